Background: an optimization exercise with open tools, aiming at small area and a short achievable clock period. Do not read the settings as production practice.
Where RTL was checked, it was by simulation tests only, not by an equivalence proof against the original.
The runs stand in the order in which they began. Some may have run side by side, so a run need not build on the results above it, and the first need not be the original design.
The series may have gaps, and a smaller design here may also do less where the tests do not look.
Function not checked in runs 2 to 10: the RTL went through the layout flow alone.
Power is estimated from default activity; no workload was simulated.

==> flow/design.v <==
module eac32_inspect (
    input  wire         clk,
    input  wire         rst,
    input  wire         in_valid,
    input  wire [127:0] in_data,
    input  wire [4:0]   in_nbytes,
    input  wire         in_last,
    output reg          rpt_valid,
    output reg  [31:0]  rpt_magic,
    output reg  [31:0]  rpt_sum,
    output reg  [31:0]  rpt_err,
    output reg  [31:0]  rpt_explen,
    output reg  [31:0]  rpt_lenf,
    output reg  [31:0]  rpt_lenb,
    output reg  [31:0]  rpt_flags
);
    localparam [15:0] CLASSID_SMALL = 16'h1111;
    localparam [15:0] CLASSID_LARGE = 16'h1114;
    localparam [31:0] EXPLEN_SMALL  = 32'h0004_0000;
    localparam [31:0] EXPLEN_LARGE  = 32'h0008_0000;
    reg [31:0] acc;
    reg [31:0] lenb;
    reg [31:0] magic;
    reg [31:0] hist [0:4];    
    wire [31:0] w [0:3];
    assign w[0] = in_data[127:96];
    assign w[1] = in_data[95:64];
    assign w[2] = in_data[63:32];
    assign w[3] = in_data[31:0];
    wire [2:0] nwords = in_nbytes[4:2];
    reg [31:0] acc_n;
    reg [31:0] lenb_n;
    reg [31:0] magic_n;
    reg [31:0] hist_n [0:4];
    reg [32:0] t;
    integer k, j;
    always @(*) begin
        acc_n   = acc;
        magic_n = magic;
        for (j = 0; j < 5; j = j + 1)
            hist_n[j] = hist[j];
        for (k = 0; k < 4; k = k + 1) begin
            if (k < nwords) begin
                t     = {1'b0, acc_n} + {1'b0, w[k]};
                acc_n = t[31:0] + {31'd0, t[32]};
                for (j = 4; j > 0; j = j - 1)
                    hist_n[j] = hist_n[j-1];
                hist_n[0] = w[k];
            end
        end
        if (lenb[31:2] == 30'd0 && nwords != 3'd0)
            magic_n = w[0];
        lenb_n = lenb + {27'd0, in_nbytes};
    end
    wire [29:0] lenw_n = lenb_n[31:2];
    wire        mp     = (lenw_n >= 30'd1);
    wire [31:0] m      = mp ? magic_n : 32'd0;
    wire        is_small  = mp && (m[31:16] == CLASSID_SMALL);
    wire        is_large  = mp && (m[31:16] == CLASSID_LARGE);
    wire        mok    = is_small || is_large;
    wire [31:0] exp_l  = is_small ? EXPLEN_SMALL : (is_large ? EXPLEN_LARGE : 32'd0);
    wire        sok    = mok && (lenb_n == exp_l);
    wire        dw     = (lenb_n[1:0] == 2'd0);
    wire        kb     = (lenb_n[9:0] == 10'd0);
    wire        a256   = (lenb_n[17:0] == 18'd0);
    wire        lp     = (lenw_n >= 30'd5);
    wire [31:0] lf     = lp ? hist_n[4] : 32'd0;
    wire        lok    = lp && (lf == lenb_n);
    wire        ck     = (acc_n == 32'hFFFF_FFFF);
    wire [31:0] flags = {12'd0,
                         ~lok, ~a256, (mok & ~sok), ~mok,
                         6'd0,
                         ck, lok, lp, a256, kb, dw, sok, is_large, mok, mp};
    always @(posedge clk) begin
        if (rst) begin
            acc       <= 32'd0;
            lenb      <= 32'd0;
            magic     <= 32'd0;
            for (j = 0; j < 5; j = j + 1)
                hist[j] <= 32'd0;
            rpt_valid <= 1'b0;
        end else begin
            rpt_valid <= 1'b0;
            if (in_valid) begin
                if (in_last) begin
                    rpt_valid  <= 1'b1;
                    rpt_magic  <= m;
                    rpt_sum    <= acc_n;
                    rpt_err    <= ~acc_n;
                    rpt_explen <= exp_l;
                    rpt_lenf   <= lf;
                    rpt_lenb   <= lenb_n;
                    rpt_flags  <= flags;
                    acc        <= 32'd0;
                    lenb       <= 32'd0;
                    magic      <= 32'd0;
                    for (j = 0; j < 5; j = j + 1)
                        hist[j] <= 32'd0;
                end else begin
                    acc   <= acc_n;
                    lenb  <= lenb_n;
                    magic <= magic_n;
                    for (j = 0; j < 5; j = j + 1)
                        hist[j] <= hist_n[j];
                end
            end
        end
    end
endmodule
==> flow/run.sh <==
#!/bin/bash
# synth_recipe.tcl (not shown) runs the flow's synth.tcl, then flattens the netlist and writes it again
# the make line also repeats each setting of config.mk as NAME=value (left out here)
make -C /OpenROAD-flow-scripts/flow DESIGN_CONFIG=/design/flow/config.mk WORK_HOME=/design/flow/orfs CLKGATE_MAP_FILE= SYNTH_SCRIPT=/design/flow/synth_recipe.tcl finish
==> flow/config.mk <==
export PLATFORM = sky130hd
export DESIGN_NAME = eac32_inspect
export DESIGN_NICKNAME = eac32_inspect
export VERILOG_FILES = /design/flow/design.v
export SDC_FILE = /design/flow/constraint.sdc
export NUM_CORES = 4
export LEC_CHECK = 0
export CAP_MARGIN = 20
export CORE_MARGIN = 2
export CORE_UTILIZATION = 40
export PLACE_DENSITY = 0.6
export SLEW_MARGIN = 20
==> flow/constraint.sdc <==
create_clock -name core_clock -period 25.0 [get_ports {clk}]
set_input_delay 5.0000 -clock core_clock [delete_from_list [all_inputs] [get_ports {clk}]]
set_output_delay 5.0000 -clock core_clock [all_outputs]
set_load 0.01 [all_outputs]
==> reports/qor.json, run 1 <==
{
  "p_sw_share_pct": 51.3,
  "finalHoldViolations": 0,
  "ctsHoldBuffers": 0,
  "worst_path_most_repeated_cell": "sky130_fd_sc_hd__ha_1",
  "die_w_um": 301,
  "antenna_found_initial": 11,
  "clock_power_share_pct": 13.7,
  "worst_path_largest_cell_delay_ns": 0.60,
  "worstHoldPathType": "reg2reg",
  "setup_violations": 0,
  "rows": 108,
  "clock_insertion_delay_worst_skew_ns": 0.64,
  "multiInputGateArea_um2": 23300,
  "synth-seq-area-share_pct": 29.5,
  "critPathKind": "in2reg",
  "pin_count_of_the_biggest_net_entering_global_routing": 148,
  "starting_utilization_of_the_core_area_pct": 40.5,
  "ff_latch_area_um2": 10400,
  "wl_per_cell_um": 26.0,
  "overflow": 0,
  "drtPass1Iterations": 6,
  "clock.fmax_ghz": 0.0421,
  "worst_slew_margin_rel_pct": 26.5,
  "cts_tree": "built",
  "detailed_place_hpwl_um": 117000,
  "power.switching_mw": 3.11,
  "place_inst": 5758,
  "synth_area_per_cell_um2": 7.96,
  "fp.dieArea_um2": 90600,
  "tightestPinTransition_ns": 1.09,
  "most-common-layout-cells": "670 x sky130_fd_sc_hd__nor2_1, 367 x sky130_fd_sc_hd__a21oi_1, 364 x sky130_fd_sc_hd__nand2_1",
  "ant_nets": 0,
  "p_per_area_nw_per_um2": 145,
  "syn_area_um2": 35300,
  "met2_usage_pct": 51.6,
  "grt_pass1_vias": 32800,
  "top_usage_layer": "met2",
  "critical_path.max_fanout": 8,
  "crit_path_dat_ns": 24.19,
  "finalCritPeriodShare_pct": 95.0,
  "post_route_cells_drive_above_1_share_pct": 8.48,
  "tns_ns": 0,
  "route.final.wire_length_um": 153000,
  "startpoint_type": "primary input",
  "rsz0062_at_grt": "false",
  "ir_drop_v": 0.000102,
  "fin_cells": 5863,
  "design.core.area_um2": 87200,
  "synth-edff-count": 176,
  "numPortBuffers": 313,
  "cts.reportedPaths.clkPinSlew_ns": 0.06,
  "final.setup_skew_ns": 0.0403,
  "grt_first_pass_wirelength_um": 221000,
  "clock_tree.htree_level_count": 2,
  "fillerInstances": 8590,
  "area_delta_synth_final_pct": 18.4,
  "synth_seq_cells": 433,
  "avgViaCountPerCell": 6.15,
  "timing.critical_path.to_type": "register",
  "timing.critical_path.slowest_stage_cell": "sky130_fd_sc_hd__or4_4",
  "clock_tree.buffer_depth": 3,
  "power_frac_seq_pct": 15.2,
  "grt_use_met3_pct": 4.93,
  "synthDistinctLibCells": 109,
  "async_reset_ff_share_pct": 0,
  "gpl.final_weighted_congestion": 1.02,
  "clk_root_buffer_cell": "sky130_fd_sc_hd__clkbuf_16",
  "ys_warn_count": 3,
  "netlist_instances": 4436,
  "result_of_the_run": "finished clean",
  "power.static_leakage_nw": 16.0,
  "grt_usage_pct": 32.4,
  "finish.net_count": 4944,
  "worst-endpoint-required_ns": 25.44,
  "route.vias.total": 36100,
  "finalWorstPathRequiredPeriod_ns": 23.76,
  "final_common_cell": "sky130_fd_sc_hd__nor2_1",
  "pwr-share-comb_pct": 71.1,
  "ios": 362,
  "grt.met1_usage_pct": 43.7,
  "final-max-slew-violation-count": 0,
  "cts_buffers": 52,
  "clock-sinks": 433,
  "cap_viol_max_count": 0,
  "route.detailed.drc": 0,
  "die-height_um": 301,
  "internal_power_mw": 2.96,
  "ys_dominant_reg_cell": "sky130_fd_sc_hd__dfxtp_1",
  "detailed_route_iter0_violations": 3501
}
==> routing by layer <==
| layer | routed length, um | share of wire (%) |
|---|---|---|
| met2 | 68600 | 45 |
| met4 | 7220 | 4.7 |
| met3 | 13100 | 8.6 |
| met5 | 34 | 0.022 |
| met1 | 63800 | 42 |
==> path summary, 6_finish.rpt <==
check                                   to                startpoint  slack [ns]  depth (start not counted)
setup / recovery    rpt_flags[9]$_DFFE_PP_               in_data[96]        1.24                         88
hold / removal    hist[4][18]$_SDFFE_PP0P_  hist[4][18]$_SDFFE_PP0P_        0.48                          2
setup reg to reg    rpt_flags[9]$_DFFE_PP_       acc[0]$_SDFFE_PP0P_        5.66                         87
hold reg to reg   hist[4][18]$_SDFFE_PP0P_  hist[4][18]$_SDFFE_PP0P_        0.48                          2
==> power by group through the flow <==
stage / Combinational, mW / Clock, mW / Sequential (mW)
finish: 4.31 / 0.831 / 0.924
global route: 4.63 / 0.869 / 0.928
CTS: 4.19 / 0.841 / 0.922
detailed placement: 4.17 / 0 / 0.937
global placement: 4.18 / 0 / 0.937
floorplan: 2.84 / 0 / 0.924
==> cells by family after synthesis <==
kind of cell / after synthesis / synth area share, %
buffers and inverters: 460 / 5.44
and+or+nand+nor: 1594 / 21.1
xor gates and xnor gates: 234 / 5.89
AOI/OAI and AO/OA: 1345 / 25.4
muxes: 222 / 7.31
other: 1 / 0.0106
adders and majority gates: 147 / 5.32
DFF: 433 / 29.5
==> through the flow <==
step                hold slack [ns]  total power, mW  worst slack, ns  utilization, %  area, um^2
global route                  0.508             6.43           0.0343            48.0       41800
global placement              0.460             5.11            0.510            45.7       39900
detailed placement            0.468             5.10            0.197            45.7       39900
CTS                           0.483             5.95            0.768            47.8       41700
floorplan                     0.451             3.76             4.26               -       35500
finish                        0.483             6.07             1.24            48.0       41800
==> synthesized netlist by cell type (48+ instances only) <==
library cell | instances | share of area [%]
sky130_fd_sc_hd__edfxtp_1 | 176 | 15
sky130_fd_sc_hd__buf_4 | 48 | 1.0
sky130_fd_sc_hd__a21o_1 | 56 | 1.2
sky130_fd_sc_hd__nor3_1 | 89 | 1.3
sky130_fd_sc_hd__ha_1 | 142 | 5.0
sky130_fd_sc_hd__o21ai_0 | 222 | 3.1
sky130_fd_sc_hd__a211oi_1 | 148 | 3.1
sky130_fd_sc_hd__a21oi_1 | 369 | 5.2
sky130_fd_sc_hd__inv_1 | 108 | 1.1
sky130_fd_sc_hd__a22oi_1 | 194 | 4.1
sky130_fd_sc_hd__nand2_1 | 365 | 3.9
sky130_fd_sc_hd__dfxtp_1 | 257 | 15
sky130_fd_sc_hd__clkbuf_1 | 249 | 2.6
sky130_fd_sc_hd__xnor2_1 | 139 | 3.4
sky130_fd_sc_hd__nand3_1 | 84 | 1.2
sky130_fd_sc_hd__mux2i_1 | 164 | 4.7
sky130_fd_sc_hd__nor2_1 | 677 | 7.2
sky130_fd_sc_hd__xor2_1 | 92 | 2.3
==> sequential cells by signal, indices dropped and copies added, names as in the netlist <==
name	count
hist	160
acc	32
lenb	32
magic	32
rpt_err	32
rpt_lenb	32
rpt_lenf	32
rpt_magic	32
rpt_sum	32
rpt_flags	14
rpt_explen	2
rpt_valid	1
==> timing repair <==
action	in CTS	in global routing
resized for setup	0	20
endpoints found under the setup margin	0	33
setup buffers	0	3
==> worst max-delay path: cells and delay by family <==
kind,cells,cell delay [ns]
AOI/OAI and AO/OA,30,5.89
xor gates and xnor gates,4,0.52
adders and majority gates,13,3.35
buffers and inverters,9,1.68
muxes,1,0.27
and+or+nand+nor,31,7.45
==> final cells by class <==
| type | instances | share of cell area [%] |
|---|---|---|
| multi-input cells | 3590 | 55.7 |
| flip-flops and latches | 433 | 24.9 |
| repair buffers | 473 | 10.5 |
| well taps | 1155 | 3.46 |
| clock buffers | 64 | 3.32 |
| clock inverters | 34 | 1.10 |
| inverters | 110 | 1.00 |
| diodes | 4 | 0.0239 |
==> run 2, diff against run 1 <==
==> flow/design.v (replaced) <==
module eac32_inspect (
    input  wire         clk,
    input  wire         rst,
    input  wire         in_valid,
    input  wire [127:0] in_data,
    input  wire [4:0]   in_nbytes,
    input  wire         in_last,
    output reg          rpt_valid,
    output wire [31:0]  rpt_magic,
    output wire [31:0]  rpt_sum,
    output wire [31:0]  rpt_err,
    output wire [31:0]  rpt_explen,
    output wire [31:0]  rpt_lenf,
    output wire [31:0]  rpt_lenb,
    output wire [31:0]  rpt_flags
);
    reg [127:0] d;           
    reg [4:0]   d_nb;
    reg         d_last;
    reg         d_v;         
    reg [31:0]  q;           
    reg         f1, f2;      
    wire [2:0]  in_nw = in_nbytes[4:2];
    always @(posedge clk) begin
        d_nb   <= in_nbytes;
        d_last <= in_last;
        d_v    <= in_valid & ~rst;
        if (in_valid)
            d <= in_data;
        if (rst) begin
            f1 <= 1'b0;
            f2 <= 1'b0;
        end else if (in_valid) begin
            f1 <= ~in_last;
            f2 <= ~in_last & f1;
        end
        if (in_valid & f1) begin
            if (!in_last || in_nw[2])
                q <= d[31:0];
            else if (in_nw == 3'd3)
                q <= d[63:32];
            else if (in_nw == 3'd2)
                q <= d[95:64];
            else if (in_nw == 3'd1)
                q <= d[127:96];
        end
    end
    reg [31:0] acc;
    reg [29:0] lenb;
    reg [31:0] magic;
    reg        fresh;        
    wire [2:0] d_nw = d_nb[4:2];
    wire [31:0] m0 = d[127:96] & {32{d_v & (d_nw != 3'd0)}};
    wire [31:0] m1 = d[95:64]  & {32{d_v & (d_nw[2] | d_nw[1])}};
    wire [31:0] m2 = d[63:32]  & {32{d_v & (d_nw[2] | (d_nw[1] & d_nw[0]))}};
    wire [31:0] m3 = d[31:0]   & {32{d_v & d_nw[2]}};
    wire [31:0] a0 = acc & {32{~fresh}};
    function [63:0] csa;
        input [31:0] x, y, z;
        reg   [31:0] s, c;
        begin
            s = x ^ y ^ z;
            c = (x & y) | (x & z) | (y & z);
            csa = {c[30:0], c[31], s};
        end
    endfunction
    wire [63:0] l1 = csa(m0, m1, m2);
    wire [63:0] l2 = csa(l1[31:0], l1[63:32], m3);
    wire [63:0] l3 = csa(l2[31:0], l2[63:32], a0);
    wire [32:0] t      = {1'b0, l3[31:0]} + {1'b0, l3[63:32]};
    wire [31:0] acc_n  = t[31:0] + {31'd0, t[32]};
    wire        ld_last = d_v & d_last;
    wire [25:0] lhi     = lenb[29:4] & {26{~fresh}};
    wire [25:0] lhi_n   = lhi + {25'd0, d_v & (~d_last | d_nb[4])};
    wire [29:0] lenb_n  = {lhi_n, ld_last ? d_nb[3:0] : 4'd0};
    wire        ld_magic = d_v & fresh;
    wire [31:0] magic_n  = ld_magic ? m0 : magic;
    wire        small_n = (magic_n[31:16] == 16'h1111);
    wire        large_n = (magic_n[31:16] == 16'h1114);
    wire        mok_n   = small_n | large_n;
    wire        sok_n   = (small_n & (lenb_n == 30'h0004_0000)) |
                          (large_n & (lenb_n == 30'h0008_0000));
    wire        mp_n    = (lenb_n[29:2] != 28'd0);
    wire        dw_n    = (lenb_n[1:0] == 2'd0);
    wire        kb_n    = (lenb_n[9:0] == 10'd0);
    wire        a256_n  = (lenb_n[17:0] == 18'd0);
    wire        lp_n    = (lenb_n[29:2] >= 28'd5);
    wire        lok_n   = lp_n & (q == {2'b00, lenb_n});
    wire        ck_n    = (acc_n == 32'hFFFF_FFFF);
    reg [19:0] flags;
    reg        small_r;
    always @(posedge clk) begin
        acc  <= acc_n;
        lenb <= lenb_n;
        if (ld_magic)
            magic <= m0;
        small_r <= small_n;
        flags <= {~lok_n, ~a256_n, mok_n & ~sok_n, ~mok_n,
                  6'd0,
                  ck_n, lok_n, lp_n, a256_n, kb_n, dw_n, sok_n, large_n, mok_n, mp_n};
        if (rst) begin
            fresh     <= 1'b1;
            rpt_valid <= 1'b0;
        end else begin
            if (d_v)
                fresh <= d_last;
            rpt_valid <= ld_last;
        end
    end
    assign rpt_magic  = magic;
    assign rpt_sum    = acc;
    assign rpt_err    = ~acc;
    assign rpt_explen = {12'd0, flags[2], small_r, 18'd0};
    assign rpt_lenf   = q & {32{flags[7]}};
    assign rpt_lenb   = {2'b00, lenb};
    assign rpt_flags  = {12'd0, flags};
endmodule
==> reports/qor.json, run 2 <==
{
  "result_of_the_run": "finished clean",
  "gpl.final_weighted_congestion": 0.922,
  "clock-sinks": 279,
  "route.vias.total": 13000,
  "synth_top_cells_by_area": "sky130_fd_sc_hd__edfxtp_1 32%, sky130_fd_sc_hd__dfxtp_1 12%, sky130_fd_sc_hd__fa_1 12%, sky130_fd_sc_hd__and2_1 5.0%, sky130_fd_sc_hd__nand2_1 2.9%",
  "netlist.area_leader.share_pct": 32.0,
  "critical_path.max_fanout": 40,
  "detailed_route_iter0_violations": 986,
  "synthDominantAreaCellType": "sky130_fd_sc_hd__edfxtp_1",
  "synth-edff-count": 176,
  "ant_nets": 0,
  "numPortBuffers": 311,
  "grt_first_pass_wirelength_um": 82500,
  "ir_drop_v": 0.0000585,
  "detailed_place_hpwl_um": 42700,
  "p_per_area_nw_per_um2": 70.9,
  "wl_per_cell_um": 22.7,
  "finalWorstPathRequiredPeriod_ns": 9.11,
  "cts.reportedPaths.clkPinSlew_ns": 0.06,
  "grt_pass1_vias": 13000,
  "crit_path_dat_ns": 9.57,
  "ys_warn_count": 1,
  "starting_utilization_of_the_core_area_pct": 40.4,
  "grt_usage_pct": 25.4,
  "worstHoldPathType": "reg2reg",
  "timing.critical_path.to_type": "register",
  "worst_path_most_repeated_cell": "sky130_fd_sc_hd__fa_1",
  "drtPass1Iterations": 7,
  "antenna_cells_inserted": 0,
  "rsz0062_at_grt": "false",
  "largest_register_ffs": 128,
  "ctsHoldBuffers": 0,
  "clock_tree.htree_level_count": 2,
  "synth_most_common_cell": "sky130_fd_sc_hd__edfxtp_1",
  "ys_dominant_reg_cell": "sky130_fd_sc_hd__edfxtp_1",
  "critPathKind": "reg2reg",
  "fp.dieArea_um2": 42900,
  "overflow": 0,
  "worst_path_largest_cell_delay_ns": 0.57,
  "ios": 362,
  "clock.fmax_ghz": 0.110,
  "finalHoldViolations": 0,
  "area_delta_synth_final_pct": 27.3,
  "finish.net_count": 2111,
  "die-height_um": 207,
  "cap_viol_max_count": 0,
  "antenna_found_initial": 0,
  "die_w_um": 207,
  "max_flop_register": "d",
  "clk_root_buffer_cell": "sky130_fd_sc_hd__clkbuf_16",
  "setup_violations": 0,
  "final_common_cell": "sky130_fd_sc_hd__clkdlybuf4s50_1",
  "route.final.wire_length_um": 54500,
  "post_synth_most_frequent_cells": "176 x sky130_fd_sc_hd__edfxtp_1, 133 x sky130_fd_sc_hd__and2_1, 129 x sky130_fd_sc_hd__nand2_1",
  "timing.critical_path.slowest_stage_cell": "sky130_fd_sc_hd__a21o_2",
  "startpoint_type": "register",
  "tns_ns": 0,
  "most-common-layout-cells": "310 x sky130_fd_sc_hd__clkdlybuf4s50_1, 176 x sky130_fd_sc_hd__edfxtp_1, 133 x sky130_fd_sc_hd__and2_1",
  "cts_buffers": 34,
  "avgViaCountPerCell": 5.40,
  "power.static_leakage_nw": 8.31,
  "clock_insertion_delay_worst_skew_ns": 0.54,
  "post_route_cells_drive_above_1_share_pct": 6.00,
  "synth_area_per_cell_um2": 10.6,
  "async_reset_ff_share_pct": 0,
  "netlist_instances": 1551,
  "synthDistinctLibCells": 89,
  "post_cts.resized_instances": 0,
  "synth_seq_cells": 279,
  "fillerInstances": 3762,
  "final-max-slew-violation-count": 0,
  "finalCritPeriodShare_pct": 36.5,
  "fin_total_pwr_mw": 1.49,
  "pin_count_of_the_biggest_net_entering_global_routing": 66,
  "worst_slew_margin_rel_pct": 38.9,
  "post-cts-setup-buffer-count": 0,
  "final.setup_skew_ns": 0.00927,
  "worst-endpoint-required_ns": 25.45,
  "syn_area_um2": 16500,
  "rows": 74,
  "clock_tree.buffer_depth": 3,
  "synth-seq-area-share_pct": 44.5,
  "design.core.area_um2": 40800,
  "tightestPinTransition_ns": 0.915,
  "route.detailed.drc": 0,
  "cts_tree": "built"
}
[run 2: changes by cell type after synthesis, moves of 154 or more]
cell | previous run | this run
sky130_fd_sc_hd__nor2_1 | 677 | 86
sky130_fd_sc_hd__dfxtp_1 | 257 | 103
sky130_fd_sc_hd__clkbuf_1 | 249 | 53
sky130_fd_sc_hd__nand2_1 | 365 | 129
sky130_fd_sc_hd__mux2i_1 | 164 | 2
sky130_fd_sc_hd__a22oi_1 | 194 | 0
sky130_fd_sc_hd__a21oi_1 | 369 | 35
[run 2: layer usage]
metal / routed length [um] / GRT usage [%]
met1: 23800 / 36.0
met2: 24900 / 39.7
met3: 4360 / 4.34
met4: 1480 / 7.78
met5: 0 / 0
[run 2: stage by stage]
stage	utilization, %	std cells	worst slack [ns]	hold slack [ns]	area (um^2)
after global placement	48.8	2337	15.80	0.470	19900
after global routing	51.5	2399	15.11	0.525	21000
final	51.5	2399	15.89	0.486	21000
after floorplan	-	1600	17.42	0.470	16700
after CTS	51.5	2399	15.50	0.491	21000
after detailed placement	48.8	2337	15.62	0.480	19900
[run 2: worst paths after layout]
path,cells past startpoint,end,slack [ns],from
max,34,flags[9]$_DFF_P_,15.89,d_v$_DFF_P_
min,2,magic[24]$_DFF_P_,0.49,magic[24]$_DFF_P_
max reg2reg,34,flags[9]$_DFF_P_,15.89,d_v$_DFF_P_
min reg2reg,2,magic[24]$_DFF_P_,0.49,magic[24]$_DFF_P_
[run 2: power by group]
group          internal [mW]  total (mW)  switching (mW)
clock network          0.285       0.485           0.200
registers              0.539       0.573          0.0333
logic                  0.193       0.432           0.239
[run 2: area by class of cell]
type | instances | area (um^2) | area share (%)
well taps | 532 | 666 | 3.17
repair buffers | 324 | 3210 | 15.3
clock inverters | 19 | 168 | 0.798
flip-flops and latches | 279 | 7350 | 35.0
clock buffers | 43 | 926 | 4.41
inverters | 69 | 259 | 1.23
multi-input cells | 1133 | 8440 | 40.2
[run 2: cells by family (layout without fill, tap and decap cells)]
kind of cell,count (synthesis),count (layout),share of synthesized area [%]
AO/OA/AOI/OAI,258,258,10.2
XOR/XNOR,94,94,5.20
adder cells (fa/ha/maj),133,133,14.5
buffers and inverters,188,455,5.54
flip-flops,279,279,44.5
multiplexers,14,14,0.939
other,1,50,0.0227
AND/OR/NAND/NOR,584,584,19.1
[run 2: critical path, delay by kind of cell (launching register included)]
family	cells	cell delay, ns
adders and majority gates	7	2.53
and+or+nand+nor	13	3.05
AOI/OAI and AO/OA	10	2.15
DFF	1	0.30
buffers and inverters	3	0.83
xor gates and xnor gates	1	0.15
==> run 3, diff against run 2 <==
==> flow/flow/run.sh (new file) <==
#!/bin/bash
# Standard ORFS layout, with plain buffers on the ports, no CTS dummy loads
# and timing repair aimed well below the clock period.
set -euo pipefail
bash standard.sh \
  "BUFFER_PORTS_ARGS=-buffer_cell sky130_fd_sc_hd__buf_2" \
  "CTS_ARGS=-sink_clustering_enable -repair_clock_nets -dont_use_dummy_load" \
  "SETUP_SLACK_MARGIN=${MARGIN:-18.5}" \
  finish > make.log 2>&1
==> flow/standard.sh (new file) <==
#!/bin/bash
# synth_recipe.tcl (not shown) runs the flow's synth.tcl, then flattens the netlist and writes it again
# the make line also repeats each setting of config.mk as NAME=value (left out here)
make -C /OpenROAD-flow-scripts/flow DESIGN_CONFIG=/design/flow/config.mk WORK_HOME=/design/flow/orfs CLKGATE_MAP_FILE= SYNTH_SCRIPT=/design/flow/synth_recipe.tcl "${@:-finish}"
--- a/flow/config.mk
+++ b/flow/config.mk
@@ -7,6 +7,7 @@
 export LEC_CHECK = 0
+export ABC_CLOCK_PERIOD_IN_PS = 6000
 export CAP_MARGIN = 20
 export CORE_MARGIN = 2
-export CORE_UTILIZATION = 40
-export PLACE_DENSITY = 0.6
+export CORE_UTILIZATION = 60
+export PLACE_DENSITY = 0.7
 export SLEW_MARGIN = 20
removed: flow/run.sh
==> reports/qor.json, run 3 <==
{
  "pin_count_of_the_biggest_net_entering_global_routing": 80,
  "worst-endpoint-required_ns": 25.43,
  "area_delta_synth_final_pct": 22.6,
  "post_route_cells_drive_above_1_share_pct": 30.6,
  "worst_path_largest_cell_delay_ns": 0.57,
  "r2r_cells": 33,
  "cp-endpoint": "flags[9]$_DFF_P_",
  "final.setup_skew_ns": 0.0344,
  "wl_per_cell_um": 23.3,
  "finalHoldViolations": 0,
  "worst_slew_margin_rel_pct": 34.1,
  "route.vias.total": 13700,
  "timing.critical_path.slowest_stage_cell": "sky130_fd_sc_hd__fa_1",
  "fillerInstances": 1893,
  "ctsHoldBuffers": 0,
  "post_synth_most_frequent_cells": "176 x sky130_fd_sc_hd__edfxtp_1, 133 x sky130_fd_sc_hd__and2_1, 129 x sky130_fd_sc_hd__nand2_1",
  "hold_start": "magic[24]$_DFF_P_",
  "cap_viol_max_count": 0,
  "finalWorstPathRequiredPeriod_ns": 7.21,
  "p_per_area_nw_per_um2": 68.3,
  "tns_ns": 0,
  "tightestPinTransition_ns": 0.982,
  "syn_area_um2": 16500,
  "rsz0062_at_grt": "true",
  "route.detailed.drc": 0,
  "fin_total_pwr_mw": 1.38,
  "worstSetupStartpoint": "d_nb[4]$_DFF_P_",
  "detailed_route_iter0_violations": 1486,
  "final_common_cell": "sky130_fd_sc_hd__buf_2",
  "rows": 60,
  "critical_path.max_fanout": 8,
  "gpl.final_weighted_congestion": 0.962,
  "reg2reg_slack_ns": 17.79,
  "cp_buf_inv_count": 4,
  "cts.reportedPaths.clkPinSlew_ns": 0.06,
  "final-max-slew-violation-count": 0,
  "synthDominantAreaCellType": "sky130_fd_sc_hd__edfxtp_1",
  "detailed_place_hpwl_um": 38300,
  "synth_area_per_cell_um2": 10.6,
  "finish.net_count": 2183,
  "finalInstanceArea_um2": 20200,
  "clock-sinks": 279,
  "worstHoldPathType": "reg2reg",
  "overflow": 0,
  "cts_buffers": 29,
  "design.core.area_um2": 27000,
  "clk_root_buffer_cell": "sky130_fd_sc_hd__clkbuf_16",
  "starting_utilization_of_the_core_area_pct": 61.1,
  "startpoint_type": "register",
  "grt_usage_pct": 36.1,
  "place_inst": 2142,
  "clock_tree.buffer_depth": 3,
  "clock_tree.htree_level_count": 1,
  "route.final.wire_length_um": 52600,
  "ant_nets": 0,
  "netlist.area_leader.share_pct": 32.0,
  "synth-seq-area-share_pct": 44.5,
  "clock.fmax_ghz": 0.139,
  "numPortBuffers": 311,
  "antenna_found_initial": 1,
  "setup_violations": 0,
  "ys_dominant_reg_cell": "sky130_fd_sc_hd__edfxtp_1",
  "netlist_instances": 1551,
  "reg2reg_to": "flags[9]$_DFF_P_",
  "fin_worst_hold_slack_ns": 0.484,
  "synthDistinctLibCells": 89,
  "grt_pass1_vias": 13300,
  "ir_drop_v": 0.0000643,
  "synth_seq_cells": 279,
  "grt_first_pass_wirelength_um": 78500,
  "die-height_um": 170,
  "synth-edff-count": 176,
  "ios": 362,
  "async_reset_ff_share_pct": 0,
  "largest_register_ffs": 128,
  "post_dp_cell_area_um2": 18200,
  "most-common-layout-cells": "311 x sky130_fd_sc_hd__buf_2, 176 x sky130_fd_sc_hd__edfxtp_1, 124 x sky130_fd_sc_hd__nand2_1",
  "cts_tree": "built",
  "crit-reg2reg-launch": "d_nb[4]$_DFF_P_",
  "timing.critical_path.to_type": "register",
  "cp_num_cells": 33,
  "drtPass1Iterations": 8,
  "avgViaCountPerCell": 6.09,
  "result_of_the_run": "finished clean",
  "finalCritPeriodShare_pct": 28.8,
  "max_flop_register": "d",
  "die_w_um": 170,
  "clock_insertion_delay_worst_skew_ns": 0.56,
  "fin_cells": 2255,
  "critPathKind": "reg2reg",
  "crit_path_dat_ns": 7.63,
  "critPathTopFamily": "simple AND/OR/NAND/NOR gates",
  "power.static_leakage_nw": 8.78,
  "ys_warn_count": 1,
  "synth_most_common_cell": "sky130_fd_sc_hd__edfxtp_1",
  "fp.dieArea_um2": 28900,
  "synth_top_cells_by_area": "sky130_fd_sc_hd__edfxtp_1 32%, sky130_fd_sc_hd__dfxtp_1 12%, sky130_fd_sc_hd__fa_1 12%, sky130_fd_sc_hd__and2_1 5.0%, sky130_fd_sc_hd__nand2_1 2.9%"
}
run 3: layout make-up:
type | instances | area (um^2) | area share [%]
multi-input combinational | 1137 | 9190 | 45.4
sequential | 279 | 7360 | 36.4
timing repair buffer | 397 | 2270 | 11.2
clock buffer | 29 | 726 | 3.59
tap | 341 | 427 | 2.11
inverter | 69 | 259 | 1.28
antenna | 3 | 7.51 | 0.0371
run 3: routing by layer:
layer / up-vias / track usage [%] / wire length [um] / part of all wire [%]
met5: - / 0 / 0 / 0
met4: 0 / 10.7 / 1810 / 3.4
met3: 123 / 6.70 / 5670 / 11
met2: 891 / 56.8 / 24000 / 46
met1: 6638 / 51.6 / 21100 / 40
li1: 6089 / - / - / -
run 3: cells by family after synthesis:
group | count (synthesis) | synth area share, %
adders and majority gates | 133 | 14.5
muxes | 14 | 0.939
AOI/OAI and AO/OA | 258 | 10.2
and+or+nand+nor | 584 | 19.1
other | 1 | 0.0227
DFF | 279 | 44.5
xor gates and xnor gates | 94 | 5.20
buffers and inverters | 188 | 5.54
run 3: through the flow:
stage	util [%]	setup slack [ns]
floorplan	-	17.99
finish	74.9	17.79
global route	74.9	17.54
detailed placement	67.5	16.04
global placement	67.5	16.39
CTS	73.8	17.94
run 3: worst min-delay path by stage:
stage / endpoint / slack [ns] / cells past startpoint
floorplan: f1$_SDFFE_PP0P_ / 0.47 / 2
global placement: magic[27]$_DFF_P_ / 0.47 / 2
detailed placement: magic[24]$_DFF_P_ / 0.47 / 2
CTS: magic[24]$_DFF_P_ / 0.49 / 2
global route: magic[26]$_DFF_P_ / 0.54 / 2
finish: magic[24]$_DFF_P_ / 0.48 / 2
run 3: what timing repair did:
item / 4_1_cts / 5_1_grt
resized for setup: 104 / 31
pin swaps: 82 / 43
endpoints found under the hold margin: 0 / 0
setup buffers: 53 / 22
endpoints found under the setup margin: 97 / 19
cloned: 5 / 1
run 3: power breakdown:
group	total, mW	switching [mW]	internal [mW]
Sequential	0.570	0.0305	0.539
Combinational	0.446	0.261	0.185
Clock	0.365	0.164	0.201
Total	1.38	0.456	0.926
run 3: tightest hold or removal path, stage by stage (launching register included):
cell,delay [ns]
sky130_fd_sc_hd__dfxtp_1,0.32
sky130_fd_sc_hd__nand2_1,0.05
sky130_fd_sc_hd__o21ai_0,0.06
==> run 4, diff against run 3 <==
--- a/flow/design.v
+++ b/flow/design.v
@@ -21,4 +21,15 @@
     reg [31:0]  q;           
-    reg         f1, f2;      
+    reg         f1;          
+    reg [3:0]   d_keep;      
     wire [2:0]  in_nw = in_nbytes[4:2];
+    wire        q_en  = in_valid & f1 & (~in_last | (in_nw != 3'd0));
+    reg  [31:0] q_sel;
+    always @(*) begin
+        case (in_nbytes[3:2])
+            2'd1:    q_sel = d[127:96];
+            2'd2:    q_sel = d[95:64];
+            2'd3:    q_sel = d[63:32];
+            default: q_sel = d[31:0];
+        endcase
+    end
     always @(posedge clk) begin
@@ -27,2 +38,4 @@
         d_v    <= in_valid & ~rst;
+        d_keep <= {4{in_valid & ~rst}} &
+                  {in_nw[2], in_nw[2] | (in_nw[1] & in_nw[0]), in_nw[2] | in_nw[1], in_nw != 3'd0};
         if (in_valid)
@@ -31,17 +44,7 @@
             f1 <= 1'b0;
-            f2 <= 1'b0;
         end else if (in_valid) begin
             f1 <= ~in_last;
-            f2 <= ~in_last & f1;
         end
-        if (in_valid & f1) begin
-            if (!in_last || in_nw[2])
-                q <= d[31:0];
-            else if (in_nw == 3'd3)
-                q <= d[63:32];
-            else if (in_nw == 3'd2)
-                q <= d[95:64];
-            else if (in_nw == 3'd1)
-                q <= d[127:96];
-        end
+        if (q_en)
+            q <= q_sel;
     end
@@ -52,6 +55,6 @@
     wire [2:0] d_nw = d_nb[4:2];
-    wire [31:0] m0 = d[127:96] & {32{d_v & (d_nw != 3'd0)}};
-    wire [31:0] m1 = d[95:64]  & {32{d_v & (d_nw[2] | d_nw[1])}};
-    wire [31:0] m2 = d[63:32]  & {32{d_v & (d_nw[2] | (d_nw[1] & d_nw[0]))}};
-    wire [31:0] m3 = d[31:0]   & {32{d_v & d_nw[2]}};
+    wire [31:0] m0 = d[127:96] & {32{d_keep[0]}};
+    wire [31:0] m1 = d[95:64]  & {32{d_keep[1]}};
+    wire [31:0] m2 = d[63:32]  & {32{d_keep[2]}};
+    wire [31:0] m3 = d[31:0]   & {32{d_keep[3]}};
     wire [31:0] a0 = acc & {32{~fresh}};
@@ -88,3 +91,3 @@
     wire        lok_n   = lp_n & (q == {2'b00, lenb_n});
-    wire        ck_n    = (acc_n == 32'hFFFF_FFFF);
+    wire        ck_n    = (&(l3[31:0] ^ l3[63:32])) | (&(l3[31:0] & l3[63:32]));
     reg [19:0] flags;
==> flow/flow/run.sh (replaced) <==
#!/bin/bash
# Standard ORFS layout, with plain buffers on the ports, no CTS dummy loads
# and timing repair aimed well below the clock period.
set -euo pipefail
bash standard.sh \
  "BUFFER_PORTS_ARGS=-buffer_cell sky130_fd_sc_hd__${PORTBUF:-buf_2}" \
  "CTS_ARGS=-sink_clustering_enable -repair_clock_nets -dont_use_dummy_load ${CTSX:-}" \
  "SETUP_SLACK_MARGIN=${MARGIN:-18.8}" \
  finish > make.log 2>&1
==> reports/qor.json, run 4 <==
{
  "detailed_route_iter0_violations": 1446,
  "cap_viol_max_count": 0,
  "synth_area_per_cell_um2": 11.6,
  "clk_root_buffer_cell": "sky130_fd_sc_hd__clkbuf_16",
  "rsz0062_at_grt": "true",
  "grt_pass1_vias": 12600,
  "r2r_cells": 25,
  "final_core_util_pct": 75.6,
  "tightestPinTransition_ns": 0.916,
  "rows": 60,
  "most-common-layout-cells": "279 x sky130_fd_sc_hd__buf_2, 176 x sky130_fd_sc_hd__edfxtp_1, 119 x sky130_fd_sc_hd__and2_1",
  "worstHoldPathType": "reg2reg",
  "worst_slew_margin_rel_pct": 38.5,
  "drtPass1Iterations": 6,
  "max_flop_register": "d",
  "post_synth_most_frequent_cells": "176 x sky130_fd_sc_hd__edfxtp_1, 159 x sky130_fd_sc_hd__and2_1, 107 x sky130_fd_sc_hd__dfxtp_1",
  "ff_latch_area_um2": 7450,
  "wl_per_cell_um": 24.5,
  "design.core.area_um2": 27000,
  "area_delta_synth_final_pct": 23.7,
  "worst-endpoint-required_ns": 20.00,
  "setup_violations": 0,
  "netlist_instances": 1424,
  "netlist.area_leader.share_pct": 32.1,
  "numPortBuffers": 311,
  "detailed_place_hpwl_um": 37900,
  "finalCritPeriodShare_pct": 25.7,
  "crit-reg2reg-launch": "d_keep[2]$_DFF_P_",
  "crit_path_dat_ns": 1.43,
  "final_common_cell": "sky130_fd_sc_hd__buf_2",
  "fillerInstances": 1776,
  "cts_tree": "built",
  "ys_warn_count": 1,
  "synth_seq_cells": 283,
  "route.final.wire_length_um": 52100,
  "ant_nets": 0,
  "die-height_um": 170,
  "power.static_leakage_nw": 8.50,
  "syn_area_um2": 16500,
  "synth_top_cells_by_area": "sky130_fd_sc_hd__edfxtp_1 32%, sky130_fd_sc_hd__dfxtp_1 13%, sky130_fd_sc_hd__fa_1 12%, sky130_fd_sc_hd__and2_1 6.0%, sky130_fd_sc_hd__mux4_2 4.4%",
  "finalWorstPathRequiredPeriod_ns": 6.43,
  "finish.net_count": 2053,
  "synth-edff-count": 176,
  "fp.dieArea_um2": 28800,
  "synth-seq-area-share_pct": 45.1,
  "p_per_area_nw_per_um2": 63.9,
  "gpl.final_weighted_congestion": 0.987,
  "synthDominantAreaCellType": "sky130_fd_sc_hd__edfxtp_1",
  "final-max-slew-violation-count": 0,
  "pin_count_of_the_biggest_net_entering_global_routing": 85,
  "route.detailed.drc": 0,
  "result_of_the_run": "finished clean",
  "ctsHoldBuffers": 0,
  "startpoint_type": "register",
  "largest_register_ffs": 128,
  "synth_most_common_cell": "sky130_fd_sc_hd__edfxtp_1",
  "route.vias.total": 12900,
  "tns_ns": 0,
  "cts_buffers": 29,
  "grt_usage_pct": 35.3,
  "whs_endpoint": "magic[27]$_DFF_P_",
  "final.setup_skew_ns": 0.0420,
  "clock_tree.htree_level_count": 1,
  "overflow": 0,
  "avgViaCountPerCell": 6.07,
  "finalHoldViolations": 0,
  "post_route_cells_drive_above_1_share_pct": 33.9,
  "reg2reg_slack_ns": 18.61,
  "async_reset_ff_share_pct": 0,
  "ios": 362,
  "timing.hold.worst_path_depth": 1,
  "reg2reg_to": "acc[31]$_DFF_P_",
  "timing.critical_path.to_type": "primary output",
  "clock_insertion_delay_worst_skew_ns": 0.56,
  "critPathKind": "reg2out",
  "clock.fmax_ghz": 0.155,
  "multiInputGateArea_um2": 9010,
  "ir_drop_v": 0.0000622,
  "critical_path.max_fanout": 8,
  "clock-sinks": 283,
  "antenna_found_initial": 4,
  "die_w_um": 170,
  "hold_start": "magic[27]$_DFF_P_",
  "grt_first_pass_wirelength_um": 75500,
  "ys_dominant_reg_cell": "sky130_fd_sc_hd__edfxtp_1",
  "clock_tree.buffer_depth": 3,
  "starting_utilization_of_the_core_area_pct": 61.1,
  "synthDistinctLibCells": 80,
  "cts.reportedPaths.clkPinSlew_ns": 0.06
}
[run 4: cell types whose count changed in the layout (fill, tap and decap cells not counted), sizes merged, moves of 14 or more]
cell,before,now
nand3,44,29
o22ai,32,1
o21ai,102,30
buf,397,376
a21oi,36,60
and2,134,159
and3,43,12
mux4,0,32
nand2,129,69
xnor2,48,62
[run 4: report_power, final]
group	internal, mW	switching, mW
combinational	0.151	0.217
sequential	0.543	0.0258
clock	0.202	0.165
[run 4: repair_timing]
action,in CTS,in global routing
pin swaps,67,15
setup buffers,44,12
resized for setup,99,113
gates cloned,3,3
setup endpoints to repair,156,76
[run 4: worst max-delay path by stage]
stage	startpoint	endpoint	slack, ns	cells after the start
finish	flags[7]$_DFF_P_	rpt_lenf[5]	18.57	3
global route	d_keep[2]$_DFF_P_	acc[31]$_DFF_P_	18.41	24
detailed placement	d_keep[0]$_DFF_P_	acc[30]$_DFF_P_	18.09	24
global placement	in_valid	d[23]$_DFFE_PP_	18.18	2
CTS	flags[7]$_DFF_P_	rpt_lenf[20]	18.64	3
floorplan	in_nbytes[2]	q[0]$_DFFE_PP_	18.71	4
[run 4: cells by family (layout without fill, tap and decap cells)]
| group | Yosys count | count (layout) | share of synthesized area, % |
|---|---|---|---|
| multiplexers | 50 | 50 | 5.58 |
| AND/OR/NAND/NOR | 526 | 526 | 17.9 |
| AO/OA/AOI/OAI | 167 | 167 | 6.70 |
| XOR/XNOR | 96 | 96 | 5.10 |
| flip-flops | 283 | 283 | 45.1 |
| other | 1 | 51 | 0.0228 |
| adder cells (fa/ha/maj) | 133 | 133 | 14.5 |
| buffers and inverters | 168 | 476 | 5.13 |
[run 4: critical path, cell delays in order, from the launching register on]
cell	delay [ns]
sky130_fd_sc_hd__dfxtp_4	0.45
sky130_fd_sc_hd__clkbuf_16	0.19
sky130_fd_sc_hd__and2_4	0.14
sky130_fd_sc_hd__buf_6	0.09
[run 4: cell type report]
class                      instances  share of cell area (%)
antenna                            1                  0.0123
clock buffer                      29                    3.56
inverter                          65                    1.20
multi-input combinational       1022                    44.2
sequential                       283                    36.6
tap                              341                    2.09
timing repair buffer             382                    12.4
[run 4: layer usage]
layer / global-route usage (%) / vias up / routed length (um)
met5: 0 / - / 52
met4: 10.9 / 8 / 1970
met3: 6.86 / 129 / 4960
met2: 59.8 / 809 / 25800
met1: 46.6 / 6291 / 19300
li1: - / 5649 / -
[run 4: stage by stage]
stage / instance area [um^2] / instances / hold WS, ns / power [mW] / setup WS [ns]
global route: 20400 / 2122 / 0.525 / 1.35 / 18.41
floorplan: 16800 / 1473 / 0.473 / 0.771 / 18.71
global placement: 18100 / 2031 / 0.469 / 0.886 / 18.18
CTS: 19700 / 2107 / 0.505 / 1.28 / 18.64
detailed placement: 18100 / 2031 / 0.488 / 0.890 / 18.09
finish: 20400 / 2123 / 0.506 / 1.30 / 18.57
==> run 5, diff against run 4 <==
--- a/flow/flow/run.sh
+++ b/flow/flow/run.sh
@@ -7,3 +7,3 @@
   "CTS_ARGS=-sink_clustering_enable -repair_clock_nets -dont_use_dummy_load ${CTSX:-}" \
-  "SETUP_SLACK_MARGIN=${MARGIN:-18.8}" \
+  "SETUP_SLACK_MARGIN=${MARGIN:-19.0}" \
   finish > make.log 2>&1
==> reports/qor.json, run 5 <==
{
  "die_w_um": 170,
  "post_synth_most_frequent_cells": "176 x sky130_fd_sc_hd__edfxtp_1, 159 x sky130_fd_sc_hd__and2_1, 107 x sky130_fd_sc_hd__dfxtp_1",
  "route.final.wire_length_um": 54500,
  "worst_slew_margin_rel_pct": 40.1,
  "overflow": 0,
  "route.vias.total": 13500,
  "finalWorstPathRequiredPeriod_ns": 6.37,
  "gpl.final_weighted_congestion": 1.02,
  "tns_ns": 0,
  "ir_drop_v": 0.0000671,
  "synth-seq-area-share_pct": 45.1,
  "grt_pass1_vias": 13600,
  "design.core.area_um2": 27000,
  "synthDistinctLibCells": 80,
  "ys_warn_count": 1,
  "tightestPinTransition_ns": 0.886,
  "most-common-layout-cells": "195 x sky130_fd_sc_hd__buf_2, 176 x sky130_fd_sc_hd__edfxtp_1, 151 x sky130_fd_sc_hd__and2_1",
  "synth_area_per_cell_um2": 11.6,
  "pin_count_of_the_biggest_net_entering_global_routing": 74,
  "antenna_found_initial": 4,
  "place_inst": 2032,
  "clock_tree.buffer_depth": 3,
  "fp.dieArea_um2": 28800,
  "critPathKind": "reg2out",
  "clk_root_buffer_cell": "sky130_fd_sc_hd__clkbuf_16",
  "netlist_instances": 1424,
  "cts.reportedPaths.clkPinSlew_ns": 0.05,
  "fin_cells": 2194,
  "rsz0062_at_grt": "true",
  "syn_area_um2": 16500,
  "fin_worst_hold_slack_ns": 0.510,
  "clock_insertion_delay_worst_skew_ns": 0.57,
  "fin_total_pwr_mw": 1.41,
  "cp_buf_inv_count": 2,
  "synth_top_cells_by_area": "sky130_fd_sc_hd__edfxtp_1 32%, sky130_fd_sc_hd__dfxtp_1 13%, sky130_fd_sc_hd__fa_1 12%, sky130_fd_sc_hd__and2_1 6.0%, sky130_fd_sc_hd__mux4_2 4.4%",
  "critical_path.max_fanout": 16,
  "multiInputGateArea_um2": 8960,
  "route.detailed.drc": 0,
  "critical_path.cell_chain": "buf_12 -> and2_1 -> buf_2",
  "timing.critical_path.slowest_stage_cell": "sky130_fd_sc_hd__dfxtp_4",
  "largest_register_ffs": 128,
  "synthDominantAreaCellType": "sky130_fd_sc_hd__edfxtp_1",
  "post_route_cells_drive_above_1_share_pct": 40.5,
  "cts_tree": "built",
  "wl_per_cell_um": 24.8,
  "startpoint_type": "register",
  "crit_path_dat_ns": 1.37,
  "power.static_leakage_nw": 8.95,
  "area_delta_synth_final_pct": 30.5,
  "cap_viol_max_count": 0,
  "synth-edff-count": 176,
  "grt_usage_pct": 37.3,
  "drtPass1Iterations": 6,
  "grt_first_pass_wirelength_um": 79900,
  "numPortBuffers": 311,
  "fillerInstances": 1601,
  "finish.net_count": 2120,
  "ff_latch_area_um2": 7590,
  "detailed_place_hpwl_um": 37900,
  "starting_utilization_of_the_core_area_pct": 61.1,
  "setup_violations": 0,
  "max_flop_register": "d",
  "avgViaCountPerCell": 6.13,
  "ios": 362,
  "clock.fmax_ghz": 0.157,
  "synth_most_common_cell": "sky130_fd_sc_hd__edfxtp_1",
  "timing.critical_path.to_type": "primary output",
  "worstHoldPathType": "reg2reg",
  "clock_tree.htree_level_count": 1,
  "finalInstanceArea_um2": 21500,
  "rows": 60,
  "final_common_cell": "sky130_fd_sc_hd__buf_2",
  "cts_buffers": 30,
  "synth_seq_cells": 283,
  "async_reset_ff_share_pct": 0,
  "clock-sinks": 283,
  "netlist.area_leader.share_pct": 32.1,
  "worst_path_largest_cell_delay_ns": 0.37,
  "worst-endpoint-required_ns": 20.00,
  "ys_dominant_reg_cell": "sky130_fd_sc_hd__edfxtp_1",
  "p_per_area_nw_per_um2": 65.8,
  "die-height_um": 170,
  "final.setup_skew_ns": 0.0252,
  "finalCritPeriodShare_pct": 25.5,
  "final-max-slew-violation-count": 0,
  "post_dp_cell_area_um2": 18100,
  "result_of_the_run": "finished clean",
  "ant_nets": 0,
  "critPathTopFamily": "flip-flops",
  "detailed_route_iter0_violations": 1559,
  "finalHoldViolations": 0
}
[run 5: cell counts after synthesis]
Identical to the previous run, type by type.
[run 5: kinds of logic (layout without fill, tap and decap cells)]
group / Yosys count / count (layout) / synth area share (%)
AND/OR/NAND/NOR: 526 / 526 / 17.9
buffers and inverters: 168 / 543 / 5.13
multiplexers: 50 / 50 / 5.58
flip-flops: 283 / 283 / 45.1
AO/OA/AOI/OAI: 167 / 167 / 6.70
XOR/XNOR: 96 / 96 / 5.10
other: 1 / 55 / 0.0228
adder cells (fa/ha/maj): 133 / 133 / 14.5
[run 5: worst register-to-register path: stages, from the launching register on]
cell                       delay, ns
sky130_fd_sc_hd__dfxtp_4        0.37
sky130_fd_sc_hd__buf_12         0.16
sky130_fd_sc_hd__and2_2         0.22
sky130_fd_sc_hd__fa_1           0.60
sky130_fd_sc_hd__fa_1           0.48
sky130_fd_sc_hd__fa_1           0.55
sky130_fd_sc_hd__ha_4           0.34
sky130_fd_sc_hd__nand3_2        0.10
sky130_fd_sc_hd__a21o_1         0.25
sky130_fd_sc_hd__a21o_1         0.19
sky130_fd_sc_hd__a2111o_1       0.40
sky130_fd_sc_hd__nand2_2        0.09
sky130_fd_sc_hd__o21ai_2        0.06
sky130_fd_sc_hd__a21boi_2       0.12
sky130_fd_sc_hd__o21ai_1        0.07
sky130_fd_sc_hd__nand2b_1       0.14
sky130_fd_sc_hd__ha_2           0.22
sky130_fd_sc_hd__and3_4         0.18
sky130_fd_sc_hd__nand4_1        0.07
sky130_fd_sc_hd__or4b_4         0.56
sky130_fd_sc_hd__nor3b_4        0.26
sky130_fd_sc_hd__nand4_4        0.27
sky130_fd_sc_hd__nor4_4         0.22
sky130_fd_sc_hd__xor2_1         0.17
[run 5: layer usage]
metal | track usage, % | wire length, um
met1 | 47.5 | 20000
met2 | 63.2 | 26800
met3 | 6.67 | 4950
met4 | 15.9 | 2760
met5 | 0 | 13
[run 5: report_power, final]
group	internal [mW]	total [mW]	switching, mW
Sequential	0.547	0.584	0.0363
Combinational	0.220	0.453	0.233
Clock	0.208	0.378	0.170
[run 5: final timing paths]
| path | startpoint | end | slack [ns] | cells after the start |
|---|---|---|---|---|
| setup / recovery | flags[7]$_DFF_P_ | rpt_lenf[21] | 18.63 | 3 |
| setup reg to reg | d_keep[0]$_DFF_P_ | acc[25]$_DFF_P_ | 18.80 | 23 |
| hold / removal | f1$_SDFFE_PP0P_ | f1$_SDFFE_PP0P_ | 0.51 | 2 |
| hold reg to reg | f1$_SDFFE_PP0P_ | f1$_SDFFE_PP0P_ | 0.51 | 2 |
[run 5: area by class of cell]
class                           count  area share [%]
Tap cell                          341            1.98
Inverter                           65            1.18
Sequential cell                   283            35.3
Multi-Input combinational cell   1022            41.7
Antenna cell                        5          0.0582
Clock buffer                       30            3.49
Timing Repair Buffer              448            16.3
[run 5: repair_timing]
action | CTS | global route
pin swaps | 70 | 22
resized for setup | 331 | 77
setup buffers | 99 | 24
gates cloned | 4 | 0
hold buffers | 0 | 0
setup endpoints to repair | 293 | 215
endpoints found under the hold margin | 0 | 0
[run 5: stage by stage]
step,util (%),setup WS [ns]
after detailed placement,67.3,18.06
final,79.8,18.63
after global placement,67.3,18.16
after floorplan,-,18.71
after CTS,77.9,18.64
after global routing,79.8,18.59
==> run 6, diff against run 5 <==
--- a/flow/design.v
+++ b/flow/design.v
@@ -72,7 +72,32 @@
     wire [63:0] l3 = csa(l2[31:0], l2[63:32], a0);
-    wire [32:0] t      = {1'b0, l3[31:0]} + {1'b0, l3[63:32]};
-    wire [31:0] acc_n  = t[31:0] + {31'd0, t[32]};
+    reg  [31:0] acc_n;
+    reg  [31:0] pg, pp, ng, np, cin;
+    integer     lv, b;
+    always @(*) begin
+        pg = l3[31:0] & l3[63:32];
+        pp = l3[31:0] ^ l3[63:32];
+        for (lv = 0; lv < 5; lv = lv + 1) begin
+            ng = pg;
+            np = pp;
+            for (b = 0; b < 32; b = b + 1)
+                if ((b >> lv) & 1) begin
+                    ng[b] = pg[b] | (pp[b] & pg[((b >> lv) << lv) - 1]);
+                    np[b] = pp[b] & pp[((b >> lv) << lv) - 1];
+                end
+            pg = ng;
+            pp = np;
+        end
+        cin = {pg[30:0] | (pp[30:0] & {31{pg[31]}}), pg[31]};
+        acc_n = l3[31:0] ^ l3[63:32] ^ cin;
+    end
     wire        ld_last = d_v & d_last;
     wire [25:0] lhi     = lenb[29:4] & {26{~fresh}};
-    wire [25:0] lhi_n   = lhi + {25'd0, d_v & (~d_last | d_nb[4])};
+    reg  [25:0] lcy;
+    integer     lb;
+    always @(*) begin
+        lcy[0] = d_v & (~d_last | d_nb[4]);
+        for (lb = 1; lb < 26; lb = lb + 1)
+            lcy[lb] = lcy[lb-1] & lhi[lb-1];
+    end
+    wire [25:0] lhi_n   = lhi ^ lcy;
     wire [29:0] lenb_n  = {lhi_n, ld_last ? d_nb[3:0] : 4'd0};
--- a/flow/flow/run.sh
+++ b/flow/flow/run.sh
@@ -7,3 +7,3 @@
   "CTS_ARGS=-sink_clustering_enable -repair_clock_nets -dont_use_dummy_load ${CTSX:-}" \
-  "SETUP_SLACK_MARGIN=${MARGIN:-19.0}" \
+  "SETUP_SLACK_MARGIN=${MARGIN:-18.8}" \
   finish > make.log 2>&1
==> reports/qor.json, run 6 <==
{
  "result_of_the_run": "finished clean",
  "grt_pass1_vias": 10800,
  "route.detailed.drc": 0,
  "syn_area_um2": 15200,
  "ys_warn_count": 1,
  "power.static_leakage_nw": 8.51,
  "worst_slew_margin_rel_pct": 40.5,
  "synthDistinctLibCells": 61,
  "finalCritPeriodShare_pct": 25.7,
  "die_w_um": 163,
  "tns_ns": 0,
  "ios": 362,
  "clock.fmax_ghz": 0.155,
  "async_reset_ff_share_pct": 0,
  "clock_insertion_delay_worst_skew_ns": 0.56,
  "synth_seq_cells": 283,
  "synthDominantAreaCellType": "sky130_fd_sc_hd__edfxtp_1",
  "grt_usage_pct": 31.0,
  "drtPass1Iterations": 7,
  "cts.reportedPaths.clkPinSlew_ns": 0.06,
  "final_common_cell": "sky130_fd_sc_hd__buf_2",
  "timing.critical_path.to_type": "primary output",
  "most-common-layout-cells": "288 x sky130_fd_sc_hd__buf_2, 180 x sky130_fd_sc_hd__inv_1, 176 x sky130_fd_sc_hd__edfxtp_1",
  "design.core.area_um2": 25000,
  "starting_utilization_of_the_core_area_pct": 60.8,
  "pin_count_of_the_biggest_net_entering_global_routing": 68,
  "cap_viol_max_count": 0,
  "synth_most_common_cell": "sky130_fd_sc_hd__inv_1",
  "ant_nets": 0,
  "numPortBuffers": 311,
  "post_route_cells_drive_above_1_share_pct": 30.9,
  "worstHoldPathType": "reg2reg",
  "critPathKind": "reg2out",
  "finalInstanceArea_um2": 18500,
  "netlist.area_leader.share_pct": 34.7,
  "overflow": 0,
  "route.final.wire_length_um": 40900,
  "fp.dieArea_um2": 26700,
  "wl_per_cell_um": 20.8,
  "rows": 58,
  "antenna_found_initial": 3,
  "cts_buffers": 31,
  "setup_violations": 0,
  "clk_root_buffer_cell": "sky130_fd_sc_hd__clkbuf_16",
  "finalHoldViolations": 0,
  "finalWorstPathRequiredPeriod_ns": 6.43,
  "worst-endpoint-required_ns": 20.00,
  "rsz0062_at_grt": "true",
  "place_inst": 1891,
  "critical_path.max_fanout": 3,
  "synth_top_cells_by_area": "sky130_fd_sc_hd__edfxtp_1 35%, sky130_fd_sc_hd__dfxtp_1 14%, sky130_fd_sc_hd__fa_1 13%, sky130_fd_sc_hd__and2_1 5.0%, sky130_fd_sc_hd__mux4_2 4.7%",
  "synth-edff-count": 176,
  "avgViaCountPerCell": 5.39,
  "die-height_um": 163,
  "fin_cells": 1962,
  "largest_register_ffs": 128,
  "p_per_area_nw_per_um2": 65.7,
  "tightestPinTransition_ns": 0.891,
  "synth-seq-area-share_pct": 48.8,
  "area_delta_synth_final_pct": 21.4,
  "detailed_route_iter0_violations": 788,
  "route.vias.total": 10600,
  "detailed_place_hpwl_um": 30600,
  "post_dp_cell_area_um2": 17000,
  "ir_drop_v": 0.0000691,
  "final-max-slew-violation-count": 0,
  "ys_dominant_reg_cell": "sky130_fd_sc_hd__edfxtp_1",
  "netlist_instances": 1274,
  "post_synth_most_frequent_cells": "182 x sky130_fd_sc_hd__inv_1, 176 x sky130_fd_sc_hd__edfxtp_1, 121 x sky130_fd_sc_hd__and2_1",
  "cts_tree": "built",
  "ctsHoldBuffers": 0,
  "grt_first_pass_wirelength_um": 61200,
  "crit_path_dat_ns": 1.43,
  "final.setup_skew_ns": 0.0218,
  "gpl.final_weighted_congestion": 0.902,
  "fin_worst_hold_slack_ns": 0.489,
  "clock_tree.buffer_depth": 3,
  "max_flop_register": "d",
  "clock-sinks": 283,
  "finish.net_count": 1923,
  "synth_area_per_cell_um2": 12.0,
  "clock_tree.htree_level_count": 1,
  "startpoint_type": "register"
}
## run 6: critical path: stages (launching register included)
cell,delay [ns]
sky130_fd_sc_hd__edfxtp_1,0.54
sky130_fd_sc_hd__and2_1,0.20
sky130_fd_sc_hd__buf_2,0.13
## run 6: worst paths after layout
kind | from | to | slack [ns] | depth (start not counted)
max | q[11]$_DFFE_PP_ | rpt_lenf[11] | 18.57 | 2
min | magic[19]$_DFF_P_ | magic[19]$_DFF_P_ | 0.49 | 2
max reg2reg | d_v$_DFF_P_ | flags[8]$_DFF_P_ | 19.00 | 34
min reg2reg | magic[19]$_DFF_P_ | magic[19]$_DFF_P_ | 0.49 | 2
## run 6: area by class of cell
| class | count | area (um^2) |
|---|---|---|
| well taps | 330 | 413 |
| diodes | 2 | 5.00 |
| multi-input cells | 774 | 6980 |
| flip-flops and latches | 283 | 7450 |
| repair buffers | 359 | 2180 |
| fillers | 1751 | 6550 |
| inverters | 183 | 687 |
| clock buffers | 31 | 776 |
## run 6: cell families (layout without fill, tap and decap cells)
kind of cell               after synthesis  after routing  synth area share (%)
AOI/OAI and AO/OA                       91             91                  3.93
xor gates and xnor gates                57             57                  3.28
adders and majority gates              154            154                  17.4
buffers and inverters                  266            573                  7.87
DFF                                    283            283                  48.8
muxes                                   40             40                  5.37
other                                    1             52                0.0246
and+or+nand+nor                        382            382                  13.3
## run 6: repair_timing
item	4_1_cts	5_1_grt
resized for setup	54	47
setup endpoints to repair	130	47
cloned	4	0
setup buffers	23	11
pin swaps	27	6
hold endpoints to repair	0	0
## run 6: layer usage
metal	vias to the layer above	track usage (%)	share of wire, %
met5	-	0	0
met4	0	9.69	2.4
met3	59	4.09	8.1
met2	503	51.8	49
met1	5189	42.7	40
li1	4829	-	-
## run 6: through the flow
step / setup slack [ns] / total power, mW / utilization [%]
after floorplan: 18.69 / 0.726 / -
after global placement: 17.94 / 0.830 / 67.8
after global routing: 18.53 / 1.27 / 73.8
after detailed placement: 17.88 / 0.834 / 67.8
final: 18.57 / 1.21 / 73.8
after CTS: 18.57 / 1.22 / 72.7
## run 6: power by group
part,internal (mW),switching [mW],leakage (nW),total (mW)
Sequential,0.545,0.0320,2.59,0.577
Clock,0.215,0.164,0.382,0.379
Combinational,0.106,0.152,5.54,0.258
==> run 7, diff against run 6 <==
--- a/flow/design.v
+++ b/flow/design.v
@@ -21,15 +21,12 @@
     reg [31:0]  q;           
-    reg         f1;          
+    reg         f1, f2;      
+    reg         d_short;     
     reg [3:0]   d_keep;      
     wire [2:0]  in_nw = in_nbytes[4:2];
-    wire        q_en  = in_valid & f1 & (~in_last | (in_nw != 3'd0));
-    reg  [31:0] q_sel;
-    always @(*) begin
-        case (in_nbytes[3:2])
-            2'd1:    q_sel = d[127:96];
-            2'd2:    q_sel = d[95:64];
-            2'd3:    q_sel = d[63:32];
-            default: q_sel = d[31:0];
-        endcase
-    end
+    wire        q_clr;
+    wire        q_en  = (in_valid & f1 & (~in_last | (in_nw != 3'd0))) | q_clr;
+    wire [3:0]  q_pick = {4{~q_clr}} & {in_nbytes[3:2] == 2'd3, in_nbytes[3:2] == 2'd2,
+                                         in_nbytes[3:2] == 2'd1, in_nbytes[3:2] == 2'd0};
+    wire [31:0] q_sel = (d[127:96] & {32{q_pick[1]}}) | (d[95:64] & {32{q_pick[2]}}) |
+                        (d[63:32]  & {32{q_pick[3]}}) | (d[31:0]  & {32{q_pick[0]}});
     always @(posedge clk) begin
@@ -37,2 +34,3 @@
         d_last <= in_last;
+        d_short <= ~f2 & ~(f1 & (in_nw != 3'd0));
         d_v    <= in_valid & ~rst;
@@ -44,4 +42,6 @@
             f1 <= 1'b0;
+            f2 <= 1'b0;
         end else if (in_valid) begin
             f1 <= ~in_last;
+            f2 <= ~in_last & f1;
         end
@@ -114,5 +114,6 @@
     wire        a256_n  = (lenb_n[17:0] == 18'd0);
-    wire        lp_n    = (lenb_n[29:2] >= 28'd5);
+    wire        lp_n    = ~d_short;
     wire        lok_n   = lp_n & (q == {2'b00, lenb_n});
     wire        ck_n    = (&(l3[31:0] ^ l3[63:32])) | (&(l3[31:0] & l3[63:32]));
+    assign q_clr = ld_last & d_short;
     reg [19:0] flags;
@@ -141,3 +142,3 @@
     assign rpt_explen = {12'd0, flags[2], small_r, 18'd0};
-    assign rpt_lenf   = q & {32{flags[7]}};
+    assign rpt_lenf   = q;
     assign rpt_lenb   = {2'b00, lenb};
--- a/flow/flow/run.sh
+++ b/flow/flow/run.sh
@@ -5,3 +5,3 @@
 bash standard.sh \
-  "BUFFER_PORTS_ARGS=-buffer_cell sky130_fd_sc_hd__${PORTBUF:-buf_2}" \
+  "BUFFER_PORTS_ARGS=-buffer_cell sky130_fd_sc_hd__${PORTBUF:-buf_1}" \
   "CTS_ARGS=-sink_clustering_enable -repair_clock_nets -dont_use_dummy_load ${CTSX:-}" \
--- a/flow/config.mk
+++ b/flow/config.mk
@@ -11,2 +11,3 @@
 export CORE_UTILIZATION = 60
+export CTS_BUF_LIST = sky130_fd_sc_hd__clkbuf_8
 export PLACE_DENSITY = 0.7
==> reports/qor.json, run 7 <==
{
  "grt_first_pass_wirelength_um": 60600,
  "netlist.area_leader.share_pct": 34.6,
  "final.setup_skew_ns": 0.0278,
  "final_common_cell": "sky130_fd_sc_hd__buf_1",
  "fin_total_pwr_mw": 1.20,
  "synth_top_cells_by_area": "sky130_fd_sc_hd__edfxtp_1 35%, sky130_fd_sc_hd__dfxtp_1 14%, sky130_fd_sc_hd__fa_1 13%, sky130_fd_sc_hd__mux4_2 4.7%, sky130_fd_sc_hd__ha_1 4.7%",
  "p_per_area_nw_per_um2": 67.3,
  "synth-seq-area-share_pct": 48.9,
  "post_route_cells_drive_above_1_share_pct": 11.1,
  "avgViaCountPerCell": 5.41,
  "async_reset_ff_share_pct": 0,
  "clock.fmax_ghz": 0.159,
  "route.vias.total": 10500,
  "clock_tree.buffer_depth": 3,
  "timing.critical_path.slowest_stage_cell": "sky130_fd_sc_hd__edfxtp_1",
  "critical_path.cell_chain": "buf_1",
  "critPathTopFamily": "flip-flops",
  "cts.reportedPaths.clkPinSlew_ns": 0.06,
  "max_flop_register": "d",
  "rsz0062_at_grt": "true",
  "most-common-layout-cells": "297 x sky130_fd_sc_hd__buf_1, 188 x sky130_fd_sc_hd__inv_1, 176 x sky130_fd_sc_hd__edfxtp_1",
  "route.detailed.drc": 0,
  "crit_path_dat_ns": 1.29,
  "tns_ns": 0,
  "synth_area_per_cell_um2": 12.1,
  "clock_insertion_delay_worst_skew_ns": 0.55,
  "tightestPinTransition_ns": 1.01,
  "design.core.area_um2": 25100,
  "pin_count_of_the_biggest_net_entering_global_routing": 75,
  "finalHoldViolations": 0,
  "place_inst": 1881,
  "synth_seq_cells": 285,
  "cts_buffers": 29,
  "reg2reg_slack_ns": 18.86,
  "starting_utilization_of_the_core_area_pct": 60.8,
  "power.static_leakage_nw": 7.50,
  "netlist_instances": 1267,
  "detailed_place_hpwl_um": 30900,
  "startpoint_type": "register",
  "synthDistinctLibCells": 62,
  "fp.dieArea_um2": 26800,
  "rows": 58,
  "ys_dominant_reg_cell": "sky130_fd_sc_hd__edfxtp_1",
  "largest_register_ffs": 128,
  "result_of_the_run": "finished clean",
  "worst_slew_margin_rel_pct": 32.8,
  "cts_tree": "built",
  "wl_per_cell_um": 21.1,
  "critPathKind": "reg2out",
  "clk_root_buffer_cell": "sky130_fd_sc_hd__clkbuf_16",
  "overflow": 0,
  "finish.net_count": 1904,
  "area_delta_synth_final_pct": 17.1,
  "finalCritPeriodShare_pct": 25.2,
  "syn_area_um2": 15300,
  "worst-endpoint-required_ns": 20.00,
  "grt_usage_pct": 30.8,
  "clock_tree.htree_level_count": 1,
  "antenna_found_initial": 0,
  "die-height_um": 164,
  "setup_slack_ns": 18.71,
  "fillerInstances": 1856,
  "fin_cells": 1942,
  "final-max-slew-violation-count": 0,
  "finalWorstPathRequiredPeriod_ns": 6.29,
  "synth-edff-count": 176,
  "synth_most_common_cell": "sky130_fd_sc_hd__inv_1",
  "detailed_route_iter0_violations": 731,
  "ir_drop_v": 0.0000649,
  "ant_nets": 0,
  "worstHoldPathType": "reg2reg",
  "timing.critical_path.to_type": "primary output",
  "drtPass1Iterations": 5,
  "cp_buf_inv_count": 1,
  "worst_path_largest_cell_delay_ns": 0.55,
  "critical_path.max_fanout": 2,
  "ctsHoldBuffers": 0,
  "cap_viol_max_count": 0,
  "numPortBuffers": 311,
  "ios": 362,
  "synthDominantAreaCellType": "sky130_fd_sc_hd__edfxtp_1",
  "ys_warn_count": 1,
  "grt_pass1_vias": 10600,
  "die_w_um": 164,
  "clock-sinks": 285,
  "route.final.wire_length_um": 41000,
  "setup_violations": 0,
  "placement.setup.worst_slack_ns": 17.96,
  "post_synth_most_frequent_cells": "188 x sky130_fd_sc_hd__inv_1, 176 x sky130_fd_sc_hd__edfxtp_1, 109 x sky130_fd_sc_hd__dfxtp_1",
  "gpl.final_weighted_congestion": 0.940
}
## run 7: cell types whose count changed after synthesis, moves of 6 or more
cell	change
sky130_fd_sc_hd__nor2b_1	+32
sky130_fd_sc_hd__nand4_1	-6
sky130_fd_sc_hd__xor2_1	+11
sky130_fd_sc_hd__inv_1	+6
sky130_fd_sc_hd__nor2_1	-6
sky130_fd_sc_hd__xnor2_1	-11
sky130_fd_sc_hd__and2_1	-32
## run 7: repair_timing
| action | CTS | global route |
|---|---|---|
| setup buffers | 23 | 5 |
| gates cloned | 3 | 0 |
| pin swaps | 5 | 4 |
| setup endpoints to repair | 134 | 45 |
| resized for setup | 28 | 31 |
## run 7: area by class of cell
| cell class | instances | area (um^2) | share of cell area, % |
|---|---|---|---|
| inverters | 188 | 706 | 3.94 |
| multi-input cells | 758 | 7000 | 39.1 |
| flip-flops and latches | 285 | 7480 | 41.8 |
| diodes | 1 | 2.50 | 0.0140 |
| repair buffers | 351 | 1570 | 8.78 |
| well taps | 330 | 413 | 2.31 |
| clock buffers | 29 | 726 | 4.05 |
## run 7: where the power goes
group          total, mW  internal [mW]  switching, mW
registers          0.586          0.550         0.0354
logic              0.254         0.0951          0.159
clock network      0.365          0.202          0.163
total               1.20          0.847          0.357
## run 7: per-stage QoR
stage,instance area [um^2],hold WS [ns],utilization (%)
2_1_floorplan,15600,0.362,-
3_3_place_gp,16700,0.398,66.4
3_5_place_dp,16700,0.393,66.4
4_1_cts,17700,0.407,70.7
5_1_grt,17900,0.436,71.3
6_report,17900,0.409,71.3
## run 7: path summary, 6_finish.rpt
check                                        start                 to  cells after the start
worst max-delay path                q[1]$_DFFE_PP_        rpt_lenf[1]                      1
worst min-delay path               d_short$_DFF_P_   flags[7]$_DFF_P_                      1
worst max register to register  fresh$_SDFFE_PP1P_  flags[17]$_DFF_P_                     32
worst min register to register     d_short$_DFF_P_   flags[7]$_DFF_P_                      1
## run 7: cell families (layout without fill, tap and decap cells)
| family | count (synthesis) | after routing | synth area share [%] |
|---|---|---|---|
| AO/OA/AOI/OAI | 89 | 90 | 4.36 |
| XOR/XNOR | 57 | 57 | 3.27 |
| adder cells (fa/ha/maj) | 154 | 154 | 17.4 |
| buffers and inverters | 274 | 568 | 8.04 |
| flip-flops | 285 | 285 | 48.9 |
| multiplexers | 41 | 41 | 5.38 |
| other | 1 | 51 | 0.0245 |
| AND/OR/NAND/NOR | 366 | 366 | 12.7 |
## run 7: per-layer routing
layer	track usage, %	wire length, um
met1	42.5	17000
met3	4.60	3080
met2	50.4	19500
met5	0	0
met4	11.0	1440
==> run 8, diff against run 7 <==
--- a/flow/flow/run.sh
+++ b/flow/flow/run.sh
@@ -5,3 +5,3 @@
 bash standard.sh \
-  "BUFFER_PORTS_ARGS=-buffer_cell sky130_fd_sc_hd__${PORTBUF:-buf_1}" \
+  "BUFFER_PORTS_ARGS=-buffer_cell sky130_fd_sc_hd__${PORTBUF:-buf_2}" \
   "CTS_ARGS=-sink_clustering_enable -repair_clock_nets -dont_use_dummy_load ${CTSX:-}" \
--- a/flow/config.mk
+++ b/flow/config.mk
@@ -11,3 +11,2 @@
 export CORE_UTILIZATION = 60
-export CTS_BUF_LIST = sky130_fd_sc_hd__clkbuf_8
 export PLACE_DENSITY = 0.7
==> reports/qor.json, run 8 <==
{
  "result_of_the_run": "finished clean",
  "area_delta_synth_final_pct": 19.8,
  "final-max-slew-violation-count": 0,
  "netlist_instances": 1267,
  "fillerInstances": 1784,
  "ios": 362,
  "ys_dominant_reg_cell": "sky130_fd_sc_hd__edfxtp_1",
  "ir_drop_v": 0.0000716,
  "drtPass1Iterations": 5,
  "grt_pass1_vias": 10600,
  "p_per_area_nw_per_um2": 67.1,
  "ctsHoldBuffers": 0,
  "pin_count_of_the_biggest_net_entering_global_routing": 66,
  "critPathKind": "reg2out",
  "synth-seq-area-share_pct": 48.9,
  "worst_slew_margin_rel_pct": 32.1,
  "synth_comb_area_leader": "adder cells",
  "cts_tree": "built",
  "finalCritPeriodShare_pct": 25.1,
  "route.vias.total": 10500,
  "avgViaCountPerCell": 5.41,
  "place_inst": 1881,
  "cts_buffers": 30,
  "critPathTopFamily": "flip-flops",
  "design.core.area_um2": 25100,
  "route.final.wire_length_um": 41200,
  "cap_viol_max_count": 0,
  "die-height_um": 164,
  "clock-sinks": 285,
  "critical_path.max_fanout": 2,
  "cp_buf_inv_count": 1,
  "synth_most_common_cell": "sky130_fd_sc_hd__inv_1",
  "most-common-layout-cells": "309 x sky130_fd_sc_hd__buf_2, 187 x sky130_fd_sc_hd__inv_1, 176 x sky130_fd_sc_hd__edfxtp_1",
  "cts.reportedPaths.clkPinSlew_ns": 0.06,
  "finalWorstPathRequiredPeriod_ns": 6.28,
  "async_reset_ff_share_pct": 0,
  "synth_area_per_cell_um2": 12.1,
  "antenna_found_initial": 1,
  "timing.critical_path.slowest_stage_cell": "sky130_fd_sc_hd__edfxtp_1",
  "synth_adder_area_share_pct": 17.4,
  "worst_path_largest_cell_delay_ns": 0.52,
  "netlist.area_leader.share_pct": 34.6,
  "die_w_um": 164,
  "fin_cells": 1946,
  "clock_tree.htree_level_count": 1,
  "rows": 58,
  "crit_path_dat_ns": 1.28,
  "grt_first_pass_wirelength_um": 60500,
  "largest_register_ffs": 128,
  "synth_compound_gate_area_share_pct": 4.36,
  "clock_insertion_delay_worst_skew_ns": 0.56,
  "wl_per_cell_um": 21.2,
  "worstHoldPathType": "reg2reg",
  "final_common_cell": "sky130_fd_sc_hd__buf_2",
  "final.setup_skew_ns": 0.0309,
  "fp.dieArea_um2": 26800,
  "synth.mux.area_fraction_pct": 5.38,
  "max_flop_register": "d",
  "synth_seq_cells": 285,
  "finalHoldViolations": 0,
  "detailed_place_hpwl_um": 31200,
  "worst-endpoint-required_ns": 20.00,
  "startpoint_type": "register",
  "ant_nets": 0,
  "starting_utilization_of_the_core_area_pct": 60.8,
  "syn_area_um2": 15300,
  "synthDistinctLibCells": 62,
  "finish.net_count": 1908,
  "timing.critical_path.to_type": "primary output",
  "power.static_leakage_nw": 8.45,
  "tightestPinTransition_ns": 1.02,
  "clock_tree.buffer_depth": 3,
  "overflow": 0,
  "numPortBuffers": 311,
  "clock.fmax_ghz": 0.159,
  "route.detailed.drc": 0,
  "gpl.final_weighted_congestion": 0.932,
  "rsz0062_at_grt": "true",
  "grt_usage_pct": 31.0,
  "setup_violations": 0,
  "synth-edff-count": 176,
  "synth_top_cells_by_area": "sky130_fd_sc_hd__edfxtp_1 35%, sky130_fd_sc_hd__dfxtp_1 14%, sky130_fd_sc_hd__fa_1 13%, sky130_fd_sc_hd__mux4_2 4.7%, sky130_fd_sc_hd__ha_1 4.7%",
  "post_route_cells_drive_above_1_share_pct": 30.2,
  "ys_warn_count": 1,
  "tns_ns": 0,
  "detailed_route_iter0_violations": 805,
  "post_synth_xor_area_fraction_pct": 3.27,
  "fin_total_pwr_mw": 1.23,
  "critical_path.cell_chain": "buf_2",
  "synth-simple-area-share_pct": 12.7,
  "clk_root_buffer_cell": "sky130_fd_sc_hd__clkbuf_16",
  "post_synth_most_frequent_cells": "188 x sky130_fd_sc_hd__inv_1, 176 x sky130_fd_sc_hd__edfxtp_1, 109 x sky130_fd_sc_hd__dfxtp_1",
  "synthDominantAreaCellType": "sky130_fd_sc_hd__edfxtp_1"
}
run 8: cell types whose count changed in the layout (fill, tap and decap cells not counted), moves of 2 or more:
cell	delta
sky130_fd_sc_hd__dfxtp_1	-7
sky130_fd_sc_hd__dfxtp_2	+7
sky130_fd_sc_hd__ha_4	-3
sky130_fd_sc_hd__buf_4	+3
sky130_fd_sc_hd__buf_2	+309
sky130_fd_sc_hd__clkbuf_2	-12
sky130_fd_sc_hd__buf_1	-297
sky130_fd_sc_hd__ha_1	+2
run 8: layer usage:
layer	global-route usage, %	vias up	part of all wire [%]
li1	-	4784	-
met1	42.1	5152	40
met2	49.9	526	48
met3	6.17	75	8.8
met4	11.6	0	3.3
met5	0	-	0
run 8: logic make-up after synthesis:
family,after synthesis
fa+ha+maj,154
compound gates,89
simple gates,366
xor+xnor,57
other cells,1
mux,41
flops,285
buf+inv,274
run 8: what timing repair did:
action / in CTS / in global routing
gates resized for setup: 28 / 24
setup endpoints to repair: 131 / 125
pin swaps: 3 / 4
cloned: 2 / 1
setup buffers: 23 / 8
run 8: worst paths after layout:
kind	startpoint	end	slack, ns	depth (start not counted)
max	q[13]$_DFFE_PP_	rpt_lenf[13]	18.72	1
min	d_short$_DFF_P_	flags[7]$_DFF_P_	0.39	1
max reg2reg	lenb[4]$_DFF_P_	flags[17]$_DFF_P_	18.85	31
min reg2reg	d_short$_DFF_P_	flags[7]$_DFF_P_	0.39	1
run 8: metrics by stage:
| stage | instance area, um^2 | hold WS (ns) | setup slack (ns) | utilization, % |
|---|---|---|---|---|
| 2_1_floorplan | 15600 | 0.362 | 18.69 | - |
| 3_3_place_gp | 17100 | 0.384 | 17.99 | 68.0 |
| 3_5_place_dp | 17100 | 0.380 | 17.95 | 68.0 |
| 4_1_cts | 18100 | 0.389 | 18.67 | 72.2 |
| 5_1_grt | 18300 | 0.412 | 18.66 | 72.9 |
| 6_report | 18300 | 0.390 | 18.72 | 72.9 |
run 8: area by class of cell:
type / count / area (um^2) / area share, %
sequential: 285 / 7490 / 40.9
multi-input combinational: 758 / 6970 / 38.1
timing repair buffer: 354 / 1970 / 10.8
clock buffer: 30 / 751 / 4.10
inverter: 188 / 706 / 3.86
tap: 330 / 413 / 2.26
antenna: 1 / 2.50 / 0.0137
run 8: report_power, final:
part	leakage (nW)	switching [mW]	internal [mW]
Combinational	5.46	0.159	0.110
Sequential	2.61	0.0340	0.551
Clock	0.370	0.166	0.208
Total	8.45	0.359	0.869
==> run 9, diff against run 8 <==
==> flow/flow/run.sh (replaced) <==
#!/bin/bash
# Standard ORFS layout, with plain buffers on the ports, smaller clock
# buffers and no CTS dummy loads, and timing repair aimed below the period.
set -euo pipefail
bash standard.sh \
  "BUFFER_PORTS_ARGS=-buffer_cell sky130_fd_sc_hd__buf_1" \
  "CTS_ARGS=-sink_clustering_enable -repair_clock_nets -dont_use_dummy_load" \
  "SETUP_SLACK_MARGIN=19.0" \
  finish > make.log 2>&1
==> reports/qor.json, run 9 <==
{
  "result_of_the_run": "finished clean",
  "rsz0062_at_grt": "true",
  "synth-edff-count": 176,
  "cts_tree": "built",
  "synth_top_cells_by_area": "sky130_fd_sc_hd__edfxtp_1 35%, sky130_fd_sc_hd__dfxtp_1 14%, sky130_fd_sc_hd__fa_1 13%, sky130_fd_sc_hd__mux4_2 4.7%, sky130_fd_sc_hd__ha_1 4.7%",
  "antenna_found_initial": 2,
  "fin_total_pwr_mw": 1.31,
  "setup_slack_ns": 18.74,
  "area_delta_synth_final_pct": 26.5,
  "r2r_cells": 31,
  "synthDominantAreaCellType": "sky130_fd_sc_hd__edfxtp_1",
  "synth_most_common_cell": "sky130_fd_sc_hd__inv_1",
  "finish.net_count": 1959,
  "final.setup_skew_ns": 0.0153,
  "clock.fmax_ghz": 0.160,
  "clock_insertion_delay_worst_skew_ns": 0.55,
  "timing.hold.worst_path_depth": 1,
  "numPortBuffers": 311,
  "route.final.wire_length_um": 43600,
  "cap_viol_max_count": 0,
  "die-height_um": 164,
  "netlist.area_leader.share_pct": 34.6,
  "avgViaCountPerCell": 5.41,
  "setup_violations": 0,
  "cts_buffers": 29,
  "place_inst": 1879,
  "post_dp_cell_area_um2": 16800,
  "ctsHoldBuffers": 0,
  "wl_per_cell_um": 21.8,
  "finalCritPeriodShare_pct": 25.1,
  "most-common-layout-cells": "176 x sky130_fd_sc_hd__edfxtp_1, 155 x sky130_fd_sc_hd__inv_1, 147 x sky130_fd_sc_hd__buf_1",
  "starting_utilization_of_the_core_area_pct": 60.8,
  "cts.reportedPaths.clkPinSlew_ns": 0.05,
  "placement.setup.worst_slack_ns": 17.99,
  "cp_buf_inv_count": 1,
  "ir_drop_v": 0.0000569,
  "finalInstanceArea_um2": 19300,
  "async_reset_ff_share_pct": 0,
  "synthDistinctLibCells": 62,
  "critical_path.max_fanout": 2,
  "fin_cells": 1997,
  "pin_count_of_the_biggest_net_entering_global_routing": 81,
  "worst-endpoint-required_ns": 20.00,
  "timing.critical_path.to_type": "primary output",
  "tns_ns": 0,
  "ys_dominant_reg_cell": "sky130_fd_sc_hd__edfxtp_1",
  "syn_area_um2": 15300,
  "design.core.area_um2": 25100,
  "post_route_cells_drive_above_1_share_pct": 30.0,
  "rows": 58,
  "final-max-slew-violation-count": 0,
  "detailed_route_iter0_violations": 1001,
  "worst_slew_margin_rel_pct": 39.1,
  "clock_tree.htree_level_count": 1,
  "fp.dieArea_um2": 26800,
  "drtPass1Iterations": 5,
  "fillerInstances": 1581,
  "critPathKind": "reg2out",
  "route.detailed.drc": 0,
  "tightestPinTransition_ns": 0.912,
  "p_per_area_nw_per_um2": 68.0,
  "grt_pass1_vias": 10700,
  "gpl.final_weighted_congestion": 0.949,
  "die_w_um": 164,
  "synth_area_per_cell_um2": 12.1,
  "synth_seq_cells": 285,
  "grt_usage_pct": 32.0,
  "ios": 362,
  "crit_path_dat_ns": 1.26,
  "detailed_place_hpwl_um": 32100,
  "max_flop_register": "d",
  "synth-seq-area-share_pct": 48.9,
  "fin_worst_hold_slack_ns": 0.405,
  "ys_warn_count": 1,
  "netlist_instances": 1267,
  "route.vias.total": 10800,
  "overflow": 0,
  "final_core_util_pct": 77.0,
  "ant_nets": 0,
  "clk_root_buffer_cell": "sky130_fd_sc_hd__clkbuf_16",
  "clock-sinks": 285,
  "largest_register_ffs": 128,
  "finalWorstPathRequiredPeriod_ns": 6.26,
  "critical_path.cell_chain": "buf_1",
  "worst_path_largest_cell_delay_ns": 0.52,
  "timing.critical_path.slowest_stage_cell": "sky130_fd_sc_hd__edfxtp_1",
  "clock_tree.buffer_depth": 3,
  "final_common_cell": "sky130_fd_sc_hd__edfxtp_1",
  "critPathTopFamily": "flip-flops",
  "finalHoldViolations": 0,
  "post_synth_most_frequent_cells": "188 x sky130_fd_sc_hd__inv_1, 176 x sky130_fd_sc_hd__edfxtp_1, 109 x sky130_fd_sc_hd__dfxtp_1",
  "cp_num_cells": 1,
  "power.static_leakage_nw": 8.41,
  "startpoint_type": "register",
  "worstHoldPathType": "reg2reg",
  "grt_first_pass_wirelength_um": 62100
}
run 9: cell counts after synthesis:
Identical to the previous run, type by type.
run 9: final timing paths:
path / slack, ns / endpoint / start
max: 18.74 / rpt_lenf[4] / q[4]$_DFFE_PP_
min reg2reg: 0.41 / flags[7]$_DFF_P_ / d_short$_DFF_P_
max reg2reg: 18.88 / flags[17]$_DFF_P_ / d_last$_DFF_P_
min: 0.41 / flags[7]$_DFF_P_ / d_short$_DFF_P_
run 9: layout make-up:
| cell class | instances | area [um^2] | share of cell area (%) |
|---|---|---|---|
| timing repair buffer | 406 | 2800 | 14.5 |
| inverter | 188 | 711 | 3.68 |
| sequential | 285 | 7590 | 39.2 |
| antenna | 1 | 2.50 | 0.0129 |
| multi-input combinational | 758 | 7100 | 36.7 |
| tap | 330 | 413 | 2.14 |
| clock buffer | 29 | 726 | 3.75 |
run 9: timing repair:
item,4_1_cts,5_1_grt
setup buffers,58,29
cloned,1,0
endpoints found under the setup margin,290,254
pin swaps,1,4
resized for setup,315,120
run 9: worst reg2reg max path: cells and delay by family (launching register included):
| kind | cells | cell delay, ns |
|---|---|---|
| adders and majority gates | 23 | 3.72 |
| and+or+nand+nor | 6 | 1.63 |
| DFF | 1 | 0.38 |
| AOI/OAI and AO/OA | 2 | 0.26 |
run 9: cell families (layout without fill, tap and decap cells):
group / count (synthesis) / count (layout) / synth area share [%]
compound gates: 89 / 90 / 4.36
xor+xnor: 57 / 57 / 3.27
fa+ha+maj: 154 / 154 / 17.4
buf+inv: 274 / 623 / 8.04
flops: 285 / 285 / 48.9
mux: 41 / 41 / 5.38
other cells: 1 / 51 / 0.0245
simple gates: 366 / 366 / 12.7
run 9: layer usage:
layer  up-vias  routed length, um  GRT usage (%)
met5         -                 13              0
met4         2               1110           9.65
met3        73               3920           6.86
met2       545              20800           50.6
met1      5295              17800           45.0
li1       4882                  -              -
run 9: power breakdown:
| part | internal, mW | total (mW) | switching [mW] |
|---|---|---|---|
| Sequential | 0.555 | 0.594 | 0.0392 |
| Clock | 0.202 | 0.365 | 0.163 |
| Combinational | 0.182 | 0.355 | 0.173 |
==> run 10, diff against run 9 <==
--- a/flow/flow/run.sh
+++ b/flow/flow/run.sh
@@ -6,4 +6,4 @@
   "BUFFER_PORTS_ARGS=-buffer_cell sky130_fd_sc_hd__buf_1" \
-  "CTS_ARGS=-sink_clustering_enable -repair_clock_nets -dont_use_dummy_load" \
-  "SETUP_SLACK_MARGIN=19.0" \
+  "CTS_ARGS=-sink_clustering_enable -repair_clock_nets -dont_use_dummy_load -buf_list {sky130_fd_sc_hd__clkbuf_4 sky130_fd_sc_hd__clkbuf_8}" \
+  "SETUP_SLACK_MARGIN=18.8" \
   finish > make.log 2>&1
==> reports/qor.json, run 10 <==
{
  "worst_slew_margin_rel_pct": 33.3,
  "avgViaCountPerCell": 5.43,
  "internal_power_mw": 0.808,
  "clk_root_buffer_cell": "sky130_fd_sc_hd__clkbuf_8",
  "final-max-slew-violation-count": 0,
  "syn_area_um2": 15300,
  "synth_most_common_cell": "sky130_fd_sc_hd__inv_1",
  "synth_area_per_cell_um2": 12.1,
  "startpoint_type": "register",
  "clock-sinks": 285,
  "finalCritPeriodShare_pct": 25.1,
  "critical_path.max_fanout": 2,
  "cp_buf_inv_count": 1,
  "route.detailed.drc": 0,
  "setup_violations": 0,
  "largest_register_ffs": 128,
  "max_flop_register": "d",
  "gpl.final_weighted_congestion": 0.940,
  "grt_first_pass_wirelength_um": 59800,
  "place_inst": 1881,
  "pin_count_of_the_biggest_net_entering_global_routing": 75,
  "p_per_area_nw_per_um2": 65.0,
  "worst-endpoint-required_ns": 20.00,
  "worstHoldPathType": "reg2reg",
  "detailed_route_iter0_violations": 827,
  "drtPass1Iterations": 6,
  "route.final.wire_length_um": 40600,
  "wl_per_cell_um": 20.7,
  "power_frac_seq_pct": 50.5,
  "critPathTopFamily": "flip-flops",
  "worst_path_largest_cell_delay_ns": 0.54,
  "setup_slack_ns": 18.73,
  "cap_viol_max_count": 0,
  "ys_dominant_reg_cell": "sky130_fd_sc_hd__edfxtp_1",
  "p_sw_share_pct": 30.4,
  "netlist.area_leader.share_pct": 34.6,
  "synth_seq_cells": 285,
  "post_synth_most_frequent_cells": "188 x sky130_fd_sc_hd__inv_1, 176 x sky130_fd_sc_hd__edfxtp_1, 109 x sky130_fd_sc_hd__dfxtp_1",
  "die-height_um": 164,
  "synthDominantAreaCellType": "sky130_fd_sc_hd__edfxtp_1",
  "rsz0062_at_grt": "true",
  "post_dp_cell_area_um2": 16700,
  "async_reset_ff_share_pct": 0,
  "cts.reportedPaths.clkPinSlew_ns": 0.06,
  "reg2reg_slack_ns": 18.91,
  "area_delta_synth_final_pct": 16.8,
  "fillerInstances": 1891,
  "numPortBuffers": 311,
  "clock_tree.buffer_depth": 3,
  "grt_pass1_vias": 10600,
  "critPathKind": "reg2out",
  "timing.critical_path.slowest_stage_cell": "sky130_fd_sc_hd__edfxtp_1",
  "fp.dieArea_um2": 26800,
  "tightestPinTransition_ns": 1.00,
  "starting_utilization_of_the_core_area_pct": 60.8,
  "ir_drop_v": 0.0000536,
  "clock_insertion_delay_worst_skew_ns": 0.55,
  "fin_worst_hold_slack_ns": 0.409,
  "finalHoldViolations": 0,
  "timing.critical_path.to_type": "primary output",
  "netlist_instances": 1267,
  "placement.setup.worst_slack_ns": 17.96,
  "result_of_the_run": "finished clean",
  "finish.net_count": 1923,
  "ant_nets": 0,
  "ios": 362,
  "clock.fmax_ghz": 0.160,
  "most-common-layout-cells": "296 x sky130_fd_sc_hd__buf_1, 188 x sky130_fd_sc_hd__inv_1, 176 x sky130_fd_sc_hd__edfxtp_1",
  "pwr-share-comb_pct": 21.8,
  "grt_usage_pct": 30.5,
  "detailed_place_hpwl_um": 30900,
  "final_common_cell": "sky130_fd_sc_hd__buf_1",
  "tns_ns": 0,
  "rows": 58,
  "finalInstanceArea_um2": 17800,
  "clock_power_share_pct": 27.7,
  "power.static_leakage_nw": 7.49,
  "synthDistinctLibCells": 62,
  "fin_cells": 1961,
  "synth-seq-area-share_pct": 48.9,
  "design.core.area_um2": 25100,
  "clock_tree.htree_level_count": 2,
  "cts_tree": "built",
  "antenna_found_initial": 0,
  "synth_top_cells_by_area": "sky130_fd_sc_hd__edfxtp_1 35%, sky130_fd_sc_hd__dfxtp_1 14%, sky130_fd_sc_hd__fa_1 13%, sky130_fd_sc_hd__mux4_2 4.7%, sky130_fd_sc_hd__ha_1 4.7%",
  "finalWorstPathRequiredPeriod_ns": 6.27,
  "final.setup_skew_ns": 0.0321,
  "post_route_cells_drive_above_1_share_pct": 12.3,
  "overflow": 0,
  "die_w_um": 164,
  "synth-edff-count": 176,
  "route.vias.total": 10600,
  "power.switching_mw": 0.353,
  "ys_warn_count": 1,
  "cts_buffers": 46,
  "crit_path_dat_ns": 1.27,
  "critical_path.cell_chain": "buf_1"
}
-- run 10: cell counts after synthesis --
Identical to the previous run, type by type.
-- run 10: path summary, 6_finish.rpt --
| check | startpoint | endpoint | cells after the start |
|---|---|---|---|
| worst max register to register | fresh$_SDFFE_PP1P_ | flags[17]$_DFF_P_ | 32 |
| worst max-delay path | q[1]$_DFFE_PP_ | rpt_lenf[1] | 1 |
| worst min-delay path | d_short$_DFF_P_ | flags[7]$_DFF_P_ | 1 |
| worst min register to register | d_short$_DFF_P_ | flags[7]$_DFF_P_ | 1 |
-- run 10: through the flow --
stage          utilization, %  power (mW)
3_5_place_dp             66.4       0.838
4_1_cts                  70.2        1.16
3_3_place_gp             66.4       0.834
2_1_floorplan               -       0.737
6_report                 71.1        1.16
5_1_grt                  71.1        1.21
-- run 10: area by class of cell --
cell class	count	area, um^2	area share (%)
repair buffers	353	1590	8.90
flip-flops and latches	285	7480	41.9
inverters	188	706	3.95
well taps	330	413	2.31
diodes	1	2.50	0.0140
clock buffers	46	633	3.55
multi-input cells	758	7030	39.4
-- run 10: worst register-to-register path, delay by kind of cell, from the launching register on --
family,cells,cell delay [ns]
adders and majority gates,23,3.77
and+or+nand+nor,7,1.59
DFF,1,0.35
AOI/OAI and AO/OA,1,0.17
buffers and inverters,1,0.09
-- run 10: metal layers --
| metal | vias up | global-route usage, % | routed length [um] |
|---|---|---|---|
| li1 | 4805 | - | - |
| met1 | 5170 | 42.0 | 16600 |
| met2 | 573 | 49.3 | 19000 |
| met3 | 97 | 5.38 | 3520 |
| met4 | 0 | 11.3 | 1470 |
| met5 | - | 0 | 0 |
-- run 10: repair_timing --
| item | in CTS | in global routing |
|---|---|---|
| gates resized for setup | 25 | 37 |
| gates cloned | 3 | 0 |
| hold buffers | 0 | 0 |
| setup endpoints to repair | 133 | 69 |
| pin swaps | 5 | 5 |
| setup buffers | 22 | 8 |
-- run 10: cells by family after synthesis --
group	share of synthesized area (%)
and+or+nand+nor	12.7
DFF	48.9
buffers and inverters	8.04
adders and majority gates	17.4
AOI/OAI and AO/OA	4.36
xor gates and xnor gates	3.27
muxes	5.38
other	0.0245
-- run 10: power groups by stage --
| stage | clock network, mW | registers (mW) | logic (mW) |
|---|---|---|---|
| after floorplan | 0 | 0.590 | 0.147 |
| after global placement | 0 | 0.594 | 0.240 |
| after detailed placement | 0 | 0.595 | 0.243 |
| after CTS | 0.328 | 0.585 | 0.251 |
| after global routing | 0.346 | 0.589 | 0.278 |
| final | 0.322 | 0.586 | 0.253 |
==> run 11, diff against run 10 <==
--- a/flow/design.v
+++ b/flow/design.v
@@ -62,6 +62,7 @@
         input [31:0] x, y, z;
-        reg   [31:0] s, c;
+        reg   [31:0] s, c, h;
         begin
-            s = x ^ y ^ z;
-            c = (x & y) | (x & z) | (y & z);
+            h = x ^ y;
+            s = h ^ z;
+            c = (x & y) | (z & h);
             csa = {c[30:0], c[31], s};
==> reports/qor.json, run 11 <==
{
  "result_of_the_run": "finished clean",
  "timing.critical_path.slowest_stage_cell": "sky130_fd_sc_hd__edfxtp_1",
  "clock.fmax_ghz": 0.160,
  "detailed_place_hpwl_um": 28500,
  "grt_first_pass_wirelength_um": 57000,
  "p_sw_share_pct": 29.8,
  "clock_power_share_pct": 28.2,
  "synthDistinctLibCells": 67,
  "clock_tree.buffer_depth": 3,
  "highest-signal-layer": "met4",
  "async_reset_ff_share_pct": 0,
  "critical_path.cell_chain": "buf_1",
  "route.final.wire_length_um": 37800,
  "ys_dominant_reg_cell": "sky130_fd_sc_hd__edfxtp_1",
  "place_inst": 1762,
  "die-height_um": 162,
  "drtPass1Iterations": 4,
  "worst_path_largest_cell_delay_ns": 0.51,
  "cap_viol_max_count": 0,
  "ir_drop_v": 0.0000510,
  "critPathTopFamily": "flip-flops",
  "power_frac_seq_pct": 50.3,
  "ctsHoldBuffers": 0,
  "detailed_route_iter0_violations": 713,
  "cts_tree": "built",
  "crit_path_dat_ns": 1.24,
  "final.setup_skew_ns": 0.0226,
  "cts.reportedPaths.clkPinSlew_ns": 0.06,
  "final-max-slew-violation-count": 0,
  "power.switching_mw": 0.347,
  "clk_root_buffer_cell": "sky130_fd_sc_hd__clkbuf_8",
  "gpl.final_weighted_congestion": 0.881,
  "synth_area_per_cell_um2": 12.9,
  "synth_top_cells_by_area": "sky130_fd_sc_hd__edfxtp_1 35%, sky130_fd_sc_hd__dfxtp_1 15%, sky130_fd_sc_hd__fa_1 13%, sky130_fd_sc_hd__and2_1 5.1%, sky130_fd_sc_hd__mux4_2 4.8%",
  "fin_cells": 1833,
  "rows": 57,
  "post_synth_most_frequent_cells": "176 x sky130_fd_sc_hd__edfxtp_1, 122 x sky130_fd_sc_hd__and2_1, 109 x sky130_fd_sc_hd__dfxtp_1",
  "post_dp_cell_area_um2": 16400,
  "setup_slack_ns": 18.76,
  "rsz0062_at_grt": "true",
  "tightestPinTransition_ns": 1.02,
  "r2r_cells": 31,
  "route.detailed.drc": 0,
  "synth-edff-count": 176,
  "finalCritPeriodShare_pct": 25.0,
  "design.core.area_um2": 24400,
  "overflow": 0,
  "area_delta_synth_final_pct": 16.4,
  "antenna_cells_inserted": 0,
  "finalWorstPathRequiredPeriod_ns": 6.24,
  "fin_worst_hold_slack_ns": 0.431,
  "placement.setup.worst_slack_ns": 18.17,
  "pwr-share-comb_pct": 21.5,
  "final_core_util_pct": 71.4,
  "most-common-layout-cells": "293 x sky130_fd_sc_hd__buf_1, 176 x sky130_fd_sc_hd__edfxtp_1, 122 x sky130_fd_sc_hd__and2_1",
  "critical_path.max_fanout": 2,
  "synth_seq_cells": 285,
  "startpoint_type": "register",
  "wl_per_cell_um": 20.6,
  "max_flop_register": "d",
  "syn_area_um2": 15000,
  "grt_pass1_vias": 10100,
  "ant_nets": 0,
  "internal_power_mw": 0.815,
  "grt_usage_pct": 29.1,
  "met2_wirelength_um": 18400,
  "clock_insertion_delay_worst_skew_ns": 0.55,
  "worstHoldPathType": "reg2reg",
  "ios": 362,
  "route.vias.total": 9981,
  "final_common_cell": "sky130_fd_sc_hd__buf_1",
  "timing.critical_path.to_type": "primary output",
  "worst-endpoint-required_ns": 20.00,
  "starting_utilization_of_the_core_area_pct": 61.3,
  "reg2reg_slack_ns": 18.95,
  "finalHoldViolations": 0,
  "p_per_area_nw_per_um2": 66.7,
  "antenna_found_initial": 0,
  "die_w_um": 162,
  "largest_register_ffs": 128,
  "clock-sinks": 285,
  "ys_warn_count": 1,
  "finalInstanceArea_um2": 17400,
  "avgViaCountPerCell": 5.45,
  "fillerInstances": 1820,
  "netlist_instances": 1156,
  "detailroute.wirelength.met3_um": 2660,
  "tns_ns": 0,
  "post_route_cells_drive_above_1_share_pct": 13.5,
  "clock_tree.htree_level_count": 2,
  "cp_buf_inv_count": 1,
  "synth_most_common_cell": "sky130_fd_sc_hd__edfxtp_1",
  "fp.dieArea_um2": 26200,
  "netlist.area_leader.share_pct": 35.3,
  "fin_total_pwr_mw": 1.16,
  "worst_slew_margin_rel_pct": 31.7,
  "cts_buffers": 47,
  "setup_violations": 0,
  "routed_length_on_met1_um": 15400,
  "synth-seq-area-share_pct": 49.9,
  "critPathKind": "reg2out",
  "power.static_leakage_nw": 7.07,
  "timing.hold.worst_path_depth": 1,
  "finish.net_count": 1802,
  "cp_num_cells": 1,
  "pin_count_of_the_biggest_net_entering_global_routing": 53,
  "numPortBuffers": 311,
  "synthDominantAreaCellType": "sky130_fd_sc_hd__edfxtp_1"
}
==> run 11: layout make-up <==
class                      count  area, um^2  area share, %
sequential                   285        7490           43.0
inverter                      60         225           1.29
multi-input combinational    772        7180           41.3
timing repair buffer         345        1460           8.36
clock buffer                  47         647           3.72
tap                          324         405           2.33
==> run 11: worst paths after layout <==
check	from	endpoint
max	q[15]$_DFFE_PP_	rpt_lenf[15]
min	d_short$_DFF_P_	flags[7]$_DFF_P_
max reg2reg	lenb[4]$_DFF_P_	flags[17]$_DFF_P_
min reg2reg	d_short$_DFF_P_	flags[7]$_DFF_P_
==> run 11: power groups by stage <==
| stage | sequential (mW) | clock (mW) | combinational, mW |
|---|---|---|---|
| floorplan | 0.590 | 0 | 0.149 |
| detailed placement | 0.592 | 0 | 0.241 |
| global route | 0.587 | 0.354 | 0.275 |
| global placement | 0.592 | 0 | 0.239 |
| finish | 0.584 | 0.328 | 0.250 |
| CTS | 0.583 | 0.333 | 0.249 |
==> run 11: per-layer routing <==
metal	vias up	global-route usage [%]
met2	414	47.3
met4	0	11.1
met3	77	5.41
li1	4577	-
met1	4913	39.5
met5	-	0
==> run 11: logic make-up (layout without fill, tap and decap cells) <==
group	after synthesis	in the layout	synth area share, %
compound gates	80	80	4.23
xor+xnor	55	55	3.22
other cells	1	50	0.0251
fa+ha+maj	154	154	17.7
buf+inv	148	452	5.05
flops	285	285	49.9
simple gates	393	393	14.4
mux	40	40	5.41
==> run 11: what timing repair did <==
item | CTS | global route
pin swaps | 3 | 4
setup endpoints to repair | 57 | 62
resized for setup | 22 | 39
setup buffers | 18 | 6
cloned | 0 | 0
==> run 12, diff against run 11 <==
--- a/flow/flow/run.sh
+++ b/flow/flow/run.sh
@@ -6,3 +6,3 @@
   "BUFFER_PORTS_ARGS=-buffer_cell sky130_fd_sc_hd__buf_1" \
-  "CTS_ARGS=-sink_clustering_enable -repair_clock_nets -dont_use_dummy_load -buf_list {sky130_fd_sc_hd__clkbuf_4 sky130_fd_sc_hd__clkbuf_8}" \
+  "CTS_ARGS=-sink_clustering_enable -repair_clock_nets -dont_use_dummy_load -buf_list {sky130_fd_sc_hd__clkbuf_8} -sink_clustering_size 20 -sink_clustering_max_diameter 80" \
   "SETUP_SLACK_MARGIN=18.8" \
==> reports/qor.json, run 12 <==
{
  "finalCritPeriodShare_pct": 25.0,
  "worstHoldPathType": "reg2reg",
  "most-common-layout-cells": "287 x sky130_fd_sc_hd__buf_1, 176 x sky130_fd_sc_hd__edfxtp_1, 122 x sky130_fd_sc_hd__and2_1",
  "synth_area_per_cell_um2": 12.9,
  "ios": 362,
  "result_of_the_run": "finished clean",
  "finish.net_count": 1787,
  "post_route_cells_drive_above_1_share_pct": 13.7,
  "power_frac_seq_pct": 56.2,
  "synth_top_cells_by_area": "sky130_fd_sc_hd__edfxtp_1 35%, sky130_fd_sc_hd__dfxtp_1 15%, sky130_fd_sc_hd__fa_1 13%, sky130_fd_sc_hd__and2_1 5.1%, sky130_fd_sc_hd__mux4_2 4.8%",
  "clock.fmax_ghz": 0.160,
  "ys_warn_count": 1,
  "clock_power_share_pct": 19.5,
  "reg2reg_to": "flags[17]$_DFF_P_",
  "worst-endpoint-required_ns": 20.00,
  "crit-reg2reg-launch": "lenb[4]$_DFF_P_",
  "worst_slew_margin_rel_pct": 31.8,
  "timing.hold.worst_path_depth": 1,
  "ctsHoldBuffers": 0,
  "starting_utilization_of_the_core_area_pct": 61.3,
  "synth_seq_cells": 285,
  "final.setup_skew_ns": 0.0385,
  "die_w_um": 162,
  "setup_slack_ns": 18.75,
  "antenna_cells_inserted": 0,
  "antenna_found_initial": 0,
  "synth-edff-count": 176,
  "worst_path_largest_cell_delay_ns": 0.53,
  "crit_path_dat_ns": 1.25,
  "ir_drop_v": 0.0000578,
  "avgViaCountPerCell": 5.48,
  "clock_tree.htree_level_count": 1,
  "cts.reportedPaths.clkPinSlew_ns": 0.12,
  "grt_first_pass_wirelength_um": 56200,
  "netlist_instances": 1156,
  "setup_violations": 0,
  "timing.critical_path.slowest_stage_cell": "sky130_fd_sc_hd__edfxtp_1",
  "synthDistinctLibCells": 67,
  "cp_buf_inv_count": 1,
  "clock_tree.buffer_depth": 3,
  "detailed_place_hpwl_um": 28500,
  "fp.dieArea_um2": 26200,
  "finalWorstPathRequiredPeriod_ns": 6.25,
  "route.vias.total": 9969,
  "synthDominantAreaCellType": "sky130_fd_sc_hd__edfxtp_1",
  "worstSetupStartpoint": "q[8]$_DFFE_PP_",
  "startpoint_type": "register",
  "internal_power_mw": 0.717,
  "cts_tree": "built",
  "hold_start": "f2$_SDFFE_PP0P_",
  "timing.critical_path.to_type": "primary output",
  "power.switching_mw": 0.322,
  "finalHoldViolations": 0,
  "final_common_cell": "sky130_fd_sc_hd__buf_1",
  "route.detailed.drc": 0,
  "p_per_area_nw_per_um2": 60.6,
  "clock-sinks": 285,
  "synth-seq-area-share_pct": 49.9,
  "die-height_um": 162,
  "reg2reg_slack_ns": 18.90,
  "async_reset_ff_share_pct": 0,
  "grt_pass1_vias": 9896,
  "critical_path.cell_chain": "clkbuf_2",
  "ant_nets": 0,
  "route.final.wire_length_um": 37500,
  "wl_per_cell_um": 20.6,
  "ys_dominant_reg_cell": "sky130_fd_sc_hd__edfxtp_1",
  "pin_count_of_the_biggest_net_entering_global_routing": 53,
  "r2r_cells": 31,
  "gpl.final_weighted_congestion": 0.881,
  "final-max-slew-violation-count": 0,
  "drtPass1Iterations": 5,
  "max_flop_register": "d",
  "pwr-share-comb_pct": 24.3,
  "numPortBuffers": 311,
  "p_sw_share_pct": 31.0,
  "area_delta_synth_final_pct": 14.5,
  "detailed_route_iter0_violations": 745,
  "rsz0062_at_grt": "true",
  "clk_root_buffer_cell": "sky130_fd_sc_hd__clkbuf_8",
  "synth_most_common_cell": "sky130_fd_sc_hd__edfxtp_1",
  "clock_insertion_delay_worst_skew_ns": 0.55,
  "largest_register_ffs": 128,
  "cap_viol_max_count": 0,
  "grt_usage_pct": 28.5,
  "critical_path.max_fanout": 2,
  "overflow": 0,
  "cts_buffers": 18,
  "tightestPinTransition_ns": 1.02,
  "critPathTopFamily": "flip-flops",
  "whs_endpoint": "d_short$_DFF_P_",
  "netlist.area_leader.share_pct": 35.3,
  "post_synth_most_frequent_cells": "176 x sky130_fd_sc_hd__edfxtp_1, 122 x sky130_fd_sc_hd__and2_1, 109 x sky130_fd_sc_hd__dfxtp_1",
  "tns_ns": 0,
  "rows": 57,
  "power.static_leakage_nw": 6.94,
  "design.core.area_um2": 24400,
  "placement.setup.worst_slack_ns": 18.17,
  "syn_area_um2": 15000,
  "critPathKind": "reg2out"
}
## run 12: cell counts after synthesis
Identical to the previous run, type by type.
## run 12: repair_timing
action / CTS / global route
pin swaps: 3 / 4
gates cloned: 0 / 0
setup buffers: 20 / 18
gates resized for setup: 37 / 41
endpoints found under the setup margin: 65 / 72
## run 12: layout make-up
cell class | instances | area, um^2
fillers | 1843 | 7260
multi-input cells | 772 | 7190
inverters | 60 | 225
well taps | 324 | 405
clock buffers | 18 | 248
repair buffers | 359 | 1570
flip-flops and latches | 285 | 7490
## run 12: layer usage
layer | share of wire (%) | track usage (%) | vias to the layer above
li1 | - | - | 4545
met1 | 41 | 39.6 | 4908
met2 | 49 | 47.2 | 440
met3 | 7.4 | 4.19 | 76
met4 | 3.3 | 8.73 | 0
met5 | 0 | 0 | -
## run 12: power groups by stage
| stage | Combinational (mW) | Clock (mW) | Sequential, mW |
|---|---|---|---|
| floorplan | 0.149 | 0 | 0.590 |
| global placement | 0.239 | 0 | 0.592 |
| detailed placement | 0.241 | 0 | 0.592 |
| CTS | 0.250 | 0.208 | 0.582 |
| global route | 0.278 | 0.223 | 0.586 |
| finish | 0.253 | 0.202 | 0.583 |
## run 12: logic make-up after synthesis
| kind of cell | Yosys count | share of synthesized area (%) |
|---|---|---|
| AND/OR/NAND/NOR | 393 | 14.4 |
| other | 1 | 0.0251 |
| buffers and inverters | 148 | 5.05 |
| flip-flops | 285 | 49.9 |
| AO/OA/AOI/OAI | 80 | 4.23 |
| XOR/XNOR | 55 | 3.22 |
| multiplexers | 40 | 5.41 |
| adder cells (fa/ha/maj) | 154 | 17.7 |
## run 12: per-stage QoR
step | power [mW] | instance area (um^2) | cells | utilization, % | hold slack [ns]
after detailed placement | 0.833 | 16400 | 1762 | 67.2 | 0.410
final | 1.04 | 17100 | 1818 | 70.2 | 0.431
after floorplan | 0.738 | 15300 | 1205 | - | 0.362
after CTS | 1.04 | 16900 | 1800 | 69.1 | 0.435
after global routing | 1.09 | 17100 | 1818 | 70.2 | 0.445
after global placement | 0.831 | 16400 | 1762 | 67.2 | 0.411
## run 12: how the worst max path moves through the flow
stage / to / slack [ns] / depth (start not counted)
after floorplan: flags[17]$_DFF_P_ / 18.80 / 33
after global placement: q[14]$_DFFE_PP_ / 18.19 / 5
after detailed placement: q[14]$_DFFE_PP_ / 18.17 / 5
after CTS: rpt_lenf[8] / 18.73 / 1
after global routing: flags[17]$_DFF_P_ / 18.68 / 31
final: rpt_lenf[8] / 18.75 / 1
==> run 13, diff against run 12 <==
==> flow/flow/run.sh (replaced) <==
#!/bin/bash
# Standard ORFS layout, with plain buffers on the ports, smaller clock
# buffers and no CTS dummy loads, and timing repair aimed below the period.
set -euo pipefail
bash standard.sh \
  "BUFFER_PORTS_ARGS=-buffer_cell sky130_fd_sc_hd__buf_1" \
  "CTS_ARGS=-sink_clustering_enable -repair_clock_nets -dont_use_dummy_load -buf_list {sky130_fd_sc_hd__clkbuf_8 sky130_fd_sc_hd__clkbuf_16} -sink_clustering_size 20 -sink_clustering_max_diameter 80" \
  "SETUP_SLACK_MARGIN=18.8" \
  finish > make.log 2>&1
==> reports/qor.json, run 13 <==
{
  "result_of_the_run": "finished clean",
  "overflow": 0,
  "die_w_um": 162,
  "power.static_leakage_nw": 6.89,
  "detailed_route_iter0_violations": 751,
  "synth_comb_area_leader": "adder cells",
  "netlist_instances": 1156,
  "final.setup_skew_ns": 0.0277,
  "setup_violations": 0,
  "max_flop_register": "d",
  "clk_root_buffer_cell": "sky130_fd_sc_hd__clkbuf_16",
  "rsz0062_at_grt": "true",
  "starting_utilization_of_the_core_area_pct": 61.3,
  "async_reset_ff_share_pct": 0,
  "finalCritPeriodShare_pct": 24.8,
  "finalWorstPathRequiredPeriod_ns": 6.20,
  "clock_insertion_delay_worst_skew_ns": 0.51,
  "clock_tree.htree_level_count": 1,
  "synth_seq_cells": 285,
  "detailed_place_hpwl_um": 28500,
  "met2_wirelength_um": 18400,
  "design.core.area_um2": 24400,
  "worst-endpoint-required_ns": 20.00,
  "highest-signal-layer": "met4",
  "ir_drop_v": 0.0000737,
  "syn_area_um2": 15000,
  "fin_total_pwr_mw": 1.11,
  "synth_adder_area_share_pct": 17.7,
  "cap_viol_max_count": 0,
  "drtPass1Iterations": 4,
  "synth-seq-area-share_pct": 49.9,
  "final_common_cell": "sky130_fd_sc_hd__buf_1",
  "die-height_um": 162,
  "grt_usage_pct": 28.7,
  "critPathTopFamily": "flip-flops",
  "worstHoldPathType": "reg2reg",
  "synthDistinctLibCells": 67,
  "post_synth_xor_area_fraction_pct": 3.22,
  "grt_pass1_vias": 9913,
  "cts.reportedPaths.clkPinSlew_ns": 0.08,
  "avgViaCountPerCell": 5.51,
  "ant_nets": 0,
  "p_per_area_nw_per_um2": 64.3,
  "timing.critical_path.to_type": "primary output",
  "timing.hold.worst_path_depth": 1,
  "r2r_cells": 31,
  "tightestPinTransition_ns": 1.01,
  "cp_buf_inv_count": 1,
  "synth-edff-count": 176,
  "detailroute.wirelength.met3_um": 2560,
  "finish.net_count": 1767,
  "critical_path.max_fanout": 2,
  "synth_top_cells_by_area": "sky130_fd_sc_hd__edfxtp_1 35%, sky130_fd_sc_hd__dfxtp_1 15%, sky130_fd_sc_hd__fa_1 13%, sky130_fd_sc_hd__and2_1 5.1%, sky130_fd_sc_hd__mux4_2 4.8%",
  "clock-sinks": 285,
  "clock_tree.buffer_depth": 3,
  "gpl.final_weighted_congestion": 0.881,
  "area_delta_synth_final_pct": 15.0,
  "worst_slew_margin_rel_pct": 32.3,
  "fp.dieArea_um2": 26200,
  "route.vias.total": 9906,
  "ios": 362,
  "ys_dominant_reg_cell": "sky130_fd_sc_hd__edfxtp_1",
  "final-max-slew-violation-count": 0,
  "post_synth_most_frequent_cells": "176 x sky130_fd_sc_hd__edfxtp_1, 122 x sky130_fd_sc_hd__and2_1, 109 x sky130_fd_sc_hd__dfxtp_1",
  "fillerInstances": 1847,
  "cp_num_cells": 1,
  "startpoint_type": "register",
  "synth_most_common_cell": "sky130_fd_sc_hd__edfxtp_1",
  "largest_register_ffs": 128,
  "pin_count_of_the_biggest_net_entering_global_routing": 53,
  "route.final.wire_length_um": 37800,
  "cts_buffers": 18,
  "clock.fmax_ghz": 0.161,
  "post_route_cells_drive_above_1_share_pct": 10.2,
  "antenna_cells_inserted": 0,
  "rows": 57,
  "synth_area_per_cell_um2": 12.9,
  "synth.mux.area_fraction_pct": 5.41,
  "ys_warn_count": 1,
  "numPortBuffers": 311,
  "netlist.area_leader.share_pct": 35.3,
  "reg2reg_slack_ns": 18.95,
  "routed_length_on_met1_um": 15500,
  "wl_per_cell_um": 21.0,
  "critical_path.cell_chain": "clkbuf_2",
  "grt_first_pass_wirelength_um": 56400,
  "tns_ns": 0,
  "crit_path_dat_ns": 1.20,
  "route.detailed.drc": 0,
  "most-common-layout-cells": "304 x sky130_fd_sc_hd__buf_1, 176 x sky130_fd_sc_hd__edfxtp_1, 122 x sky130_fd_sc_hd__and2_1",
  "finalHoldViolations": 0,
  "synthDominantAreaCellType": "sky130_fd_sc_hd__edfxtp_1",
  "critPathKind": "reg2out",
  "antenna_found_initial": 0,
  "worst_path_largest_cell_delay_ns": 0.51,
  "timing.critical_path.slowest_stage_cell": "sky130_fd_sc_hd__edfxtp_1",
  "cts_tree": "built",
  "synth-simple-area-share_pct": 14.4,
  "synth_compound_gate_area_share_pct": 4.23
}
[run 13: path summary, 6_finish.rpt]
path,from,end
setup / recovery,q[8]$_DFFE_PP_,rpt_lenf[8]
hold / removal,d_short$_DFF_P_,flags[7]$_DFF_P_
setup reg to reg,lenb[4]$_DFF_P_,flags[17]$_DFF_P_
hold reg to reg,d_short$_DFF_P_,flags[7]$_DFF_P_
[run 13: layout make-up]
cell class,count,area (um^2),share of cell area [%]
multi-input combinational,773,7250,42.1
tap,324,405,2.36
inverter,60,228,1.32
clock buffer,18,450,2.62
timing repair buffer,338,1390,8.08
sequential,285,7480,43.5
[run 13: where the power goes]
| group | total [mW] | leakage [nW] | internal [mW] | switching (mW) |
|---|---|---|---|---|
| clock | 0.277 | 0.222 | 0.128 | 0.148 |
| sequential | 0.582 | 2.61 | 0.549 | 0.0326 |
| combinational | 0.248 | 4.06 | 0.0959 | 0.152 |
[run 13: cells by family (layout without fill, tap and decap cells)]
family	Yosys count	in the layout
simple gates	393	393
flops	285	285
fa+ha+maj	154	154
buf+inv	148	416
compound gates	80	81
xor+xnor	55	55
mux	40	40
other cells	1	50
[run 13: what timing repair did]
item / in CTS / in global routing
setup buffers: 9 / 8
gates resized for setup: 14 / 35
endpoints found under the setup margin: 41 / 29
hold buffers: 0 / 0
hold endpoints to repair: 0 / 0
pin swaps: 3 / 4
gates cloned: 1 / 0
[run 13: per-stage QoR]
stage	util, %	hold slack, ns	std cells	area, um^2	setup slack [ns]
floorplan	-	0.362	1205	15300	18.80
global placement	67.2	0.411	1762	16400	18.19
detailed placement	67.2	0.410	1762	16400	18.17
CTS	69.6	0.430	1790	17000	18.77
global route	70.5	0.439	1798	17200	18.76
finish	70.5	0.430	1798	17200	18.80
[run 13: per-layer routing]
layer | track usage [%] | vias to the layer above
met5 | 0 | -
met4 | 8.97 | 0
met3 | 4.57 | 65
li1 | - | 4516
met1 | 39.8 | 4902
met2 | 47.4 | 423
==> run 14, diff against run 13 <==
==> flow/flow/run.sh (replaced) <==
#!/bin/bash
# Standard ORFS layout, with plain buffers on the ports, smaller clock
# buffers and no CTS dummy loads, and timing repair aimed below the period.
set -euo pipefail
bash standard.sh \
  "BUFFER_PORTS_ARGS=-buffer_cell sky130_fd_sc_hd__buf_1" \
  "CTS_ARGS=-sink_clustering_enable -repair_clock_nets -dont_use_dummy_load -buf_list {sky130_fd_sc_hd__clkbuf_8} -sink_clustering_size 16 -sink_clustering_max_diameter 60" \
  "SETUP_SLACK_MARGIN=18.8" \
  finish > make.log 2>&1
==> reports/qor.json, run 14 <==
{
  "result_of_the_run": "finished clean",
  "crit-reg2reg-launch": "lenb[4]$_DFF_P_",
  "async_reset_ff_share_pct": 0,
  "tns_ns": 0,
  "critPathTopFamily": "flip-flops",
  "route.vias.total": 9976,
  "drtPass1Iterations": 5,
  "gpl.final_weighted_congestion": 0.881,
  "post_synth_most_frequent_cells": "176 x sky130_fd_sc_hd__edfxtp_1, 122 x sky130_fd_sc_hd__and2_1, 109 x sky130_fd_sc_hd__dfxtp_1",
  "reg2reg_slack_ns": 18.88,
  "clock_insertion_delay_worst_skew_ns": 0.57,
  "final_core_util_pct": 70.6,
  "finalWorstPathRequiredPeriod_ns": 6.27,
  "ios": 362,
  "finalCritPeriodShare_pct": 25.1,
  "fin_cells": 1824,
  "synth_most_common_cell": "sky130_fd_sc_hd__edfxtp_1",
  "ctsHoldBuffers": 0,
  "antenna_found_initial": 0,
  "synthDominantAreaCellType": "sky130_fd_sc_hd__edfxtp_1",
  "worst_slew_margin_rel_pct": 30.5,
  "synth_area_per_cell_um2": 12.9,
  "rows": 57,
  "worst-endpoint-required_ns": 20.00,
  "r2r_cells": 31,
  "grt_first_pass_wirelength_um": 56400,
  "ys_warn_count": 1,
  "detailed_route_iter0_violations": 696,
  "grt_usage_pct": 28.6,
  "die_w_um": 162,
  "final_common_cell": "sky130_fd_sc_hd__buf_1",
  "ant_nets": 0,
  "ys_dominant_reg_cell": "sky130_fd_sc_hd__edfxtp_1",
  "synth-simple-area-share_pct": 14.4,
  "cts.reportedPaths.clkPinSlew_ns": 0.10,
  "synth_compound_gate_area_share_pct": 4.23,
  "met2_usage_pct": 47.6,
  "clock-sinks": 285,
  "timing.critical_path.to_type": "primary output",
  "tightestPinTransition_ns": 1.04,
  "clock.fmax_ghz": 0.159,
  "cts_tree": "built",
  "netlist_instances": 1156,
  "synth_adder_area_share_pct": 17.7,
  "synth_top_cells_by_area": "sky130_fd_sc_hd__edfxtp_1 35%, sky130_fd_sc_hd__dfxtp_1 15%, sky130_fd_sc_hd__fa_1 13%, sky130_fd_sc_hd__and2_1 5.1%, sky130_fd_sc_hd__mux4_2 4.8%",
  "crit_path_dat_ns": 1.27,
  "antenna_cells_inserted": 0,
  "final-max-slew-violation-count": 0,
  "synth-edff-count": 176,
  "clock_tree.buffer_depth": 3,
  "worst_path_largest_cell_delay_ns": 0.51,
  "pin_count_of_the_biggest_net_entering_global_routing": 53,
  "clk_root_buffer_cell": "sky130_fd_sc_hd__clkbuf_8",
  "grt_use_met3_pct": 4.88,
  "startpoint_type": "register",
  "route.detailed.drc": 0,
  "finalHoldViolations": 0,
  "synth.mux.area_fraction_pct": 5.41,
  "numPortBuffers": 311,
  "final.setup_skew_ns": 0.0555,
  "overflow": 0,
  "rsz0062_at_grt": "true",
  "grt.met1_usage_pct": 38.9,
  "p_per_area_nw_per_um2": 62.0,
  "fin_total_pwr_mw": 1.07,
  "synth_seq_cells": 285,
  "starting_utilization_of_the_core_area_pct": 61.3,
  "post_synth_xor_area_fraction_pct": 3.22,
  "timing.critical_path.slowest_stage_cell": "sky130_fd_sc_hd__edfxtp_1",
  "wl_per_cell_um": 20.6,
  "max_flop_register": "d",
  "critical_path.max_fanout": 2,
  "power.static_leakage_nw": 6.98,
  "avgViaCountPerCell": 5.47,
  "clock_tree.htree_level_count": 1,
  "die-height_um": 162,
  "route.final.wire_length_um": 37600,
  "synth-seq-area-share_pct": 49.9,
  "detailed_place_hpwl_um": 28500,
  "cp-endpoint": "rpt_lenf[9]",
  "syn_area_um2": 15000,
  "cp_num_cells": 1,
  "largest_register_ffs": 128,
  "setup_violations": 0,
  "netlist.area_leader.share_pct": 35.3,
  "finish.net_count": 1793,
  "fillerInstances": 1839,
  "post_route_cells_drive_above_1_share_pct": 13.5,
  "fp.dieArea_um2": 26200,
  "area_delta_synth_final_pct": 15.1,
  "place_inst": 1762,
  "reg2reg_to": "flags[17]$_DFF_P_",
  "design.core.area_um2": 24400,
  "most-common-layout-cells": "288 x sky130_fd_sc_hd__buf_1, 176 x sky130_fd_sc_hd__edfxtp_1, 122 x sky130_fd_sc_hd__and2_1",
  "synth_comb_area_leader": "adder cells",
  "critPathKind": "reg2out",
  "cap_viol_max_count": 0,
  "grt_pass1_vias": 10000,
  "top_usage_layer": "met2",
  "cp_buf_inv_count": 1,
  "ir_drop_v": 0.0000485,
  "worstSetupStartpoint": "q[9]$_DFFE_PP_",
  "critical_path.cell_chain": "buf_1",
  "worstHoldPathType": "reg2reg",
  "synthDistinctLibCells": 67,
  "cts_buffers": 25
}
[run 14: cell counts after synthesis]
Identical to the previous run, type by type.
[run 14: logic make-up after synthesis]
kind of cell,after synthesis
adder cells (fa/ha/maj),154
buffers and inverters,148
flip-flops,285
other,1
AND/OR/NAND/NOR,393
multiplexers,40
AO/OA/AOI/OAI,80
XOR/XNOR,55
[run 14: cell type report]
class / count / area (um^2) / share of cell area, %
timing repair buffer: 358 / 1560 / 9.06
inverter: 60 / 225 / 1.31
sequential: 285 / 7490 / 43.5
clock buffer: 25 / 344 / 2.00
tap: 324 / 405 / 2.36
multi-input combinational: 772 / 7190 / 41.8
[run 14: timing repair]
action | 4_1_cts | 5_1_grt
pin swaps | 3 | 4
setup buffers | 21 | 16
gates resized for setup | 31 | 38
endpoints found under the setup margin | 66 | 66
[run 14: metrics by stage]
stage / worst slack [ns] / instance area, um^2 / hold WS (ns)
2_1_floorplan: 18.80 / 15300 / 0.362
3_3_place_gp: 18.19 / 16400 / 0.411
3_5_place_dp: 18.17 / 16400 / 0.410
4_1_cts: 18.72 / 16900 / 0.433
5_1_grt: 18.66 / 17200 / 0.448
6_report: 18.73 / 17200 / 0.433
[run 14: per-layer routing]
metal | routed length [um] | share of wire (%) | vias up
met3 | 2810 | 7.5 | 72
met1 | 15300 | 41 | 4918
met5 | 0 | 0 | -
met2 | 18300 | 49 | 426
met4 | 1210 | 3.2 | 0
li1 | - | - | 4560
[run 14: how the worst min path moves through the flow]
stage,from,endpoint,cells past startpoint
final,f2$_SDFFE_PP0P_,d_short$_DFF_P_,1
after global routing,d_short$_DFF_P_,flags[7]$_DFF_P_,1
after CTS,f2$_SDFFE_PP0P_,d_short$_DFF_P_,1
after detailed placement,f2$_SDFFE_PP0P_,d_short$_DFF_P_,1
after global placement,d_short$_DFF_P_,flags[7]$_DFF_P_,1
after floorplan,d_short$_DFF_P_,flags[7]$_DFF_P_,1
[run 14: power breakdown]
group	internal (mW)	total [mW]	switching, mW	leakage, nW
clock network	0.0891	0.232	0.143	0.180
registers	0.550	0.583	0.0324	2.61
logic	0.0998	0.252	0.152	4.19
total	0.739	1.07	0.328	6.98
==> run 15, diff against run 14 <==
--- a/flow/design.v
+++ b/flow/design.v
@@ -23,3 +23,2 @@
     reg         d_short;     
-    reg [3:0]   d_keep;      
     wire [2:0]  in_nw = in_nbytes[4:2];
@@ -36,4 +35,2 @@
         d_v    <= in_valid & ~rst;
-        d_keep <= {4{in_valid & ~rst}} &
-                  {in_nw[2], in_nw[2] | (in_nw[1] & in_nw[0]), in_nw[2] | in_nw[1], in_nw != 3'd0};
         if (in_valid)
@@ -55,6 +52,6 @@
     wire [2:0] d_nw = d_nb[4:2];
-    wire [31:0] m0 = d[127:96] & {32{d_keep[0]}};
-    wire [31:0] m1 = d[95:64]  & {32{d_keep[1]}};
-    wire [31:0] m2 = d[63:32]  & {32{d_keep[2]}};
-    wire [31:0] m3 = d[31:0]   & {32{d_keep[3]}};
+    wire [31:0] m0 = d[127:96] & {32{d_v & (d_nw != 3'd0)}};
+    wire [31:0] m1 = d[95:64]  & {32{d_v & (d_nw[2] | d_nw[1])}};
+    wire [31:0] m2 = d[63:32]  & {32{d_v & (d_nw[2] | (d_nw[1] & d_nw[0]))}};
+    wire [31:0] m3 = d[31:0]   & {32{d_v & d_nw[2]}};
     wire [31:0] a0 = acc & {32{~fresh}};
@@ -112,4 +109,4 @@
     wire        mp_n    = (lenb_n[29:2] != 28'd0);
+    wire        kb_n    = (lenb_n[9:0] == 10'd0);
     wire        dw_n    = (lenb_n[1:0] == 2'd0);
-    wire        kb_n    = (lenb_n[9:0] == 10'd0);
     wire        a256_n  = (lenb_n[17:0] == 18'd0);
@@ -127,4 +124,3 @@
         small_r <= small_n;
-        flags <= {~lok_n, ~a256_n, mok_n & ~sok_n, ~mok_n,
-                  6'd0,
+        flags <= {3'd0, mok_n & ~sok_n, 6'd0,
                   ck_n, lok_n, lp_n, a256_n, kb_n, dw_n, sok_n, large_n, mok_n, mp_n};
@@ -145,3 +141,3 @@
     assign rpt_lenb   = {2'b00, lenb};
-    assign rpt_flags  = {12'd0, flags};
+    assign rpt_flags  = {12'd0, ~flags[8], ~flags[6], flags[16], ~flags[1], flags[15:0]};
 endmodule
==> flow/flow/run.sh (replaced) <==
#!/bin/bash
# Standard ORFS layout, with plain buffers on the ports, smaller clock
# buffers and no CTS dummy loads, and timing repair aimed below the period.
set -euo pipefail
bash standard.sh \
  "BUFFER_PORTS_ARGS=-buffer_cell sky130_fd_sc_hd__buf_1" \
  "CTS_ARGS=-sink_clustering_enable -repair_clock_nets -dont_use_dummy_load -buf_list {sky130_fd_sc_hd__clkbuf_8 sky130_fd_sc_hd__clkbuf_16} -sink_clustering_size 20 -sink_clustering_max_diameter 80" \
  "SETUP_SLACK_MARGIN=18.8" \
  finish > make.log 2>&1
==> reports/qor.json, run 15 <==
{
  "result_of_the_run": "finished clean",
  "grt_first_pass_wirelength_um": 59100,
  "grt_pass1_vias": 9662,
  "netlist.area_leader.share_pct": 35.7,
  "route.detailed.drc": 0,
  "r2r_cells": 32,
  "synth-seq-area-share_pct": 49.6,
  "critPathTopFamily": "flip-flops",
  "synth-edff-count": 176,
  "gpl.final_weighted_congestion": 0.928,
  "timing.hold.worst_path_depth": 1,
  "worst_slew_margin_rel_pct": 41.2,
  "finalInstanceArea_um2": 16900,
  "die_w_um": 161,
  "async_reset_ff_share_pct": 0,
  "tns_ns": 0,
  "synthDominantAreaCellType": "sky130_fd_sc_hd__edfxtp_1",
  "finalCritPeriodShare_pct": 24.9,
  "ys_warn_count": 1,
  "finalWorstPathRequiredPeriod_ns": 6.23,
  "worstSetupStartpoint": "q[17]$_DFFE_PP_",
  "area_delta_synth_final_pct": 14.0,
  "clock.fmax_ghz": 0.160,
  "drtPass1Iterations": 5,
  "clock_insertion_delay_worst_skew_ns": 0.52,
  "design.core.area_um2": 24200,
  "reg2reg_slack_ns": 18.99,
  "synth_top_cells_by_area": "sky130_fd_sc_hd__edfxtp_1 36%, sky130_fd_sc_hd__dfxtp_1 14%, sky130_fd_sc_hd__fa_1 13%, sky130_fd_sc_hd__mux4_2 4.9%, sky130_fd_sc_hd__ha_1 4.8%",
  "power.static_leakage_nw": 6.93,
  "die-height_um": 161,
  "crit_path_dat_ns": 1.23,
  "ios": 362,
  "avgViaCountPerCell": 5.69,
  "ys_dominant_reg_cell": "sky130_fd_sc_hd__edfxtp_1",
  "syn_area_um2": 14800,
  "ir_drop_v": 0.0000495,
  "clock_tree.htree_level_count": 1,
  "rows": 57,
  "pin_count_of_the_biggest_net_entering_global_routing": 86,
  "synth_seq_cells": 278,
  "p_per_area_nw_per_um2": 65.0,
  "grt_usage_pct": 31.0,
  "finish.net_count": 1741,
  "cts_tree": "built",
  "antenna_found_initial": 0,
  "worst_path_largest_cell_delay_ns": 0.53,
  "route.vias.total": 10100,
  "startpoint_type": "register",
  "critical_path.max_fanout": 2,
  "setup_violations": 0,
  "worstHoldPathType": "reg2reg",
  "synthDistinctLibCells": 63,
  "route.final.wire_length_um": 40500,
  "cap_viol_max_count": 0,
  "netlist_instances": 1127,
  "post_synth_most_frequent_cells": "176 x sky130_fd_sc_hd__edfxtp_1, 102 x sky130_fd_sc_hd__dfxtp_1, 97 x sky130_fd_sc_hd__fa_1",
  "whs_endpoint": "rpt_flags[7]$_DFF_P_",
  "critPathKind": "reg2out",
  "final.setup_skew_ns": 0.0512,
  "overflow": 0,
  "detailed_place_hpwl_um": 30400,
  "clk_root_buffer_cell": "sky130_fd_sc_hd__clkbuf_16",
  "finalHoldViolations": 0,
  "reg2reg_to": "rpt_flags[8]$_DFF_P_",
  "hold_start": "d_short$_DFF_P_",
  "max_flop_register": "d",
  "detailed_route_iter0_violations": 1047,
  "most-common-layout-cells": "300 x sky130_fd_sc_hd__buf_1, 176 x sky130_fd_sc_hd__edfxtp_1, 97 x sky130_fd_sc_hd__fa_1",
  "cp_buf_inv_count": 1,
  "tightestPinTransition_ns": 0.880,
  "largest_register_ffs": 128,
  "post_route_cells_drive_above_1_share_pct": 10.2,
  "final_common_cell": "sky130_fd_sc_hd__buf_1",
  "timing.critical_path.to_type": "primary output",
  "wl_per_cell_um": 22.9,
  "clock-sinks": 278,
  "cts_buffers": 18,
  "starting_utilization_of_the_core_area_pct": 61.0,
  "crit-reg2reg-launch": "d_nb[4]$_DFF_P_",
  "post_dp_cell_area_um2": 16100,
  "synth_most_common_cell": "sky130_fd_sc_hd__edfxtp_1",
  "final-max-slew-violation-count": 0,
  "timing.critical_path.slowest_stage_cell": "sky130_fd_sc_hd__edfxtp_1",
  "fp.dieArea_um2": 25900,
  "cts.reportedPaths.clkPinSlew_ns": 0.09,
  "clock_tree.buffer_depth": 3,
  "critical_path.cell_chain": "buf_1",
  "rsz0062_at_grt": "true",
  "numPortBuffers": 311,
  "ant_nets": 0,
  "worst-endpoint-required_ns": 20.00,
  "synth_area_per_cell_um2": 13.1,
  "antenna_cells_inserted": 0
}
run 15: changes by cell type after synthesis, sizes merged, moves of 6 or more:
cell	change
a21o	+6
and2	-29
and3	+30
dfxtp	-7
nand2	-23
nor2	-21
run 15: per-stage QoR:
stage	total power, mW	utilization [%]	cells	hold slack, ns	setup slack [ns]
4_1_cts	1.09	68.9	1758	0.410	18.77
3_5_place_dp	0.818	66.4	1731	0.391	18.07
6_report	1.10	69.5	1772	0.408	18.77
3_3_place_gp	0.814	66.4	1731	0.390	18.11
2_1_floorplan	0.721	-	1176	0.362	18.75
5_1_grt	1.14	69.5	1772	0.428	18.73
run 15: repair_timing:
action                     4_1_cts  5_1_grt
resized for setup               14       26
pin swaps                        3        3
setup buffers                    8       14
setup endpoints to repair      139      119
cloned                           1        0
hold buffers                     0        0
run 15: how the worst max path moves through the flow:
stage	to	cells past startpoint
3_3_place_gp	d[71]$_DFFE_PP_	2
6_report	rpt_lenf[17]	1
2_1_floorplan	q[0]$_DFFE_PP_	6
4_1_cts	rpt_lenf[17]	1
5_1_grt	acc[26]$_DFF_P_	17
3_5_place_dp	d[13]$_DFFE_PP_	2
run 15: where the power goes:
part	switching (mW)	internal, mW	leakage, nW
clock network	0.148	0.128	0.222
registers	0.0355	0.538	2.55
logic	0.151	0.0944	4.15
run 15: area by class of cell:
cell class	instances	area, um^2
Clock buffer	18	450
Fill cell	1800	7390
Inverter	58	218
Multi-Input combinational cell	751	6970
Sequential cell	278	7340
Tap cell	324	405
Timing Repair Buffer	343	1480
run 15: logic make-up (layout without fill, tap and decap cells):
kind of cell | after synthesis | count (layout) | share of synthesized area (%)
AOI/OAI and AO/OA | 88 | 88 | 4.18
xor gates and xnor gates | 60 | 60 | 3.55
adders and majority gates | 154 | 154 | 18.0
buffers and inverters | 147 | 419 | 5.11
DFF | 278 | 278 | 49.6
muxes | 44 | 44 | 5.79
other | 1 | 50 | 0.0254
and+or+nand+nor | 355 | 355 | 13.8
run 15: metal layers:
| layer | GRT usage, % | wire length [um] |
|---|---|---|
| met1 | 47.5 | 16900 |
| met2 | 45.3 | 17800 |
| met3 | 7.04 | 4750 |
| met4 | 8.20 | 1060 |
| met5 | 0 | 0 |
run 15: worst register-to-register path: cells and delay by family, from the launching register on:
family                     cells  cell delay (ns)
xor gates and xnor gates       1             0.20
DFF                            1             0.36
AOI/OAI and AO/OA              1             0.07
buffers and inverters          2             0.19
and+or+nand+nor                3             0.65
adders and majority gates     25             4.49
==> run 16, diff against run 15 <==
--- a/flow/flow/run.sh
+++ b/flow/flow/run.sh
@@ -7,3 +7,3 @@
   "CTS_ARGS=-sink_clustering_enable -repair_clock_nets -dont_use_dummy_load -buf_list {sky130_fd_sc_hd__clkbuf_8 sky130_fd_sc_hd__clkbuf_16} -sink_clustering_size 20 -sink_clustering_max_diameter 80" \
-  "SETUP_SLACK_MARGIN=18.8" \
+  "SETUP_SLACK_MARGIN=18.65" \
   finish > make.log 2>&1
==> reports/qor.json, run 16 <==
{
  "synth_comb_area_leader": "adder cells",
  "cap_viol_max_count": 0,
  "synth_compound_gate_area_share_pct": 4.18,
  "drtPass1Iterations": 5,
  "overflow": 0,
  "cp_buf_inv_count": 1,
  "timing.critical_path.slowest_stage_cell": "sky130_fd_sc_hd__edfxtp_1",
  "synth-edff-count": 176,
  "avgViaCountPerCell": 5.66,
  "synth_top_cells_by_area": "sky130_fd_sc_hd__edfxtp_1 36%, sky130_fd_sc_hd__dfxtp_1 14%, sky130_fd_sc_hd__fa_1 13%, sky130_fd_sc_hd__mux4_2 4.9%, sky130_fd_sc_hd__ha_1 4.8%",
  "finalHoldViolations": 0,
  "final-max-slew-violation-count": 0,
  "pin_count_of_the_biggest_net_entering_global_routing": 85,
  "cp_num_cells": 1,
  "tns_ns": 0,
  "final.setup_skew_ns": 0.0482,
  "netlist_instances": 1127,
  "detailed_route_iter0_violations": 869,
  "clock.fmax_ghz": 0.160,
  "final_common_cell": "sky130_fd_sc_hd__buf_1",
  "ant_nets": 0,
  "numPortBuffers": 311,
  "final_core_util_pct": 68.7,
  "clock_tree.htree_level_count": 1,
  "fillerInstances": 1827,
  "route.detailed.drc": 0,
  "gpl.final_weighted_congestion": 0.937,
  "die_w_um": 161,
  "most-common-layout-cells": "308 x sky130_fd_sc_hd__buf_1, 176 x sky130_fd_sc_hd__edfxtp_1, 100 x sky130_fd_sc_hd__dfxtp_1",
  "wl_per_cell_um": 22.9,
  "hold_start": "d_short$_DFF_P_",
  "ios": 362,
  "result_of_the_run": "finished clean",
  "worst_slew_margin_rel_pct": 40.0,
  "post_synth_xor_area_fraction_pct": 3.55,
  "critPathKind": "reg2out",
  "critical_path.max_fanout": 2,
  "design.core.area_um2": 24200,
  "finalWorstPathRequiredPeriod_ns": 6.25,
  "cts_buffers": 18,
  "post_synth_most_frequent_cells": "176 x sky130_fd_sc_hd__edfxtp_1, 102 x sky130_fd_sc_hd__dfxtp_1, 97 x sky130_fd_sc_hd__fa_1",
  "async_reset_ff_share_pct": 0,
  "critical_path.cell_chain": "buf_1",
  "starting_utilization_of_the_core_area_pct": 61.0,
  "clock_insertion_delay_worst_skew_ns": 0.51,
  "post_route_cells_drive_above_1_share_pct": 7.56,
  "setup_violations": 0,
  "detailed_place_hpwl_um": 30700,
  "fp.dieArea_um2": 25900,
  "power.static_leakage_nw": 6.81,
  "timing.critical_path.to_type": "primary output",
  "ys_dominant_reg_cell": "sky130_fd_sc_hd__edfxtp_1",
  "worstHoldPathType": "reg2reg",
  "worst-endpoint-required_ns": 20.00,
  "synth.mux.area_fraction_pct": 5.79,
  "reg2reg_to": "acc[23]$_DFF_P_",
  "die-height_um": 161,
  "grt_usage_pct": 30.6,
  "grt_pass1_vias": 9821,
  "antenna_found_initial": 1,
  "synth_most_common_cell": "sky130_fd_sc_hd__edfxtp_1",
  "whs_endpoint": "rpt_flags[7]$_DFF_P_",
  "route.vias.total": 9916,
  "netlist.area_leader.share_pct": 35.7,
  "synth-seq-area-share_pct": 49.6,
  "ir_drop_v": 0.0000715,
  "worst_path_largest_cell_delay_ns": 0.55,
  "grt_first_pass_wirelength_um": 58500,
  "crit-reg2reg-launch": "d_nb[4]$_DFF_P_",
  "synth_seq_cells": 278,
  "route.final.wire_length_um": 40200,
  "crit_path_dat_ns": 1.25,
  "critPathTopFamily": "flip-flops",
  "rsz0062_at_grt": "false",
  "tightestPinTransition_ns": 0.900,
  "reg2reg_slack_ns": 18.95,
  "cts_tree": "built",
  "p_per_area_nw_per_um2": 65.1,
  "timing.hold.worst_path_depth": 1,
  "rows": 57,
  "synth-simple-area-share_pct": 13.8,
  "clock_tree.buffer_depth": 3,
  "synthDistinctLibCells": 63,
  "clk_root_buffer_cell": "sky130_fd_sc_hd__clkbuf_16",
  "area_delta_synth_final_pct": 12.7,
  "finish.net_count": 1722,
  "clock-sinks": 278,
  "antenna_cells_inserted": 0,
  "max_flop_register": "d",
  "finalCritPeriodShare_pct": 25.0,
  "startpoint_type": "register",
  "synth_adder_area_share_pct": 18.0,
  "largest_register_ffs": 128,
  "syn_area_um2": 14800,
  "synth_area_per_cell_um2": 13.1,
  "synthDominantAreaCellType": "sky130_fd_sc_hd__edfxtp_1",
  "ys_warn_count": 1,
  "cts.reportedPaths.clkPinSlew_ns": 0.08,
  "r2r_cells": 18
}
-- run 16: kinds of logic after synthesis --
logic type,count (synthesis)
simple gates,355
flops,278
fa+ha+maj,154
buf+inv,147
compound gates,88
xor+xnor,60
mux,44
other cells,1
-- run 16: final cells by class --
class                   instances  area (um^2)  area share [%]
clock buffers                  18          450            2.70
inverters                      58          218            1.31
multi-input cells             752         6950            41.7
flip-flops and latches        278         7330            44.0
well taps                     324          405            2.43
repair buffers                323         1310            7.83
-- run 16: report_power, final --
| group | total, mW | internal, mW | switching (mW) |
|---|---|---|---|
| registers | 0.572 | 0.537 | 0.0347 |
| clock network | 0.272 | 0.128 | 0.143 |
| logic | 0.241 | 0.0912 | 0.150 |
-- run 16: routing by layer --
metal	track usage [%]	wire length (um)	part of all wire (%)	vias to the layer above
li1	-	-	-	4433
met1	44.8	16700	42	4873
met2	46.1	17900	45	559
met3	8.65	4610	11	51
met4	7.39	874	2.2	0
met5	0	0	0	-
-- run 16: how the worst max path moves through the flow --
stage / from / end
floorplan: in_nbytes[3] / q[0]$_DFFE_PP_
global placement: in_valid / d[103]$_DFFE_PP_
detailed placement: in_valid / d[103]$_DFFE_PP_
CTS: d_nb[4]$_DFF_P_ / rpt_flags[17]$_DFF_P_
global route: in_nbytes[2] / q[6]$_DFFE_PP_
finish: q[1]$_DFFE_PP_ / rpt_lenf[1]
-- run 16: repair_timing --
action	4_1_cts	5_1_grt
setup buffers	0	2
pin swaps	1	4
resized for setup	1	18
gates cloned	1	1
setup endpoints to repair	88	64
hold buffers	0	0
-- run 16: through the flow --
| step | std cells | instance area (um^2) | hold slack [ns] | total power, mW | setup WS (ns) |
|---|---|---|---|---|---|
| 3_3_place_gp | 1731 | 16100 | 0.398 | 0.814 | 18.11 |
| 6_report | 1753 | 16700 | 0.419 | 1.08 | 18.75 |
| 4_1_cts | 1750 | 16600 | 0.416 | 1.09 | 18.67 |
| 2_1_floorplan | 1176 | 15000 | 0.362 | 0.720 | 18.65 |
| 5_1_grt | 1753 | 16700 | 0.448 | 1.13 | 18.65 |
| 3_5_place_dp | 1731 | 16100 | 0.397 | 0.818 | 18.09 |
==> run 17, diff against run 16 <==
--- a/flow/config.mk
+++ b/flow/config.mk
@@ -10,4 +10,4 @@
 export CORE_MARGIN = 2
-export CORE_UTILIZATION = 60
-export PLACE_DENSITY = 0.7
+export CORE_UTILIZATION = 70
+export PLACE_DENSITY = 0.8
 export SLEW_MARGIN = 20
==> reports/qor.json, run 17 <==
{
  "crit_path_dat_ns": 6.38,
  "most-common-layout-cells": "308 x sky130_fd_sc_hd__buf_1, 176 x sky130_fd_sc_hd__edfxtp_1, 100 x sky130_fd_sc_hd__dfxtp_1",
  "synth-edff-count": 176,
  "grt_pass1_vias": 10100,
  "grt_usage_pct": 36.7,
  "clk_root_buffer_cell": "sky130_fd_sc_hd__clkbuf_16",
  "timing.hold.worst_path_depth": 1,
  "cap_viol_max_count": 0,
  "clock_tree.buffer_depth": 3,
  "finalInstanceArea_um2": 16600,
  "r2r_cells": 33,
  "overflow": 0,
  "async_reset_ff_share_pct": 0,
  "starting_utilization_of_the_core_area_pct": 70.8,
  "route.detailed.drc": 0,
  "ctsHoldBuffers": 0,
  "antenna_cells_inserted": 0,
  "p_sw_share_pct": 30.8,
  "die-height_um": 149,
  "area_delta_synth_final_pct": 12.4,
  "post_route_cells_drive_above_1_share_pct": 7.34,
  "cts_buffers": 17,
  "route.vias.total": 10300,
  "design.core.area_um2": 20900,
  "clock-sinks": 278,
  "power.static_leakage_nw": 6.84,
  "timing.critical_path.to_type": "register",
  "worst_slew_margin_rel_pct": 34.4,
  "synth_area_per_cell_um2": 13.1,
  "ys_warn_count": 1,
  "ys_dominant_reg_cell": "sky130_fd_sc_hd__edfxtp_1",
  "cts_tree": "built",
  "drtPass1Iterations": 6,
  "post_synth_most_frequent_cells": "176 x sky130_fd_sc_hd__edfxtp_1, 102 x sky130_fd_sc_hd__dfxtp_1, 97 x sky130_fd_sc_hd__fa_1",
  "worstHoldPathType": "reg2reg",
  "power.switching_mw": 0.333,
  "setup_violations": 0,
  "place_inst": 1681,
  "ir_drop_v": 0.0000765,
  "grt_first_pass_wirelength_um": 59600,
  "route.final.wire_length_um": 41200,
  "max_flop_register": "d",
  "clock_insertion_delay_worst_skew_ns": 0.51,
  "ios": 362,
  "clock_tree.htree_level_count": 1,
  "internal_power_mw": 0.751,
  "tns_ns": 0,
  "antenna_found_initial": 0,
  "fin_total_pwr_mw": 1.08,
  "synth_most_common_cell": "sky130_fd_sc_hd__edfxtp_1",
  "synthDistinctLibCells": 63,
  "detailed_place_hpwl_um": 30900,
  "p_per_area_nw_per_um2": 65.3,
  "finish.net_count": 1724,
  "power_frac_seq_pct": 52.9,
  "final.setup_skew_ns": 0.0171,
  "avgViaCountPerCell": 6.03,
  "critPathKind": "in2reg",
  "fp.dieArea_um2": 22300,
  "finalWorstPathRequiredPeriod_ns": 6.24,
  "tightestPinTransition_ns": 0.984,
  "ant_nets": 0,
  "fin_cells": 1706,
  "die_w_um": 149,
  "clock.fmax_ghz": 0.160,
  "final_common_cell": "sky130_fd_sc_hd__buf_1",
  "detailed_route_iter0_violations": 951,
  "pin_count_of_the_biggest_net_entering_global_routing": 88,
  "finalCritPeriodShare_pct": 24.9,
  "finalHoldViolations": 0,
  "netlist.area_leader.share_pct": 35.7,
  "worst_path_largest_cell_delay_ns": 0.52,
  "gpl.final_weighted_congestion": 0.971,
  "cts.reportedPaths.clkPinSlew_ns": 0.09,
  "timing.critical_path.slowest_stage_cell": "sky130_fd_sc_hd__a31o_4",
  "netlist_instances": 1127,
  "startpoint_type": "primary input",
  "synthDominantAreaCellType": "sky130_fd_sc_hd__edfxtp_1",
  "syn_area_um2": 14800,
  "critical_path.max_fanout": 35,
  "clock_power_share_pct": 24.4,
  "synth-seq-area-share_pct": 49.6,
  "synth_top_cells_by_area": "sky130_fd_sc_hd__edfxtp_1 36%, sky130_fd_sc_hd__dfxtp_1 14%, sky130_fd_sc_hd__fa_1 13%, sky130_fd_sc_hd__mux4_2 4.9%, sky130_fd_sc_hd__ha_1 4.8%",
  "numPortBuffers": 311,
  "rsz0062_at_grt": "true",
  "rows": 53,
  "synth_seq_cells": 278,
  "fillerInstances": 1333,
  "post_dp_cell_area_um2": 16000,
  "largest_register_ffs": 128,
  "wl_per_cell_um": 24.2,
  "critical_path.cell_chain": "clkbuf_2 -> buf_4 -> nor3_1 -> nand2_1 -> a31o_4",
  "final_core_util_pct": 79.5,
  "final-max-slew-violation-count": 0,
  "result_of_the_run": "finished clean",
  "pwr-share-comb_pct": 22.7,
  "worst-endpoint-required_ns": 25.15
}
==> run 17: layer usage <==
layer / global-route usage [%] / vias to the layer above / wire length (um)
met5: 0 / - / 0
met4: 11.2 / 0 / 1380
met3: 10.2 / 88 / 5200
met2: 57.3 / 706 / 18900
met1: 51.2 / 5053 / 15700
li1: - / 4436 / -
==> run 17: timing repair <==
item | CTS | global route
endpoints found under the hold margin | 0 | 0
setup buffers | 2 | 4
cloned | 1 | 1
resized for setup | 6 | 13
setup endpoints to repair | 86 | 39
pin swaps | 1 | 2
==> run 17: cell type report <==
cell class                      instances  area (um^2)  share of cell area, %
Sequential cell                       278         7330                   44.2
Multi-Input combinational cell        752         6940                   41.8
Timing Repair Buffer                  326         1350                   8.13
Clock buffer                           17          425                   2.56
Tap cell                              275          344                   2.07
Inverter                               58          221                   1.33
==> run 17: worst max-delay path: cells and delay by family <==
| kind | cells | cell delay, ns |
|---|---|---|
| buf+inv | 2 | 0.56 |
| compound gates | 1 | 0.52 |
| simple gates | 2 | 0.21 |
==> run 17: logic make-up (layout without fill, tap and decap cells) <==
logic type	after synthesis	after routing	share of synthesized area, %
XOR/XNOR	60	60	3.55
other	1	50	0.0254
AO/OA/AOI/OAI	88	88	4.18
flip-flops	278	278	49.6
AND/OR/NAND/NOR	355	356	13.8
multiplexers	44	44	5.79
adder cells (fa/ha/maj)	154	154	18.0
buffers and inverters	147	401	5.11
==> run 17: metrics by stage <==
step / hold WS (ns) / worst slack [ns]
floorplan: 0.362 / 18.65
global placement: 0.387 / 18.16
detailed placement: 0.384 / 18.12
CTS: 0.413 / 18.58
global route: 0.423 / 18.59
finish: 0.412 / 18.76
==> run 17: path summary, 6_finish.rpt <==
kind         slack (ns)             from                     to
min reg2reg        0.41  f2$_SDFFE_PP0P_        d_short$_DFF_P_
max               18.76     in_nbytes[2]         q[7]$_DFFE_PP_
min                0.41  f2$_SDFFE_PP0P_        d_short$_DFF_P_
max reg2reg       18.90  d_nb[4]$_DFF_P_  rpt_flags[17]$_DFF_P_
==> run 17: power by group through the flow <==
stage	logic (mW)	registers (mW)	clock network, mW
2_1_floorplan	0.143	0.577	0
3_3_place_gp	0.231	0.581	0
3_5_place_dp	0.237	0.582	0
4_1_cts	0.240	0.572	0.265
5_1_grt	0.266	0.576	0.281
6_report	0.246	0.574	0.265
==> run 18, diff against run 17 <==
--- a/flow/design.v
+++ b/flow/design.v
@@ -102,5 +102,5 @@
     wire        ld_magic = d_v & fresh;
-    wire [31:0] magic_n  = ld_magic ? m0 : magic;
-    wire        small_n = (magic_n[31:16] == 16'h1111);
-    wire        large_n = (magic_n[31:16] == 16'h1114);
+    reg         small_r, large_r;    
+    wire        small_n = ld_magic ? (m0[31:16] == 16'h1111) : small_r;
+    wire        large_n = ld_magic ? (m0[31:16] == 16'h1114) : large_r;
     wire        mok_n   = small_n | large_n;
@@ -117,3 +117,2 @@
     reg [19:0] flags;
-    reg        small_r;
     always @(posedge clk) begin
@@ -121,7 +120,9 @@
         lenb <= lenb_n;
-        if (ld_magic)
-            magic <= m0;
-        small_r <= small_n;
+        if (ld_magic) begin
+            magic   <= m0;
+            small_r <= small_n;
+            large_r <= large_n;
+        end
         flags <= {3'd0, mok_n & ~sok_n, 6'd0,
-                  ck_n, lok_n, lp_n, a256_n, kb_n, dw_n, sok_n, large_n, mok_n, mp_n};
+                  ck_n, lok_n, lp_n, a256_n, kb_n, dw_n, sok_n, 1'b0, mok_n, mp_n};
         if (rst) begin
@@ -138,6 +139,6 @@
     assign rpt_err    = ~acc;
-    assign rpt_explen = {12'd0, flags[2], small_r, 18'd0};
+    assign rpt_explen = {12'd0, large_r, small_r, 18'd0};
     assign rpt_lenf   = q;
     assign rpt_lenb   = {2'b00, lenb};
-    assign rpt_flags  = {12'd0, ~flags[8], ~flags[6], flags[16], ~flags[1], flags[15:0]};
+    assign rpt_flags  = {12'd0, ~flags[8], ~flags[6], flags[16], ~flags[1], flags[15:3], large_r, flags[1:0]};
 endmodule
--- a/flow/config.mk
+++ b/flow/config.mk
@@ -10,4 +10,4 @@
 export CORE_MARGIN = 2
-export CORE_UTILIZATION = 70
-export PLACE_DENSITY = 0.8
+export CORE_UTILIZATION = 60
+export PLACE_DENSITY = 0.7
 export SLEW_MARGIN = 20
==> reports/qor.json, run 18 <==
{
  "synth_seq_cells": 278,
  "timing.critical_path.to_type": "register",
  "finalHoldViolations": 0,
  "crit-reg2reg-launch": "fresh$_SDFFE_PP1P_",
  "clock-sinks": 278,
  "grt_usage_pct": 29.1,
  "clk_root_buffer_cell": "sky130_fd_sc_hd__clkbuf_16",
  "starting_utilization_of_the_core_area_pct": 60.8,
  "gpl.final_weighted_congestion": 0.915,
  "startpoint_type": "primary input",
  "fin_total_pwr_mw": 1.08,
  "setup_violations": 0,
  "largest_register_ffs": 128,
  "max_flop_register": "d",
  "pin_count_of_the_biggest_net_entering_global_routing": 73,
  "cts_tree": "built",
  "clock_insertion_delay_worst_skew_ns": 0.52,
  "cp-endpoint": "q[12]$_DFFE_PP_",
  "avgViaCountPerCell": 5.56,
  "area_delta_synth_final_pct": 13.3,
  "detailed_route_iter0_violations": 856,
  "reg2reg_to": "rpt_flags[17]$_DFF_P_",
  "wl_per_cell_um": 21.9,
  "antenna_found_initial": 1,
  "overflow": 0,
  "ff_latch_area_um2": 7510,
  "fp.dieArea_um2": 25800,
  "rows": 57,
  "ir_drop_v": 0.0000624,
  "grt_first_pass_wirelength_um": 55700,
  "finalCritPeriodShare_pct": 25.0,
  "drtPass1Iterations": 5,
  "post_synth_most_frequent_cells": "194 x sky130_fd_sc_hd__edfxtp_1, 98 x sky130_fd_sc_hd__and2_1, 97 x sky130_fd_sc_hd__fa_1",
  "finalWorstPathRequiredPeriod_ns": 6.25,
  "antenna_cells_inserted": 0,
  "ys_dominant_reg_cell": "sky130_fd_sc_hd__edfxtp_1",
  "reg2reg_slack_ns": 18.93,
  "result_of_the_run": "finished clean",
  "post_route_cells_drive_above_1_share_pct": 7.11,
  "worstSetupStartpoint": "in_valid",
  "detailed_place_hpwl_um": 28200,
  "final_core_util_pct": 68.9,
  "netlist_instances": 1098,
  "route.vias.total": 9626,
  "final_common_cell": "sky130_fd_sc_hd__buf_1",
  "synth-seq-area-share_pct": 50.9,
  "route.final.wire_length_um": 37900,
  "worst-endpoint-required_ns": 25.11,
  "async_reset_ff_share_pct": 0,
  "r2r_cells": 33,
  "finish.net_count": 1699,
  "power.static_leakage_nw": 6.79,
  "ys_warn_count": 1,
  "crit_path_dat_ns": 6.36,
  "final.setup_skew_ns": 0.0496,
  "timing.critical_path.slowest_stage_cell": "sky130_fd_sc_hd__a31o_4",
  "final-max-slew-violation-count": 0,
  "critical_path.max_fanout": 72,
  "synthDominantAreaCellType": "sky130_fd_sc_hd__edfxtp_1",
  "worst_path_largest_cell_delay_ns": 0.65,
  "cts.reportedPaths.clkPinSlew_ns": 0.09,
  "clock_tree.buffer_depth": 3,
  "tightestPinTransition_ns": 0.752,
  "ios": 362,
  "synthDistinctLibCells": 55,
  "grt_pass1_vias": 9797,
  "worstHoldPathType": "reg2reg",
  "fillerInstances": 1820,
  "numPortBuffers": 311,
  "ctsHoldBuffers": 0,
  "critPathKind": "in2reg",
  "multiInputGateArea_um2": 6760,
  "rsz0062_at_grt": "true",
  "syn_area_um2": 14700,
  "ant_nets": 0,
  "synth_top_cells_by_area": "sky130_fd_sc_hd__edfxtp_1 40%, sky130_fd_sc_hd__fa_1 13%, sky130_fd_sc_hd__dfxtp_1 11%, sky130_fd_sc_hd__mux4_2 4.9%, sky130_fd_sc_hd__ha_1 4.8%",
  "cap_viol_max_count": 0,
  "clock_tree.htree_level_count": 1,
  "die-height_um": 161,
  "synth_area_per_cell_um2": 13.4,
  "p_per_area_nw_per_um2": 64.5,
  "die_w_um": 161,
  "synth_most_common_cell": "sky130_fd_sc_hd__edfxtp_1",
  "route.detailed.drc": 0,
  "worst_slew_margin_rel_pct": 49.8,
  "synth-edff-count": 194,
  "clock.fmax_ghz": 0.160,
  "critical_path.cell_chain": "clkbuf_4 -> buf_6 -> a31o_4",
  "tns_ns": 0,
  "design.core.area_um2": 24200,
  "cts_buffers": 17,
  "netlist.area_leader.share_pct": 39.5,
  "most-common-layout-cells": "308 x sky130_fd_sc_hd__buf_1, 194 x sky130_fd_sc_hd__edfxtp_1, 98 x sky130_fd_sc_hd__and2_1"
}
[run 18: layout make-up]
class | count | area share (%)
timing repair buffer | 330 | 8.30
inverter | 55 | 1.24
clock buffer | 17 | 2.55
tap | 324 | 2.43
multi-input combinational | 726 | 40.5
sequential | 278 | 45.0
[run 18: cells by family after synthesis]
group	count (synthesis)	synth area share [%]
flops	278	50.9
xor+xnor	60	3.57
fa+ha+maj	154	18.0
other cells	1	0.0254
buf+inv	143	5.04
mux	32	4.89
simple gates	349	13.6
compound gates	81	3.95
[run 18: worst min path at each step]
| stage | startpoint | end | slack, ns | cells after the start |
|---|---|---|---|---|
| 6_report | f2$_SDFFE_PP0P_ | d_short$_DFF_P_ | 0.43 | 1 |
| 2_1_floorplan | d_short$_DFF_P_ | rpt_flags[7]$_DFF_P_ | 0.36 | 1 |
| 5_1_grt | f2$_SDFFE_PP0P_ | d_short$_DFF_P_ | 0.43 | 1 |
| 4_1_cts | d_short$_DFF_P_ | rpt_flags[7]$_DFF_P_ | 0.42 | 1 |
| 3_5_place_dp | d_short$_DFF_P_ | rpt_flags[7]$_DFF_P_ | 0.39 | 1 |
| 3_3_place_gp | d_short$_DFF_P_ | rpt_flags[7]$_DFF_P_ | 0.39 | 1 |
[run 18: routing by layer]
metal | track usage, % | part of all wire, % | vias to the layer above
met5 | 0 | 0 | -
met4 | 8.97 | 2.9 | 0
met3 | 6.77 | 9.7 | 63
met2 | 46.4 | 47 | 500
met1 | 40.4 | 41 | 4703
li1 | - | - | 4360
[run 18: timing repair]
action | 4_1_cts | 5_1_grt
gates resized for setup | 7 | 17
pin swaps | 0 | 6
cloned | 1 | 1
setup endpoints to repair | 83 | 36
setup buffers | 1 | 4
[run 18: power breakdown]
group | internal [mW] | switching, mW
Clock | 0.122 | 0.142
Combinational | 0.0913 | 0.148
Sequential | 0.541 | 0.0333
Total | 0.754 | 0.323
[run 18: per-stage QoR]
stage,instance area [um^2],setup slack [ns],hold slack [ns],cells
final,16700,18.75,0.429,1730
after global routing,16700,18.59,0.432,1730
after CTS,16600,18.68,0.415,1725
after detailed placement,16100,17.88,0.393,1706
after global placement,16100,17.98,0.387,1706
after floorplan,15000,18.66,0.362,1147
[run 18: critical path: cells and delay by family]
kind,cells,cell delay (ns)
buf+inv,2,0.59
compound gates,1,0.65
==> run 19, diff against run 18 <==
==> flow/flow/run.sh (replaced) <==
#!/bin/bash
# Standard ORFS layout, with plain buffers on the ports, smaller clock
# buffers and no CTS dummy loads, and timing repair aimed below the period.
set -euo pipefail
bash standard.sh \
  "BUFFER_PORTS_ARGS=-buffer_cell sky130_fd_sc_hd__buf_1" \
  "CTS_ARGS=-sink_clustering_enable -repair_clock_nets -dont_use_dummy_load -buf_list {sky130_fd_sc_hd__clkbuf_16} -sink_clustering_size 30 -sink_clustering_max_diameter 200" \
  "SETUP_SLACK_MARGIN=18.65" \
  finish > make.log 2>&1
==> reports/qor.json, run 19 <==
{
  "finish.net_count": 1695,
  "p_sw_share_pct": 30.4,
  "synthDistinctLibCells": 55,
  "async_reset_ff_share_pct": 0,
  "pin_count_of_the_biggest_net_entering_global_routing": 73,
  "netlist_instances": 1098,
  "multiInputGateArea_um2": 6760,
  "synth_seq_cells": 278,
  "result_of_the_run": "finished clean",
  "fillerInstances": 1827,
  "ctsHoldBuffers": 0,
  "finalInstanceArea_um2": 16600,
  "tightestPinTransition_ns": 0.743,
  "gpl.final_weighted_congestion": 0.915,
  "worst_slew_margin_rel_pct": 50.4,
  "grt_first_pass_wirelength_um": 55400,
  "critical_path.cell_chain": "clkbuf_2 -> buf_4 -> nor3_1 -> nand2_1 -> a31o_4",
  "cts_buffers": 13,
  "cts_tree": "built",
  "power.switching_mw": 0.317,
  "synthDominantAreaCellType": "sky130_fd_sc_hd__edfxtp_1",
  "setup_violations": 0,
  "ff_latch_area_um2": 7510,
  "cts.reportedPaths.clkPinSlew_ns": 0.11,
  "rsz0062_at_grt": "true",
  "cp_buf_inv_count": 2,
  "pwr-share-comb_pct": 22.9,
  "fin_total_pwr_mw": 1.04,
  "starting_utilization_of_the_core_area_pct": 60.8,
  "fp.dieArea_um2": 25800,
  "p_per_area_nw_per_um2": 62.9,
  "wl_per_cell_um": 21.8,
  "post_synth_most_frequent_cells": "194 x sky130_fd_sc_hd__edfxtp_1, 98 x sky130_fd_sc_hd__and2_1, 97 x sky130_fd_sc_hd__fa_1",
  "tns_ns": 0,
  "power.static_leakage_nw": 6.75,
  "finalWorstPathRequiredPeriod_ns": 6.25,
  "synth_most_common_cell": "sky130_fd_sc_hd__edfxtp_1",
  "ys_warn_count": 1,
  "synth_top_cells_by_area": "sky130_fd_sc_hd__edfxtp_1 40%, sky130_fd_sc_hd__fa_1 13%, sky130_fd_sc_hd__dfxtp_1 11%, sky130_fd_sc_hd__mux4_2 4.9%, sky130_fd_sc_hd__ha_1 4.8%",
  "timing.hold.worst_path_depth": 1,
  "internal_power_mw": 0.726,
  "clock_tree.buffer_depth": 3,
  "worst-endpoint-required_ns": 25.13,
  "critical_path.max_fanout": 35,
  "worst_path_largest_cell_delay_ns": 0.54,
  "clock_power_share_pct": 22.1,
  "ant_nets": 0,
  "antenna_found_initial": 1,
  "max_flop_register": "d",
  "die_w_um": 161,
  "finalHoldViolations": 0,
  "cp_num_cells": 5,
  "detailed_place_hpwl_um": 28200,
  "clock_insertion_delay_worst_skew_ns": 0.50,
  "timing.critical_path.slowest_stage_cell": "sky130_fd_sc_hd__a31o_4",
  "clock-sinks": 278,
  "most-common-layout-cells": "308 x sky130_fd_sc_hd__buf_1, 194 x sky130_fd_sc_hd__edfxtp_1, 98 x sky130_fd_sc_hd__and2_1",
  "largest_register_ffs": 128,
  "final.setup_skew_ns": 0.0658,
  "final_core_util_pct": 68.4,
  "r2r_cells": 33,
  "route.vias.total": 9682,
  "crit_path_dat_ns": 6.38,
  "ys_dominant_reg_cell": "sky130_fd_sc_hd__edfxtp_1",
  "netlist.area_leader.share_pct": 39.5,
  "post_route_cells_drive_above_1_share_pct": 6.78,
  "startpoint_type": "primary input",
  "synth_area_per_cell_um2": 13.4,
  "syn_area_um2": 14700,
  "ir_drop_v": 0.0000561,
  "final_common_cell": "sky130_fd_sc_hd__buf_1",
  "final-max-slew-violation-count": 0,
  "finalCritPeriodShare_pct": 25.0,
  "drtPass1Iterations": 5,
  "clock_tree.htree_level_count": 1,
  "design.core.area_um2": 24200,
  "synth-seq-area-share_pct": 50.9,
  "grt_pass1_vias": 9705,
  "synth-edff-count": 194,
  "cap_viol_max_count": 0,
  "critPathKind": "in2reg",
  "route.detailed.drc": 0,
  "detailed_route_iter0_violations": 794,
  "ios": 362,
  "grt_usage_pct": 28.8,
  "fin_worst_hold_slack_ns": 0.430,
  "clk_root_buffer_cell": "sky130_fd_sc_hd__clkbuf_16",
  "timing.critical_path.to_type": "register",
  "avgViaCountPerCell": 5.61,
  "numPortBuffers": 311,
  "overflow": 0,
  "critPathTopFamily": "buffers and inverters",
  "post_dp_cell_area_um2": 16100,
  "route.final.wire_length_um": 37700,
  "clock.fmax_ghz": 0.160,
  "rows": 57,
  "power_frac_seq_pct": 55.0,
  "die-height_um": 161,
  "area_delta_synth_final_pct": 12.6,
  "worstHoldPathType": "reg2reg"
}
run 19: changes by cell type in the layout (fill, tap and decap cells not counted), sizes merged:
cell | previous run | this run
clkbuf | 21 | 17
diode | 0 | 1
run 19: logic make-up after synthesis:
kind of cell             after synthesis  share of synthesized area [%]
multiplexers                          32                           4.89
AND/OR/NAND/NOR                      349                           13.6
buffers and inverters                143                           5.04
XOR/XNOR                              60                           3.57
adder cells (fa/ha/maj)              154                           18.0
AO/OA/AOI/OAI                         81                           3.95
flip-flops                           278                           50.9
other                                  1                         0.0254
run 19: path summary, 6_finish.rpt:
kind | startpoint | endpoint | slack (ns)
setup / recovery | in_nbytes[2] | q[11]$_DFFE_PP_ | 18.75
hold / removal | f2$_SDFFE_PP0P_ | d_short$_DFF_P_ | 0.43
setup reg to reg | fresh$_SDFFE_PP1P_ | rpt_flags[17]$_DFF_P_ | 18.92
hold reg to reg | f2$_SDFFE_PP0P_ | d_short$_DFF_P_ | 0.43
run 19: cell type report:
cell class	count	share of cell area (%)
tap	324	2.44
clock buffer	13	1.96
sequential	278	45.3
inverter	55	1.24
timing repair buffer	330	8.33
multi-input combinational	726	40.7
antenna	1	0.0151
run 19: power by group through the flow:
stage          registers [mW]  logic, mW  clock network [mW]
3_3_place_gp            0.584      0.232                   0
4_1_cts                 0.573      0.238               0.234
5_1_grt                 0.577      0.262               0.247
3_5_place_dp            0.583      0.233                   0
6_report                0.574      0.239               0.231
2_1_floorplan           0.580      0.143                   0
run 19: metal layers:
| metal | global-route usage, % | up-vias | share of wire (%) |
|---|---|---|---|
| li1 | - | 4358 | - |
| met1 | 40.7 | 4746 | 41 |
| met2 | 46.2 | 515 | 47 |
| met3 | 5.68 | 63 | 9.1 |
| met4 | 8.64 | 0 | 3.2 |
| met5 | 0 | - | 0 |
run 19: what timing repair did:
action	CTS	global route
endpoints found under the setup margin	95	36
gates resized for setup	7	15
gates cloned	1	1
endpoints found under the hold margin	0	0
pin swaps	0	6
setup buffers	1	4
run 19: stage by stage:
step	instances	worst slack (ns)
after global routing	1726	18.56
after floorplan	1147	18.66
after CTS	1721	18.70
after detailed placement	1706	17.88
final	1727	18.75
after global placement	1706	17.98
==> run 20, diff against run 19 <==
==> flow/flow/run.sh (replaced) <==
#!/bin/bash
# Standard ORFS layout, with plain buffers on the ports, smaller clock
# buffers and no CTS dummy loads, and timing repair aimed below the period.
set -euo pipefail
bash standard.sh \
  "BUFFER_PORTS_ARGS=-buffer_cell sky130_fd_sc_hd__buf_1" \
  "CTS_ARGS=-sink_clustering_enable -repair_clock_nets -dont_use_dummy_load -buf_list {sky130_fd_sc_hd__clkbuf_8 sky130_fd_sc_hd__clkbuf_16} -sink_clustering_size 20 -sink_clustering_max_diameter 80" \
  "SETUP_SLACK_MARGIN=18.75" \
  finish > make.log 2>&1
==> reports/qor.json, run 20 <==
{
  "finalHoldViolations": 0,
  "worst_slew_margin_rel_pct": 49.6,
  "fillerInstances": 1876,
  "design.core.area_um2": 24200,
  "clock_tree.buffer_depth": 3,
  "numPortBuffers": 311,
  "cts.reportedPaths.clkPinSlew_ns": 0.08,
  "fp.dieArea_um2": 25800,
  "clk_root_buffer_cell": "sky130_fd_sc_hd__clkbuf_16",
  "worst-endpoint-required_ns": 20.00,
  "gpl.final_weighted_congestion": 0.911,
  "post_route_cells_drive_above_1_share_pct": 7.61,
  "pwr-share-comb_pct": 22.1,
  "crit_path_dat_ns": 1.24,
  "critPathTopFamily": "flip-flops",
  "clock-sinks": 278,
  "rows": 57,
  "final_common_cell": "sky130_fd_sc_hd__buf_1",
  "result_of_the_run": "finished clean",
  "synth_top_cells_by_area": "sky130_fd_sc_hd__edfxtp_1 40%, sky130_fd_sc_hd__fa_1 13%, sky130_fd_sc_hd__dfxtp_1 11%, sky130_fd_sc_hd__mux4_2 4.9%, sky130_fd_sc_hd__ha_1 4.8%",
  "cp_buf_inv_count": 1,
  "reg2reg_slack_ns": 18.99,
  "netlist_instances": 1098,
  "drtPass1Iterations": 6,
  "p_per_area_nw_per_um2": 64.6,
  "final.setup_skew_ns": 0.0318,
  "startpoint_type": "register",
  "setup_slack_ns": 18.76,
  "ir_drop_v": 0.0000583,
  "starting_utilization_of_the_core_area_pct": 60.8,
  "hold_start": "d_short$_DFF_P_",
  "placement.setup.worst_slack_ns": 17.91,
  "critical_path.max_fanout": 2,
  "max_flop_register": "d",
  "post_dp_cell_area_um2": 16100,
  "cap_viol_max_count": 0,
  "netlist.area_leader.share_pct": 39.5,
  "synth_seq_cells": 278,
  "clock_insertion_delay_worst_skew_ns": 0.51,
  "tightestPinTransition_ns": 0.756,
  "cp-endpoint": "rpt_lenf[16]",
  "critPathKind": "reg2out",
  "antenna_found_initial": 1,
  "die_w_um": 161,
  "cts_tree": "built",
  "cp_num_cells": 1,
  "clock_tree.htree_level_count": 1,
  "area_delta_synth_final_pct": 13.1,
  "power_frac_seq_pct": 53.3,
  "rsz0062_at_grt": "true",
  "synth-edff-count": 194,
  "largest_register_ffs": 128,
  "p_sw_share_pct": 30.1,
  "die-height_um": 161,
  "reg2reg_to": "rpt_flags[17]$_DFF_P_",
  "overflow": 0,
  "ant_nets": 0,
  "power.static_leakage_nw": 6.75,
  "ios": 362,
  "detailed_route_iter0_violations": 810,
  "r2r_cells": 33,
  "synthDominantAreaCellType": "sky130_fd_sc_hd__edfxtp_1",
  "ys_dominant_reg_cell": "sky130_fd_sc_hd__edfxtp_1",
  "post_synth_most_frequent_cells": "194 x sky130_fd_sc_hd__edfxtp_1, 98 x sky130_fd_sc_hd__and2_1, 97 x sky130_fd_sc_hd__fa_1",
  "pin_count_of_the_biggest_net_entering_global_routing": 75,
  "synth_area_per_cell_um2": 13.4,
  "async_reset_ff_share_pct": 0,
  "synth_most_common_cell": "sky130_fd_sc_hd__edfxtp_1",
  "crit-reg2reg-launch": "d_v$_DFF_P_",
  "clock_power_share_pct": 24.6,
  "final-max-slew-violation-count": 0,
  "finish.net_count": 1699,
  "route.vias.total": 9630,
  "worstHoldPathType": "reg2reg",
  "most-common-layout-cells": "308 x sky130_fd_sc_hd__buf_1, 194 x sky130_fd_sc_hd__edfxtp_1, 98 x sky130_fd_sc_hd__and2_1",
  "finalWorstPathRequiredPeriod_ns": 6.24,
  "cts_buffers": 17,
  "worstSetupStartpoint": "q[16]$_DFFE_PP_",
  "clock.fmax_ghz": 0.160,
  "setup_violations": 0,
  "syn_area_um2": 14700,
  "tns_ns": 0,
  "finalCritPeriodShare_pct": 24.9,
  "finalInstanceArea_um2": 16700,
  "synthDistinctLibCells": 55,
  "grt_first_pass_wirelength_um": 55800,
  "ys_warn_count": 1,
  "timing.critical_path.slowest_stage_cell": "sky130_fd_sc_hd__edfxtp_1",
  "timing.critical_path.to_type": "primary output",
  "route.final.wire_length_um": 37800,
  "synth-seq-area-share_pct": 50.9,
  "worst_path_largest_cell_delay_ns": 0.53,
  "wl_per_cell_um": 21.9,
  "grt_pass1_vias": 9716,
  "detailed_place_hpwl_um": 28100,
  "internal_power_mw": 0.752,
  "grt_usage_pct": 29.0,
  "critical_path.cell_chain": "buf_1",
  "route.detailed.drc": 0,
  "avgViaCountPerCell": 5.56,
  "power.switching_mw": 0.323
}
## run 20: metal layers
layer	track usage (%)	vias to the layer above	wire [um]
li1	-	4364	-
met1	40.7	4714	15000
met2	46.4	487	18000
met3	5.84	65	3820
met4	8.85	0	1090
met5	0	-	0
## run 20: power by group through the flow
| stage | registers (mW) | clock network, mW | logic [mW] |
|---|---|---|---|
| 5_1_grt | 0.577 | 0.284 | 0.260 |
| 2_1_floorplan | 0.580 | 0 | 0.144 |
| 6_report | 0.573 | 0.265 | 0.238 |
| 4_1_cts | 0.573 | 0.270 | 0.237 |
| 3_5_place_dp | 0.583 | 0 | 0.233 |
| 3_3_place_gp | 0.583 | 0 | 0.232 |
## run 20: timing repair
action | 4_1_cts | 5_1_grt
resized for setup | 7 | 20
setup buffers | 0 | 6
pin swaps | 1 | 6
endpoints found under the setup margin | 94 | 37
gates cloned | 0 | 1
hold buffers | 0 | 0
## run 20: how the worst min path moves through the flow
| stage | depth (start not counted) | slack [ns] | endpoint |
|---|---|---|---|
| 2_1_floorplan | 1 | 0.36 | rpt_flags[7]$_DFF_P_ |
| 3_3_place_gp | 1 | 0.40 | d_short$_DFF_P_ |
| 3_5_place_dp | 1 | 0.40 | d_short$_DFF_P_ |
| 4_1_cts | 1 | 0.41 | d_short$_DFF_P_ |
| 5_1_grt | 1 | 0.43 | d_short$_DFF_P_ |
| 6_report | 1 | 0.41 | rpt_flags[7]$_DFF_P_ |
## run 20: kinds of logic after synthesis
logic type	synth area share, %
buffers and inverters	5.04
and+or+nand+nor	13.6
AOI/OAI and AO/OA	3.95
DFF	50.9
adders and majority gates	18.0
xor gates and xnor gates	3.57
other	0.0254
muxes	4.89
## run 20: metrics by stage
step                      cells  total power [mW]  util, %  hold slack (ns)
final                      1731              1.08     68.7            0.408
after global routing       1730              1.12     68.7            0.430
after CTS                  1723              1.08     68.2            0.410
after detailed placement   1706             0.816     66.3            0.398
after global placement     1706             0.814     66.3            0.405
after floorplan            1147             0.724        -            0.362
## run 20: area by class of cell
type / count / area, um^2 / share of cell area [%]
multi-input cells: 727 / 6780 / 40.7
inverters: 55 / 206 / 1.24
clock buffers: 17 / 425 / 2.55
diodes: 1 / 2.50 / 0.0150
flip-flops and latches: 278 / 7520 / 45.1
well taps: 324 / 405 / 2.43
repair buffers: 329 / 1320 / 7.94
==> run 21, diff against run 20 <==
--- a/flow/flow/run.sh
+++ b/flow/flow/run.sh
@@ -7,3 +7,3 @@
   "CTS_ARGS=-sink_clustering_enable -repair_clock_nets -dont_use_dummy_load -buf_list {sky130_fd_sc_hd__clkbuf_8 sky130_fd_sc_hd__clkbuf_16} -sink_clustering_size 20 -sink_clustering_max_diameter 80" \
-  "SETUP_SLACK_MARGIN=18.75" \
+  "SETUP_SLACK_MARGIN=18.65" SKIP_REPAIR_TIE_FANOUT=1 \
   finish > make.log 2>&1
==> reports/qor.json, run 21 <==
{
  "grt_pass1_vias": 9813,
  "synth_top_cells_by_area": "sky130_fd_sc_hd__edfxtp_1 40%, sky130_fd_sc_hd__fa_1 13%, sky130_fd_sc_hd__dfxtp_1 11%, sky130_fd_sc_hd__mux4_2 4.9%, sky130_fd_sc_hd__ha_1 4.8%",
  "startpoint_type": "register",
  "final_common_cell": "sky130_fd_sc_hd__buf_1",
  "power.static_leakage_nw": 6.58,
  "syn_area_um2": 14700,
  "numPortBuffers": 311,
  "critical_path.cell_chain": "buf_1",
  "largest_register_ffs": 128,
  "avgViaCountPerCell": 5.72,
  "finalInstanceArea_um2": 16400,
  "route.final.wire_length_um": 37800,
  "clock_insertion_delay_worst_skew_ns": 0.50,
  "synthDominantAreaCellType": "sky130_fd_sc_hd__edfxtp_1",
  "detailed_place_hpwl_um": 29100,
  "synth-seq-area-share_pct": 50.9,
  "synthDistinctLibCells": 55,
  "synth_seq_cells": 278,
  "cts.reportedPaths.clkPinSlew_ns": 0.08,
  "post_route_cells_drive_above_1_share_pct": 7.01,
  "worst-endpoint-required_ns": 20.00,
  "grt_usage_pct": 29.4,
  "wl_per_cell_um": 22.5,
  "finalCritPeriodShare_pct": 25.1,
  "cts_tree": "built",
  "timing.critical_path.slowest_stage_cell": "sky130_fd_sc_hd__edfxtp_1",
  "detailed_route_iter0_violations": 782,
  "max_flop_register": "d",
  "cp_buf_inv_count": 1,
  "tns_ns": 0,
  "synth_area_per_cell_um2": 13.4,
  "timing.critical_path.to_type": "primary output",
  "finish.net_count": 1648,
  "ir_drop_v": 0.0000578,
  "final.setup_skew_ns": 0.0133,
  "drtPass1Iterations": 7,
  "cap_viol_max_count": 0,
  "result_of_the_run": "finished clean",
  "crit_path_dat_ns": 1.26,
  "worst_path_largest_cell_delay_ns": 0.57,
  "clock_tree.htree_level_count": 1,
  "async_reset_ff_share_pct": 0,
  "finalWorstPathRequiredPeriod_ns": 6.26,
  "gpl.final_weighted_congestion": 0.900,
  "netlist.area_leader.share_pct": 39.5,
  "clock-sinks": 278,
  "cts_buffers": 17,
  "critical_path.max_fanout": 2,
  "post_dp_cell_area_um2": 15900,
  "design.core.area_um2": 24200,
  "rows": 57,
  "fin_worst_hold_slack_ns": 0.413,
  "tightestPinTransition_ns": 0.766,
  "p_per_area_nw_per_um2": 65.6,
  "clk_root_buffer_cell": "sky130_fd_sc_hd__clkbuf_16",
  "die-height_um": 161,
  "setup_violations": 0,
  "worstHoldPathType": "reg2reg",
  "area_delta_synth_final_pct": 11.4,
  "fp.dieArea_um2": 25800,
  "ios": 362,
  "overflow": 0,
  "worst_slew_margin_rel_pct": 48.5,
  "post_synth_most_frequent_cells": "194 x sky130_fd_sc_hd__edfxtp_1, 98 x sky130_fd_sc_hd__and2_1, 97 x sky130_fd_sc_hd__fa_1",
  "clock.fmax_ghz": 0.160,
  "critPathTopFamily": "flip-flops",
  "synth_most_common_cell": "sky130_fd_sc_hd__edfxtp_1",
  "pin_count_of_the_biggest_net_entering_global_routing": 65,
  "ctsHoldBuffers": 0,
  "clock_tree.buffer_depth": 3,
  "antenna_found_initial": 2,
  "ys_dominant_reg_cell": "sky130_fd_sc_hd__edfxtp_1",
  "rsz0062_at_grt": "false",
  "netlist_instances": 1098,
  "most-common-layout-cells": "308 x sky130_fd_sc_hd__buf_1, 194 x sky130_fd_sc_hd__edfxtp_1, 98 x sky130_fd_sc_hd__and2_1",
  "critPathKind": "reg2out",
  "ys_warn_count": 1,
  "die_w_um": 161,
  "starting_utilization_of_the_core_area_pct": 60.8,
  "route.vias.total": 9611,
  "fillerInstances": 1837,
  "fin_cells": 1680,
  "place_inst": 1657,
  "grt_first_pass_wirelength_um": 56500,
  "ant_nets": 0,
  "final-max-slew-violation-count": 0,
  "finalHoldViolations": 0,
  "synth-edff-count": 194,
  "route.detailed.drc": 0
}
## run 21: cell counts after synthesis
No cell type changed its count.
## run 21: area by class of cell
class / instances / area (um^2) / area share, %
antenna: 1 / 2.50 / 0.0152
clock buffer: 17 / 425 / 2.59
inverter: 55 / 206 / 1.26
multi-input combinational: 677 / 6560 / 40.0
sequential: 278 / 7510 / 45.8
tap: 324 / 405 / 2.47
timing repair buffer: 328 / 1300 / 7.93
## run 21: path summary, 6_finish.rpt
check / start / endpoint / slack [ns] / depth (start not counted)
worst max-delay path: q[12]$_DFFE_PP_ / rpt_lenf[12] / 18.74 / 1
worst min-delay path: f2$_SDFFE_PP0P_ / d_short$_DFF_P_ / 0.41 / 1
worst max register to register: d_last$_DFF_P_ / rpt_flags[17]$_DFF_P_ / 18.92 / 32
worst min register to register: f2$_SDFFE_PP0P_ / d_short$_DFF_P_ / 0.41 / 1
## run 21: power by group
| group | switching [mW] | total (mW) | internal [mW] |
|---|---|---|---|
| sequential | 0.0329 | 0.574 | 0.541 |
| clock | 0.143 | 0.265 | 0.122 |
| combinational | 0.148 | 0.237 | 0.0896 |
| total | 0.324 | 1.08 | 0.752 |
## run 21: timing repair
| item | CTS | global route |
|---|---|---|
| pin swaps | 0 | 5 |
| cloned | 0 | 0 |
| gates resized for setup | 2 | 11 |
| setup buffers | 1 | 4 |
| endpoints found under the setup margin | 4 | 4 |
## run 21: through the flow
| stage | util, % | setup slack [ns] | total power [mW] |
|---|---|---|---|
| after floorplan | - | 18.66 | 0.723 |
| after global placement | 65.5 | 18.23 | 0.815 |
| after detailed placement | 65.5 | 18.20 | 0.818 |
| after CTS | 67.3 | 18.71 | 1.08 |
| after global routing | 67.7 | 18.62 | 1.12 |
| final | 67.7 | 18.74 | 1.08 |
## run 21: cell families after synthesis
family / synth area share [%]
xor+xnor: 3.57
buf+inv: 5.04
compound gates: 3.95
simple gates: 13.6
mux: 4.89
fa+ha+maj: 18.0
other cells: 0.0254
flops: 50.9
## run 21: metal layers
metal | share of wire [%] | GRT usage, %
met1 | 39 | 38.4
met2 | 48 | 48.4
met3 | 9.4 | 6.56
met4 | 3.9 | 12.0
met5 | 0 | 0
==> run 22, diff against run 21 <==
==> flow/flow/run.sh (replaced) <==
#!/bin/bash
# Standard ORFS layout, with plain buffers on the ports, smaller clock
# buffers and no CTS dummy loads, and timing repair aimed below the period.
set -euo pipefail
bash standard.sh \
  "BUFFER_PORTS_ARGS=-buffer_cell sky130_fd_sc_hd__buf_1" \
  "CTS_ARGS=-sink_clustering_enable -repair_clock_nets -dont_use_dummy_load -buf_list {sky130_fd_sc_hd__clkbuf_16} -sink_clustering_size 25 -sink_clustering_max_diameter 120" \
  "SETUP_SLACK_MARGIN=18.65" SKIP_REPAIR_TIE_FANOUT=1 \
  finish > make.log 2>&1
==> reports/qor.json, run 22 <==
{
  "placement.setup.worst_slack_ns": 18.20,
  "area_delta_synth_final_pct": 11.0,
  "grt_pass1_vias": 9777,
  "finalInstanceArea_um2": 16400,
  "ff_latch_area_um2": 7510,
  "startpoint_type": "register",
  "finalCritPeriodShare_pct": 25.2,
  "starting_utilization_of_the_core_area_pct": 60.8,
  "route.detailed.drc": 0,
  "crit_path_dat_ns": 1.30,
  "finalWorstPathRequiredPeriod_ns": 6.30,
  "cts.reportedPaths.clkPinSlew_ns": 0.10,
  "post_synth_most_frequent_cells": "194 x sky130_fd_sc_hd__edfxtp_1, 98 x sky130_fd_sc_hd__and2_1, 97 x sky130_fd_sc_hd__fa_1",
  "result_of_the_run": "finished clean",
  "rows": 57,
  "route.final.wire_length_um": 37800,
  "max_flop_register": "d",
  "antenna_found_initial": 2,
  "route.vias.total": 9540,
  "detailed_place_hpwl_um": 29100,
  "ant_nets": 0,
  "netlist_instances": 1098,
  "critical_path.max_fanout": 2,
  "fin_total_pwr_mw": 1.06,
  "wl_per_cell_um": 22.5,
  "fin_worst_hold_slack_ns": 0.414,
  "setup_slack_ns": 18.70,
  "synthDistinctLibCells": 55,
  "clock-sinks": 278,
  "place_inst": 1657,
  "clock_tree.htree_level_count": 1,
  "cts_tree": "built",
  "gpl.final_weighted_congestion": 0.900,
  "netlist.area_leader.share_pct": 39.5,
  "avgViaCountPerCell": 5.69,
  "synth-seq-area-share_pct": 50.9,
  "finalHoldViolations": 0,
  "setup_violations": 0,
  "synth_seq_cells": 278,
  "pin_count_of_the_biggest_net_entering_global_routing": 65,
  "worstHoldPathType": "reg2reg",
  "cap_viol_max_count": 0,
  "p_per_area_nw_per_um2": 64.7,
  "fin_cells": 1678,
  "die-height_um": 161,
  "largest_register_ffs": 128,
  "clock.fmax_ghz": 0.159,
  "multiInputGateArea_um2": 6550,
  "syn_area_um2": 14700,
  "post_route_cells_drive_above_1_share_pct": 6.80,
  "post_dp_cell_area_um2": 15900,
  "final.setup_skew_ns": 0.0632,
  "overflow": 0,
  "synthDominantAreaCellType": "sky130_fd_sc_hd__edfxtp_1",
  "clock_tree.buffer_depth": 3,
  "critPathTopFamily": "flip-flops",
  "critPathKind": "reg2out",
  "timing.critical_path.to_type": "primary output",
  "timing.critical_path.slowest_stage_cell": "sky130_fd_sc_hd__edfxtp_1",
  "synth-edff-count": 194,
  "finish.net_count": 1646,
  "ys_warn_count": 1,
  "ys_dominant_reg_cell": "sky130_fd_sc_hd__edfxtp_1",
  "worst-endpoint-required_ns": 20.00,
  "drtPass1Iterations": 5,
  "synth_top_cells_by_area": "sky130_fd_sc_hd__edfxtp_1 40%, sky130_fd_sc_hd__fa_1 13%, sky130_fd_sc_hd__dfxtp_1 11%, sky130_fd_sc_hd__mux4_2 4.9%, sky130_fd_sc_hd__ha_1 4.8%",
  "ios": 362,
  "synth_most_common_cell": "sky130_fd_sc_hd__edfxtp_1",
  "clock_insertion_delay_worst_skew_ns": 0.50,
  "async_reset_ff_share_pct": 0,
  "ir_drop_v": 0.0000587,
  "final_common_cell": "sky130_fd_sc_hd__buf_1",
  "worst_path_largest_cell_delay_ns": 0.60,
  "tns_ns": 0,
  "fillerInstances": 1854,
  "design.core.area_um2": 24200,
  "detailed_route_iter0_violations": 755,
  "critical_path.cell_chain": "buf_1",
  "final-max-slew-violation-count": 0,
  "die_w_um": 161,
  "grt_first_pass_wirelength_um": 56300,
  "synth_area_per_cell_um2": 13.4,
  "final_core_util_pct": 67.5,
  "numPortBuffers": 311,
  "clk_root_buffer_cell": "sky130_fd_sc_hd__clkbuf_16",
  "most-common-layout-cells": "308 x sky130_fd_sc_hd__buf_1, 194 x sky130_fd_sc_hd__edfxtp_1, 98 x sky130_fd_sc_hd__and2_1",
  "cp_buf_inv_count": 1,
  "fp.dieArea_um2": 25800,
  "grt_usage_pct": 29.3,
  "cts_buffers": 15,
  "worst_slew_margin_rel_pct": 48.6,
  "power.static_leakage_nw": 6.56,
  "tightestPinTransition_ns": 0.765,
  "rsz0062_at_grt": "false"
}
## run 22: path summary, 6_finish.rpt
kind / from / end / slack [ns] / cells after the start
worst min-delay path: f2$_SDFFE_PP0P_ / d_short$_DFF_P_ / 0.41 / 1
worst max register to register: fresh$_SDFFE_PP1P_ / rpt_flags[17]$_DFF_P_ / 18.83 / 32
worst min register to register: f2$_SDFFE_PP0P_ / d_short$_DFF_P_ / 0.41 / 1
worst max-delay path: q[12]$_DFFE_PP_ / rpt_lenf[12] / 18.70 / 1
## run 22: cell families after synthesis
logic type	after synthesis	synth area share, %
flip-flops	278	50.9
buffers and inverters	143	5.04
multiplexers	32	4.89
other	1	0.0254
AO/OA/AOI/OAI	81	3.95
XOR/XNOR	60	3.57
adder cells (fa/ha/maj)	154	18.0
AND/OR/NAND/NOR	349	13.6
## run 22: area by class of cell
cell class / count / share of cell area [%]
repair buffers: 328 / 7.95
clock buffers: 15 / 2.29
well taps: 324 / 2.48
inverters: 55 / 1.26
diodes: 1 / 0.0153
multi-input cells: 677 / 40.1
flip-flops and latches: 278 / 45.9
## run 22: power by group
group          leakage (nW)  total [mW]  internal (mW)  switching (mW)
combinational          3.79       0.238         0.0896           0.148
sequential             2.59       0.574          0.541          0.0330
clock                 0.185       0.247          0.108           0.139
## run 22: what timing repair did
item | 4_1_cts | 5_1_grt
pin swaps | 0 | 4
endpoints found under the setup margin | 4 | 4
hold buffers | 0 | 0
setup buffers | 1 | 4
resized for setup | 2 | 10
## run 22: routing by layer
| layer | track usage, % | vias up | wire length, um |
|---|---|---|---|
| li1 | - | 4297 | - |
| met1 | 38.6 | 4675 | 14700 |
| met4 | 11.2 | 0 | 1560 |
| met2 | 48.6 | 488 | 18200 |
| met5 | 0 | - | 0 |
| met3 | 5.84 | 80 | 3340 |
==> run 23, diff against run 22 <==
==> flow/flow/run.sh (replaced) <==
#!/bin/bash
# Standard ORFS layout, with plain buffers on the ports, smaller clock
# buffers and no CTS dummy loads, and timing repair aimed below the period.
set -euo pipefail
bash standard.sh \
  "BUFFER_PORTS_ARGS=-buffer_cell sky130_fd_sc_hd__buf_1" \
  "CTS_ARGS=-sink_clustering_enable -repair_clock_nets -dont_use_dummy_load -buf_list {sky130_fd_sc_hd__clkbuf_8 sky130_fd_sc_hd__clkbuf_16} -sink_clustering_size 20 -sink_clustering_max_diameter 80" \
  "SETUP_SLACK_MARGIN=18.9" SKIP_REPAIR_TIE_FANOUT=1 \
  finish > make.log 2>&1
==> reports/qor.json, run 23 <==
{
  "result_of_the_run": "finished clean",
  "timing.critical_path.slowest_stage_cell": "sky130_fd_sc_hd__edfxtp_1",
  "overflow": 0,
  "critical_path.max_fanout": 2,
  "ios": 362,
  "antenna_found_initial": 0,
  "netlist.area_leader.share_pct": 39.5,
  "synthDistinctLibCells": 55,
  "power.static_leakage_nw": 6.90,
  "area_delta_synth_final_pct": 15.3,
  "clk_root_buffer_cell": "sky130_fd_sc_hd__clkbuf_16",
  "place_inst": 1657,
  "synth_seq_cells": 278,
  "synth_most_common_cell": "sky130_fd_sc_hd__edfxtp_1",
  "post_synth_most_frequent_cells": "194 x sky130_fd_sc_hd__edfxtp_1, 98 x sky130_fd_sc_hd__and2_1, 97 x sky130_fd_sc_hd__fa_1",
  "finalInstanceArea_um2": 17000,
  "setup_slack_ns": 18.73,
  "gpl.final_weighted_congestion": 0.930,
  "crit_path_dat_ns": 1.27,
  "max_flop_register": "d",
  "tightestPinTransition_ns": 0.719,
  "fin_cells": 1712,
  "pin_count_of_the_biggest_net_entering_global_routing": 74,
  "cp_buf_inv_count": 1,
  "critical_path.cell_chain": "clkbuf_2",
  "startpoint_type": "register",
  "timing.critical_path.to_type": "primary output",
  "clock_tree.buffer_depth": 3,
  "async_reset_ff_share_pct": 0,
  "critPathTopFamily": "flip-flops",
  "ant_nets": 0,
  "netlist_instances": 1098,
  "fin_worst_hold_slack_ns": 0.421,
  "avgViaCountPerCell": 5.74,
  "setup_violations": 0,
  "detailed_route_iter0_violations": 863,
  "ys_dominant_reg_cell": "sky130_fd_sc_hd__edfxtp_1",
  "post_dp_cell_area_um2": 15900,
  "clock-sinks": 278,
  "finalWorstPathRequiredPeriod_ns": 6.27,
  "synth_top_cells_by_area": "sky130_fd_sc_hd__edfxtp_1 40%, sky130_fd_sc_hd__fa_1 13%, sky130_fd_sc_hd__dfxtp_1 11%, sky130_fd_sc_hd__mux4_2 4.9%, sky130_fd_sc_hd__ha_1 4.8%",
  "finalCritPeriodShare_pct": 25.1,
  "post_route_cells_drive_above_1_share_pct": 17.8,
  "placement.setup.worst_slack_ns": 17.96,
  "ctsHoldBuffers": 0,
  "clock.fmax_ghz": 0.160,
  "rows": 57,
  "numPortBuffers": 311,
  "most-common-layout-cells": "253 x sky130_fd_sc_hd__buf_1, 194 x sky130_fd_sc_hd__edfxtp_1, 98 x sky130_fd_sc_hd__and2_1",
  "clock_insertion_delay_worst_skew_ns": 0.51,
  "finalHoldViolations": 0,
  "synthDominantAreaCellType": "sky130_fd_sc_hd__edfxtp_1",
  "grt_pass1_vias": 9815,
  "synth-edff-count": 194,
  "cts.reportedPaths.clkPinSlew_ns": 0.08,
  "synth_area_per_cell_um2": 13.4,
  "final_common_cell": "sky130_fd_sc_hd__buf_1",
  "ir_drop_v": 0.0000564,
  "starting_utilization_of_the_core_area_pct": 60.8,
  "grt_usage_pct": 30.6,
  "ys_warn_count": 1,
  "design.core.area_um2": 24200,
  "worstHoldPathType": "reg2reg",
  "critPathKind": "reg2out",
  "antenna_cells_inserted": 0,
  "final-max-slew-violation-count": 0,
  "synth-seq-area-share_pct": 50.9,
  "worst_slew_margin_rel_pct": 52.0,
  "route.final.wire_length_um": 39900,
  "grt_first_pass_wirelength_um": 58400,
  "route.vias.total": 9834,
  "syn_area_um2": 14700,
  "final.setup_skew_ns": 0.0549,
  "worst_path_largest_cell_delay_ns": 0.57,
  "largest_register_ffs": 128,
  "die_w_um": 161,
  "p_per_area_nw_per_um2": 64.9,
  "drtPass1Iterations": 5,
  "fin_total_pwr_mw": 1.10,
  "final_core_util_pct": 70.1,
  "clock_tree.htree_level_count": 1,
  "route.detailed.drc": 0,
  "cts_tree": "built",
  "finish.net_count": 1681,
  "cts_buffers": 18,
  "fp.dieArea_um2": 25800,
  "detailed_place_hpwl_um": 29400,
  "tns_ns": 0,
  "die-height_um": 161,
  "worst-endpoint-required_ns": 20.00,
  "wl_per_cell_um": 23.3,
  "cap_viol_max_count": 0,
  "rsz0062_at_grt": "true"
}
[run 23: area by class of cell]
class                   instances  area [um^2]
repair buffers                359         1710
well taps                     324          405
flip-flops and latches        278         7540
multi-input cells             678         6690
fillers                      1792         7250
inverters                      55          206
clock buffers                  18          450
[run 23: cells by family after synthesis]
group	share of synthesized area, %
AOI/OAI and AO/OA	3.95
xor gates and xnor gates	3.57
adders and majority gates	18.0
buffers and inverters	5.04
DFF	50.9
muxes	4.89
other	0.0254
and+or+nand+nor	13.6
[run 23: repair_timing]
action | CTS | global route
pin swaps | 5 | 10
gates resized for setup | 66 | 93
setup endpoints to repair | 171 | 124
gates cloned | 1 | 1
setup buffers | 14 | 21
hold endpoints to repair | 0 | 0
[run 23: worst register-to-register path, delay by kind of cell, from the launching register on]
family	cells	cell delay (ns)
flip-flops	1	0.36
AND/OR/NAND/NOR	1	0.29
adder cells (fa/ha/maj)	4	1.79
XOR/XNOR	1	0.22
AO/OA/AOI/OAI	8	2.39
buffers and inverters	4	0.76
[run 23: routing by layer]
| metal | track usage (%) | vias up | share of wire (%) |
|---|---|---|---|
| li1 | - | 4385 | - |
| met1 | 41.4 | 4887 | 40 |
| met2 | 50.2 | 496 | 48 |
| met3 | 7.00 | 66 | 8.9 |
| met4 | 9.33 | 0 | 3.2 |
| met5 | 0 | - | 0 |
[run 23: path summary, 6_finish.rpt]
kind | startpoint | end | slack, ns | cells after the start
max | q[15]$_DFFE_PP_ | rpt_lenf[15] | 18.73 | 1
min | f2$_SDFFE_PP0P_ | d_short$_DFF_P_ | 0.42 | 1
max reg2reg | d_nb[4]$_DFF_P_ | acc[27]$_DFF_P_ | 19.11 | 18
min reg2reg | f2$_SDFFE_PP0P_ | d_short$_DFF_P_ | 0.42 | 1
[run 23: where the power goes]
part | internal, mW | switching [mW]
logic | 0.103 | 0.152
registers | 0.544 | 0.0345
clock network | 0.128 | 0.142
==> run 24, diff against run 23 <==
--- a/flow/flow/run.sh
+++ b/flow/flow/run.sh
@@ -7,3 +7,3 @@
   "CTS_ARGS=-sink_clustering_enable -repair_clock_nets -dont_use_dummy_load -buf_list {sky130_fd_sc_hd__clkbuf_8 sky130_fd_sc_hd__clkbuf_16} -sink_clustering_size 20 -sink_clustering_max_diameter 80" \
-  "SETUP_SLACK_MARGIN=18.9" SKIP_REPAIR_TIE_FANOUT=1 \
+  "SETUP_SLACK_MARGIN=18.5" SKIP_REPAIR_TIE_FANOUT=1 \
   finish > make.log 2>&1
==> reports/qor.json, run 24 <==
{
  "cts_buffers": 17,
  "timing.critical_path.to_type": "register",
  "numPortBuffers": 311,
  "worst-endpoint-required_ns": 25.13,
  "finalWorstPathRequiredPeriod_ns": 6.31,
  "synthDistinctLibCells": 55,
  "overflow": 0,
  "route.detailed.drc": 0,
  "clock_insertion_delay_worst_skew_ns": 0.52,
  "result_of_the_run": "finished clean",
  "critPathKind": "in2reg",
  "antenna_found_initial": 2,
  "pin_count_of_the_biggest_net_entering_global_routing": 64,
  "finalHoldViolations": 0,
  "clock-sinks": 278,
  "startpoint_type": "primary input",
  "gpl.final_weighted_congestion": 0.913,
  "post_synth_most_frequent_cells": "194 x sky130_fd_sc_hd__edfxtp_1, 98 x sky130_fd_sc_hd__and2_1, 97 x sky130_fd_sc_hd__fa_1",
  "synthDominantAreaCellType": "sky130_fd_sc_hd__edfxtp_1",
  "ir_drop_v": 0.0000617,
  "clock_tree.buffer_depth": 3,
  "starting_utilization_of_the_core_area_pct": 60.8,
  "detailed_place_hpwl_um": 28800,
  "worst_slew_margin_rel_pct": 45.8,
  "syn_area_um2": 14700,
  "synth-edff-count": 194,
  "area_delta_synth_final_pct": 11.2,
  "route.final.wire_length_um": 38600,
  "clk_root_buffer_cell": "sky130_fd_sc_hd__clkbuf_16",
  "clock_power_share_pct": 24.7,
  "power_frac_seq_pct": 53.2,
  "detailed_route_iter0_violations": 732,
  "power.static_leakage_nw": 6.59,
  "netlist.area_leader.share_pct": 39.5,
  "final.setup_skew_ns": 0.0366,
  "cts_tree": "built",
  "design.core.area_um2": 24200,
  "most-common-layout-cells": "308 x sky130_fd_sc_hd__buf_1, 194 x sky130_fd_sc_hd__edfxtp_1, 98 x sky130_fd_sc_hd__and2_1",
  "placement.setup.worst_slack_ns": 18.19,
  "fillerInstances": 1848,
  "cts.reportedPaths.clkPinSlew_ns": 0.08,
  "largest_register_ffs": 128,
  "ios": 362,
  "grt_first_pass_wirelength_um": 58500,
  "cap_viol_max_count": 0,
  "place_inst": 1657,
  "synth_top_cells_by_area": "sky130_fd_sc_hd__edfxtp_1 40%, sky130_fd_sc_hd__fa_1 13%, sky130_fd_sc_hd__dfxtp_1 11%, sky130_fd_sc_hd__mux4_2 4.9%, sky130_fd_sc_hd__ha_1 4.8%",
  "tns_ns": 0,
  "final-max-slew-violation-count": 0,
  "grt_pass1_vias": 10000,
  "max_flop_register": "d",
  "avgViaCountPerCell": 5.73,
  "fp.dieArea_um2": 25800,
  "finish.net_count": 1648,
  "grt_usage_pct": 30.3,
  "async_reset_ff_share_pct": 0,
  "rsz0062_at_grt": "true",
  "internal_power_mw": 0.752,
  "crit_path_dat_ns": 6.44,
  "ys_warn_count": 1,
  "synth_most_common_cell": "sky130_fd_sc_hd__edfxtp_1",
  "rows": 57,
  "die_w_um": 161,
  "finalCritPeriodShare_pct": 25.3,
  "synth_seq_cells": 278,
  "pwr-share-comb_pct": 22.1,
  "fin_cells": 1681,
  "ys_dominant_reg_cell": "sky130_fd_sc_hd__edfxtp_1",
  "tightestPinTransition_ns": 0.814,
  "power.switching_mw": 0.326,
  "wl_per_cell_um": 23.0,
  "worstHoldPathType": "reg2reg",
  "p_per_area_nw_per_um2": 65.8,
  "synth-seq-area-share_pct": 50.9,
  "netlist_instances": 1098,
  "critical_path.max_fanout": 35,
  "clock.fmax_ghz": 0.158,
  "clock_tree.htree_level_count": 1,
  "route.vias.total": 9630,
  "die-height_um": 161,
  "p_sw_share_pct": 30.2,
  "post_route_cells_drive_above_1_share_pct": 6.57,
  "ant_nets": 0,
  "setup_slack_ns": 18.69,
  "reg2reg_slack_ns": 18.79,
  "final_common_cell": "sky130_fd_sc_hd__buf_1",
  "synth_area_per_cell_um2": 13.4,
  "setup_violations": 0,
  "drtPass1Iterations": 4,
  "ctsHoldBuffers": 0
}
## run 24: timing repair
item                                    CTS  global route
pin swaps                                 0             1
hold endpoints to repair                  0             0
resized for setup                         1             5
setup buffers                             0             5
endpoints found under the setup margin    2             4
## run 24: per-layer routing
| layer | GRT usage [%] | part of all wire (%) | up-vias |
|---|---|---|---|
| met5 | 0 | 0.028 | - |
| met4 | 8.52 | 3.0 | 2 |
| met3 | 5.50 | 8.4 | 70 |
| met2 | 50.2 | 48 | 477 |
| met1 | 41.7 | 41 | 4776 |
| li1 | - | - | 4305 |
## run 24: kinds of logic (layout without fill, tap and decap cells)
family,Yosys count,in the layout,share of synthesized area [%]
and+or+nand+nor,349,349,13.6
other,1,3,0.0254
AOI/OAI and AO/OA,81,81,3.95
buffers and inverters,143,400,5.04
xor gates and xnor gates,60,60,3.57
muxes,32,32,4.89
adders and majority gates,154,154,18.0
DFF,278,278,50.9
## run 24: path summary, 6_finish.rpt
check | from | end | cells past startpoint
worst max-delay path | in_nbytes[3] | q[9]$_DFFE_PP_ | 5
worst min-delay path | d_short$_DFF_P_ | rpt_flags[7]$_DFF_P_ | 1
worst max register to register | d_v$_DFF_P_ | rpt_flags[17]$_DFF_P_ | 33
worst min register to register | d_short$_DFF_P_ | rpt_flags[7]$_DFF_P_ | 1
## run 24: stage by stage
stage	power [mW]	utilization [%]	cell area [um^2]	hold WS, ns
3_3_place_gp	0.815	65.5	15900	0.395
5_1_grt	1.12	67.6	16400	0.438
6_report	1.08	67.6	16400	0.417
4_1_cts	1.08	67.3	16300	0.413
2_1_floorplan	0.723	-	14800	0.362
3_5_place_dp	0.817	65.5	15900	0.399
## run 24: power by group through the flow
stage                     clock [mW]  sequential (mW)  combinational [mW]
final                          0.266            0.573               0.239
after global routing           0.285            0.576               0.261
after CTS                      0.271            0.573               0.237
after detailed placement           0            0.583               0.234
after global placement             0            0.583               0.232
after floorplan                    0            0.580               0.143
## run 24: critical path, stage by stage
cell and delay [ns]:
sky130_fd_sc_hd__clkbuf_2 0.08, sky130_fd_sc_hd__buf_4 0.54, sky130_fd_sc_hd__nor3_1 0.13, sky130_fd_sc_hd__nand2_1 0.11
sky130_fd_sc_hd__a31o_4 0.54
## run 24: final cells by class
| cell class | instances | area [um^2] | share of cell area, % |
|---|---|---|---|
| flip-flops and latches | 278 | 7510 | 45.8 |
| diodes | 2 | 5.00 | 0.0305 |
| well taps | 324 | 405 | 2.47 |
| clock buffers | 17 | 425 | 2.60 |
| multi-input cells | 677 | 6530 | 39.8 |
| repair buffers | 328 | 1310 | 7.96 |
| inverters | 55 | 206 | 1.26 |
==> run 25, diff against run 24 <==
--- a/flow/design.v
+++ b/flow/design.v
@@ -25,7 +25,10 @@
     wire        q_clr;
-    wire        q_en  = (in_valid & f1 & (~in_last | (in_nw != 3'd0))) | q_clr;
-    wire [3:0]  q_pick = {4{~q_clr}} & {in_nbytes[3:2] == 2'd3, in_nbytes[3:2] == 2'd2,
-                                         in_nbytes[3:2] == 2'd1, in_nbytes[3:2] == 2'd0};
+    wire        q_en  = (in_valid & f1) | q_clr;
+    wire        q_keep = (in_nw == 3'd0);
+    wire [3:0]  q_pick = {4{~q_clr & ~q_keep}} &
+                         {in_nbytes[3:2] == 2'd3, in_nbytes[3:2] == 2'd2,
+                          in_nbytes[3:2] == 2'd1, in_nbytes[3:2] == 2'd0};
     wire [31:0] q_sel = (d[127:96] & {32{q_pick[1]}}) | (d[95:64] & {32{q_pick[2]}}) |
-                        (d[63:32]  & {32{q_pick[3]}}) | (d[31:0]  & {32{q_pick[0]}});
+                        (d[63:32]  & {32{q_pick[3]}}) | (d[31:0]  & {32{q_pick[0]}}) |
+                        (q & {32{~q_clr & q_keep}});
     always @(posedge clk) begin
--- a/flow/flow/run.sh
+++ b/flow/flow/run.sh
@@ -7,3 +7,3 @@
   "CTS_ARGS=-sink_clustering_enable -repair_clock_nets -dont_use_dummy_load -buf_list {sky130_fd_sc_hd__clkbuf_8 sky130_fd_sc_hd__clkbuf_16} -sink_clustering_size 20 -sink_clustering_max_diameter 80" \
-  "SETUP_SLACK_MARGIN=18.5" SKIP_REPAIR_TIE_FANOUT=1 \
+  "SETUP_SLACK_MARGIN=18.8" SKIP_REPAIR_TIE_FANOUT=1 \
   finish > make.log 2>&1
==> reports/qor.json, run 25 <==
{
  "critical_path.cell_chain": "buf_1",
  "reg2reg_slack_ns": 19.05,
  "grt_usage_pct": 33.1,
  "cp_buf_inv_count": 1,
  "largest_register_ffs": 128,
  "grt_pass1_vias": 10300,
  "critPathTopFamily": "flip-flops",
  "setup_slack_ns": 18.79,
  "route.detailed.drc": 0,
  "result_of_the_run": "finished clean",
  "internal_power_mw": 0.757,
  "tightestPinTransition_ns": 0.971,
  "max_flop_register": "d",
  "power_frac_seq_pct": 52.1,
  "ys_dominant_reg_cell": "sky130_fd_sc_hd__edfxtp_1",
  "critPathKind": "reg2out",
  "multiInputGateArea_um2": 6600,
  "p_sw_share_pct": 30.5,
  "avgViaCountPerCell": 5.97,
  "p_per_area_nw_per_um2": 65.7,
  "clock.fmax_ghz": 0.161,
  "worst_path_largest_cell_delay_ns": 0.52,
  "startpoint_type": "register",
  "die-height_um": 161,
  "antenna_found_initial": 1,
  "synth_area_per_cell_um2": 12.4,
  "clock_insertion_delay_worst_skew_ns": 0.51,
  "timing.critical_path.to_type": "primary output",
  "synth_top_cells_by_area": "sky130_fd_sc_hd__edfxtp_1 39%, sky130_fd_sc_hd__fa_1 13%, sky130_fd_sc_hd__dfxtp_1 11%, sky130_fd_sc_hd__ha_1 4.8%, sky130_fd_sc_hd__and2_1 4.0%",
  "power.static_leakage_nw": 6.81,
  "post_synth_most_frequent_cells": "194 x sky130_fd_sc_hd__edfxtp_1, 97 x sky130_fd_sc_hd__fa_1, 96 x sky130_fd_sc_hd__and2_1",
  "cts_tree": "built",
  "setup_violations": 0,
  "worst-endpoint-required_ns": 20.00,
  "ff_latch_area_um2": 7510,
  "most-common-layout-cells": "309 x sky130_fd_sc_hd__buf_1, 194 x sky130_fd_sc_hd__edfxtp_1, 97 x sky130_fd_sc_hd__fa_1",
  "synth_seq_cells": 278,
  "async_reset_ff_share_pct": 0,
  "synthDominantAreaCellType": "sky130_fd_sc_hd__edfxtp_1",
  "clk_root_buffer_cell": "sky130_fd_sc_hd__clkbuf_16",
  "design.core.area_um2": 24300,
  "clock_tree.buffer_depth": 3,
  "worst_slew_margin_rel_pct": 35.2,
  "fin_total_pwr_mw": 1.09,
  "clock_tree.htree_level_count": 1,
  "final_common_cell": "sky130_fd_sc_hd__buf_1",
  "finish.net_count": 1749,
  "crit_path_dat_ns": 1.21,
  "rows": 57,
  "power.switching_mw": 0.333,
  "starting_utilization_of_the_core_area_pct": 61.1,
  "clock-sinks": 278,
  "final-max-slew-violation-count": 0,
  "grt_first_pass_wirelength_um": 63300,
  "cap_viol_max_count": 0,
  "ir_drop_v": 0.0000550,
  "final.setup_skew_ns": 0.0250,
  "detailed_place_hpwl_um": 32700,
  "worstHoldPathType": "reg2reg",
  "finalCritPeriodShare_pct": 24.8,
  "pin_count_of_the_biggest_net_entering_global_routing": 79,
  "post_route_cells_drive_above_1_share_pct": 5.36,
  "overflow": 0,
  "tns_ns": 0,
  "synth_most_common_cell": "sky130_fd_sc_hd__edfxtp_1",
  "synth-edff-count": 194,
  "clock_power_share_pct": 25.5,
  "cts_buffers": 18,
  "finalWorstPathRequiredPeriod_ns": 6.21,
  "netlist.area_leader.share_pct": 39.2,
  "finalHoldViolations": 0,
  "gpl.final_weighted_congestion": 0.927,
  "area_delta_synth_final_pct": 11.7,
  "fillerInstances": 1872,
  "synthDistinctLibCells": 65,
  "rsz0062_at_grt": "true",
  "ios": 362,
  "wl_per_cell_um": 24.4,
  "die_w_um": 161,
  "pwr-share-comb_pct": 22.4,
  "fin_cells": 1781,
  "route.vias.total": 10600,
  "syn_area_um2": 14900,
  "synth-seq-area-share_pct": 50.5,
  "route.final.wire_length_um": 43500,
  "ys_warn_count": 1,
  "ant_nets": 0,
  "cts.reportedPaths.clkPinSlew_ns": 0.09,
  "netlist_instances": 1196,
  "placement.setup.worst_slack_ns": 17.84,
  "drtPass1Iterations": 5,
  "numPortBuffers": 311,
  "place_inst": 1743,
  "detailed_route_iter0_violations": 1221,
  "timing.critical_path.slowest_stage_cell": "sky130_fd_sc_hd__edfxtp_1",
  "fp.dieArea_um2": 26000,
  "critical_path.max_fanout": 2
}
==> run 25: changes by cell type in the layout (fill, tap and decap cells not counted), moves of 32 or more <==
cell,delta
sky130_fd_sc_hd__a221o_1,+32
sky130_fd_sc_hd__o21ai_0,+34
sky130_fd_sc_hd__nand2_1,+42
sky130_fd_sc_hd__mux4_2,-32
sky130_fd_sc_hd__nor2b_1,-34
sky130_fd_sc_hd__mux2i_1,+34
==> run 25: cells by family after synthesis <==
family	synth area share (%)
AND/OR/NAND/NOR	13.1
flip-flops	50.5
buffers and inverters	5.38
adder cells (fa/ha/maj)	17.9
AO/OA/AOI/OAI	7.24
XOR/XNOR	3.48
multiplexers	2.37
other	0.0252
==> run 25: metrics by stage <==
step | cell area, um^2 | hold WS (ns) | utilization (%)
5_1_grt | 16600 | 0.420 | 68.2
2_1_floorplan | 14900 | 0.366 | -
6_report | 16600 | 0.412 | 68.2
4_1_cts | 16500 | 0.408 | 67.7
3_3_place_gp | 15900 | 0.378 | 65.6
3_5_place_dp | 15900 | 0.390 | 65.6
==> run 25: path summary, 6_finish.rpt <==
path | startpoint | endpoint | cells past startpoint
setup / recovery | q[14]$_DFFE_PP_ | rpt_lenf[14] | 1
hold / removal | d_short$_DFF_P_ | rpt_flags[7]$_DFF_P_ | 1
setup reg to reg | lenb[4]$_DFF_P_ | rpt_flags[17]$_DFF_P_ | 32
hold reg to reg | d_short$_DFF_P_ | rpt_flags[7]$_DFF_P_ | 1
==> run 25: layer usage <==
metal  GRT usage (%)  part of all wire, %  vias to the layer above
li1                -                    -                     4662
met1            47.9                   40                     5138
met2            51.7                   46                      743
met3            7.32                   12                       83
met4            8.32                  2.5                        0
met5               0                    0                        -
==> run 25: power groups by stage <==
stage | clock network (mW) | logic (mW) | registers (mW)
2_1_floorplan | 0 | 0.139 | 0.581
3_3_place_gp | 0 | 0.232 | 0.579
3_5_place_dp | 0 | 0.237 | 0.579
4_1_cts | 0.280 | 0.239 | 0.568
5_1_grt | 0.295 | 0.266 | 0.571
6_report | 0.278 | 0.244 | 0.568
==> run 25: final cells by class <==
cell class | instances | share of cell area, %
inverter | 60 | 1.36
multi-input combinational | 761 | 39.8
sequential | 278 | 45.3
clock buffer | 18 | 2.71
timing repair buffer | 339 | 8.42
antenna | 1 | 0.0151
tap | 324 | 2.44
==> run 25: what timing repair did <==
| action | 4_1_cts | 5_1_grt |
|---|---|---|
| setup endpoints to repair | 120 | 39 |
| setup buffers | 7 | 12 |
| pin swaps | 0 | 1 |
| resized for setup | 6 | 6 |
| hold buffers | 0 | 0 |
==> run 26, diff against run 25 <==
--- a/flow/flow/run.sh
+++ b/flow/flow/run.sh
@@ -7,3 +7,3 @@
   "CTS_ARGS=-sink_clustering_enable -repair_clock_nets -dont_use_dummy_load -buf_list {sky130_fd_sc_hd__clkbuf_8 sky130_fd_sc_hd__clkbuf_16} -sink_clustering_size 20 -sink_clustering_max_diameter 80" \
-  "SETUP_SLACK_MARGIN=18.8" SKIP_REPAIR_TIE_FANOUT=1 \
+  "SETUP_SLACK_MARGIN=18.65" SKIP_REPAIR_TIE_FANOUT=1 \
   finish > make.log 2>&1
==> reports/qor.json, run 26 <==
{
  "result_of_the_run": "finished clean",
  "timing.critical_path.slowest_stage_cell": "sky130_fd_sc_hd__edfxtp_1",
  "synth-edff-count": 194,
  "route.detailed.drc": 0,
  "wl_per_cell_um": 24.4,
  "clock.fmax_ghz": 0.161,
  "finalInstanceArea_um2": 16500,
  "synth_adder_area_share_pct": 17.9,
  "max_flop_register": "d",
  "worst-endpoint-required_ns": 20.00,
  "setup_violations": 0,
  "netlist_instances": 1196,
  "placement.setup.worst_slack_ns": 17.97,
  "largest_register_ffs": 128,
  "finalCritPeriodShare_pct": 24.8,
  "synth_area_per_cell_um2": 12.4,
  "worst_slew_margin_rel_pct": 36.6,
  "cp_buf_inv_count": 1,
  "tightestPinTransition_ns": 0.949,
  "antenna_cells_inserted": 0,
  "worstHoldPathType": "reg2reg",
  "tns_ns": 0,
  "grt_usage_pct": 32.8,
  "final_common_cell": "sky130_fd_sc_hd__buf_1",
  "cts_tree": "built",
  "top_usage_layer": "met2",
  "avgViaCountPerCell": 6.00,
  "synth_comb_area_leader": "adder cells",
  "rsz0062_at_grt": "false",
  "route.vias.total": 10600,
  "area_delta_synth_final_pct": 10.9,
  "timing.critical_path.to_type": "primary output",
  "gpl.final_weighted_congestion": 0.912,
  "async_reset_ff_share_pct": 0,
  "cts.reportedPaths.clkPinSlew_ns": 0.09,
  "finalWorstPathRequiredPeriod_ns": 6.21,
  "netlist.area_leader.share_pct": 39.2,
  "post_synth_xor_area_fraction_pct": 3.48,
  "grt.met1_usage_pct": 48.5,
  "ios": 362,
  "post_route_cells_drive_above_1_share_pct": 4.31,
  "ys_dominant_reg_cell": "sky130_fd_sc_hd__edfxtp_1",
  "setup_slack_ns": 18.79,
  "clock_insertion_delay_worst_skew_ns": 0.53,
  "die_w_um": 161,
  "starting_utilization_of_the_core_area_pct": 61.1,
  "fp.dieArea_um2": 26000,
  "crit_path_dat_ns": 1.21,
  "critPathTopFamily": "flip-flops",
  "critPathKind": "reg2out",
  "critical_path.cell_chain": "buf_1",
  "p_per_area_nw_per_um2": 65.6,
  "critical_path.max_fanout": 3,
  "synth-simple-area-share_pct": 13.1,
  "synth_seq_cells": 278,
  "grt_pass1_vias": 10300,
  "die-height_um": 161,
  "numPortBuffers": 311,
  "clock-sinks": 278,
  "synthDominantAreaCellType": "sky130_fd_sc_hd__edfxtp_1",
  "route.final.wire_length_um": 43000,
  "synth_most_common_cell": "sky130_fd_sc_hd__edfxtp_1",
  "synth-seq-area-share_pct": 50.5,
  "fillerInstances": 1855,
  "synth_top_cells_by_area": "sky130_fd_sc_hd__edfxtp_1 39%, sky130_fd_sc_hd__fa_1 13%, sky130_fd_sc_hd__dfxtp_1 11%, sky130_fd_sc_hd__ha_1 4.8%, sky130_fd_sc_hd__and2_1 4.0%",
  "grt_use_met3_pct": 5.01,
  "pin_count_of_the_biggest_net_entering_global_routing": 69,
  "ir_drop_v": 0.0000590,
  "grt_first_pass_wirelength_um": 63000,
  "startpoint_type": "register",
  "multiInputGateArea_um2": 6610,
  "ant_nets": 0,
  "rows": 57,
  "clock_tree.htree_level_count": 1,
  "finalHoldViolations": 0,
  "post_synth_most_frequent_cells": "194 x sky130_fd_sc_hd__edfxtp_1, 97 x sky130_fd_sc_hd__fa_1, 96 x sky130_fd_sc_hd__and2_1",
  "synth_compound_gate_area_share_pct": 7.24,
  "clock_tree.buffer_depth": 3,
  "antenna_found_initial": 0,
  "drtPass1Iterations": 6,
  "most-common-layout-cells": "309 x sky130_fd_sc_hd__buf_1, 194 x sky130_fd_sc_hd__edfxtp_1, 97 x sky130_fd_sc_hd__fa_1",
  "final-max-slew-violation-count": 0,
  "post_dp_cell_area_um2": 16000,
  "final.setup_skew_ns": 0.0664,
  "ys_warn_count": 1,
  "final_core_util_pct": 67.7,
  "design.core.area_um2": 24300,
  "power.static_leakage_nw": 6.75,
  "ff_latch_area_um2": 7510,
  "overflow": 0,
  "cts_buffers": 18,
  "detailed_place_hpwl_um": 32800,
  "met2_usage_pct": 52.4,
  "synthDistinctLibCells": 65,
  "syn_area_um2": 14900,
  "clk_root_buffer_cell": "sky130_fd_sc_hd__clkbuf_16",
  "synth.mux.area_fraction_pct": 2.37,
  "detailed_route_iter0_violations": 1098,
  "worst_path_largest_cell_delay_ns": 0.51,
  "cap_viol_max_count": 0,
  "finish.net_count": 1733
}
run 26: kinds of logic (layout without fill, tap and decap cells):
family          after synthesis  in the layout
mux                          35             35
flops                       278            278
fa+ha+maj                   154            154
compound gates              151            151
other cells                   1              1
xor+xnor                     59             59
buf+inv                     157            401
simple gates                361            361
run 26: through the flow:
stage,hold slack (ns),std cells,total power [mW]
floorplan,0.366,1196,0.719
global placement,0.413,1744,0.809
detailed placement,0.406,1744,0.814
CTS,0.432,1762,1.08
global route,0.457,1764,1.12
finish,0.438,1764,1.08
run 26: per-layer routing:
| metal | wire length [um] | vias up |
|---|---|---|
| met5 | 0 | - |
| met4 | 985 | 0 |
| met3 | 4290 | 72 |
| met2 | 20000 | 667 |
| met1 | 17800 | 5208 |
| li1 | - | 4641 |
run 26: path summary, 6_finish.rpt:
path | startpoint | end | slack (ns) | cells past startpoint
worst max-delay path | q[10]$_DFFE_PP_ | rpt_lenf[10] | 18.79 | 1
worst min-delay path | f2$_SDFFE_PP0P_ | d_short$_DFF_P_ | 0.44 | 1
worst max register to register | lenb[4]$_DFF_P_ | rpt_flags[8]$_DFF_P_ | 18.99 | 29
worst min register to register | f2$_SDFFE_PP0P_ | d_short$_DFF_P_ | 0.44 | 1
run 26: power breakdown:
part | switching [mW] | total [mW] | internal [mW] | leakage [nW]
combinational | 0.153 | 0.238 | 0.0857 | 3.94
clock | 0.145 | 0.274 | 0.128 | 0.222
sequential | 0.0280 | 0.569 | 0.541 | 2.59
total | 0.326 | 1.08 | 0.755 | 6.75
run 26: layout make-up:
class / count / area share, %
clock buffer: 18 / 2.73
inverter: 60 / 1.37
multi-input combinational: 761 / 40.1
sequential: 278 / 45.6
tap: 324 / 2.46
timing repair buffer: 323 / 7.71
run 26: timing repair:
action                                  CTS  global route
resized for setup                         1            10
endpoints found under the setup margin   63            60
hold endpoints to repair                  0             0
pin swaps                                 0             1
hold buffers                              0             0
setup buffers                             0             2
==> run 27, diff against run 26 <==
==> flow/flow/run.sh (replaced) <==
#!/bin/bash
# Standard ORFS layout, with plain buffers on the ports, smaller clock
# buffers and no CTS dummy loads, and timing repair aimed below the period.
set -euo pipefail
bash standard.sh \
  "BUFFER_PORTS_ARGS=-buffer_cell sky130_fd_sc_hd__buf_1" \
  "CTS_ARGS=-sink_clustering_enable -repair_clock_nets -dont_use_dummy_load -buf_list {sky130_fd_sc_hd__clkbuf_16} -sink_clustering_size 25 -sink_clustering_max_diameter 120" \
  "SETUP_SLACK_MARGIN=18.65" SKIP_REPAIR_TIE_FANOUT=1 \
  finish > make.log 2>&1
==> reports/qor.json, run 27 <==
{
  "result_of_the_run": "finished clean",
  "critical_path.max_fanout": 20,
  "worst_path_largest_cell_delay_ns": 0.44,
  "ctsHoldBuffers": 0,
  "internal_power_mw": 0.734,
  "grt_pass1_vias": 10200,
  "ios": 362,
  "routed_length_on_met1_um": 17800,
  "critPathTopFamily": "buffers and inverters",
  "fin_total_pwr_mw": 1.06,
  "antenna_cells_inserted": 0,
  "max_flop_register": "d",
  "highest-signal-layer": "met4",
  "finish.net_count": 1730,
  "timing.critical_path.to_type": "register",
  "grt_first_pass_wirelength_um": 62900,
  "ys_dominant_reg_cell": "sky130_fd_sc_hd__edfxtp_1",
  "startpoint_type": "primary input",
  "avgViaCountPerCell": 5.98,
  "antenna_found_initial": 0,
  "netlist_instances": 1196,
  "met2_wirelength_um": 20100,
  "post_route_cells_drive_above_1_share_pct": 4.04,
  "synth-seq-area-share_pct": 50.5,
  "finalWorstPathRequiredPeriod_ns": 6.30,
  "clock_tree.htree_level_count": 1,
  "synth_seq_cells": 278,
  "critPathKind": "in2reg",
  "clock-sinks": 278,
  "rows": 57,
  "overflow": 0,
  "clock.fmax_ghz": 0.159,
  "most-common-layout-cells": "309 x sky130_fd_sc_hd__buf_1, 194 x sky130_fd_sc_hd__edfxtp_1, 97 x sky130_fd_sc_hd__fa_1",
  "finalCritPeriodShare_pct": 25.2,
  "ant_nets": 0,
  "synth-edff-count": 194,
  "synth_most_common_cell": "sky130_fd_sc_hd__edfxtp_1",
  "setup_violations": 0,
  "route.detailed.drc": 0,
  "async_reset_ff_share_pct": 0,
  "post_synth_most_frequent_cells": "194 x sky130_fd_sc_hd__edfxtp_1, 97 x sky130_fd_sc_hd__fa_1, 96 x sky130_fd_sc_hd__and2_1",
  "clock_insertion_delay_worst_skew_ns": 0.50,
  "route.vias.total": 10500,
  "area_delta_synth_final_pct": 10.4,
  "ys_warn_count": 1,
  "starting_utilization_of_the_core_area_pct": 61.1,
  "gpl.final_weighted_congestion": 0.912,
  "grt_usage_pct": 32.7,
  "timing.critical_path.slowest_stage_cell": "sky130_fd_sc_hd__nand2_1",
  "drtPass1Iterations": 5,
  "cp_buf_inv_count": 2,
  "critical_path.cell_chain": "buf_1 -> nor2_1 -> nand2_1 -> buf_4 -> o21ai_0 -> a221o_1",
  "cts_buffers": 15,
  "syn_area_um2": 14900,
  "p_sw_share_pct": 30.4,
  "worst-endpoint-required_ns": 25.24,
  "design.core.area_um2": 24300,
  "detailed_place_hpwl_um": 32800,
  "die_w_um": 161,
  "numPortBuffers": 311,
  "worstHoldPathType": "reg2reg",
  "cts.reportedPaths.clkPinSlew_ns": 0.10,
  "synthDistinctLibCells": 65,
  "netlist.area_leader.share_pct": 39.2,
  "die-height_um": 161,
  "largest_register_ffs": 128,
  "route.final.wire_length_um": 43100,
  "power.static_leakage_nw": 6.71,
  "final_common_cell": "sky130_fd_sc_hd__buf_1",
  "finalHoldViolations": 0,
  "detailed_route_iter0_violations": 1080,
  "wl_per_cell_um": 24.5,
  "power.switching_mw": 0.321,
  "worst_slew_margin_rel_pct": 38.2,
  "power_frac_seq_pct": 53.9,
  "tightestPinTransition_ns": 0.925,
  "fillerInstances": 1869,
  "p_per_area_nw_per_um2": 64.4,
  "crit_path_dat_ns": 6.54,
  "fp.dieArea_um2": 26000,
  "clk_root_buffer_cell": "sky130_fd_sc_hd__clkbuf_16",
  "synth_area_per_cell_um2": 12.4,
  "pwr-share-comb_pct": 22.6,
  "ir_drop_v": 0.0000644,
  "pin_count_of_the_biggest_net_entering_global_routing": 69,
  "final-max-slew-violation-count": 0,
  "clock_power_share_pct": 23.5,
  "rsz0062_at_grt": "false",
  "cts_tree": "built",
  "tns_ns": 0,
  "cap_viol_max_count": 0,
  "synthDominantAreaCellType": "sky130_fd_sc_hd__edfxtp_1",
  "final.setup_skew_ns": 0.0706,
  "detailroute.wirelength.met3_um": 4330,
  "clock_tree.buffer_depth": 3,
  "synth_top_cells_by_area": "sky130_fd_sc_hd__edfxtp_1 39%, sky130_fd_sc_hd__fa_1 13%, sky130_fd_sc_hd__dfxtp_1 11%, sky130_fd_sc_hd__ha_1 4.8%, sky130_fd_sc_hd__and2_1 4.0%"
}
-- run 27: final timing paths --
| check | endpoint | startpoint | depth (start not counted) | slack [ns] |
|---|---|---|---|---|
| worst min-delay path | d_short$_DFF_P_ | f2$_SDFFE_PP0P_ | 1 | 0.44 |
| worst max-delay path | q[4]$_DFFE_PP_ | in_nbytes[3] | 6 | 18.70 |
| worst max register to register | rpt_flags[8]$_DFF_P_ | lenb[4]$_DFF_P_ | 29 | 18.96 |
| worst min register to register | d_short$_DFF_P_ | f2$_SDFFE_PP0P_ | 1 | 0.44 |
-- run 27: kinds of logic (layout without fill, tap and decap cells) --
| family | count (synthesis) | in the layout | share of synthesized area [%] |
|---|---|---|---|
| AND/OR/NAND/NOR | 361 | 361 | 13.1 |
| flip-flops | 278 | 278 | 50.5 |
| buffers and inverters | 157 | 398 | 5.38 |
| adder cells (fa/ha/maj) | 154 | 154 | 17.9 |
| AO/OA/AOI/OAI | 151 | 151 | 7.24 |
| XOR/XNOR | 59 | 59 | 3.48 |
| multiplexers | 35 | 35 | 2.37 |
| other | 1 | 1 | 0.0252 |
-- run 27: stage by stage --
step,area (um^2),utilization (%),hold slack (ns),worst slack (ns),instances
finish,16400,67.4,0.441,18.70,1761
global route,16400,67.4,0.459,18.67,1761
CTS,16300,67.2,0.434,18.69,1759
detailed placement,16000,65.6,0.406,17.97,1744
global placement,16000,65.6,0.413,18.03,1744
floorplan,14900,-,0.366,18.49,1196
-- run 27: final cells by class --
| cell class | instances | area [um^2] | share of cell area, % |
|---|---|---|---|
| Inverter | 60 | 225 | 1.37 |
| Clock buffer | 15 | 375 | 2.29 |
| Tap cell | 324 | 405 | 2.47 |
| Multi-Input combinational cell | 761 | 6610 | 40.3 |
| Sequential cell | 278 | 7510 | 45.8 |
| Timing Repair Buffer | 323 | 1270 | 7.75 |
-- run 27: power by group through the flow --
stage / clock network (mW) / registers, mW / logic [mW]
floorplan: 0 / 0.581 / 0.139
global placement: 0 / 0.578 / 0.232
detailed placement: 0 / 0.578 / 0.236
CTS: 0.252 / 0.568 / 0.237
global route: 0.265 / 0.572 / 0.261
finish: 0.249 / 0.569 / 0.238
-- run 27: timing repair --
action,in CTS,in global routing
endpoints found under the setup margin,63,4
pin swaps,0,1
hold endpoints to repair,0,0
gates resized for setup,2,8
setup buffers,0,2
-- run 27: metal layers --
metal	vias to the layer above	global-route usage (%)
li1	4634	-
met1	5156	48.3
met2	676	52.9
met3	58	4.78
met4	0	6.09
met5	-	0
==> run 28, diff against run 27 <==
==> flow/flow/run.sh (replaced) <==
#!/bin/bash
# Standard ORFS layout, with plain buffers on the ports, smaller clock
# buffers and no CTS dummy loads, and timing repair aimed below the period.
set -euo pipefail
bash standard.sh \
  "BUFFER_PORTS_ARGS=-buffer_cell sky130_fd_sc_hd__buf_1" \
  "CTS_ARGS=-sink_clustering_enable -repair_clock_nets -dont_use_dummy_load -buf_list {sky130_fd_sc_hd__clkbuf_8 sky130_fd_sc_hd__clkbuf_16} -sink_clustering_size 20 -sink_clustering_max_diameter 80" \
  "SETUP_SLACK_MARGIN=18.65" SKIP_REPAIR_TIE_FANOUT=1 \
  finish > make.log 2>&1
--- a/flow/config.mk
+++ b/flow/config.mk
@@ -11,2 +11,3 @@
 export CORE_UTILIZATION = 60
+export GPL_TIMING_DRIVEN = 0
 export PLACE_DENSITY = 0.7
==> reports/qor.json, run 28 <==
{
  "synth-edff-count": 194,
  "p_per_area_nw_per_um2": 64.1,
  "startpoint_type": "primary input",
  "critical_path.cell_chain": "buf_1 -> clkbuf_1 -> clkbuf_2 -> mux2i_1 -> o21ai_0 -> a221o_1",
  "wl_per_cell_um": 23.8,
  "finalHoldViolations": 0,
  "placement.setup.worst_slack_ns": 17.90,
  "ir_drop_v": 0.0000605,
  "synthDominantAreaCellType": "sky130_fd_sc_hd__edfxtp_1",
  "detailed_place_hpwl_um": 35200,
  "post_dp_cell_area_um2": 16600,
  "synth_adder_area_share_pct": 17.9,
  "route.detailed.drc": 0,
  "detailed_route_iter0_violations": 1136,
  "route.final.wire_length_um": 44200,
  "async_reset_ff_share_pct": 0,
  "avgViaCountPerCell": 5.83,
  "ys_dominant_reg_cell": "sky130_fd_sc_hd__edfxtp_1",
  "synth_compound_gate_area_share_pct": 7.24,
  "critPathKind": "in2reg",
  "multiInputGateArea_um2": 6600,
  "route.vias.total": 10800,
  "power_frac_seq_pct": 51.7,
  "synth_most_common_cell": "sky130_fd_sc_hd__edfxtp_1",
  "clock_tree.buffer_depth": 3,
  "synth_comb_area_leader": "adder cells",
  "ys_warn_count": 1,
  "reg2reg_slack_ns": 18.87,
  "starting_utilization_of_the_core_area_pct": 61.1,
  "p_sw_share_pct": 30.4,
  "worst_path_largest_cell_delay_ns": 0.47,
  "antenna_found_initial": 3,
  "setup_violations": 0,
  "synth.mux.area_fraction_pct": 2.37,
  "synth-simple-area-share_pct": 13.1,
  "clock-sinks": 278,
  "largest_register_ffs": 128,
  "area_delta_synth_final_pct": 15.1,
  "design.core.area_um2": 24300,
  "finalInstanceArea_um2": 17100,
  "timing.critical_path.slowest_stage_cell": "sky130_fd_sc_hd__clkbuf_2",
  "cap_viol_max_count": 0,
  "synth_area_per_cell_um2": 12.4,
  "final_common_cell": "sky130_fd_sc_hd__buf_1",
  "tns_ns": 0,
  "worstHoldPathType": "reg2reg",
  "cp_buf_inv_count": 3,
  "final-max-slew-violation-count": 0,
  "synth-seq-area-share_pct": 50.5,
  "worst-endpoint-required_ns": 25.26,
  "rsz0062_at_grt": "false",
  "critPathTopFamily": "buffers and inverters",
  "synth_top_cells_by_area": "sky130_fd_sc_hd__edfxtp_1 39%, sky130_fd_sc_hd__fa_1 13%, sky130_fd_sc_hd__dfxtp_1 11%, sky130_fd_sc_hd__ha_1 4.8%, sky130_fd_sc_hd__and2_1 4.0%",
  "synthDistinctLibCells": 65,
  "fp.dieArea_um2": 26000,
  "die-height_um": 161,
  "gpl.final_weighted_congestion": 0.951,
  "post_route_cells_drive_above_1_share_pct": 7.84,
  "final_core_util_pct": 70.3,
  "ctsHoldBuffers": 0,
  "grt_usage_pct": 33.5,
  "pwr-share-comb_pct": 23.1,
  "internal_power_mw": 0.762,
  "fillerInstances": 1816,
  "clock.fmax_ghz": 0.159,
  "pin_count_of_the_biggest_net_entering_global_routing": 51,
  "power.switching_mw": 0.334,
  "ant_nets": 0,
  "setup_slack_ns": 18.70,
  "clk_root_buffer_cell": "sky130_fd_sc_hd__clkbuf_16",
  "crit_path_dat_ns": 6.56,
  "netlist.area_leader.share_pct": 39.2,
  "grt_pass1_vias": 10400,
  "post_synth_xor_area_fraction_pct": 3.48,
  "clock_power_share_pct": 25.2,
  "finalCritPeriodShare_pct": 25.2,
  "clock_tree.htree_level_count": 1,
  "ios": 362,
  "cts_buffers": 18,
  "final.setup_skew_ns": 0.0293,
  "critical_path.max_fanout": 10,
  "finalWorstPathRequiredPeriod_ns": 6.30,
  "rows": 57,
  "timing.critical_path.to_type": "register",
  "cts.reportedPaths.clkPinSlew_ns": 0.08,
  "power.static_leakage_nw": 7.11,
  "post_synth_most_frequent_cells": "194 x sky130_fd_sc_hd__edfxtp_1, 97 x sky130_fd_sc_hd__fa_1, 96 x sky130_fd_sc_hd__and2_1",
  "overflow": 0,
  "grt_first_pass_wirelength_um": 63800,
  "result_of_the_run": "finished clean",
  "ff_latch_area_um2": 7510,
  "syn_area_um2": 14900,
  "most-common-layout-cells": "310 x sky130_fd_sc_hd__buf_1, 194 x sky130_fd_sc_hd__edfxtp_1, 97 x sky130_fd_sc_hd__fa_1",
  "die_w_um": 161,
  "synth_seq_cells": 278,
  "max_flop_register": "d",
  "netlist_instances": 1196,
  "clock_insertion_delay_worst_skew_ns": 0.51,
  "tightestPinTransition_ns": 0.736,
  "worst_slew_margin_rel_pct": 50.9,
  "cts_tree": "built",
  "finish.net_count": 1824,
  "numPortBuffers": 311,
  "drtPass1Iterations": 5
}
[run 28: cell types whose count changed in the layout (fill, tap and decap cells not counted), sizes merged]
cell and change:
buf +54, clkbuf +40, diode +2
[run 28: kinds of logic after synthesis]
| kind of cell | count (synthesis) |
|---|---|
| compound gates | 151 |
| xor+xnor | 59 |
| fa+ha+maj | 154 |
| buf+inv | 157 |
| flops | 278 |
| mux | 35 |
| other cells | 1 |
| simple gates | 361 |
[run 28: power by group through the flow]
stage / registers [mW] / logic (mW) / clock network (mW)
floorplan: 0.581 / 0.139 / 0
global placement: 0.577 / 0.243 / 0
detailed placement: 0.576 / 0.249 / 0
CTS: 0.566 / 0.251 / 0.279
global route: 0.571 / 0.275 / 0.296
finish: 0.566 / 0.254 / 0.276
[run 28: timing repair]
item | CTS | global route
resized for setup | 14 | 14
setup endpoints to repair | 33 | 8
setup buffers | 0 | 0
pin swaps | 3 | 4
[run 28: per-layer routing]
layer | track usage [%] | up-vias | part of all wire, % | routed length [um]
met4 | 7.75 | 2 | 2.4 | 1050
met5 | 0 | - | 0.027 | 12
met3 | 7.04 | 78 | 11 | 4760
li1 | - | 4828 | - | -
met2 | 53.3 | 618 | 46 | 20300
met1 | 47.9 | 5295 | 41 | 18100
[run 28: final cells by class]
type,count,area share [%]
antenna,2,0.0293
multi-input combinational,761,38.6
tap,324,2.37
sequential,278,43.9
clock buffer,18,2.63
buffer,97,3.54
inverter,60,1.32
timing repair buffer,317,7.58
[run 28: path summary, 6_finish.rpt]
check / start / cells after the start / to
worst max-delay path: in_nbytes[4] / 6 / q[8]$_DFFE_PP_
worst min-delay path: f2$_SDFFE_PP0P_ / 1 / d_short$_DFF_P_
worst max register to register: d_v$_DFF_P_ / 17 / acc[19]$_DFF_P_
worst min register to register: f2$_SDFFE_PP0P_ / 1 / d_short$_DFF_P_
[run 28: worst reg2reg max path, stage by stage, from the launching register on]
cell,delay (ns)
sky130_fd_sc_hd__dfxtp_1,0.31
sky130_fd_sc_hd__buf_2,0.21
sky130_fd_sc_hd__o31a_1,0.38
sky130_fd_sc_hd__clkbuf_1,0.55
sky130_fd_sc_hd__clkbuf_2,0.42
sky130_fd_sc_hd__and2_1,0.24
sky130_fd_sc_hd__fa_1,0.43
sky130_fd_sc_hd__fa_1,0.63
sky130_fd_sc_hd__fa_1,0.46
sky130_fd_sc_hd__ha_1,0.37
sky130_fd_sc_hd__a21oi_1,0.08
sky130_fd_sc_hd__o21ai_0,0.36
sky130_fd_sc_hd__o221ai_1,0.22
sky130_fd_sc_hd__a21oi_1,0.21
sky130_fd_sc_hd__and3b_1,0.30
sky130_fd_sc_hd__o311ai_1,0.40
sky130_fd_sc_hd__a21oi_1,0.15
sky130_fd_sc_hd__xnor2_1,0.28
[run 28: through the flow]
| stage | instances | hold WS (ns) | total power [mW] |
|---|---|---|---|
| global placement | 1831 | 0.384 | 0.820 |
| finish | 1857 | 0.416 | 1.10 |
| global route | 1856 | 0.431 | 1.14 |
| floorplan | 1196 | 0.366 | 0.719 |
| detailed placement | 1837 | 0.392 | 0.825 |
| CTS | 1855 | 0.408 | 1.09 |
==> run 29, diff against run 28 <==
--- a/flow/config.mk
+++ b/flow/config.mk
@@ -11,4 +11,3 @@
 export CORE_UTILIZATION = 60
-export GPL_TIMING_DRIVEN = 0
-export PLACE_DENSITY = 0.7
+export PLACE_DENSITY = 0.85
 export SLEW_MARGIN = 20
==> reports/qor.json, run 29 <==
{
  "final_common_cell": "sky130_fd_sc_hd__buf_1",
  "clock.fmax_ghz": 0.160,
  "fin_total_pwr_mw": 1.08,
  "cap_viol_max_count": 0,
  "synthDistinctLibCells": 65,
  "ys_warn_count": 1,
  "critical_path.max_fanout": 3,
  "async_reset_ff_share_pct": 0,
  "worst_path_largest_cell_delay_ns": 0.52,
  "rows": 57,
  "hold_start": "f2$_SDFFE_PP0P_",
  "synthDominantAreaCellType": "sky130_fd_sc_hd__edfxtp_1",
  "startpoint_type": "register",
  "p_per_area_nw_per_um2": 65.6,
  "route.vias.total": 10700,
  "tightestPinTransition_ns": 0.751,
  "critPathTopFamily": "flip-flops",
  "critical_path.cell_chain": "buf_1",
  "timing.critical_path.slowest_stage_cell": "sky130_fd_sc_hd__edfxtp_1",
  "clock_tree.htree_level_count": 1,
  "cts_tree": "built",
  "timing.hold.worst_path_depth": 1,
  "die-height_um": 161,
  "synth_area_per_cell_um2": 12.4,
  "clock-sinks": 278,
  "tns_ns": 0,
  "largest_register_ffs": 128,
  "reg2reg_slack_ns": 18.88,
  "avgViaCountPerCell": 6.07,
  "finalHoldViolations": 0,
  "critPathKind": "reg2out",
  "detailed_route_iter0_violations": 1313,
  "netlist_instances": 1196,
  "max_flop_register": "d",
  "fp.dieArea_um2": 26000,
  "netlist.area_leader.share_pct": 39.2,
  "route.final.wire_length_um": 44400,
  "finalCritPeriodShare_pct": 25.0,
  "ir_drop_v": 0.0000537,
  "numPortBuffers": 311,
  "gpl.final_weighted_congestion": 0.955,
  "clk_root_buffer_cell": "sky130_fd_sc_hd__clkbuf_16",
  "cts.reportedPaths.clkPinSlew_ns": 0.08,
  "post_route_cells_drive_above_1_share_pct": 4.56,
  "grt_pass1_vias": 10400,
  "syn_area_um2": 14900,
  "crit-reg2reg-launch": "lenb[4]$_DFF_P_",
  "reg2reg_to": "rpt_flags[8]$_DFF_P_",
  "multiInputGateArea_um2": 6590,
  "timing.critical_path.to_type": "primary output",
  "cts_buffers": 18,
  "detailed_place_hpwl_um": 33800,
  "antenna_found_initial": 1,
  "fillerInstances": 1770,
  "wl_per_cell_um": 25.1,
  "synth-seq-area-share_pct": 50.5,
  "grt_usage_pct": 33.8,
  "clock_insertion_delay_worst_skew_ns": 0.54,
  "whs_endpoint": "d_short$_DFF_P_",
  "synth_seq_cells": 278,
  "final-max-slew-violation-count": 0,
  "clock_tree.buffer_depth": 3,
  "power.static_leakage_nw": 6.78,
  "ios": 362,
  "synth-edff-count": 194,
  "design.core.area_um2": 24300,
  "grt_first_pass_wirelength_um": 63900,
  "synth_top_cells_by_area": "sky130_fd_sc_hd__edfxtp_1 39%, sky130_fd_sc_hd__fa_1 13%, sky130_fd_sc_hd__dfxtp_1 11%, sky130_fd_sc_hd__ha_1 4.8%, sky130_fd_sc_hd__and2_1 4.0%",
  "most-common-layout-cells": "309 x sky130_fd_sc_hd__buf_1, 194 x sky130_fd_sc_hd__edfxtp_1, 97 x sky130_fd_sc_hd__fa_1",
  "synth_most_common_cell": "sky130_fd_sc_hd__edfxtp_1",
  "worst_slew_margin_rel_pct": 49.9,
  "worstHoldPathType": "reg2reg",
  "starting_utilization_of_the_core_area_pct": 61.1,
  "result_of_the_run": "finished clean",
  "overflow": 0,
  "r2r_cells": 30,
  "finish.net_count": 1739,
  "ant_nets": 0,
  "ctsHoldBuffers": 0,
  "post_synth_most_frequent_cells": "194 x sky130_fd_sc_hd__edfxtp_1, 97 x sky130_fd_sc_hd__fa_1, 96 x sky130_fd_sc_hd__and2_1",
  "area_delta_synth_final_pct": 11.4,
  "drtPass1Iterations": 5,
  "ff_latch_area_um2": 7510,
  "final.setup_skew_ns": 0.0820,
  "worst-endpoint-required_ns": 20.00,
  "cp_buf_inv_count": 1,
  "pin_count_of_the_biggest_net_entering_global_routing": 74,
  "crit_path_dat_ns": 1.25,
  "rsz0062_at_grt": "true",
  "setup_violations": 0,
  "route.detailed.drc": 0,
  "ys_dominant_reg_cell": "sky130_fd_sc_hd__edfxtp_1",
  "die_w_um": 161,
  "finalWorstPathRequiredPeriod_ns": 6.25
}
-- run 29: what timing repair did --
action	4_1_cts	5_1_grt
setup endpoints to repair	126	26
pin swaps	0	3
setup buffers	0	2
gates cloned	0	2
resized for setup	5	10
-- run 29: cell type report --
cell class              instances  area share, %
well taps                     324           2.45
clock buffers                  18           2.72
diodes                          1         0.0151
multi-input cells             761           39.8
flip-flops and latches        278           45.4
inverters                      60           1.36
repair buffers                329           8.24
-- run 29: worst max path at each step --
stage / startpoint / endpoint / slack, ns / cells past startpoint
2_1_floorplan: in_nbytes[4] / q[10]$_DFFE_PP_ / 18.49 / 5
3_3_place_gp: in_nbytes[3] / q[5]$_DFFE_PP_ / 18.04 / 5
3_5_place_dp: in_nbytes[3] / q[23]$_DFFE_PP_ / 17.91 / 5
4_1_cts: fresh$_SDFFE_PP1P_ / rpt_flags[8]$_DFF_P_ / 18.65 / 30
5_1_grt: lenb[4]$_DFF_P_ / rpt_flags[8]$_DFF_P_ / 18.55 / 30
6_report: q[23]$_DFFE_PP_ / rpt_lenf[23] / 18.75 / 1
-- run 29: metal layers --
metal	global-route usage (%)	wire length, um
met1	46.1	16900
met2	53.2	20500
met3	6.93	4810
met4	14.2	2210
met5	0	0
-- run 29: cell families (layout without fill, tap and decap cells) --
family | count (synthesis) | count (layout) | synth area share (%)
AOI/OAI and AO/OA | 151 | 151 | 7.24
xor gates and xnor gates | 59 | 59 | 3.48
adders and majority gates | 154 | 154 | 17.9
buffers and inverters | 157 | 407 | 5.38
DFF | 278 | 278 | 50.5
muxes | 35 | 35 | 2.37
other | 1 | 2 | 0.0252
and+or+nand+nor | 361 | 361 | 13.1
-- run 29: where the power goes --
part | leakage [nW] | switching [mW] | internal [mW]
Sequential | 2.59 | 0.0287 | 0.541
Combinational | 3.98 | 0.156 | 0.0875
Clock | 0.222 | 0.144 | 0.128
Total | 6.78 | 0.329 | 0.756
-- run 29: through the flow --
stage	std cells	hold slack, ns	util (%)	setup slack [ns]	instance area, um^2
final	1771	0.493	68.0	18.75	16500
after global placement	1748	0.399	65.7	18.04	16000
after CTS	1766	0.488	67.6	18.65	16400
after detailed placement	1748	0.404	65.7	17.91	16000
after floorplan	1196	0.366	-	18.49	14900
after global routing	1770	0.519	68.0	18.55	16500
==> run 30, diff against run 29 <==
--- a/flow/flow/run.sh
+++ b/flow/flow/run.sh
@@ -7,3 +7,3 @@
   "CTS_ARGS=-sink_clustering_enable -repair_clock_nets -dont_use_dummy_load -buf_list {sky130_fd_sc_hd__clkbuf_8 sky130_fd_sc_hd__clkbuf_16} -sink_clustering_size 20 -sink_clustering_max_diameter 80" \
-  "SETUP_SLACK_MARGIN=18.65" SKIP_REPAIR_TIE_FANOUT=1 \
+  "SETUP_SLACK_MARGIN=18.72" SKIP_REPAIR_TIE_FANOUT=1 \
   finish > make.log 2>&1
--- a/flow/config.mk
+++ b/flow/config.mk
@@ -11,3 +11,3 @@
 export CORE_UTILIZATION = 60
-export PLACE_DENSITY = 0.85
+export PLACE_DENSITY = 0.7
 export SLEW_MARGIN = 20
==> reports/qor.json, run 30 <==
{
  "final_common_cell": "sky130_fd_sc_hd__buf_1",
  "setup_violations": 0,
  "die-height_um": 161,
  "reg2reg_slack_ns": 19.01,
  "tns_ns": 0,
  "rsz0062_at_grt": "false",
  "rows": 57,
  "grt_pass1_vias": 10300,
  "largest_register_ffs": 128,
  "detailroute.wirelength.met3_um": 4070,
  "crit_path_dat_ns": 6.35,
  "route.final.wire_length_um": 42900,
  "post_synth_most_frequent_cells": "194 x sky130_fd_sc_hd__edfxtp_1, 97 x sky130_fd_sc_hd__fa_1, 96 x sky130_fd_sc_hd__and2_1",
  "routed_length_on_met1_um": 17700,
  "critical_path.max_fanout": 55,
  "design.core.area_um2": 24300,
  "grt_usage_pct": 32.9,
  "tightestPinTransition_ns": 0.907,
  "synthDistinctLibCells": 65,
  "cts.reportedPaths.clkPinSlew_ns": 0.08,
  "final.setup_skew_ns": 0.0562,
  "finalWorstPathRequiredPeriod_ns": 6.22,
  "die_w_um": 161,
  "clock.fmax_ghz": 0.161,
  "p_per_area_nw_per_um2": 65.8,
  "post_route_cells_drive_above_1_share_pct": 4.44,
  "netlist.area_leader.share_pct": 39.2,
  "antenna_found_initial": 1,
  "final-max-slew-violation-count": 0,
  "synth-edff-count": 194,
  "result_of_the_run": "finished clean",
  "area_delta_synth_final_pct": 11.0,
  "critPathKind": "in2reg",
  "most-common-layout-cells": "309 x sky130_fd_sc_hd__buf_1, 194 x sky130_fd_sc_hd__edfxtp_1, 97 x sky130_fd_sc_hd__fa_1",
  "syn_area_um2": 14900,
  "worst-endpoint-required_ns": 25.13,
  "highest-signal-layer": "met4",
  "worst_slew_margin_rel_pct": 39.4,
  "async_reset_ff_share_pct": 0,
  "synth_seq_cells": 278,
  "power.static_leakage_nw": 6.75,
  "finalHoldViolations": 0,
  "pin_count_of_the_biggest_net_entering_global_routing": 79,
  "cts_buffers": 18,
  "avgViaCountPerCell": 5.95,
  "route.vias.total": 10500,
  "timing.critical_path.to_type": "register",
  "max_flop_register": "d",
  "wl_per_cell_um": 24.3,
  "ir_drop_v": 0.0000567,
  "synth_most_common_cell": "sky130_fd_sc_hd__edfxtp_1",
  "ys_dominant_reg_cell": "sky130_fd_sc_hd__edfxtp_1",
  "worstHoldPathType": "reg2reg",
  "route.detailed.drc": 0,
  "finish.net_count": 1735,
  "grt_first_pass_wirelength_um": 62800,
  "netlist_instances": 1196,
  "overflow": 0,
  "numPortBuffers": 311,
  "clock-sinks": 278,
  "cts_tree": "built",
  "startpoint_type": "primary input",
  "clock_insertion_delay_worst_skew_ns": 0.52,
  "ios": 362,
  "clock_tree.htree_level_count": 1,
  "synthDominantAreaCellType": "sky130_fd_sc_hd__edfxtp_1",
  "synth_area_per_cell_um2": 12.4,
  "synth_top_cells_by_area": "sky130_fd_sc_hd__edfxtp_1 39%, sky130_fd_sc_hd__fa_1 13%, sky130_fd_sc_hd__dfxtp_1 11%, sky130_fd_sc_hd__ha_1 4.8%, sky130_fd_sc_hd__and2_1 4.0%",
  "synth-seq-area-share_pct": 50.5,
  "finalCritPeriodShare_pct": 24.9,
  "ctsHoldBuffers": 0,
  "fp.dieArea_um2": 26000,
  "clock_tree.buffer_depth": 3,
  "cap_viol_max_count": 0,
  "fin_worst_hold_slack_ns": 0.419,
  "detailed_place_hpwl_um": 32800,
  "ant_nets": 0,
  "clk_root_buffer_cell": "sky130_fd_sc_hd__clkbuf_16",
  "starting_utilization_of_the_core_area_pct": 61.1,
  "drtPass1Iterations": 5,
  "met2_wirelength_um": 19900,
  "detailed_route_iter0_violations": 1066,
  "gpl.final_weighted_congestion": 0.909,
  "ys_warn_count": 1
}
-- run 30: path summary, 6_finish.rpt --
kind                        start                     to  depth (start not counted)
setup / recovery         in_valid         q[0]$_DFFE_PP_                          4
hold / removal    d_short$_DFF_P_   rpt_flags[7]$_DFF_P_                          1
hold reg to reg   d_short$_DFF_P_   rpt_flags[7]$_DFF_P_                          1
setup reg to reg  lenb[4]$_DFF_P_  rpt_flags[17]$_DFF_P_                         32
-- run 30: worst max-delay path: stages --
cell and delay (ns):
sky130_fd_sc_hd__clkbuf_8 0.37, sky130_fd_sc_hd__nand2_1 0.16, sky130_fd_sc_hd__nand2_2 0.34, sky130_fd_sc_hd__buf_4 0.42
-- run 30: cells by family (layout without fill, tap and decap cells) --
kind of cell | count (synthesis) | in the layout | share of synthesized area [%]
AO/OA/AOI/OAI | 151 | 151 | 7.24
flip-flops | 278 | 278 | 50.5
XOR/XNOR | 59 | 59 | 3.48
AND/OR/NAND/NOR | 361 | 361 | 13.1
buffers and inverters | 157 | 403 | 5.38
adder cells (fa/ha/maj) | 154 | 154 | 17.9
multiplexers | 35 | 35 | 2.37
other | 1 | 2 | 0.0252
-- run 30: what timing repair did --
item	in CTS	in global routing
pin swaps	0	1
resized for setup	3	7
setup buffers	0	5
setup endpoints to repair	98	14
-- run 30: power by group --
group / switching, mW / internal (mW) / leakage [nW] / total (mW)
clock network: 0.148 / 0.128 / 0.222 / 0.276
logic: 0.155 / 0.0863 / 3.94 / 0.241
registers: 0.0273 / 0.540 / 2.59 / 0.568
-- run 30: layout make-up --
class / instances / area, um^2
well taps: 324 / 405
diodes: 1 / 2.50
fillers: 1929 / 7840
inverters: 60 / 225
repair buffers: 325 / 1290
flip-flops and latches: 278 / 7510
clock buffers: 18 / 450
multi-input cells: 761 / 6600
-- run 30: through the flow --
stage / util, % / power, mW / cell area [um^2] / instances / setup WS, ns
5_1_grt: 67.8 / 1.13 / 16500 / 1767 / 18.71
2_1_floorplan: - / 0.719 / 14900 / 1196 / 18.73
3_5_place_dp: 65.6 / 0.814 / 15900 / 1743 / 17.83
4_1_cts: 67.5 / 1.09 / 16400 / 1761 / 18.72
6_report: 67.8 / 1.08 / 16500 / 1767 / 18.78
3_3_place_gp: 65.6 / 0.810 / 15900 / 1743 / 17.88
-- run 30: layer usage --
layer,vias up,global-route usage [%]
met5,-,0
met1,5134,47.9
met3,70,4.93
li1,4631,-
met2,684,52.5
met4,0,8.69

separate check: timing with driven ports:
The results above use ideal ports. As a check the final layouts listed here were re-extracted and re-timed, cells and wires unchanged.
Step 1 sets driving cells, clkbuf_16 on the clock port and buf_2 on the other inputs (assumed; they add their load-dependent delay and slew).
Step 2 also shifts input and output timing later by t, the mid clock arrival at the registers, as if the neighbouring blocks saw the same clock.
a / b / c = ideal ports / drivers / drivers and shift; a / b = the first two.
run	t (ns)	setup slack, ns	hold slack, ns	latest minus earliest clock arrival (ns)	worst data-port slew with drivers (ns)
run 1	0.695	1.243 / 1.252 / 0.557	0.483 / 0.483 / 0.483	0.041 / 0.041	0.12
run 2	0.596	15.887 / 15.887 / 15.887	0.486 / 0.486 / 0.486	0.010 / 0.010	0.10
run 3	0.593	17.792 / 17.792 / 17.792	0.484 / 0.484 / 0.484	0.035 / 0.035	0.07
run 4	0.587	18.565 / 18.518 / 18.350	0.506 / 0.506 / 0.506	0.042 / 0.042	0.08
run 5	0.601	18.631 / 18.584 / 18.502	0.510 / 0.510 / 0.510	0.025 / 0.025	0.09
run 6	0.600	18.565 / 18.514 / 18.368	0.489 / 0.489 / 0.489	0.022 / 0.022	0.10
run 7	0.595	18.712 / 18.658 / 18.379	0.409 / 0.409 / 0.409	0.032 / 0.031	0.07
run 8	0.601	18.716 / 18.662 / 18.272	0.390 / 0.390 / 0.390	0.031 / 0.031	0.07
run 9	0.589	18.736 / 18.684 / 18.470	0.405 / 0.405 / 0.405	0.015 / 0.016	0.08
run 10	0.579	18.732 / 18.684 / 18.295	0.409 / 0.409 / 0.409	0.033 / 0.034	0.08
run 11	0.588	18.757 / 18.707 / 18.324	0.431 / 0.431 / 0.431	0.029 / 0.030	0.08
run 12	0.581	18.748 / 18.698 / 18.326	0.431 / 0.431 / 0.431	0.038 / 0.038	0.07
run 13	0.555	18.801 / 18.747 / 18.418	0.430 / 0.430 / 0.430	0.028 / 0.028	0.07
run 14	0.596	18.728 / 18.679 / 18.344	0.433 / 0.433 / 0.433	0.055 / 0.056	0.07
run 15	0.539	18.769 / 18.721 / 18.280	0.408 / 0.408 / 0.408	0.051 / 0.051	0.06
run 16	0.538	18.751 / 18.702 / 18.241	0.419 / 0.419 / 0.419	0.048 / 0.049	0.05
run 17	0.548	18.764 / 18.732 / 18.239	0.412 / 0.412 / 0.412	0.019 / 0.020	0.06
run 18	0.543	18.753 / 18.717 / 18.236	0.429 / 0.429 / 0.429	0.050 / 0.050	0.07
run 19	0.519	18.753 / 18.732 / 18.238	0.430 / 0.430 / 0.430	0.067 / 0.066	0.07
run 20	0.546	18.765 / 18.714 / 18.250	0.408 / 0.408 / 0.408	0.032 / 0.032	0.08
run 21	0.546	18.736 / 18.686 / 18.194	0.413 / 0.413 / 0.413	0.014 / 0.014	0.09
run 22	0.516	18.702 / 18.653 / 18.207	0.414 / 0.414 / 0.414	0.063 / 0.063	0.08
run 23	0.530	18.733 / 18.682 / 18.472	0.421 / 0.421 / 0.421	0.055 / 0.055	0.08
run 24	0.552	18.686 / 18.679 / 18.137	0.417 / 0.417 / 0.417	0.039 / 0.038	0.10
run 25	0.548	18.790 / 18.740 / 18.308	0.412 / 0.412 / 0.412	0.025 / 0.026	0.08
run 26	0.542	18.789 / 18.740 / 18.314	0.438 / 0.438 / 0.438	0.066 / 0.067	0.09
run 27	0.513	18.699 / 18.714 / 18.208	0.441 / 0.441 / 0.441	0.075 / 0.076	0.09
run 28	0.551	18.701 / 18.698 / 18.146	0.416 / 0.416 / 0.416	0.029 / 0.029	0.09
run 29	0.548	18.747 / 18.694 / 18.238	0.493 / 0.493 / 0.493	0.082 / 0.082	0.08
run 30	0.544	18.780 / 18.732 / 18.255	0.419 / 0.419 / 0.419	0.056 / 0.057	0.09
After both steps setup and hold are still met in every run listed. For run 1, which loses most, drivers alone change the setup slack by +0.009 ns; drivers and shift together by -0.686 ns.
